From an optimization exercise on the open Yosys and OpenROAD flow, aimed at small area, a short achievable clock period and few clock cycles per item; shortcuts taken in it are not production practice.
Where RTL was checked, it was by simulation tests only, not by an equivalence proof against the original.
Order is by start time. A run may have started before the one above it ended, and the first run may already hold edits.
Not every run is shown, and edits may drop behaviour that the tests do not exercise.
Only the layout flow was run in runs 1 to 4; the RTL was not checked for function there.
Power and IR drop assume default switching activity.

## design/flow/design.v

```verilog
module lc_binarizer #(
    parameter W = 12
) (
    input  wire [8*W-1:0] rd,
    output reg  [7:0]     pat
);
    reg [W-1:0] mn, mx, r;
    reg [W:0]   s;
    integer i;
    always @(*) begin
        mn = rd[8*W-1 -: W];
        mx = rd[8*W-1 -: W];
        for (i = 1; i < 8; i = i + 1) begin
            r = rd[W*(8-i)-1 -: W];
            if (r < mn) mn = r;
            if (r > mx) mx = r;
        end
        s = {1'b0, mn} + {1'b0, mx};
        for (i = 0; i < 8; i = i + 1) begin
            r = rd[W*(8-i)-1 -: W];
            pat[7-i] = ({r, 1'b0} >= s);
        end
    end
endmodule
module lc_lut_rom (
    input  wire [7:0] pat,
    output reg  [7:0] pos
);
    always @(*) begin
        case (pat)
            8'h18: pos = 8'h00;
            8'h10: pos = 8'h02;
            8'h38: pos = 8'h02;
            8'h08: pos = 8'hFE;
            8'h1C: pos = 8'hFE;
            8'h30: pos = 8'h03;
            8'h0C: pos = 8'hFD;
            8'h20: pos = 8'h04;
            8'h70: pos = 8'h04;
            8'h04: pos = 8'hFC;
            8'h0E: pos = 8'hFC;
            8'h60: pos = 8'h05;
            8'hE0: pos = 8'h05;
            8'h06: pos = 8'hFB;
            8'h07: pos = 8'hFB;
            8'h40: pos = 8'h06;
            8'hF0: pos = 8'h06;
            8'h02: pos = 8'hFA;
            8'h0F: pos = 8'hFA;
            8'hC0: pos = 8'h07;
            8'h03: pos = 8'hF9;
            8'h80: pos = 8'h08;
            8'h01: pos = 8'hF8;
            default: pos = 8'h80;
        endcase
    end
endmodule
module lc_core (
    input  wire        clk,
    input  wire        rst,
    input  wire        cmd_valid,
    output wire        cmd_ready,
    input  wire [15:0] cmd_word,
    input  wire [95:0] cmd_rd,
    output reg         rsp_valid,
    output reg  [1:0]  rsp_status,
    output reg  [7:0]  rsp_pat,
    output reg  [7:0]  rsp_pos,
    output wire        acq_req,
    input  wire        acq_done,
    input  wire        acq_err,
    input  wire [95:0] acq_rd,
    output wire        busy,
    output wire [7:0]  last_pos
);
    localparam W = 12;
    localparam [1:0] S_IDLE = 2'd0, S_EXEC = 2'd1, S_WAIT_ACQ = 2'd2;
    localparam [2:0] OP_BIN = 3'd0, OP_LUT = 3'd1, OP_TRKP = 3'd2,
                     OP_TRKV = 3'd3, OP_TRKA = 3'd4;
    localparam [1:0] ST_OK = 2'b00, ST_ILLEGAL = 2'b01, ST_TRANSPORT = 2'b10;
    localparam [7:0] UNDEF = 8'h80;
    reg  [1:0]     seq;
    reg  [7:0]     last_q;
    reg  [15:0]    cap_word;
    reg  [8*W-1:0] cap_rd;
    reg            cap_err;
    assign cmd_ready = (seq == S_IDLE) && !rst;
    assign busy      = (seq != S_IDLE);
    assign acq_req   = (seq == S_WAIT_ACQ);
    assign last_pos  = last_q;
    wire [2:0] in_op    = cmd_word[10:8];
    wire       in_legal = (cmd_word[15:11] == 5'd0) && (in_op <= OP_TRKA);
    wire [2:0] op    = cap_word[10:8];
    wire       legal = (cap_word[15:11] == 5'd0) && (op <= OP_TRKA);
    wire [7:0] bin_pat;
    lc_binarizer #(.W(W)) u_bin (.rd(cap_rd), .pat(bin_pat));
    wire       pat_from_word = (op == OP_LUT) || (op == OP_TRKP);
    wire [7:0] lk_pat = pat_from_word ? cap_word[7:0] : bin_pat;
    wire [7:0] lk_pos;
    lc_lut_rom u_rom (.pat(lk_pat), .pos(lk_pos));
    wire [7:0] resolved = (lk_pos == UNDEF) ? last_q : lk_pos;
    always @(posedge clk) begin
        if (rst) begin
            seq        <= S_IDLE;
            last_q     <= 8'h00;
            rsp_valid  <= 1'b0;
            rsp_status <= ST_OK;
            rsp_pat    <= 8'h00;
            rsp_pos    <= UNDEF;
        end else begin
            rsp_valid <= 1'b0;
            case (seq)
                S_IDLE: begin
                    if (cmd_valid) begin
                        cap_word <= cmd_word;
                        cap_rd   <= cmd_rd;
                        if (in_legal && in_op == OP_TRKA)
                            seq <= S_WAIT_ACQ;
                        else
                            seq <= S_EXEC;
                    end
                end
                S_WAIT_ACQ: begin
                    if (acq_done) begin
                        cap_err <= acq_err;
                        if (!acq_err)
                            cap_rd <= acq_rd;
                        seq <= S_EXEC;
                    end
                end
                S_EXEC: begin
                    seq       <= S_IDLE;
                    rsp_valid <= 1'b1;
                    if (!legal) begin
                        rsp_status <= ST_ILLEGAL;
                        rsp_pat    <= 8'h00;
                        rsp_pos    <= UNDEF;
                    end else begin
                        case (op)
                            OP_BIN: begin
                                rsp_status <= ST_OK;
                                rsp_pat    <= bin_pat;
                                rsp_pos    <= UNDEF;
                            end
                            OP_LUT: begin
                                rsp_status <= ST_OK;
                                rsp_pat    <= lk_pat;
                                rsp_pos    <= lk_pos;
                            end
                            default: begin  
                                if (op == OP_TRKA && cap_err) begin
                                    rsp_status <= ST_TRANSPORT;
                                    rsp_pat    <= 8'h00;
                                    rsp_pos    <= UNDEF;
                                end else begin
                                    rsp_status <= ST_OK;
                                    rsp_pat    <= lk_pat;
                                    rsp_pos    <= resolved;
                                    last_q     <= resolved;
                                end
                            end
                        endcase
                    end
                end
                default: seq <= S_IDLE;
            endcase
        end
    end
endmodule
```

## design/flow/run.sh

```bash
#!/bin/bash
# synth_recipe.tcl (not shown) runs the flow's synth.tcl, then flattens the netlist and writes it again
# the make line also repeats each setting of config.mk as NAME=value (left out here)
make -C /OpenROAD-flow-scripts/flow DESIGN_CONFIG=/design/flow/config.mk WORK_HOME=/design/flow/orfs CLKGATE_MAP_FILE= SYNTH_SCRIPT=/design/flow/synth_recipe.tcl finish
```

## design/flow/config.mk

```make
export PLATFORM = sky130hd
export DESIGN_NAME = lc_core
export DESIGN_NICKNAME = lc_core
export VERILOG_FILES = /design/flow/design.v
export SDC_FILE = /design/flow/constraint.sdc
export NUM_CORES = 4
export LEC_CHECK = 0
export CAP_MARGIN = 20
export CORE_MARGIN = 2
export CORE_UTILIZATION = 40
export SLEW_MARGIN = 20
```

## design/flow/constraint.sdc

```tcl
create_clock -name core_clock -period 22.0 [get_ports {clk}]
set_input_delay 4.4000 -clock core_clock [delete_from_list [all_inputs] [get_ports {clk}]]
set_output_delay 4.4000 -clock core_clock [all_outputs]
set_load 0.01 [all_outputs]
```

==> results of run 1 <==
==> cells in the final DEF (no fill, tap or decap), types with 76 or more instances in the layout <==
master	count
edfxtp_1	113
mux2_2	130
nand2_1	76
inv_1	131
o21ai_0	77
nor2_1	111
ha_1	224
clkdlybuf4s50_1	242
a21oi_1	132
buf_4	90
==> timing repair <==
action	4_1_cts	5_1_grt
setup buffers	0	2
resized for setup	0	12
endpoints found under the hold margin	0	0
setup endpoints to repair	0	18
==> critical path: cells and delay by family, from the launching register on <==
kind,cells,cell delay (ns)
buf+inv,11,1.86
flops,1,0.45
compound gates,38,7.96
mux,5,1.61
simple gates,29,4.94
fa+ha+maj,12,3.70
==> stage by stage <==
stage               instances  hold WS (ns)
global placement         2452        0.4465
finish                   2486        0.4572
CTS                      2484        0.4624
detailed placement       2452        0.4529
floorplan                1666        0.4785
global route             2486        0.4924
==> sequential cells by signal (all words and copies together), names as in the netlist <==
signal      cells
seq             2
rsp_status      2
rsp_valid       1
cap_word       16
cap_rd         96
cap_err         1
rsp_pos         8
last_q          8
rsp_pat         8
==> report_power, final <==
group | total (mW) | switching [mW] | internal [mW]
clock | 0.296 | 0.134 | 0.163
sequential | 0.318 | 0.0166 | 0.301
combinational | 2.67 | 1.40 | 1.28
total | 3.29 | 1.55 | 1.74
==> path summary, 6_finish.rpt <==
path / start / end / slack, ns / cells past startpoint
max: cap_rd[75]$_DFFE_PP_ / last_q[7]$_SDFFE_PP0P_ / 1.38 / 95
min: rsp_pos[3]$_SDFFE_PP0P_ / rsp_pos[3]$_SDFFE_PP0P_ / 0.46 / 2
max reg2reg: cap_rd[75]$_DFFE_PP_ / last_q[7]$_SDFFE_PP0P_ / 1.38 / 95
min reg2reg: rsp_pos[3]$_SDFFE_PP0P_ / rsp_pos[3]$_SDFFE_PP0P_ / 0.46 / 2
==> logic make-up after synthesis <==
kind of cell	Yosys count
compound gates	450
xor+xnor	21
fa+ha+maj	242
buf+inv	191
flops	142
mux	199
simple gates	421
==> cell type report <==
type	instances	area (µm²)
Fill cell	3525	18120
Clock buffer	18	439.2
Tap cell	511	639.4
Multi-Input combinational cell	1333	10570
Sequential cell	142	3974
Timing Repair Buffer	337	3198
Clock inverter	14	145.1
Inverter	131	491.7
==> metal layers <==
| metal | share of wire (%) | global-route usage, % | up-vias |
|---|---|---|---|
| met5 | 0 | 0 | - |
| li1 | - | - | 6851 |
| met1 | 45 | 32.31 | 6498 |
| met3 | 5.9 | 4.798 | 65 |
| met2 | 47 | 41.66 | 428 |
| met4 | 2.8 | 8.624 | 0 |
==> reports/summary.txt, run 1 <==
FLOORPLAN
----------------------------------------------------------------------------------------
Total I/O pin count .......................................................          243
Area of the core ..........................................................   37,580 µm²
Overall die area ..........................................................   39,610 µm²
Cell row count ............................................................           71
Die boundary width ........................................................     199.0 µm
Effective utilization at floorplan ........................................       40.49%
Height of the die .........................................................     199.0 µm

LOGIC SYNTHESIS
----------------------------------------------------------------------------------------
Number of distinct library cells after synthesis ..........................           88
Portion of the post-synthesis area used by sequential elements ............       26.12%
Register bit total from synthesis .........................................          142
Fraction of post-synthesis cell area in the top cell type by area .........       22.30%
Primary FF master, synth ..................................................     edfxtp_1
Number of flops mapped to enable cells by yosys ...........................          113
Main combinational cell family by area after synthesis .................... compound AO/OA/AOI/OAI gates
Mux contribution to synthesized area ......................................       14.16%
Post-Synthesis Cells ......................................................        1,666
Simple-Gate Fraction of Synth Area ........................................       14.03%
Net count after synthesis .................................................        2,104
Most repeated cell in the gate-level netlist after synthesis ..............         ha_1
Ys async rst share ........................................................           0%
Biggest area consumer among synthesized cells .............................     edfxtp_1
Cell types with the largest area share after synthesis .................... edfxtp_1, ha_1, mux2_2
Fraction of the mapped netlist area in adder cells ........................       19.67%
Post-synthesis compound-gate area fraction ................................       19.98%
Synthesized area per cell .................................................    9.132 µm²
Mapped cell area ..........................................................   15,210 µm²
Most used standard cells in the synthesized netlist ....................... ha_1, a21oi_1, inv_1
Xor/xnor cell area share of the yosys netlist .............................       1.209%
Synth warn ................................................................            3

STA
----------------------------------------------------------------------------------------
Portion of the clock cycle consumed by the worst path in the final layout .       93.73%
Setup tns final ...........................................................         0 ns
Unrepaired setup endpoints after global routing ...........................           no
Final period demand of the worst path .....................................     20.62 ns
Max transition margin .....................................................       31.76%
Fin. max-slew vios ........................................................            0
Final count of negative-setup-slack endpoints .............................            0
Fmax ......................................................................    48.50 MHz
Final number of hold-violating endpoints ..................................            0
Worst-case setup margin in the final layout ...............................     1.380 ns
Transition at the pin with the smallest max-transition slack ..............     1.020 ns
Worst clock skew ..........................................................  0.009686 ns

ROUTING
----------------------------------------------------------------------------------------
Number of violations reported at the end of detailed-routing iteration 0 ..          825
DRC violation count after routing .........................................            0
Post-DR wirelength/cell ...................................................     19.79 µm
Antenna viol nets, final ..................................................            0
Vias ......................................................................       13,840
Vias per inst .............................................................        5.568
Pre-Repair DR Iteration Count .............................................            7
Total length of routed wires ..............................................    49,200 µm

PLACE
----------------------------------------------------------------------------------------
HPWL after detailed placement .............................................    39,720 µm
Dpl ws ....................................................................    0.5818 ns
Final estimated routing congestion in global placement ....................       0.9551
Cell area after placement .................................................   18,820 µm²
Number of input and output port buffers inserted ..........................          242

GRT
----------------------------------------------------------------------------------------
First-pass GRT wire length ................................................    76,000 µm
Antenna violations before repair ..........................................            0
Pin count of the biggest net entering global routing ......................           54
GRT Resource Usage Total ..................................................       25.02%
Vias in the first global route ............................................       13,920
GR Overflow Total .........................................................            0

FLOW RUN
----------------------------------------------------------------------------------------
Max-capacitance violation count ...........................................            0

WORST HOLD PATH
----------------------------------------------------------------------------------------
Classification of the worst-slack hold path ............................... flop to flop

SETUP PATH
----------------------------------------------------------------------------------------
Cell repeated most along the worst path ...................................       o21a_1
Worst-path cell with the longest stage delay ..............................        or3_1
Peak fanout along the critical path .......................................           22
Highest cell delay on the worst timing path ...............................      0.50 ns
Critical path data arrival time ...........................................     20.96 ns
Worst path required time ..................................................     22.34 ns
Nature of the critical path startpoint ....................................         flop
Setup crit end kind .......................................................         flop
CP Class .................................................................. flop to flop

LAYOUT
----------------------------------------------------------------------------------------
NumNets Final .............................................................        2,400
Relative area change from synthesis to final layout .......................       27.90%
Count of antenna diodes in the layout .....................................            0
Utilization of the core after routing .....................................       51.78%
Fraction of final layout cells sized beyond drive strength 1 ..............       15.29%
Design area ...............................................................   19,460 µm²

POWER AND IR DROP
----------------------------------------------------------------------------------------
Power per cell area ....................................................... 169.0 nW/µm²
Worst IR drop on VDD ......................................................     111.2 µV
Leakage power total .......................................................     8.217 nW
Final Total Pwr ...........................................................     3.288 mW

CTS
----------------------------------------------------------------------------------------
TritonCTS clock tree ......................................................         done
Insertion delay of the later-clocked pin in the worst-skew pair ...........      0.45 ns
CTS Buf Count .............................................................           17
Clock root buffer .........................................................    clkbuf_16
Count of hold buffers inserted by post-cts repair .........................            0
Max clock buf depth .......................................................            2
Clock H-tree levels .......................................................            4
Clk pin slew, worst setup/hold paths ......................................      0.07 ns
CTS Sinks .................................................................          142

RUN STATUS
----------------------------------------------------------------------------------------
Run status ................................................................ complete, no violations

==> inputs of run 2 (changes only) <==
==> design/flow/design.v (replaced) <==
module lc_binarizer #(
    parameter W = 12
) (
    input  wire [8*W-1:0] rd,
    output reg  [7:0]     pat
);
    reg [W-1:0] r [0:7];
    reg [W-1:0] lo [0:3];
    reg [W-1:0] hi [0:3];
    reg [W-1:0] lo2 [0:1];
    reg [W-1:0] hi2 [0:1];
    reg [W-1:0] mn, mx;
    reg [W:0]   s;
    integer i;
    always @(*) begin
        for (i = 0; i < 8; i = i + 1)
            r[i] = rd[W*(8-i)-1 -: W];
        for (i = 0; i < 4; i = i + 1) begin
            if (r[2*i] < r[2*i+1]) begin
                lo[i] = r[2*i];   hi[i] = r[2*i+1];
            end else begin
                lo[i] = r[2*i+1]; hi[i] = r[2*i];
            end
        end
        for (i = 0; i < 2; i = i + 1) begin
            lo2[i] = (lo[2*i] < lo[2*i+1]) ? lo[2*i] : lo[2*i+1];
            hi2[i] = (hi[2*i] > hi[2*i+1]) ? hi[2*i] : hi[2*i+1];
        end
        mn = (lo2[0] < lo2[1]) ? lo2[0] : lo2[1];
        mx = (hi2[0] > hi2[1]) ? hi2[0] : hi2[1];
        s = {1'b0, mn} + {1'b0, mx};
        for (i = 0; i < 8; i = i + 1)
            pat[7-i] = ({r[i], 1'b0} >= s);
    end
endmodule
module lc_lut_rom (
    input  wire [7:0] pat,
    output reg  [7:0] pos
);
    always @(*) begin
        case (pat)
            8'h18: pos = 8'h00;
            8'h10: pos = 8'h02;
            8'h38: pos = 8'h02;
            8'h08: pos = 8'hFE;
            8'h1C: pos = 8'hFE;
            8'h30: pos = 8'h03;
            8'h0C: pos = 8'hFD;
            8'h20: pos = 8'h04;
            8'h70: pos = 8'h04;
            8'h04: pos = 8'hFC;
            8'h0E: pos = 8'hFC;
            8'h60: pos = 8'h05;
            8'hE0: pos = 8'h05;
            8'h06: pos = 8'hFB;
            8'h07: pos = 8'hFB;
            8'h40: pos = 8'h06;
            8'hF0: pos = 8'h06;
            8'h02: pos = 8'hFA;
            8'h0F: pos = 8'hFA;
            8'hC0: pos = 8'h07;
            8'h03: pos = 8'hF9;
            8'h80: pos = 8'h08;
            8'h01: pos = 8'hF8;
            default: pos = 8'h80;
        endcase
    end
endmodule
module lc_core (
    input  wire        clk,
    input  wire        rst,
    input  wire        cmd_valid,
    output wire        cmd_ready,
    input  wire [15:0] cmd_word,
    input  wire [95:0] cmd_rd,
    output reg         rsp_valid,
    output reg  [1:0]  rsp_status,
    output reg  [7:0]  rsp_pat,
    output reg  [7:0]  rsp_pos,
    output wire        acq_req,
    input  wire        acq_done,
    input  wire        acq_err,
    input  wire [95:0] acq_rd,
    output wire        busy,
    output wire [7:0]  last_pos
);
    localparam W = 12;
    localparam [2:0] OP_BIN = 3'd0, OP_LUT = 3'd1, OP_TRKP = 3'd2,
                     OP_TRKV = 3'd3, OP_TRKA = 3'd4;
    localparam [1:0] ST_OK = 2'b00, ST_ILLEGAL = 2'b01, ST_TRANSPORT = 2'b10;
    localparam [7:0] UNDEF = 8'h80;
    reg        busy_q;    
    reg        wait_q;    
    reg  [7:0] last_q;
    reg  [7:0] p_q;       
    reg  [1:0] st_q;      
    reg        lut_q;     
    reg        trk_q;     
    wire exec = busy_q && !wait_q;
    assign cmd_ready = !busy_q && !rst;
    assign busy      = busy_q;
    assign acq_req   = wait_q;
    assign last_pos  = last_q;
    wire [2:0] in_op    = cmd_word[10:8];
    wire       in_legal = (cmd_word[15:11] == 5'd0) && (in_op <= OP_TRKA);
    wire [8*W-1:0] bin_rd = wait_q ? acq_rd : cmd_rd;
    wire [7:0]     bin_pat;
    lc_binarizer #(.W(W)) u_bin (.rd(bin_rd), .pat(bin_pat));
    wire [7:0] lk_pos;
    lc_lut_rom u_rom (.pat(p_q), .pos(lk_pos));
    wire [7:0] resolved = (lk_pos == UNDEF) ? last_q : lk_pos;
    always @(posedge clk) begin
        if (rst) begin
            busy_q     <= 1'b0;
            wait_q     <= 1'b0;
            last_q     <= 8'h00;
            rsp_valid  <= 1'b0;
            rsp_status <= ST_OK;
            rsp_pat    <= 8'h00;
            rsp_pos    <= UNDEF;
        end else begin
            rsp_valid <= exec;
            if (!busy_q) begin
                if (cmd_valid) begin
                    busy_q <= 1'b1;
                    wait_q <= in_legal && (in_op == OP_TRKA);
                end
            end else if (wait_q) begin
                if (acq_done)
                    wait_q <= 1'b0;
            end else begin
                busy_q     <= 1'b0;
                rsp_status <= st_q;
                rsp_pat    <= p_q;
                rsp_pos    <= trk_q ? resolved : (lut_q ? lk_pos : UNDEF);
                if (trk_q)
                    last_q <= resolved;
            end
        end
    end
    always @(posedge clk) begin
        if (!exec) begin
            if (wait_q) begin
                st_q  <= acq_err ? ST_TRANSPORT : ST_OK;
                p_q   <= acq_err ? 8'h00 : bin_pat;
                lut_q <= 1'b0;
                trk_q <= !acq_err;
            end else begin
                st_q  <= in_legal ? ST_OK : ST_ILLEGAL;
                p_q   <= !in_legal ? 8'h00 :
                         (in_op == OP_LUT || in_op == OP_TRKP) ? cmd_word[7:0] : bin_pat;
                lut_q <= in_legal && (in_op == OP_LUT);
                trk_q <= in_legal && (in_op == OP_TRKP || in_op == OP_TRKV || in_op == OP_TRKA);
            end
        end
    end
endmodule
==> reports/summary.txt, run 2 <==
STA
----------------------------------------------------------------------------------------
Fin. max-slew vios ........................................................            0   unchanged
Final count of negative-setup-slack endpoints .............................            0   unchanged
Unrepaired setup endpoints after global routing ...........................           no   unchanged
Max transition margin .....................................................       27.69%   was 31.76%
Final period demand of the worst path .....................................     15.71 ns   was 20.62 ns
Portion of the clock cycle consumed by the worst path in the final layout .       71.43%   was 93.73%
Final number of hold-violating endpoints ..................................            0   unchanged
Transition at the pin with the smallest max-transition slack ..............     1.077 ns   was 1.020 ns
Worst-case setup margin in the final layout ...............................     6.286 ns   was 1.380 ns
Fmax ......................................................................    63.64 MHz   was 48.50 MHz
Setup tns final ...........................................................         0 ns   unchanged
Worst clock skew ..........................................................  0.007482 ns   was 0.009686 ns

SETUP PATH
----------------------------------------------------------------------------------------
Peak fanout along the critical path .......................................           22   unchanged
Cell repeated most along the worst path ...................................      o21ai_0   was o21a_1
Nature of the critical path startpoint ....................................    input pin   was flop
Highest cell delay on the worst timing path ...............................      0.75 ns   was 0.50 ns
CP Class .................................................................. input pin to flop   was flop to flop
Critical path data arrival time ...........................................     15.74 ns   was 20.96 ns
Worst-path cell with the longest stage delay ..............................       xor2_1   was or3_1
Worst path required time ..................................................     22.02 ns   was 22.34 ns
Setup crit end kind .......................................................         flop   unchanged

CTS
----------------------------------------------------------------------------------------
Clock H-tree levels .......................................................            2   was 4
Setup Fix Bufs, Post-CTS ..................................................            0   unchanged
Clock root buffer .........................................................    clkbuf_16   unchanged
Insertion delay of the later-clocked pin in the worst-skew pair ...........      0.29 ns   was 0.45 ns
TritonCTS clock tree ......................................................         done   unchanged
Count of hold buffers inserted by post-cts repair .........................            0   unchanged
Clk pin slew, worst setup/hold paths ......................................      0.06 ns   was 0.07 ns
CTS Buf Count .............................................................            5   was 17
Max clock buf depth .......................................................            2   unchanged
CTS Sinks .................................................................           41   was 142
CTS-repair resized insts ..................................................            0   unchanged

FLOORPLAN
----------------------------------------------------------------------------------------
Cell row count ............................................................           57   was 71
Overall die area ..........................................................   26,160 µm²   was 39,610 µm²
Height of the die .........................................................     161.7 µm   was 199.0 µm
Total I/O pin count .......................................................          243   unchanged
Die boundary width ........................................................     161.7 µm   was 199.0 µm
Effective utilization at floorplan ........................................       40.80%   was 40.49%
Area of the core ..........................................................   24,390 µm²   was 37,580 µm²

LOGIC SYNTHESIS
----------------------------------------------------------------------------------------
Post-Synthesis Cells ......................................................        1,259   was 1,666
Ys async rst share ........................................................           0%   unchanged
Synth warn ................................................................            8   was 3
Fraction of post-synthesis cell area in the top cell type by area .........       24.52%   was 22.30%
Mapped cell area ..........................................................     9952 µm²   was 15,210 µm²
Most used standard cells in the synthesized netlist ....................... ha_1, mux2i_1, nand2_1   was ha_1, a21oi_1, inv_1
Primary FF master, synth ..................................................      dfxtp_1   was edfxtp_1
Most repeated cell in the gate-level netlist after synthesis ..............         ha_1   unchanged
Number of flops mapped to enable cells by yosys ...........................           12   was 113
Cell types with the largest area share after synthesis .................... ha_1, mux2i_1, dfxtp_1   was edfxtp_1, ha_1, mux2_2
Net count after synthesis .................................................        1,668   was 2,104
Number of distinct library cells after synthesis ..........................           71   was 88
Register bit total from synthesis .........................................           41   was 142
Portion of the post-synthesis area used by sequential elements ............       9.454%   was 26.12%
Biggest area consumer among synthesized cells .............................         ha_1   was edfxtp_1
Synthesized area per cell .................................................    7.905 µm²   was 9.132 µm²

PLACE
----------------------------------------------------------------------------------------
Dpl ws ....................................................................     6.071 ns   was 0.5818 ns
Final estimated routing congestion in global placement ....................       0.9106   was 0.9551
Number of input and output port buffers inserted ..........................          242   unchanged
HPWL after detailed placement .............................................    26,420 µm   was 39,720 µm
Total instance count after detailed placement .............................        1,780   was 2,452
Cell area after placement .................................................   12,630 µm²   was 18,820 µm²

POWER AND IR DROP
----------------------------------------------------------------------------------------
Worst IR drop on VDD ......................................................     158.9 µV   was 111.2 µV
Power per cell area ....................................................... 145.9 nW/µm²   was 169.0 nW/µm²
Leakage power total .......................................................     5.611 nW   was 8.217 nW
Fraction of power consumed by the clock network ...........................         4.3%   was 9.0%
Net switching power .......................................................     1.009 mW   was 1.546 mW
Cell-internal power .......................................................     856.9 µW   was 1.742 mW
Part of the power in combinational logic ..................................        91.1%   was 81.3%
Net switching share of the total power ....................................       54.08%   was 47.02%
Relative contribution of sequential cells to total power ..................         4.6%   was 9.7%

ROUTING
----------------------------------------------------------------------------------------
Post-DR wirelength/cell ...................................................     17.19 µm   was 19.79 µm
Total length of routed wires ..............................................    30,740 µm   was 49,200 µm
DRC violation count after routing .........................................            0   unchanged
Vias ......................................................................        9,747   was 13,840
Antenna viol nets, final ..................................................            0   unchanged
Number of violations reported at the end of detailed-routing iteration 0 ..          410   was 825
Vias per inst .............................................................        5.451   was 5.568
Pre-Repair DR Iteration Count .............................................            5   was 7

LAYOUT
----------------------------------------------------------------------------------------
NumNets Final .............................................................        1,872   was 2,400
Most common cell after layout, fill and taps aside ........................ clkdlybuf4s50_1   unchanged
Top library cells by usage in the layout, fill and taps aside ............. clkdlybuf4s50_1, ha_1, mux2i_1   was clkdlybuf4s50_1, ha_1, a21oi_1
Count of antenna diodes in the layout .....................................            0   unchanged
Count of non-filler cells in the finished layout ..........................        1,788   was 2,486
Relative area change from synthesis to final layout .......................       28.54%   was 27.90%
Fraction of final layout cells sized beyond drive strength 1 ..............       6.284%   was 15.29%
Design area ...............................................................   12,790 µm²   was 19,460 µm²

GRT
----------------------------------------------------------------------------------------
GR Overflow Total .........................................................            0   unchanged
Vias in the first global route ............................................        9,317   was 13,920
Pin count of the biggest net entering global routing ......................           59   was 54
First-pass GRT wire length ................................................    48,900 µm   was 76,000 µm
Antenna violations before repair ..........................................            0   unchanged
GRT Resource Usage Total ..................................................       22.98%   was 25.02%

WORST HOLD PATH
----------------------------------------------------------------------------------------
Classification of the worst-slack hold path ............................... flop to flop   unchanged

FLOW RUN
----------------------------------------------------------------------------------------
Max-capacitance violation count ...........................................            0   unchanged

RUN STATUS
----------------------------------------------------------------------------------------
Run status ................................................................ complete, no violations   unchanged

run 2: metal layers:
metal / up-vias / routed length, µm / global-route usage (%)
li1: 5074 / - / -
met1: 4400 / 13970 / 29.85
met2: 238 / 15100 / 41.41
met3: 35 / 1084 / 1.762
met4: 0 / 581 / 5.390
met5: - / 0 / 0
run 2: cell type report:
cell class	count	area, µm²
tap	324	405.4
fill	2402	11600
multi-input combinational	1062	8412
clock inverter	2	16.27
inverter	103	386.6
timing repair buffer	250	2477
clock buffer	6	150.1
sequential	41	944.7
run 2: cell families after synthesis:
group / after synthesis / share of synthesized area [%]
AO/OA/AOI/OAI: 359 / 23.87
XOR/XNOR: 16 / 1.408
adder cells (fa/ha/maj): 212 / 26.35
buffers and inverters: 156 / 6.248
flip-flops: 41 / 9.454
multiplexers: 189 / 19.60
AND/OR/NAND/NOR: 286 / 13.06
run 2: worst paths after layout:
kind	startpoint	to	slack, ns	cells after the start
setup / recovery	acq_rd[85]	p_q[6]$_DFFE_PN_	6.29	48
hold / removal	rsp_pat[1]$_SDFFE_PP0P_	rsp_pat[1]$_SDFFE_PP0P_	0.45	2
setup reg to reg	wait_q$_SDFFE_PP0P_	p_q[6]$_DFFE_PN_	9.10	49
hold reg to reg	rsp_pat[1]$_SDFFE_PP0P_	rsp_pat[1]$_SDFFE_PP0P_	0.45	2
run 2: metrics by stage:
stage	power, mW	hold WS (ns)	utilization (%)
global route	2.100	0.4767	52.45
detailed placement	1.768	0.4471	51.76
floorplan	1.329	0.4713	-
finish	1.866	0.4533	52.45
global placement	1.740	0.4428	51.75
CTS	1.862	0.4553	52.45
run 2: worst max-delay path: cells and delay by family:
kind | cells | cell delay (ns)
AND/OR/NAND/NOR | 9 | 1.33
AO/OA/AOI/OAI | 23 | 4.92
XOR/XNOR | 1 | 0.75
buffers and inverters | 4 | 1.00
adder cells (fa/ha/maj) | 8 | 2.17
multiplexers | 3 | 1.12
run 2: power by group through the flow:
stage	Clock, mW	Combinational, mW	Sequential (mW)
global route	0.0858	1.93	0.0865
detailed placement	0	1.68	0.0875
global placement	0	1.65	0.0875
finish	0.0807	1.70	0.0860
floorplan	0	1.24	0.0846
CTS	0.0829	1.69	0.0858
==> inputs of run 3 (changes only) <==
==> design/flow/flow/run.sh (new file) <==
#!/bin/bash
set -euo pipefail
MARGIN=12
bash standard.sh finish SETUP_SLACK_MARGIN=$MARGIN > standard_flow.log 2>&1
==> design/flow/standard.sh (new file) <==
#!/bin/bash
# synth_recipe.tcl (not shown) runs the flow's synth.tcl, then flattens the netlist and writes it again
# the make line also repeats each setting of config.mk as NAME=value (left out here)
make -C /OpenROAD-flow-scripts/flow DESIGN_CONFIG=/design/flow/config.mk WORK_HOME=/design/flow/orfs CLKGATE_MAP_FILE= SYNTH_SCRIPT=/design/flow/synth_recipe.tcl "${@:-finish}"
removed: design/flow/run.sh
==> reports/summary.txt, run 3 <==
RUN STATUS
----------------------------------------------------------------------------------------
Run status ................................................................ complete, no violations   unchanged

SETUP PATH
----------------------------------------------------------------------------------------
Worst-path cell with the longest stage delay ..............................        or3_1   was xor2_1
Slack of the worst reg-to-reg path ........................................     10.34 ns   was 9.10 ns
Cell repeated most along the worst path ...................................      a21oi_1   was o21ai_0
Worst reg2reg path endpoint ............................................... p_q[2]$_DFFE_PN_   was p_q[6]$_DFFE_PN_
Nature of the critical path startpoint ....................................    input pin   unchanged
Peak fanout along the critical path .......................................            6   was 22
Critical path data arrival time ...........................................     13.36 ns   was 15.74 ns
Worst path required time ..................................................     22.02 ns   about the same
Reg-to-reg critical path startpoint ....................................... wait_q$_SDFFE_PP0P_   unchanged
Highest cell delay on the worst timing path ...............................      0.43 ns   was 0.75 ns
Setup crit end kind .......................................................         flop   unchanged
CP Class .................................................................. input pin to flop   unchanged
Reg2reg path depth ........................................................           47   was 49

LAYOUT
----------------------------------------------------------------------------------------
Fraction of final layout cells sized beyond drive strength 1 ..............       37.69%   was 6.284%
Top library cells by usage in the layout, fill and taps aside ............. buf_4, dlymetal6s2s_1, ha_1   was clkdlybuf4s50_1, ha_1, mux2i_1
Count of antenna diodes in the layout .....................................            0   unchanged
Most common cell after layout, fill and taps aside ........................        buf_4   was clkdlybuf4s50_1
Utilization of the core after routing .....................................       73.02%   was 52.45%
NumNets Final .............................................................        2,114   was 1,872
Fill count ................................................................        1,665   was 2,402
Relative area change from synthesis to final layout .......................       78.97%   was 28.54%

WORST HOLD PATH
----------------------------------------------------------------------------------------
Worst hold start .......................................................... rsp_status[1]$_SDFFE_PP0P_   was rsp_pat[1]$_SDFFE_PP0P_
Classification of the worst-slack hold path ............................... flop to flop   unchanged
Hold path endpoint ........................................................ rsp_status[1]$_SDFFE_PP0P_   was rsp_pat[1]$_SDFFE_PP0P_
Worst hold stages .........................................................            2   unchanged

STA
----------------------------------------------------------------------------------------
Worst-case setup margin in the final layout ...............................     8.657 ns   was 6.286 ns
Minimum hold slack ........................................................    0.4534 ns   was 0.4533 ns
Worst clock skew ..........................................................  0.004396 ns   was 0.007482 ns
Portion of the clock cycle consumed by the worst path in the final layout .       60.65%   was 71.43%
Transition at the pin with the smallest max-transition slack ..............     1.420 ns   was 1.077 ns
Max transition margin .....................................................       5.300%   was 27.69%
Fin. max-slew vios ........................................................            0   unchanged
Setup tns final ...........................................................         0 ns   unchanged
Final period demand of the worst path .....................................     13.34 ns   was 15.71 ns
Final number of hold-violating endpoints ..................................            0   unchanged
Fmax ......................................................................    74.95 MHz   was 63.64 MHz
Unrepaired setup endpoints after global routing ...........................          yes   was no
Final count of negative-setup-slack endpoints .............................            0   unchanged

LOGIC SYNTHESIS
----------------------------------------------------------------------------------------
Number of distinct library cells after synthesis ..........................           71   unchanged
Post-Synthesis Cells ......................................................        1,259   unchanged
Simple-Gate Fraction of Synth Area ........................................       13.06%   unchanged
Mux contribution to synthesized area ......................................       19.60%   unchanged
Mapped cell area ..........................................................     9952 µm²   unchanged
Most repeated cell in the gate-level netlist after synthesis ..............         ha_1   unchanged
Net count after synthesis .................................................        1,668   unchanged
Register bit total from synthesis .........................................           41   unchanged
Portion of the post-synthesis area used by sequential elements ............       9.454%   unchanged
Fraction of the mapped netlist area in adder cells ........................       26.35%   unchanged
Xor/xnor cell area share of the yosys netlist .............................       1.408%   unchanged
Synthesized area per cell .................................................    7.905 µm²   unchanged
Most used standard cells in the synthesized netlist ....................... ha_1, mux2i_1, nand2_1   unchanged
Cell types with the largest area share after synthesis .................... ha_1, mux2i_1, dfxtp_1   unchanged
Ys async rst share ........................................................           0%   unchanged
Post-synthesis compound-gate area fraction ................................       23.87%   unchanged
Synth warn ................................................................            8   unchanged
Main combinational cell family by area after synthesis ....................  adder cells   unchanged
Biggest area consumer among synthesized cells .............................         ha_1   unchanged
Number of flops mapped to enable cells by yosys ...........................           12   unchanged
Fraction of post-synthesis cell area in the top cell type by area .........       24.52%   unchanged
Primary FF master, synth ..................................................      dfxtp_1   unchanged

POWER AND IR DROP
----------------------------------------------------------------------------------------
Net switching share of the total power ....................................       50.52%   was 54.08%
Leakage power total .......................................................     8.716 nW   was 5.611 nW
Worst IR drop on VDD ......................................................     155.8 µV   was 158.9 µV
Part of the power in combinational logic ..................................        94.5%   was 91.1%
Relative contribution of sequential cells to total power ..................         3.0%   was 4.6%
Net switching power .......................................................     1.468 mW   was 1.009 mW
Fraction of power consumed by the clock network ...........................         2.5%   was 4.3%
Cell-internal power .......................................................     1.438 mW   was 856.9 µW
Power per cell area ....................................................... 163.1 nW/µm²   was 145.9 nW/µm²

ROUTING
----------------------------------------------------------------------------------------
Total length of routed wires ..............................................    42,000 µm   was 30,740 µm
Post-DR wirelength/cell ...................................................     20.69 µm   was 17.19 µm
Antenna viol nets, final ..................................................            0   unchanged
Vias ......................................................................       11,870   was 9,747
Number of violations reported at the end of detailed-routing iteration 0 ..          902   was 410
Vias per inst .............................................................        5.849   was 5.451
Pre-Repair DR Iteration Count .............................................            6   was 5
DRC violation count after routing .........................................            0   unchanged

CTS
----------------------------------------------------------------------------------------
CTS Sinks .................................................................           41   unchanged
TritonCTS clock tree ......................................................         done   unchanged
Clock H-tree levels .......................................................            2   unchanged
Clk pin slew, worst setup/hold paths ......................................      0.06 ns   about the same
Insertion delay of the later-clocked pin in the worst-skew pair ...........      0.29 ns   about the same
Count of hold buffers inserted by post-cts repair .........................            0   unchanged
Max clock buf depth .......................................................            2   unchanged
Clock root buffer .........................................................    clkbuf_16   unchanged
CTS Buf Count .............................................................            5   unchanged

GRT
----------------------------------------------------------------------------------------
First-pass GRT wire length ................................................    52,740 µm   was 48,900 µm
Pin count of the biggest net entering global routing ......................           64   was 59
GRT Resource Usage Total ..................................................       24.87%   was 22.98%
Antenna violations before repair ..........................................            0   unchanged
Vias in the first global route ............................................       10,150   was 9,317
GR Overflow Total .........................................................            0   unchanged

FLOORPLAN
----------------------------------------------------------------------------------------
Total I/O pin count .......................................................          243   unchanged
Area of the core ..........................................................   24,390 µm²   unchanged
Cell row count ............................................................           57   unchanged
Overall die area ..........................................................   26,160 µm²   unchanged
Effective utilization at floorplan ........................................       40.80%   unchanged
Height of the die .........................................................     161.7 µm   unchanged
Die boundary width ........................................................     161.7 µm   unchanged

PLACE
----------------------------------------------------------------------------------------
HPWL after detailed placement .............................................    26,000 µm   was 26,420 µm
Number of input and output port buffers inserted ..........................          242   unchanged
Dpl ws ....................................................................     6.679 ns   was 6.071 ns
Final estimated routing congestion in global placement ....................       0.8795   was 0.9106

FLOW RUN
----------------------------------------------------------------------------------------
Max-capacitance violation count ...........................................            0   unchanged

run 3: cell families (layout without fill, tap and decap cells):
family | after synthesis | after routing
multiplexers | 189 | 189
AND/OR/NAND/NOR | 286 | 287
flip-flops | 41 | 41
XOR/XNOR | 16 | 16
adder cells (fa/ha/maj) | 212 | 212
AO/OA/AOI/OAI | 359 | 365
buffers and inverters | 156 | 596
run 3: timing repair:
action / in CTS / in global routing
setup buffers: 73 / 158
endpoints found under the setup margin: 9 / 8
gates resized for setup: 116 / 520
cloned: 8 / 3
pin swaps: 40 / 146
run 3: worst max-delay path by stage:
stage | from | end | slack [ns] | cells after the start
detailed placement | acq_rd[85] | p_q[1]$_DFFE_PN_ | 6.68 | 47
floorplan | cmd_rd[13] | p_q[6]$_DFFE_PN_ | 9.73 | 48
global route | acq_rd[89] | p_q[2]$_DFFE_PN_ | 8.29 | 53
global placement | acq_rd[85] | p_q[6]$_DFFE_PN_ | 6.79 | 47
finish | acq_rd[89] | p_q[2]$_DFFE_PN_ | 8.66 | 50
CTS | acq_rd[38] | p_q[3]$_DFFE_PN_ | 8.78 | 44
run 3: critical path: cells and delay by family:
| family | cells | cell delay (ns) |
|---|---|---|
| multiplexers | 2 | 0.42 |
| XOR/XNOR | 1 | 0.18 |
| buffers and inverters | 8 | 1.17 |
| adder cells (fa/ha/maj) | 7 | 1.92 |
| AND/OR/NAND/NOR | 9 | 1.20 |
| AO/OA/AOI/OAI | 23 | 4.06 |
run 3: power groups by stage:
stage,Clock [mW],Combinational (mW),Sequential [mW]
global placement,0,1.74,0.0876
global route,0.0769,2.94,0.0866
floorplan,0,1.33,0.0846
detailed placement,0,1.76,0.0876
CTS,0.0738,2.17,0.0860
finish,0.0724,2.75,0.0861
run 3: layer usage:
| metal | part of all wire (%) | vias to the layer above | global-route usage [%] | routed length, µm |
|---|---|---|---|---|
| li1 | - | 5592 | - | - |
| met1 | 40 | 5545 | 33.09 | 16790 |
| met2 | 50 | 603 | 44.37 | 20960 |
| met3 | 6.7 | 134 | 1.762 | 2825 |
| met4 | 3.4 | 0 | 5.068 | 1421 |
| met5 | 0 | - | 0 | 0 |
run 3: final cells by class:
| type | instances | area, µm² | share of cell area (%) |
|---|---|---|---|
| flip-flops and latches | 41 | 944.7 | 5.304 |
| repair buffers | 485 | 4878 | 27.39 |
| multi-input cells | 1069 | 11040 | 62.01 |
| clock inverters | 3 | 16.27 | 0.09132 |
| inverters | 103 | 396.6 | 2.227 |
| well taps | 324 | 405.4 | 2.276 |
| clock buffers | 5 | 125.1 | 0.7025 |
run 3: through the flow:
step	total power, mW	area (µm²)	std cells
after floorplan	1.415	10390	1259
after global placement	1.827	12930	1780
after detailed placement	1.848	12930	1780
after CTS	2.326	14390	1869
after global routing	3.101	17810	2030
final	2.905	17810	2030
==> inputs of run 4 (changes only) <==
--- a/design/flow/design.v
+++ b/design/flow/design.v
@@ -4,33 +4,43 @@
     input  wire [8*W-1:0] rd,
     output reg  [7:0]     pat
 );
+    function automatic lt;
+        input [W-1:0] a, b;
+        integer k;
+        begin
+            lt = 1'b0;
+            for (k = 0; k < W; k = k + 1)
+                lt = (~a[k] & b[k]) | (~(a[k] & ~b[k]) & lt);
+        end
+    endfunction
     reg [W-1:0] r [0:7];
     reg [W-1:0] lo [0:3];
     reg [W-1:0] hi [0:3];
     reg [W-1:0] lo2 [0:1];
     reg [W-1:0] hi2 [0:1];
-    reg [W-1:0] mn, mx;
+    reg [W-1:0] mn, mx, h;
     reg [W:0]   s;
     integer i;
     always @(*) begin
         for (i = 0; i < 8; i = i + 1)
             r[i] = rd[W*(8-i)-1 -: W];
         for (i = 0; i < 4; i = i + 1) begin
-            if (r[2*i] < r[2*i+1]) begin
+            if (lt(r[2*i], r[2*i+1])) begin
                 lo[i] = r[2*i];   hi[i] = r[2*i+1];
             end else begin
                 lo[i] = r[2*i+1]; hi[i] = r[2*i];
             end
         end
         for (i = 0; i < 2; i = i + 1) begin
-            lo2[i] = (lo[2*i] < lo[2*i+1]) ? lo[2*i] : lo[2*i+1];
-            hi2[i] = (hi[2*i] > hi[2*i+1]) ? hi[2*i] : hi[2*i+1];
+            lo2[i] = lt(lo[2*i], lo[2*i+1]) ? lo[2*i] : lo[2*i+1];
+            hi2[i] = lt(hi[2*i], hi[2*i+1]) ? hi[2*i+1] : hi[2*i];
         end
-        mn = (lo2[0] < lo2[1]) ? lo2[0] : lo2[1];
-        mx = (hi2[0] > hi2[1]) ? hi2[0] : hi2[1];
-        s = {1'b0, mn} + {1'b0, mx};
+        mn = lt(lo2[0], lo2[1]) ? lo2[0] : lo2[1];
+        mx = lt(hi2[0], hi2[1]) ? hi2[1] : hi2[0];
+        s = {1'b0, mn} + {1'b0, mx} + 1'b1;
+        h = s[W:1];
         for (i = 0; i < 8; i = i + 1)
-            pat[7-i] = ({r[i], 1'b0} >= s);
+            pat[7-i] = !lt(r[i], h);
     end
 endmodule
 module lc_lut_rom (
@@ -89,13 +99,16 @@
                      OP_TRKV = 3'd3, OP_TRKA = 3'd4;
     localparam [1:0] ST_OK = 2'b00, ST_ILLEGAL = 2'b01, ST_TRANSPORT = 2'b10;
     localparam [7:0] UNDEF = 8'h80;
-    reg        busy_q;    
-    reg        wait_q;    
-    reg  [7:0] last_q;
-    reg  [7:0] p_q;       
-    reg  [1:0] st_q;      
-    reg        lut_q;     
-    reg        trk_q;     
+    reg            busy_q;    
+    reg            wait_q;    
+    reg  [7:0]     last_q;
+    reg  [8*W-1:0] cap_rd;    
+    reg  [7:0]     cap_pat;   
+    reg  [1:0]     st_q;      
+    reg            zero_q;    
+    reg            word_q;    
+    reg            lut_q;     
+    reg            trk_q;     
     wire exec = busy_q && !wait_q;
     assign cmd_ready = !busy_q && !rst;
     assign busy      = busy_q;
@@ -103,11 +116,11 @@
     assign last_pos  = last_q;
     wire [2:0] in_op    = cmd_word[10:8];
     wire       in_legal = (cmd_word[15:11] == 5'd0) && (in_op <= OP_TRKA);
-    wire [8*W-1:0] bin_rd = wait_q ? acq_rd : cmd_rd;
-    wire [7:0]     bin_pat;
-    lc_binarizer #(.W(W)) u_bin (.rd(bin_rd), .pat(bin_pat));
+    wire [7:0] bin_pat;
+    lc_binarizer #(.W(W)) u_bin (.rd(cap_rd), .pat(bin_pat));
+    wire [7:0] pat = word_q ? cap_pat : bin_pat;
     wire [7:0] lk_pos;
-    lc_lut_rom u_rom (.pat(p_q), .pos(lk_pos));
+    lc_lut_rom u_rom (.pat(pat), .pos(lk_pos));
     wire [7:0] resolved = (lk_pos == UNDEF) ? last_q : lk_pos;
     always @(posedge clk) begin
         if (rst) begin
@@ -131,7 +144,7 @@
             end else begin
                 busy_q     <= 1'b0;
                 rsp_status <= st_q;
-                rsp_pat    <= p_q;
+                rsp_pat    <= zero_q ? 8'h00 : pat;
                 rsp_pos    <= trk_q ? resolved : (lut_q ? lk_pos : UNDEF);
                 if (trk_q)
                     last_q <= resolved;
@@ -139,18 +152,23 @@
         end
     end
     always @(posedge clk) begin
+        cap_rd  <= wait_q ? acq_rd : cmd_rd;
+        cap_pat <= cmd_word[7:0];
+    end
+    always @(posedge clk) begin
         if (!exec) begin
             if (wait_q) begin
-                st_q  <= acq_err ? ST_TRANSPORT : ST_OK;
-                p_q   <= acq_err ? 8'h00 : bin_pat;
-                lut_q <= 1'b0;
-                trk_q <= !acq_err;
+                st_q   <= acq_err ? ST_TRANSPORT : ST_OK;
+                zero_q <= acq_err;
+                word_q <= 1'b0;
+                lut_q  <= 1'b0;
+                trk_q  <= !acq_err;
             end else begin
-                st_q  <= in_legal ? ST_OK : ST_ILLEGAL;
-                p_q   <= !in_legal ? 8'h00 :
-                         (in_op == OP_LUT || in_op == OP_TRKP) ? cmd_word[7:0] : bin_pat;
-                lut_q <= in_legal && (in_op == OP_LUT);
-                trk_q <= in_legal && (in_op == OP_TRKP || in_op == OP_TRKV || in_op == OP_TRKA);
+                st_q   <= in_legal ? ST_OK : ST_ILLEGAL;
+                zero_q <= !in_legal;
+                word_q <= in_op == OP_LUT || in_op == OP_TRKP;
+                lut_q  <= in_legal && (in_op == OP_LUT);
+                trk_q  <= in_legal && (in_op == OP_TRKP || in_op == OP_TRKV || in_op == OP_TRKA);
             end
         end
     end
==> design/flow/run.sh (new file) <==
#!/bin/bash
# synth_recipe.tcl (not shown) runs the flow's synth.tcl, then flattens the netlist and writes it again
# the make line also repeats each setting of config.mk as NAME=value (left out here)
make -C /OpenROAD-flow-scripts/flow DESIGN_CONFIG=/design/flow/config.mk WORK_HOME=/design/flow/orfs CLKGATE_MAP_FILE= SYNTH_SCRIPT=/design/flow/synth_recipe.tcl finish
--- a/design/flow/config.mk
+++ b/design/flow/config.mk
@@ -5,6 +5,7 @@
 export SDC_FILE = /design/flow/constraint.sdc
 export NUM_CORES = 4
 export LEC_CHECK = 0
+export ABC_AREA = 1
 export CAP_MARGIN = 20
 export CORE_MARGIN = 2
 export CORE_UTILIZATION = 40
removed: design/flow/flow/run.sh
removed: design/flow/standard.sh
==> reports/summary.txt, run 4 <==
STA
----------------------------------------------------------------------------------------
Fmax ......................................................................    96.84 MHz   was 74.95 MHz
Worst clock skew ..........................................................   0.01724 ns   was 0.004396 ns
Final number of hold-violating endpoints ..................................            0   unchanged
Max transition margin .....................................................       31.53%   was 5.300%
Final count of negative-setup-slack endpoints .............................            0   unchanged
Transition at the pin with the smallest max-transition slack ..............     1.027 ns   was 1.420 ns
Minimum hold slack ........................................................    0.4549 ns   was 0.4534 ns
Final period demand of the worst path .....................................     10.33 ns   was 13.34 ns
Setup tns final ...........................................................         0 ns   unchanged
Portion of the clock cycle consumed by the worst path in the final layout .       46.94%   was 60.65%
Fin. max-slew vios ........................................................            0   unchanged
Unrepaired setup endpoints after global routing ...........................           no   was yes

SETUP PATH
----------------------------------------------------------------------------------------
Highest cell delay on the worst timing path ...............................      0.69 ns   was 0.43 ns
Setup crit end kind .......................................................  output port   was flop
CP Class .................................................................. input pin to output port   was input pin to flop
Peak fanout along the critical path .......................................           16   was 6
Cell breakdown of the critical path ....................................... clkdlybuf4s50_1 > nor2_1 > clkdlybuf4s50_1
Critical path data arrival time ...........................................      5.93 ns   was 13.36 ns
Reg2reg path depth ........................................................           80   was 47
Worst path required time ..................................................     17.60 ns   was 22.02 ns
Worst-path cell with the longest stage delay .............................. clkdlybuf4s50_1   was or3_1
Cell repeated most along the worst path ................................... clkdlybuf4s50_1   was a21oi_1
Nature of the critical path startpoint ....................................    input pin   unchanged

FLOORPLAN
----------------------------------------------------------------------------------------
Height of the die .........................................................     173.2 µm   was 161.7 µm
Area of the core ..........................................................   28,010 µm²   was 24,390 µm²
Cell row count ............................................................           61   was 57
Total I/O pin count .......................................................          243   unchanged
Overall die area ..........................................................   30,010 µm²   was 26,160 µm²
Die boundary width ........................................................     173.2 µm   was 161.7 µm
Effective utilization at floorplan ........................................       40.89%   was 40.80%

GRT
----------------------------------------------------------------------------------------
Pin count of the biggest net entering global routing ......................          101   was 64
GRT Resource Usage Total ..................................................       23.44%   was 24.87%
GR Overflow Total .........................................................            0   unchanged
First-pass GRT wire length ................................................    57,300 µm   was 52,740 µm
Antenna violations before repair ..........................................            0   unchanged
Vias in the first global route ............................................       11,710   was 10,150

LOGIC SYNTHESIS
----------------------------------------------------------------------------------------
Synthesized area per cell .................................................    5.563 µm²   was 7.905 µm²
Fraction of post-synthesis cell area in the top cell type by area .........       30.57%   was 24.52%
Net count after synthesis .................................................        2,284   was 1,668
Most used standard cells in the synthesized netlist ....................... nand2_1, inv_1, nand3_1   was ha_1, mux2i_1, nand2_1
Synth warn ................................................................            8   unchanged
Ys async rst share ........................................................           0%   unchanged
Number of flops mapped to enable cells by yosys ...........................            6   was 12
Post-Synthesis Cells ......................................................        2,059   was 1,259
Cell types with the largest area share after synthesis .................... nand2_1, dfxtp_1, inv_1   was ha_1, mux2i_1, dfxtp_1
Most repeated cell in the gate-level netlist after synthesis ..............      nand2_1   was ha_1
Primary FF master, synth ..................................................      dfxtp_1   unchanged
Number of distinct library cells after synthesis ..........................           51   was 71
Portion of the post-synthesis area used by sequential elements ............       24.82%   was 9.454%
Biggest area consumer among synthesized cells .............................      nand2_1   was ha_1
Register bit total from synthesis .........................................          139   was 41
Mapped cell area ..........................................................   11,450 µm²   was 9952 µm²

ROUTING
----------------------------------------------------------------------------------------
Antenna viol nets, final ..................................................            0   unchanged
DRC violation count after routing .........................................            0   unchanged
Post-DR wirelength/cell ...................................................     13.31 µm   was 20.69 µm
Number of violations reported at the end of detailed-routing iteration 0 ..          947   was 902
Pre-Repair DR Iteration Count .............................................            5   was 6
Vias per inst .............................................................        4.828   was 5.849
Total length of routed wires ..............................................    35,380 µm   was 42,000 µm
Vias ......................................................................       12,840   was 11,870

CTS
----------------------------------------------------------------------------------------
Clock root buffer .........................................................    clkbuf_16   unchanged
CTS Buf Count .............................................................           17   was 5
Clock H-tree levels .......................................................            4   was 2
CTS Sinks .................................................................          139   was 41
Setup Fix Bufs, Post-CTS ..................................................            0   was 73
Insertion delay of the later-clocked pin in the worst-skew pair ...........      0.44 ns   was 0.29 ns
Max clock buf depth .......................................................            2   unchanged
TritonCTS clock tree ......................................................         done   unchanged
CTS-repair resized insts ..................................................            0   was 116
Clk pin slew, worst setup/hold paths ......................................      0.07 ns   was 0.06 ns
Count of hold buffers inserted by post-cts repair .........................            0   unchanged

POWER AND IR DROP
----------------------------------------------------------------------------------------
Final Total Pwr ...........................................................     1.794 mW   was 2.905 mW
Power per cell area ....................................................... 122.5 nW/µm²   was 163.1 nW/µm²
Worst IR drop on VDD ......................................................     73.43 µV   was 155.8 µV
Leakage power total .......................................................     7.777 nW   was 8.716 nW

RUN STATUS
----------------------------------------------------------------------------------------
Run status ................................................................ complete, no violations   unchanged

LAYOUT
----------------------------------------------------------------------------------------
Max FFs per register ......................................................           96
Top library cells by usage in the layout, fill and taps aside ............. nand2_1, inv_1, clkdlybuf4s50_1   was buf_4, dlymetal6s2s_1, ha_1
Fraction of final layout cells sized beyond drive strength 1 ..............       8.724%   was 37.69%
Most common cell after layout, fill and taps aside ........................      nand2_1   was buf_4
NumNets Final .............................................................        2,493   was 2,114
Count of antenna diodes in the layout .....................................            0   unchanged
Utilization of the core after routing .....................................       52.27%   was 73.02%
Relative area change from synthesis to final layout .......................       27.81%   was 78.97%
Design area ...............................................................   14,640 µm²   was 17,810 µm²
Register with the most flip-flops .........................................       cap_rd

WORST HOLD PATH
----------------------------------------------------------------------------------------
Classification of the worst-slack hold path ............................... flop to flop   unchanged
Worst hold stages .........................................................            2   unchanged

FLOW RUN
----------------------------------------------------------------------------------------
Max-capacitance violation count ...........................................            0   unchanged

PLACE
----------------------------------------------------------------------------------------
HPWL after detailed placement .............................................    28,200 µm   was 26,000 µm
Number of input and output port buffers inserted ..........................          242   unchanged
Cell area after placement .................................................   14,040 µm²   was 12,930 µm²
Final estimated routing congestion in global placement ....................       0.9039   was 0.8795

==> run 4: through the flow <==
stage / setup slack (ns) / std cells
6_report: 11.67 / 2659
3_3_place_gp: 11.71 / 2627
3_5_place_dp: 11.66 / 2627
5_1_grt: 11.36 / 2659
4_1_cts: 11.66 / 2659
2_1_floorplan: 12.86 / 2059
==> run 4: area by class of cell <==
type	count	area, µm²
sequential	139	2846
tap	378	473.0
inverter	310	1164
fill	2923	13370
timing repair buffer	245	2445
clock buffer	17	425.4
clock inverter	15	175.2
multi-input combinational	1555	7112
==> run 4: cells by family after synthesis <==
logic type | synth area share (%)
simple gates | 46.78
buf+inv | 13.13
compound gates | 13.73
flops | 24.82
fa+ha+maj | 1.464
xor+xnor | 0.07647
==> run 4: path summary, 6_finish.rpt <==
kind / from / endpoint / slack [ns]
max: rst / cmd_ready / 11.67
min: rsp_pos[2]$_SDFFE_PP0P_ / rsp_pos[2]$_SDFFE_PP0P_ / 0.45
max reg2reg: cap_rd[3]$_DFF_P_ / last_q[3]$_SDFFE_PP0P_ / 12.47
min reg2reg: rsp_pos[2]$_SDFFE_PP0P_ / rsp_pos[2]$_SDFFE_PP0P_ / 0.45
==> run 4: where the power goes <==
| group | switching (mW) | internal, mW |
|---|---|---|
| Sequential | 0.0146 | 0.266 |
| Clock | 0.141 | 0.154 |
| Combinational | 0.826 | 0.392 |
==> run 4: worst max-delay path: cells and delay by family <==
family	cells	cell delay, ns
simple gates	1	0.26
buf+inv	2	1.27
==> run 4: metal layers <==
metal	up-vias	global-route usage [%]	share of wire, %
met1	5547	33.53	50
met3	46	4.013	7.0
met2	416	35.82	41
met4	0	7.274	2.6
li1	6829	-	-
met5	-	0	0
==> inputs of run 5 (changes only) <==
--- a/design/flow/design.v
+++ b/design/flow/design.v
@@ -1,8 +1,10 @@
-module lc_binarizer #(
+module lc_bin_pairs #(
     parameter W = 12
 ) (
     input  wire [8*W-1:0] rd,
-    output reg  [7:0]     pat
+    output reg  [4*W-1:0] lo,
+    output reg  [4*W-1:0] hi,
+    output reg  [3:0]     sw
 );
     function automatic lt;
         input [W-1:0] a, b;
@@ -13,34 +15,62 @@
                 lt = (~a[k] & b[k]) | (~(a[k] & ~b[k]) & lt);
         end
     endfunction
-    reg [W-1:0] r [0:7];
-    reg [W-1:0] lo [0:3];
-    reg [W-1:0] hi [0:3];
-    reg [W-1:0] lo2 [0:1];
-    reg [W-1:0] hi2 [0:1];
+    reg [W-1:0] a, b;
+    integer j;
+    always @(*) begin
+        for (j = 0; j < 4; j = j + 1) begin
+            a = rd[W*(8-2*j)-1 -: W];
+            b = rd[W*(7-2*j)-1 -: W];
+            sw[3-j] = lt(b, a);
+            lo[W*(4-j)-1 -: W] = sw[3-j] ? b : a;
+            hi[W*(4-j)-1 -: W] = sw[3-j] ? a : b;
+        end
+    end
+endmodule
+module lc_binarizer #(
+    parameter W = 12
+) (
+    input  wire [4*W-1:0] lo,
+    input  wire [4*W-1:0] hi,
+    input  wire [3:0]     sw,
+    output reg  [7:0]     pat
+);
+    function automatic lt;
+        input [W-1:0] a, b;
+        integer k;
+        begin
+            lt = 1'b0;
+            for (k = 0; k < W; k = k + 1)
+                lt = (~a[k] & b[k]) | (~(a[k] & ~b[k]) & lt);
+        end
+    endfunction
+    reg [W-1:0] l [0:3];
+    reg [W-1:0] u [0:3];
+    reg [W-1:0] l2 [0:1];
+    reg [W-1:0] u2 [0:1];
     reg [W-1:0] mn, mx, h;
     reg [W:0]   s;
-    integer i;
+    reg         glo, ghi;
+    integer j;
     always @(*) begin
-        for (i = 0; i < 8; i = i + 1)
-            r[i] = rd[W*(8-i)-1 -: W];
-        for (i = 0; i < 4; i = i + 1) begin
-            if (lt(r[2*i], r[2*i+1])) begin
-                lo[i] = r[2*i];   hi[i] = r[2*i+1];
-            end else begin
-                lo[i] = r[2*i+1]; hi[i] = r[2*i];
-            end
-        end
-        for (i = 0; i < 2; i = i + 1) begin
-            lo2[i] = lt(lo[2*i], lo[2*i+1]) ? lo[2*i] : lo[2*i+1];
-            hi2[i] = lt(hi[2*i], hi[2*i+1]) ? hi[2*i+1] : hi[2*i];
-        end
-        mn = lt(lo2[0], lo2[1]) ? lo2[0] : lo2[1];
-        mx = lt(hi2[0], hi2[1]) ? hi2[1] : hi2[0];
+        for (j = 0; j < 4; j = j + 1) begin
+            l[j] = lo[W*(4-j)-1 -: W];
+            u[j] = hi[W*(4-j)-1 -: W];
+        end
+        for (j = 0; j < 2; j = j + 1) begin
+            l2[j] = lt(l[2*j], l[2*j+1]) ? l[2*j] : l[2*j+1];
+            u2[j] = lt(u[2*j], u[2*j+1]) ? u[2*j+1] : u[2*j];
+        end
+        mn = lt(l2[0], l2[1]) ? l2[0] : l2[1];
+        mx = lt(u2[0], u2[1]) ? u2[1] : u2[0];
         s = {1'b0, mn} + {1'b0, mx} + 1'b1;
         h = s[W:1];
-        for (i = 0; i < 8; i = i + 1)
-            pat[7-i] = !lt(r[i], h);
+        for (j = 0; j < 4; j = j + 1) begin
+            glo = !lt(l[j], h);
+            ghi = !lt(u[j], h);
+            pat[7-2*j] = sw[3-j] ? ghi : glo;
+            pat[6-2*j] = sw[3-j] ? glo : ghi;
+        end
     end
 endmodule
 module lc_lut_rom (
@@ -102,7 +132,9 @@
     reg            busy_q;    
     reg            wait_q;    
     reg  [7:0]     last_q;
-    reg  [8*W-1:0] cap_rd;    
+    reg  [4*W-1:0] cap_lo;    
+    reg  [4*W-1:0] cap_hi;    
+    reg  [3:0]     cap_sw;    
     reg  [7:0]     cap_pat;   
     reg  [1:0]     st_q;      
     reg            zero_q;    
@@ -117,7 +149,7 @@
     wire [2:0] in_op    = cmd_word[10:8];
     wire       in_legal = (cmd_word[15:11] == 5'd0) && (in_op <= OP_TRKA);
     wire [7:0] bin_pat;
-    lc_binarizer #(.W(W)) u_bin (.rd(cap_rd), .pat(bin_pat));
+    lc_binarizer #(.W(W)) u_bin (.lo(cap_lo), .hi(cap_hi), .sw(cap_sw), .pat(bin_pat));
     wire [7:0] pat = word_q ? cap_pat : bin_pat;
     wire [7:0] lk_pos;
     lc_lut_rom u_rom (.pat(pat), .pos(lk_pos));
@@ -151,8 +183,14 @@
             end
         end
     end
+    wire [4*W-1:0] in_lo, in_hi;
+    wire [3:0]     in_sw;
+    lc_bin_pairs #(.W(W)) u_pairs (.rd(wait_q ? acq_rd : cmd_rd),
+                                   .lo(in_lo), .hi(in_hi), .sw(in_sw));
     always @(posedge clk) begin
-        cap_rd  <= wait_q ? acq_rd : cmd_rd;
+        cap_lo  <= in_lo;
+        cap_hi  <= in_hi;
+        cap_sw  <= in_sw;
         cap_pat <= cmd_word[7:0];
     end
     always @(posedge clk) begin
==> reports/summary.txt, run 5 <==
LAYOUT
----------------------------------------------------------------------------------------
Fill count ................................................................        2,808   was 2,923
Largest registers ......................................................... cap_hi x48, cap_lo x48
Most common cell after layout, fill and taps aside ........................      nand2_1   unchanged
Sequential cell area in the final layout ..................................     2927 µm²   was 2846 µm²
Top library cells by usage in the layout, fill and taps aside ............. nand2_1, inv_1, clkdlybuf4s50_1   unchanged
Utilization of the core after routing .....................................       52.88%   was 52.27%
NumNets Final .............................................................        2,301   was 2,493
Relative area change from synthesis to final layout .......................       29.48%   was 27.81%
Fraction of final layout cells sized beyond drive strength 1 ..............       10.63%   was 8.724%
Area occupied by multi-input gates ........................................     6783 µm²   was 7112 µm²
Count of antenna diodes in the layout .....................................            0   unchanged

LOGIC SYNTHESIS
----------------------------------------------------------------------------------------
Most used standard cells in the synthesized netlist ....................... nand2_1, inv_1, o21ai_0   was nand2_1, inv_1, nand3_1
Synthesized area per cell .................................................    5.931 µm²   was 5.563 µm²
Xor/xnor cell area share of the yosys netlist .............................      0.2381%   was 0.07646%
Biggest area consumer among synthesized cells .............................      dfxtp_1   was nand2_1
Portion of the post-synthesis area used by sequential elements ............       26.48%   was 24.82%
Most repeated cell in the gate-level netlist after synthesis ..............      nand2_1   unchanged
Number of flops mapped to enable cells by yosys ...........................            6   unchanged
Fraction of post-synthesis cell area in the top cell type by area .........       24.85%   was 30.57%
Post-Synthesis Cells ......................................................        1,861   was 2,059
Net count after synthesis .................................................        2,086   was 2,284
Register bit total from synthesis .........................................          143   was 139
Main combinational cell family by area after synthesis .................... simple AND/OR/NAND/NOR gates   unchanged
Fraction of the mapped netlist area in adder cells ........................       1.428%   was 1.464%
Simple-Gate Fraction of Synth Area ........................................       38.81%   was 46.78%
Ys async rst share ........................................................           0%   unchanged
Post-synthesis compound-gate area fraction ................................       18.75%   was 13.73%
Synth warn ................................................................            8   unchanged
Number of distinct library cells after synthesis ..........................           50   was 51
Mapped cell area ..........................................................   11,040 µm²   was 11,450 µm²
Cell types with the largest area share after synthesis .................... dfxtp_1, nand2_1, o21ai_0   was nand2_1, dfxtp_1, inv_1
Primary FF master, synth ..................................................      dfxtp_1   unchanged
Mux contribution to synthesized area ......................................       2.177%   was 0%

CTS
----------------------------------------------------------------------------------------
Clock H-tree levels .......................................................            4   unchanged
Max clock buf depth .......................................................            2   unchanged
TritonCTS clock tree ......................................................         done   unchanged
Clk pin slew, worst setup/hold paths ......................................      0.07 ns   about the same
CTS-repair resized insts ..................................................            0   unchanged
Insertion delay of the later-clocked pin in the worst-skew pair ...........      0.44 ns   about the same
CTS Buf Count .............................................................           17   unchanged
Clock root buffer .........................................................    clkbuf_16   unchanged
Setup Fix Bufs, Post-CTS ..................................................            0   unchanged
CTS Sinks .................................................................          143   was 139
Count of hold buffers inserted by post-cts repair .........................            0   unchanged

FLOORPLAN
----------------------------------------------------------------------------------------
Overall die area ..........................................................   28,940 µm²   was 30,010 µm²
Effective utilization at floorplan ........................................       40.84%   was 40.89%
Height of the die .........................................................     170.1 µm   was 173.2 µm
Cell row count ............................................................           60   was 61
Die boundary width ........................................................     170.1 µm   was 173.2 µm
Total I/O pin count .......................................................          243   unchanged
Area of the core ..........................................................   27,030 µm²   was 28,010 µm²

POWER AND IR DROP
----------------------------------------------------------------------------------------
Fraction of power consumed by the clock network ...........................        17.1%   was 16.5%
Relative contribution of sequential cells to total power ..................        17.8%   was 15.6%
Cell-internal power .......................................................     854.6 µW   was 811.4 µW
Worst IR drop on VDD ......................................................     73.68 µV   was 73.43 µV
Net switching power .......................................................     921.2 µW   was 982.6 µW
Part of the power in combinational logic ..................................        65.1%   was 67.9%
Power per cell area ....................................................... 124.3 nW/µm²   was 122.5 nW/µm²
Final Total Pwr ...........................................................     1.776 mW   was 1.794 mW
Net switching share of the total power ....................................       51.88%   was 54.77%
Leakage power total .......................................................     6.863 nW   was 7.777 nW

STA
----------------------------------------------------------------------------------------
Worst-case setup margin in the final layout ...............................     11.69 ns   was 11.67 ns
Minimum hold slack ........................................................    0.4546 ns   was 0.4549 ns
Fin. max-slew vios ........................................................            0   unchanged
Fmax ......................................................................    96.96 MHz   was 96.84 MHz
Worst clock skew ..........................................................   0.02051 ns   was 0.01724 ns
Portion of the clock cycle consumed by the worst path in the final layout .       46.88%   was 46.94%
Unrepaired setup endpoints after global routing ...........................           no   unchanged
Transition at the pin with the smallest max-transition slack ..............     1.128 ns   was 1.027 ns
Setup tns final ...........................................................         0 ns   unchanged
Final count of negative-setup-slack endpoints .............................            0   unchanged
Max transition margin .....................................................       23.98%   was 31.53%
Final period demand of the worst path .....................................     10.31 ns   was 10.33 ns
Final number of hold-violating endpoints ..................................            0   unchanged

SETUP PATH
----------------------------------------------------------------------------------------
Peak fanout along the critical path .......................................           15   was 16
Highest cell delay on the worst timing path ...............................      0.69 ns   about the same
Cell breakdown of the critical path ....................................... clkdlybuf4s50_1 > nor2_1 > clkdlybuf4s50_1   unchanged
Slack of the worst reg-to-reg path ........................................     13.74 ns   was 12.47 ns
Crit path capture .........................................................    cmd_ready   unchanged
Worst path required time ..................................................     17.60 ns   about the same
Critical path data arrival time ...........................................      5.91 ns   was 5.93 ns
CP Class .................................................................. input pin to output port   unchanged
Cell repeated most along the worst path ................................... clkdlybuf4s50_1   unchanged
Reg2reg path depth ........................................................           64   was 80
Worst reg2reg path endpoint ............................................... rsp_pos[0]$_SDFFE_PP0P_   was last_q[3]$_SDFFE_PP0P_
Reg-to-reg critical path startpoint ....................................... cap_lo[25]$_DFF_P_   was cap_rd[3]$_DFF_P_
Count of cell instances traversed by the critical path ....................            3   unchanged
Setup crit end kind .......................................................  output port   unchanged
Launch point of the critical path .........................................          rst   unchanged
Worst-path cell with the longest stage delay .............................. clkdlybuf4s50_1   unchanged
CP bufs+invs ..............................................................            2   unchanged
Nature of the critical path startpoint ....................................    input pin   unchanged
CP top delay family ....................................................... buffers and inverters   unchanged

FLOW RUN
----------------------------------------------------------------------------------------
Max-capacitance violation count ...........................................            0   unchanged

ROUTING
----------------------------------------------------------------------------------------
Total length of routed wires ..............................................    36,370 µm   was 35,380 µm
Met3 WL ...................................................................      2201 µm   was 2479 µm
Post-DR wirelength/cell ...................................................     14.97 µm   was 13.31 µm
Vias per inst .............................................................        4.981   was 4.828
Antenna viol nets, final ..................................................            0   unchanged
Detailed-routing wirelength on met1 .......................................    18,420 µm   was 17,580 µm
Number of violations reported at the end of detailed-routing iteration 0 ..          700   was 947
Pre-Repair DR Iteration Count .............................................            5   unchanged
Routed wl met2 ............................................................    15,140 µm   was 14,420 µm
DRC violation count after routing .........................................            0   unchanged
Top layer in use ..........................................................         met4   unchanged
Vias ......................................................................       12,110   was 12,840

GRT
----------------------------------------------------------------------------------------
GR Overflow Total .........................................................            0   unchanged
Pin count of the biggest net entering global routing ......................           70   was 101
Vias in the first global route ............................................       11,310   was 11,710
Antenna violations before repair ..........................................            0   unchanged
First-pass GRT wire length ................................................    57,160 µm   was 57,300 µm
GRT Resource Usage Total ..................................................       25.40%   was 23.44%

PLACE
----------------------------------------------------------------------------------------
Final estimated routing congestion in global placement ....................       0.8852   was 0.9039
Dpl ws ....................................................................     11.72 ns   was 11.66 ns
HPWL after detailed placement .............................................    30,130 µm   was 28,200 µm
Number of input and output port buffers inserted ..........................          242   unchanged

WORST HOLD PATH
----------------------------------------------------------------------------------------
Classification of the worst-slack hold path ............................... flop to flop   unchanged

RUN STATUS
----------------------------------------------------------------------------------------
Run status ................................................................ complete, no violations   unchanged

[run 5: cell count changes after synthesis, moves of 11 or more]
cell	previous run	this run
nand2_2	43	29
mux2i_1	0	24
o21ai_0	82	228
buf_6	14	3
nand2_1	933	619
o21ai_1	70	24
o221ai_1	0	14
inv_2	61	29
nor2_1	74	62
nand3_1	161	117
or2_2	14	95
[run 5: cell families after synthesis]
| logic type | count (synthesis) |
|---|---|
| simple gates | 965 |
| mux | 24 |
| fa+ha+maj | 12 |
| compound gates | 376 |
| buf+inv | 338 |
| xor+xnor | 3 |
| flops | 143 |
[run 5: routing by layer]
metal / track usage, % / vias up
met2: 38.71 / 332
met3: 4.419 / 27
met4: 6.429 / 0
li1: - / 6381
met5: 0 / -
met1: 36.92 / 5365
[run 5: worst min-delay path by stage]
stage	startpoint	endpoint	slack, ns	cells after the start
floorplan	st_q[0]$_SDFFCE_PP0N_	rsp_status[0]$_SDFFE_PP0P_	0.44	1
global placement	rsp_pos[1]$_SDFFE_PP0P_	rsp_pos[1]$_SDFFE_PP0P_	0.44	2
detailed placement	rsp_pos[6]$_SDFFE_PP0P_	rsp_pos[6]$_SDFFE_PP0P_	0.44	2
CTS	rsp_pos[4]$_SDFFE_PP0P_	rsp_pos[4]$_SDFFE_PP0P_	0.46	2
global route	rsp_pos[4]$_SDFFE_PP0P_	rsp_pos[4]$_SDFFE_PP0P_	0.47	2
finish	rsp_pos[6]$_SDFFE_PP0P_	rsp_pos[6]$_SDFFE_PP0P_	0.45	2
[run 5: metrics by stage]
step | std cells | cell area, µm²
2_1_floorplan | 1861 | 11040
3_3_place_gp | 2398 | 13680
3_5_place_dp | 2398 | 13680
4_1_cts | 2430 | 14290
5_1_grt | 2430 | 14290
6_report | 2430 | 14290
[run 5: power by group through the flow]
stage / logic [mW] / clock network (mW) / registers [mW]
finish: 1.16 / 0.304 / 0.316
global route: 1.31 / 0.319 / 0.320
CTS: 1.15 / 0.308 / 0.315
detailed placement: 1.15 / 0 / 0.321
global placement: 1.13 / 0 / 0.321
floorplan: 0.868 / 0 / 0.310
[run 5: tightest hold or removal path, delay by kind of cell (launching register included)]
kind / cells / cell delay (ns)
flip-flops: 1 / 0.31
AND/OR/NAND/NOR: 2 / 0.11
[run 5: final cells by class]
cell class | instances | area share [%]
clock buffer | 18 | 3.152
clock inverter | 14 | 1.086
inverter | 286 | 7.565
multi-input combinational | 1380 | 47.47
sequential | 143 | 20.48
tap | 341 | 2.986
timing repair buffer | 248 | 17.27
Testbench counts for the RTL of run 5, summed over its fixed seeds: cycles 22,201, commands 8,000.
==> inputs of run 6 (changes only) <==
==> design/flow/flow/run.sh (new file) <==
#!/bin/bash
# The standard layout (standard.sh), with the ports buffered by the
# smallest buffer instead of buffer_ports' default delay cell. The full make
# output goes to standard_flow.log; ORFS keeps each step's log in orfs/logs.
set -euo pipefail
bash standard.sh finish "BUFFER_PORTS_ARGS=-buffer_cell sky130_fd_sc_hd__buf_1" > standard_flow.log 2>&1
==> design/flow/standard.sh (new file) <==
#!/bin/bash
# synth_recipe.tcl (not shown) runs the flow's synth.tcl, then flattens the netlist and writes it again
# the make line also repeats each setting of config.mk as NAME=value (left out here)
make -C /OpenROAD-flow-scripts/flow DESIGN_CONFIG=/design/flow/config.mk WORK_HOME=/design/flow/orfs CLKGATE_MAP_FILE= SYNTH_SCRIPT=/design/flow/synth_recipe.tcl "${@:-finish}"
--- a/design/flow/config.mk
+++ b/design/flow/config.mk
@@ -8,5 +8,6 @@
 export ABC_AREA = 1
 export CAP_MARGIN = 20
 export CORE_MARGIN = 2
-export CORE_UTILIZATION = 40
+export CORE_UTILIZATION = 60
+export CTS_BUF_LIST = sky130_fd_sc_hd__clkbuf_4 sky130_fd_sc_hd__clkbuf_8
 export SLEW_MARGIN = 20
removed: design/flow/run.sh
==> reports/summary.txt, run 6 <==
CTS
----------------------------------------------------------------------------------------
Clock H-tree levels .......................................................            4   unchanged
Max clock buf depth .......................................................            2   unchanged
Count of hold buffers inserted by post-cts repair .........................            0   unchanged
CTS Buf Count .............................................................           17   unchanged
Clock root buffer .........................................................     clkbuf_8   was clkbuf_16
CTS Sinks .................................................................          143   unchanged
CTS-repair resized insts ..................................................            0   unchanged
Setup Fix Bufs, Post-CTS ..................................................            0   unchanged
Clk pin slew, worst setup/hold paths ......................................      0.09 ns   was 0.07 ns
Insertion delay of the later-clocked pin in the worst-skew pair ...........      0.47 ns   was 0.44 ns
TritonCTS clock tree ......................................................         done   unchanged

LOGIC SYNTHESIS
----------------------------------------------------------------------------------------
Most repeated cell in the gate-level netlist after synthesis ..............      nand2_1   unchanged
Synth warn ................................................................            8   unchanged
Synthesized area per cell .................................................    5.931 µm²   unchanged
Register bit total from synthesis .........................................          143   unchanged
Number of flops mapped to enable cells by yosys ...........................            6   unchanged
Most used standard cells in the synthesized netlist ....................... nand2_1, inv_1, o21ai_0   unchanged
Biggest area consumer among synthesized cells .............................      dfxtp_1   unchanged
Cell types with the largest area share after synthesis .................... dfxtp_1, nand2_1, o21ai_0   unchanged
Post-Synthesis Cells ......................................................        1,861   unchanged
Portion of the post-synthesis area used by sequential elements ............       26.48%   unchanged
Fraction of post-synthesis cell area in the top cell type by area .........       24.85%   unchanged
Mapped cell area ..........................................................   11,040 µm²   unchanged
Ys async rst share ........................................................           0%   unchanged
Number of distinct library cells after synthesis ..........................           50   unchanged
Primary FF master, synth ..................................................      dfxtp_1   unchanged
Net count after synthesis .................................................        2,086   unchanged

FLOORPLAN
----------------------------------------------------------------------------------------
Effective utilization at floorplan ........................................       61.23%   was 40.84%
Cell row count ............................................................           49   was 60
Die boundary width ........................................................     139.6 µm   was 170.1 µm
Overall die area ..........................................................   19,500 µm²   was 28,940 µm²
Total I/O pin count .......................................................          243   unchanged
Height of the die .........................................................     139.6 µm   was 170.1 µm
Area of the core ..........................................................   18,020 µm²   was 27,030 µm²

WORST HOLD PATH
----------------------------------------------------------------------------------------
Hold path endpoint ........................................................ rsp_pos[1]$_SDFFE_PP0P_   was rsp_pos[6]$_SDFFE_PP0P_
Classification of the worst-slack hold path ............................... flop to flop   unchanged
Worst hold stages .........................................................            2   unchanged
Worst hold start .......................................................... rsp_pos[1]$_SDFFE_PP0P_   was rsp_pos[6]$_SDFFE_PP0P_

POWER AND IR DROP
----------------------------------------------------------------------------------------
Cell-internal power .......................................................     750.7 µW   was 854.6 µW
Fraction of power consumed by the clock network ...........................        12.9%   was 17.1%
Net switching power .......................................................     895.3 µW   was 921.2 µW
Final Total Pwr ...........................................................     1.646 mW   was 1.776 mW
Power per cell area ....................................................... 132.4 nW/µm²   was 124.3 nW/µm²
Net switching share of the total power ....................................       54.39%   was 51.88%
Worst IR drop on VDD ......................................................     155.1 µV   was 73.68 µV
Leakage power total .......................................................     6.114 nW   was 6.863 nW
Relative contribution of sequential cells to total power ..................        19.3%   was 17.8%
Part of the power in combinational logic ..................................        67.8%   was 65.1%

SETUP PATH
----------------------------------------------------------------------------------------
Setup crit end kind .......................................................  output port   unchanged
CP bufs+invs ..............................................................            2   unchanged
Worst-path cell with the longest stage delay ..............................        buf_1   was clkdlybuf4s50_1
Cell breakdown of the critical path ....................................... buf_1 > nor2_1 > buf_1   was clkdlybuf4s50_1 > nor2_1 > clkdlybuf4s50_1
Slack of the worst reg-to-reg path ........................................     14.31 ns   was 13.74 ns
Highest cell delay on the worst timing path ...............................      0.52 ns   was 0.69 ns
CP top delay family ....................................................... buffers and inverters   unchanged
Worst path required time ..................................................     17.60 ns   about the same
Worst reg2reg path endpoint ............................................... rsp_pos[4]$_SDFFE_PP0P_   was rsp_pos[0]$_SDFFE_PP0P_
Peak fanout along the critical path .......................................           15   unchanged
Reg-to-reg critical path startpoint ....................................... cap_lo[16]$_DFF_P_   was cap_lo[25]$_DFF_P_
CP Class .................................................................. input pin to output port   unchanged
Reg2reg path depth ........................................................           62   was 64
Cell repeated most along the worst path ...................................        buf_1   was clkdlybuf4s50_1
Nature of the critical path startpoint ....................................    input pin   unchanged
Critical path data arrival time ...........................................      5.22 ns   was 5.91 ns

STA
----------------------------------------------------------------------------------------
Max transition margin .....................................................       32.53%   was 23.98%
Portion of the clock cycle consumed by the worst path in the final layout .       43.75%   was 46.88%
Fmax ......................................................................    103.9 MHz   was 96.96 MHz
Transition at the pin with the smallest max-transition slack ..............     1.002 ns   was 1.128 ns
Setup tns final ...........................................................         0 ns   unchanged
Final count of negative-setup-slack endpoints .............................            0   unchanged
Final period demand of the worst path .....................................     9.625 ns   was 10.31 ns
Final number of hold-violating endpoints ..................................            0   unchanged
Worst clock skew ..........................................................   0.02080 ns   was 0.02051 ns
Worst-case setup margin in the final layout ...............................     12.38 ns   was 11.69 ns
Unrepaired setup endpoints after global routing ...........................           no   unchanged
Fin. max-slew vios ........................................................            0   unchanged

PLACE
----------------------------------------------------------------------------------------
Cell area after placement .................................................   12,020 µm²   was 13,680 µm²
Number of input and output port buffers inserted ..........................          242   unchanged
HPWL after detailed placement .............................................    27,630 µm   was 30,130 µm
Final estimated routing congestion in global placement ....................       0.9754   was 0.8852
Dpl ws ....................................................................     12.43 ns   was 11.72 ns

GRT
----------------------------------------------------------------------------------------
First-pass GRT wire length ................................................    52,990 µm   was 57,160 µm
GR Overflow Total .........................................................            0   unchanged
GRT Resource Usage Total ..................................................       33.92%   was 25.40%
Vias in the first global route ............................................       10,940   was 11,310
Antenna violations before repair ..........................................            0   unchanged
Pin count of the biggest net entering global routing ......................           78   was 70

ROUTING
----------------------------------------------------------------------------------------
DRC violation count after routing .........................................            0   unchanged
Met3 WL ...................................................................      2973 µm   was 2201 µm
Antenna viol nets, final ..................................................            0   unchanged
Pre-Repair DR Iteration Count .............................................            5   unchanged
Vias per inst .............................................................        5.349   was 4.981
Detailed-routing wirelength on met1 .......................................    15,490 µm   was 18,420 µm
Number of violations reported at the end of detailed-routing iteration 0 ..          927   was 700
Routed wl met2 ............................................................    14,060 µm   was 15,140 µm
Post-DR wirelength/cell ...................................................     14.35 µm   was 14.97 µm
Vias ......................................................................       12,390   was 12,110
Total length of routed wires ..............................................    33,240 µm   was 36,370 µm
Top layer in use ..........................................................         met4   unchanged

LAYOUT
----------------------------------------------------------------------------------------
NumNets Final .............................................................        2,300   was 2,301
Most common cell after layout, fill and taps aside ........................      nand2_1   unchanged
Design area ...............................................................   12,430 µm²   was 14,290 µm²
Count of antenna diodes in the layout .....................................            0   unchanged
Sequential cell area in the final layout ..................................     2927 µm²   unchanged
Largest registers ......................................................... cap_hi x48, cap_lo x48   unchanged
Area occupied by multi-input gates ........................................     6783 µm²   unchanged
Relative area change from synthesis to final layout .......................       12.61%   was 29.48%
Top library cells by usage in the layout, fill and taps aside ............. nand2_1, inv_1, buf_1   was nand2_1, inv_1, clkdlybuf4s50_1
Fraction of final layout cells sized beyond drive strength 1 ..............       10.54%   was 10.63%
Fill count ................................................................        1,733   was 2,808

RUN STATUS
----------------------------------------------------------------------------------------
Run status ................................................................ complete, no violations   unchanged

FLOW RUN
----------------------------------------------------------------------------------------
Max-capacitance violation count ...........................................            0   unchanged

-- run 6: worst max-delay path by stage --
stage	from	to	slack, ns	cells after the start
after floorplan	rst	cmd_ready	13.01	1
after global placement	rst	cmd_ready	12.45	3
after detailed placement	rst	cmd_ready	12.43	3
after CTS	rst	cmd_ready	12.43	3
after global routing	rst	cmd_ready	12.31	3
final	rst	cmd_ready	12.38	3
-- run 6: area by class of cell --
cell class | instances | area share, %
Clock buffer | 17 | 1.883
Inverter | 286 | 8.698
Tap cell | 229 | 2.305
Clock inverter | 15 | 1.379
Timing Repair Buffer | 247 | 7.611
Multi-Input combinational cell | 1380 | 54.58
Sequential cell | 143 | 23.55
-- run 6: stage by stage --
stage | hold WS (ns) | util (%) | std cells
final | 0.4590 | 68.95 | 2317
after global routing | 0.4730 | 68.95 | 2317
after detailed placement | 0.4374 | 66.69 | 2285
after floorplan | 0.4355 | - | 1861
after global placement | 0.4381 | 66.69 | 2285
after CTS | 0.4580 | 68.94 | 2317
-- run 6: power by group through the flow --
stage               sequential, mW  combinational, mW  clock [mW]
finish                       0.317               1.12       0.212
global route                 0.320               1.28       0.227
CTS                          0.315               1.10       0.213
detailed placement           0.322               1.10           0
global placement             0.321               1.08           0
floorplan                    0.310              0.868           0
-- run 6: layer usage --
layer  GRT usage, %  vias to the layer above
met2          51.68                      498
li1               -                     6373
met5              0                        -
met3          5.609                       48
met1          49.75                     5475
met4          9.368                        0
-- run 6: kinds of logic (layout without fill, tap and decap cells) --
logic type / count (synthesis) / count (layout) / share of synthesized area, %
mux: 24 / 24 / 2.177
compound gates: 376 / 376 / 18.75
buf+inv: 338 / 565 / 12.12
simple gates: 965 / 965 / 38.81
xor+xnor: 3 / 3 / 0.2381
flops: 143 / 143 / 26.48
fa+ha+maj: 12 / 12 / 1.428
-- run 6: worst register-to-register path, delay by kind of cell (launching register included) --
kind,cells,cell delay (ns)
DFF,1,0.43
AOI/OAI and AO/OA,6,1.28
adders and majority gates,1,0.28
buffers and inverters,6,0.58
and+or+nand+nor,49,5.04
==> inputs of run 7 (changes only) <==
==> design/flow/flow/run.sh (replaced) <==
#!/bin/bash
# The standard layout (standard.sh) with two changes to how it is made:
# the ports are buffered by the smallest buffer instead of buffer_ports'
# default delay cell, and repair_timing is asked for a setup margin so that
# it works on the slowest paths although the 22 ns clock leaves them slack.
# The SDC and the clock period are the standard flow's. The full make output goes to
# standard_flow.log; ORFS keeps each step's log in orfs/logs.
set -euo pipefail
bash standard.sh finish \
    "BUFFER_PORTS_ARGS=-buffer_cell sky130_fd_sc_hd__buf_1" \
    "SETUP_SLACK_MARGIN=12.8" > standard_flow.log 2>&1
--- a/design/flow/config.mk
+++ b/design/flow/config.mk
@@ -8,6 +8,6 @@
 export ABC_AREA = 1
 export CAP_MARGIN = 20
 export CORE_MARGIN = 2
-export CORE_UTILIZATION = 60
+export CORE_UTILIZATION = 70
 export CTS_BUF_LIST = sky130_fd_sc_hd__clkbuf_4 sky130_fd_sc_hd__clkbuf_8
 export SLEW_MARGIN = 20
==> reports/summary.txt, run 7 <==
RUN STATUS
----------------------------------------------------------------------------------------
Run status ................................................................ complete, no violations   unchanged

GRT
----------------------------------------------------------------------------------------
First-pass GRT wire length ................................................    52,780 µm   was 52,990 µm
GR Overflow Total .........................................................            0   unchanged
Vias in the first global route ............................................       11,090   was 10,940
Antenna violations before repair ..........................................            0   unchanged
Pin count of the biggest net entering global routing ......................           75   was 78
GRT Resource Usage Total ..................................................       40.07%   was 33.92%

POWER AND IR DROP
----------------------------------------------------------------------------------------
Fraction of power consumed by the clock network ...........................        12.1%   was 12.9%
Cell-internal power .......................................................     739.4 µW   was 750.7 µW
Net switching power .......................................................     901.5 µW   was 895.3 µW
Relative contribution of sequential cells to total power ..................        19.3%   about the same
Leakage power total .......................................................     6.109 nW   was 6.114 nW
Worst IR drop on VDD ......................................................     130.7 µV   was 155.1 µV
Net switching share of the total power ....................................       54.94%   was 54.39%
Part of the power in combinational logic ..................................        68.6%   was 67.8%
Power per cell area ....................................................... 132.3 nW/µm²   was 132.4 nW/µm²

SETUP PATH
----------------------------------------------------------------------------------------
Nature of the critical path startpoint ....................................    input pin   unchanged
Critical path data arrival time ...........................................      4.78 ns   was 5.22 ns
Reg2reg path depth ........................................................           61   was 62
Worst-path cell with the longest stage delay ..............................        buf_6   was buf_1
Peak fanout along the critical path .......................................           15   unchanged
Cell breakdown of the critical path ....................................... buf_6 > nor2_2 > buf_2   was buf_1 > nor2_1 > buf_1
Setup crit end kind .......................................................  output port   unchanged
Highest cell delay on the worst timing path ...............................      0.14 ns   was 0.52 ns
Slack of the worst reg-to-reg path ........................................     14.27 ns   was 14.31 ns
Reg-to-reg critical path startpoint ....................................... cap_hi[40]$_DFF_P_   was cap_lo[16]$_DFF_P_
CP Class .................................................................. input pin to output port   unchanged
Worst path required time ..................................................     17.60 ns   about the same
Worst reg2reg path endpoint ............................................... last_q[4]$_SDFFE_PP0P_   was rsp_pos[4]$_SDFFE_PP0P_
Launch point of the critical path .........................................          rst   unchanged
Crit path capture .........................................................    cmd_ready   unchanged

CTS
----------------------------------------------------------------------------------------
Setup Fix Bufs, Post-CTS ..................................................            0   unchanged
Clock H-tree levels .......................................................            4   unchanged
Clk pin slew, worst setup/hold paths ......................................      0.09 ns   about the same
Insertion delay of the later-clocked pin in the worst-skew pair ...........      0.46 ns   was 0.47 ns
CTS Sinks .................................................................          143   unchanged
Clock root buffer .........................................................     clkbuf_8   unchanged
Count of hold buffers inserted by post-cts repair .........................            0   unchanged
CTS Buf Count .............................................................           17   unchanged
Max clock buf depth .......................................................            2   unchanged
TritonCTS clock tree ......................................................         done   unchanged

STA
----------------------------------------------------------------------------------------
Fmax ......................................................................    109.0 MHz   was 103.9 MHz
Max transition margin .....................................................       37.87%   was 32.53%
Final period demand of the worst path .....................................     9.179 ns   was 9.625 ns
Setup tns final ...........................................................         0 ns   unchanged
Unrepaired setup endpoints after global routing ...........................           no   unchanged
Transition at the pin with the smallest max-transition slack ..............    0.9297 ns   was 1.002 ns
Worst clock skew ..........................................................   0.02182 ns   was 0.02080 ns
Final number of hold-violating endpoints ..................................            0   unchanged
Portion of the clock cycle consumed by the worst path in the final layout .       41.72%   was 43.75%
Final count of negative-setup-slack endpoints .............................            0   unchanged
Fin. max-slew vios ........................................................            0   unchanged

FLOW RUN
----------------------------------------------------------------------------------------
Max-capacitance violation count ...........................................            0   unchanged

WORST HOLD PATH
----------------------------------------------------------------------------------------
Classification of the worst-slack hold path ............................... flop to flop   unchanged

LAYOUT
----------------------------------------------------------------------------------------
Area occupied by multi-input gates ........................................     6785 µm²   was 6783 µm²
Fill count ................................................................        1,215   was 1,733
Count of antenna diodes in the layout .....................................            0   unchanged
Most common cell after layout, fill and taps aside ........................      nand2_1   unchanged
Fraction of final layout cells sized beyond drive strength 1 ..............       10.72%   was 10.54%
Largest registers ......................................................... cap_hi x48, cap_lo x48   unchanged
Sequential cell area in the final layout ..................................     2927 µm²   unchanged
Top library cells by usage in the layout, fill and taps aside ............. nand2_1, inv_1, buf_1   unchanged
Utilization of the core after routing .....................................       80.97%   was 68.95%
NumNets Final .............................................................        2,301   was 2,300
Relative area change from synthesis to final layout .......................       12.36%   was 12.61%

LOGIC SYNTHESIS
----------------------------------------------------------------------------------------
Post-Synthesis Cells ......................................................        1,861   unchanged
Mapped cell area ..........................................................   11,040 µm²   unchanged
Synthesized area per cell .................................................    5.931 µm²   unchanged
Most used standard cells in the synthesized netlist ....................... nand2_1, inv_1, o21ai_0   unchanged
Most repeated cell in the gate-level netlist after synthesis ..............      nand2_1   unchanged
Number of distinct library cells after synthesis ..........................           50   unchanged
Primary FF master, synth ..................................................      dfxtp_1   unchanged
Fraction of post-synthesis cell area in the top cell type by area .........       24.85%   unchanged
Synth warn ................................................................            8   unchanged
Net count after synthesis .................................................        2,086   unchanged
Portion of the post-synthesis area used by sequential elements ............       26.48%   unchanged
Number of flops mapped to enable cells by yosys ...........................            6   unchanged
Biggest area consumer among synthesized cells .............................      dfxtp_1   unchanged
Ys async rst share ........................................................           0%   unchanged
Cell types with the largest area share after synthesis .................... dfxtp_1, nand2_1, o21ai_0   unchanged
Register bit total from synthesis .........................................          143   unchanged

FLOORPLAN
----------------------------------------------------------------------------------------
Total I/O pin count .......................................................          243   unchanged
Area of the core ..........................................................   15,310 µm²   was 18,020 µm²
Effective utilization at floorplan ........................................       72.07%   was 61.23%
Die boundary width ........................................................     129.6 µm   was 139.6 µm
Overall die area ..........................................................   16,790 µm²   was 19,500 µm²
Cell row count ............................................................           45   was 49
Height of the die .........................................................     129.6 µm   was 139.6 µm

PLACE
----------------------------------------------------------------------------------------
Number of input and output port buffers inserted ..........................          242   unchanged
HPWL after detailed placement .............................................    27,590 µm   was 27,630 µm
Final estimated routing congestion in global placement ....................       0.9690   was 0.9754

ROUTING
----------------------------------------------------------------------------------------
Antenna viol nets, final ..................................................            0   unchanged
Total length of routed wires ..............................................    33,930 µm   was 33,240 µm
Vias per inst .............................................................        5.561   was 5.349
Number of violations reported at the end of detailed-routing iteration 0 ..        1,473   was 927
Pre-Repair DR Iteration Count .............................................            6   was 5
Vias ......................................................................       12,790   was 12,390
DRC violation count after routing .........................................            0   unchanged
Post-DR wirelength/cell ...................................................     14.75 µm   was 14.35 µm

-- run 7: changes by cell type in the layout (fill, tap and decap cells not counted), sizes merged --
cell and delta:
clkinvlp +2, buf +1, bufinv -1, inv -1
-- run 7: layer usage --
metal	part of all wire, %	global-route usage [%]	up-vias	routed length, µm
li1	-	-	6369	-
met1	42	56.01	5637	14240
met2	43	62.33	692	14740
met3	11	6.895	93	3784
met4	3.4	14.61	0	1170
met5	0	0	-	0
-- run 7: kinds of logic (layout without fill, tap and decap cells) --
logic type / after synthesis / after routing / synth area share, %
adder cells (fa/ha/maj): 12 / 12 / 1.428
multiplexers: 24 / 24 / 2.177
flip-flops: 143 / 143 / 26.48
AND/OR/NAND/NOR: 965 / 965 / 38.81
XOR/XNOR: 3 / 3 / 0.2381
buffers and inverters: 338 / 566 / 12.12
AO/OA/AOI/OAI: 376 / 376 / 18.75
-- run 7: how the worst min path moves through the flow --
stage | cells after the start | slack [ns] | start | end
finish | 2 | 0.46 | rsp_pos[2]$_SDFFE_PP0P_ | rsp_pos[2]$_SDFFE_PP0P_
floorplan | 1 | 0.44 | st_q[0]$_SDFFCE_PP0N_ | rsp_status[0]$_SDFFE_PP0P_
global placement | 2 | 0.44 | rsp_pat[7]$_SDFFE_PP0P_ | rsp_pat[7]$_SDFFE_PP0P_
global route | 2 | 0.48 | rsp_pos[2]$_SDFFE_PP0P_ | rsp_pos[2]$_SDFFE_PP0P_
CTS | 2 | 0.46 | rsp_pos[2]$_SDFFE_PP0P_ | rsp_pos[2]$_SDFFE_PP0P_
detailed placement | 2 | 0.44 | rsp_pos[2]$_SDFFE_PP0P_ | rsp_pos[2]$_SDFFE_PP0P_
-- run 7: through the flow --
stage	std cells	hold WS [ns]	worst slack (ns)	instance area [µm²]	total power, mW
after floorplan	1861	0.4355	13.01	11040	1.178
after global placement	2268	0.4363	12.43	12010	1.378
after detailed placement	2268	0.4411	12.45	12010	1.414
after CTS	2300	0.4585	12.84	12400	1.613
after global routing	2300	0.4760	12.81	12400	1.802
final	2300	0.4624	12.82	12400	1.641
-- run 7: worst max-delay path, delay by kind of cell --
family                 cells  cell delay (ns)
buffers and inverters      2             0.28
and+or+nand+nor            1             0.10
-- run 7: repair_timing --
| action | 4_1_cts | 5_1_grt |
|---|---|---|
| endpoints found under the setup margin | 1 | 0 |
| gates resized for setup | 5 | 0 |
| endpoints found under the hold margin | 0 | 0 |
-- run 7: power by group through the flow --
| stage | Sequential, mW | Combinational [mW] | Clock, mW |
|---|---|---|---|
| 2_1_floorplan | 0.310 | 0.868 | 0 |
| 3_3_place_gp | 0.320 | 1.06 | 0 |
| 3_5_place_dp | 0.321 | 1.09 | 0 |
| 4_1_cts | 0.315 | 1.10 | 0.197 |
| 5_1_grt | 0.319 | 1.27 | 0.209 |
| 6_report | 0.317 | 1.13 | 0.198 |
-- run 7: area by class of cell --
| cell class | count | share of cell area, % |
|---|---|---|
| clock inverter | 15 | 1.191 |
| tap | 211 | 2.129 |
| clock buffer | 17 | 1.887 |
| sequential | 143 | 23.60 |
| timing repair buffer | 248 | 7.759 |
| inverter | 286 | 8.718 |
| multi-input combinational | 1380 | 54.72 |
==> inputs of run 8 (changes only) <==
--- a/design/flow/config.mk
+++ b/design/flow/config.mk
@@ -8,6 +8,6 @@
 export ABC_AREA = 1
 export CAP_MARGIN = 20
 export CORE_MARGIN = 2
-export CORE_UTILIZATION = 70
-export CTS_BUF_LIST = sky130_fd_sc_hd__clkbuf_4 sky130_fd_sc_hd__clkbuf_8
+export CORE_UTILIZATION = 80
+export CTS_BUF_LIST = sky130_fd_sc_hd__clkbuf_4
 export SLEW_MARGIN = 20
==> reports/summary.txt, run 8 <==
FLOORPLAN
--------------------------------------------------------------------------------
Effective utilization at floorplan ................................       82.69%   was 72.07%
Total I/O pin count ...............................................          243   unchanged
Cell row count ....................................................           42   was 45
Die boundary width ................................................     121.5 µm   was 129.6 µm
Height of the die .................................................     121.5 µm   was 129.6 µm

LOGIC SYNTHESIS
--------------------------------------------------------------------------------
Biggest area consumer among synthesized cells .....................      dfxtp_1   unchanged
Synthesized area per cell .........................................    5.931 µm²   unchanged
Ys async rst share ................................................           0%   unchanged
Number of flops mapped to enable cells by yosys ...................            6   unchanged
Cell types with the largest area share after synthesis ............ dfxtp_1, nand2_1, o21ai_0   unchanged
Post-Synthesis Cells ..............................................        1,861   unchanged
Fraction of post-synthesis cell area in the top cell type by area .       24.85%   unchanged
Synth warn ........................................................            8   unchanged
Portion of the post-synthesis area used by sequential elements ....       26.48%   unchanged
Mapped cell area ..................................................   11,040 µm²   unchanged
Most used standard cells in the synthesized netlist ............... nand2_1, inv_1, o21ai_0   unchanged
Number of distinct library cells after synthesis ..................           50   unchanged
Primary FF master, synth ..........................................      dfxtp_1   unchanged
Net count after synthesis .........................................        2,086   unchanged
Most repeated cell in the gate-level netlist after synthesis ......      nand2_1   unchanged
Register bit total from synthesis .................................          143   unchanged

RUN STATUS
--------------------------------------------------------------------------------
Last stage ........................................................ 3_3_place_gp
Error msg ......................................................... [ERROR GPL-0301] Utilization 102.695 % exceeds 100%.
Run status ........................................................ aborted with a tool error   was complete, no violations

PLACE
--------------------------------------------------------------------------------
Number of input and output port buffers inserted ..................          242   unchanged

==> run 8: cell families after synthesis <==
logic type	synth area share, %
muxes	2.177
adders and majority gates	1.428
DFF	26.48
and+or+nand+nor	38.81
AOI/OAI and AO/OA	18.75
buffers and inverters	12.12
xor gates and xnor gates	0.2381
==> inputs of run 9 (changes only) <==
--- a/design/flow/config.mk
+++ b/design/flow/config.mk
@@ -8,6 +8,8 @@
 export ABC_AREA = 1
 export CAP_MARGIN = 20
 export CORE_MARGIN = 2
-export CORE_UTILIZATION = 80
-export CTS_BUF_LIST = sky130_fd_sc_hd__clkbuf_4
+export CORE_UTILIZATION = 70
+export CTS_BUF_LIST = sky130_fd_sc_hd__clkbuf_4 sky130_fd_sc_hd__clkbuf_8
+export CTS_CLUSTER_DIAMETER = 100
+export CTS_CLUSTER_SIZE = 30
 export SLEW_MARGIN = 20
==> reports/summary.txt, run 9 <==
RUN STATUS
----------------------------------------------------------------------------------------
Run status ................................................................ complete, no violations   was aborted with a tool error

SETUP PATH
----------------------------------------------------------------------------------------
Worst-path cell with the longest stage delay ..............................        buf_6
CP bufs+invs ..............................................................            2
Highest cell delay on the worst timing path ...............................      0.14 ns
Critical path data arrival time ...........................................      4.78 ns
CP top delay family ....................................................... buffers and inverters
Peak fanout along the critical path .......................................           15
CP Class .................................................................. input pin to output port
Worst path required time ..................................................     17.60 ns
Cell breakdown of the critical path ....................................... buf_6 > nor2_2 > buf_2
Setup crit end kind .......................................................  output port
Nature of the critical path startpoint ....................................    input pin

LAYOUT
----------------------------------------------------------------------------------------
Most common cell after layout, fill and taps aside ........................      nand2_1
Top library cells by usage in the layout, fill and taps aside ............. nand2_1, inv_1, buf_1
Largest registers ......................................................... cap_hi x48, cap_lo x48
Fill count ................................................................        1,215
Sequential cell area in the final layout ..................................     2927 µm²
Area occupied by multi-input gates ........................................     6785 µm²
Relative area change from synthesis to final layout .......................       12.36%
Fraction of final layout cells sized beyond drive strength 1 ..............       10.72%
Count of antenna diodes in the layout .....................................            0
NumNets Final .............................................................        2,301

GRT
----------------------------------------------------------------------------------------
Vias in the first global route ............................................       11,090
GR Overflow Total .........................................................            0
First-pass GRT wire length ................................................    52,780 µm
GRT Resource Usage Total ..................................................       40.07%
Antenna violations before repair ..........................................            0
Pin count of the biggest net entering global routing ......................           75

STA
----------------------------------------------------------------------------------------
Portion of the clock cycle consumed by the worst path in the final layout .       41.72%
Max transition margin .....................................................       37.87%
Setup tns final ...........................................................         0 ns
Final number of hold-violating endpoints ..................................            0
Unrepaired setup endpoints after global routing ...........................           no
Final period demand of the worst path .....................................     9.179 ns
Worst clock skew ..........................................................   0.02182 ns
Fmax ......................................................................    109.0 MHz
Minimum hold slack ........................................................    0.4624 ns
Final count of negative-setup-slack endpoints .............................            0
Fin. max-slew vios ........................................................            0
Transition at the pin with the smallest max-transition slack ..............    0.9297 ns

ROUTING
----------------------------------------------------------------------------------------
DRC violation count after routing .........................................            0
Vias per inst .............................................................        5.561
Pre-Repair DR Iteration Count .............................................            6
Vias ......................................................................       12,790
Total length of routed wires ..............................................    33,930 µm
Antenna viol nets, final ..................................................            0
Number of violations reported at the end of detailed-routing iteration 0 ..        1,473
Post-DR wirelength/cell ...................................................     14.75 µm

LOGIC SYNTHESIS
----------------------------------------------------------------------------------------
Number of flops mapped to enable cells by yosys ...........................            6   unchanged
Fraction of post-synthesis cell area in the top cell type by area .........       24.85%   unchanged
Fraction of the mapped netlist area in adder cells ........................       1.428%   unchanged
Cell types with the largest area share after synthesis .................... dfxtp_1, nand2_1, o21ai_0   unchanged
Synthesized area per cell .................................................    5.931 µm²   unchanged
Number of distinct library cells after synthesis ..........................           50   unchanged
Primary FF master, synth ..................................................      dfxtp_1   unchanged
Portion of the post-synthesis area used by sequential elements ............       26.48%   unchanged
Xor/xnor cell area share of the yosys netlist .............................      0.2381%   unchanged
Most used standard cells in the synthesized netlist ....................... nand2_1, inv_1, o21ai_0   unchanged
Main combinational cell family by area after synthesis .................... simple AND/OR/NAND/NOR gates   unchanged
Post-synthesis compound-gate area fraction ................................       18.75%   unchanged
Post-Synthesis Cells ......................................................        1,861   unchanged
Ys async rst share ........................................................           0%   unchanged
Most repeated cell in the gate-level netlist after synthesis ..............      nand2_1   unchanged
Register bit total from synthesis .........................................          143   unchanged
Simple-Gate Fraction of Synth Area ........................................       38.81%   unchanged
Net count after synthesis .................................................        2,086   unchanged
Synth warn ................................................................            8   unchanged
Biggest area consumer among synthesized cells .............................      dfxtp_1   unchanged
Mux contribution to synthesized area ......................................       2.177%   unchanged
Mapped cell area ..........................................................   11,040 µm²   unchanged

POWER AND IR DROP
----------------------------------------------------------------------------------------
Relative contribution of sequential cells to total power ..................        19.3%
Part of the power in combinational logic ..................................        68.6%
Power per cell area ....................................................... 132.3 nW/µm²
Final Total Pwr ...........................................................     1.641 mW
Cell-internal power .......................................................     739.4 µW
Net switching share of the total power ....................................       54.94%
Worst IR drop on VDD ......................................................     130.7 µV
Fraction of power consumed by the clock network ...........................        12.1%
Leakage power total .......................................................     6.109 nW
Net switching power .......................................................     901.5 µW

FLOORPLAN
----------------------------------------------------------------------------------------
Area of the core ..........................................................   15,310 µm²
Total I/O pin count .......................................................          243   unchanged
Height of the die .........................................................     129.6 µm   was 121.5 µm
Die boundary width ........................................................     129.6 µm   was 121.5 µm
Effective utilization at floorplan ........................................       72.07%   was 82.69%
Cell row count ............................................................           45   was 42
Overall die area ..........................................................   16,790 µm²

WORST HOLD PATH
----------------------------------------------------------------------------------------
Classification of the worst-slack hold path ............................... flop to flop

CTS
----------------------------------------------------------------------------------------
CTS Buf Count .............................................................           17
CTS-repair resized insts ..................................................            5
CTS Sinks .................................................................          143
Max clock buf depth .......................................................            2
Clock H-tree levels .......................................................            4
Insertion delay of the later-clocked pin in the worst-skew pair ...........      0.46 ns
Clk pin slew, worst setup/hold paths ......................................      0.09 ns
Clock root buffer .........................................................     clkbuf_8
Setup Fix Bufs, Post-CTS ..................................................            0
Count of hold buffers inserted by post-cts repair .........................            0
TritonCTS clock tree ......................................................         done

FLOW RUN
----------------------------------------------------------------------------------------
Max-capacitance violation count ...........................................            0

PLACE
----------------------------------------------------------------------------------------
HPWL after detailed placement .............................................    27,590 µm
Final estimated routing congestion in global placement ....................       0.9690
Number of input and output port buffers inserted ..........................          242   unchanged

[run 9: final timing paths]
path / depth (start not counted) / endpoint / slack [ns] / startpoint
worst max-delay path: 3 / cmd_ready / 12.82 / rst
worst min-delay path: 2 / rsp_pos[2]$_SDFFE_PP0P_ / 0.46 / rsp_pos[2]$_SDFFE_PP0P_
worst max register to register: 61 / last_q[4]$_SDFFE_PP0P_ / 14.27 / cap_hi[40]$_DFF_P_
worst min register to register: 2 / rsp_pos[2]$_SDFFE_PP0P_ / 0.46 / rsp_pos[2]$_SDFFE_PP0P_
[run 9: cell families (layout without fill, tap and decap cells)]
| family | count (synthesis) | count (layout) |
|---|---|---|
| mux | 24 | 24 |
| simple gates | 965 | 965 |
| flops | 143 | 143 |
| buf+inv | 338 | 566 |
| compound gates | 376 | 376 |
| fa+ha+maj | 12 | 12 |
| xor+xnor | 3 | 3 |
[run 9: stage by stage]
stage | instances | util (%) | setup WS (ns) | cell area [µm²]
2_1_floorplan | 1861 | - | 13.01 | 11040
3_3_place_gp | 2268 | 78.39 | 12.43 | 12010
3_5_place_dp | 2268 | 78.39 | 12.45 | 12010
4_1_cts | 2300 | 80.96 | 12.84 | 12400
5_1_grt | 2300 | 80.97 | 12.81 | 12400
6_report | 2300 | 80.97 | 12.82 | 12400
[run 9: metal layers]
layer	up-vias	GRT usage [%]	share of wire (%)
met1	5637	56.01	42
met3	93	6.895	11
met4	0	14.61	3.4
met5	-	0	0
met2	692	62.33	43
li1	6369	-	-
[run 9: power by group through the flow]
stage	Sequential [mW]	Clock [mW]	Combinational (mW)
3_3_place_gp	0.320	0	1.06
5_1_grt	0.319	0.209	1.27
2_1_floorplan	0.310	0	0.868
6_report	0.317	0.198	1.13
4_1_cts	0.315	0.197	1.10
3_5_place_dp	0.321	0	1.09
[run 9: area by class of cell]
class / count / share of cell area [%]
repair buffers: 248 / 7.759
inverters: 286 / 8.718
multi-input cells: 1380 / 54.72
well taps: 211 / 2.129
clock buffers: 17 / 1.887
flip-flops and latches: 143 / 23.60
clock inverters: 15 / 1.191
[run 9: tightest hold or removal path, cell delays in order, from the launching register on]
cell     delay (ns)
dfxtp_1        0.32
nand2_1        0.06
nand2_1        0.04
==> inputs of run 10 (changes only) <==
--- a/design/flow/design.v
+++ b/design/flow/design.v
@@ -135,9 +135,7 @@
     reg  [4*W-1:0] cap_lo;    
     reg  [4*W-1:0] cap_hi;    
     reg  [3:0]     cap_sw;    
-    reg  [7:0]     cap_pat;   
     reg  [1:0]     st_q;      
-    reg            zero_q;    
     reg            word_q;    
     reg            lut_q;     
     reg            trk_q;     
@@ -148,9 +146,14 @@
     assign last_pos  = last_q;
     wire [2:0] in_op    = cmd_word[10:8];
     wire       in_legal = (cmd_word[15:11] == 5'd0) && (in_op <= OP_TRKA);
+    wire       in_word  = (in_op == OP_LUT) || (in_op == OP_TRKP);
+    wire [4*W-1:0] in_lo, in_hi;
+    wire [3:0]     in_sw;
+    lc_bin_pairs #(.W(W)) u_pairs (.rd(wait_q ? acq_rd : cmd_rd),
+                                   .lo(in_lo), .hi(in_hi), .sw(in_sw));
     wire [7:0] bin_pat;
     lc_binarizer #(.W(W)) u_bin (.lo(cap_lo), .hi(cap_hi), .sw(cap_sw), .pat(bin_pat));
-    wire [7:0] pat = word_q ? cap_pat : bin_pat;
+    wire [7:0] pat = word_q ? cap_lo[7:0] : bin_pat;
     wire [7:0] lk_pos;
     lc_lut_rom u_rom (.pat(pat), .pos(lk_pos));
     wire [7:0] resolved = (lk_pos == UNDEF) ? last_q : lk_pos;
@@ -176,38 +179,28 @@
             end else begin
                 busy_q     <= 1'b0;
                 rsp_status <= st_q;
-                rsp_pat    <= zero_q ? 8'h00 : pat;
+                rsp_pat    <= (st_q != ST_OK) ? 8'h00 : pat;
                 rsp_pos    <= trk_q ? resolved : (lut_q ? lk_pos : UNDEF);
                 if (trk_q)
                     last_q <= resolved;
             end
         end
     end
-    wire [4*W-1:0] in_lo, in_hi;
-    wire [3:0]     in_sw;
-    lc_bin_pairs #(.W(W)) u_pairs (.rd(wait_q ? acq_rd : cmd_rd),
-                                   .lo(in_lo), .hi(in_hi), .sw(in_sw));
     always @(posedge clk) begin
-        cap_lo  <= in_lo;
-        cap_hi  <= in_hi;
-        cap_sw  <= in_sw;
-        cap_pat <= cmd_word[7:0];
-    end
-    always @(posedge clk) begin
-        if (!exec) begin
-            if (wait_q) begin
-                st_q   <= acq_err ? ST_TRANSPORT : ST_OK;
-                zero_q <= acq_err;
-                word_q <= 1'b0;
-                lut_q  <= 1'b0;
-                trk_q  <= !acq_err;
-            end else begin
-                st_q   <= in_legal ? ST_OK : ST_ILLEGAL;
-                zero_q <= !in_legal;
-                word_q <= in_op == OP_LUT || in_op == OP_TRKP;
-                lut_q  <= in_legal && (in_op == OP_LUT);
-                trk_q  <= in_legal && (in_op == OP_TRKP || in_op == OP_TRKV || in_op == OP_TRKA);
-            end
-        end
-    end
-endmodule
+        cap_lo[4*W-1:8] <= in_lo[4*W-1:8];
+        cap_lo[7:0]     <= (!wait_q && in_word) ? cmd_word[7:0] : in_lo[7:0];
+        cap_hi          <= in_hi;
+        cap_sw          <= in_sw;
+        if (wait_q) begin
+            st_q   <= acq_err ? ST_TRANSPORT : ST_OK;
+            word_q <= 1'b0;
+            lut_q  <= 1'b0;
+            trk_q  <= !acq_err;
+        end else begin
+            st_q   <= in_legal ? ST_OK : ST_ILLEGAL;
+            word_q <= in_word;
+            lut_q  <= in_legal && (in_op == OP_LUT);
+            trk_q  <= in_legal && (in_op == OP_TRKP || in_op == OP_TRKV || in_op == OP_TRKA);
+        end
+    end
+endmodule
--- a/design/flow/config.mk
+++ b/design/flow/config.mk
@@ -10,6 +10,4 @@
 export CORE_MARGIN = 2
 export CORE_UTILIZATION = 70
 export CTS_BUF_LIST = sky130_fd_sc_hd__clkbuf_4 sky130_fd_sc_hd__clkbuf_8
-export CTS_CLUSTER_DIAMETER = 100
-export CTS_CLUSTER_SIZE = 30
 export SLEW_MARGIN = 20
==> reports/summary.txt, run 10 <==
RUN STATUS
----------------------------------------------------------------------------------------
Run status ................................................................ complete, no violations   unchanged

CTS
----------------------------------------------------------------------------------------
Clock H-tree levels .......................................................            4   unchanged
TritonCTS clock tree ......................................................         done   unchanged
CTS Sinks .................................................................          134   was 143
Max clock buf depth .......................................................            2   unchanged
Insertion delay of the later-clocked pin in the worst-skew pair ...........      0.46 ns   about the same
Clock root buffer .........................................................     clkbuf_8   unchanged
CTS-repair resized insts ..................................................            1   was 5
Clk pin slew, worst setup/hold paths ......................................      0.07 ns   was 0.09 ns
CTS Buf Count .............................................................           17   unchanged
Setup Fix Bufs, Post-CTS ..................................................            0   unchanged
Count of hold buffers inserted by post-cts repair .........................            0   unchanged

POWER AND IR DROP
----------------------------------------------------------------------------------------
Net switching share of the total power ....................................       54.88%   was 54.94%
Power per cell area ....................................................... 137.9 nW/µm²   was 132.3 nW/µm²
Cell-internal power .......................................................     754.1 µW   was 739.4 µW
Worst IR drop on VDD ......................................................     115.6 µV   was 130.7 µV
Leakage power total .......................................................     6.006 nW   was 6.109 nW
Net switching power .......................................................     917.1 µW   was 901.5 µW
Fraction of power consumed by the clock network ...........................        12.5%   was 12.1%
Relative contribution of sequential cells to total power ..................        18.0%   was 19.3%
Part of the power in combinational logic ..................................        69.5%   was 68.6%

GRT
----------------------------------------------------------------------------------------
First-pass GRT wire length ................................................    55,730 µm   was 52,780 µm
GRT Resource Usage Total ..................................................       43.72%   was 40.07%
Vias in the first global route ............................................       11,460   was 11,090
Pin count of the biggest net entering global routing ......................           66   was 75
Antenna violations before repair ..........................................            0   unchanged
GR Overflow Total .........................................................            0   unchanged

LOGIC SYNTHESIS
----------------------------------------------------------------------------------------
Simple-Gate Fraction of Synth Area ........................................       38.52%   was 38.81%
Most used standard cells in the synthesized netlist ....................... nand2_1, inv_1, o21ai_0   unchanged
Most repeated cell in the gate-level netlist after synthesis ..............      nand2_1   unchanged
Mapped cell area ..........................................................   10,790 µm²   was 11,040 µm²
Biggest area consumer among synthesized cells .............................      dfxtp_1   unchanged
Post-synthesis compound-gate area fraction ................................       19.40%   was 18.75%
Mux contribution to synthesized area ......................................       3.062%   was 2.177%
Synth warn ................................................................            8   unchanged
Net count after synthesis .................................................        2,050   was 2,086
Portion of the post-synthesis area used by sequential elements ............       24.86%   was 26.48%
Main combinational cell family by area after synthesis .................... simple AND/OR/NAND/NOR gates   unchanged
Fraction of the mapped netlist area in adder cells ........................       1.554%   was 1.428%
Post-Synthesis Cells ......................................................        1,825   was 1,861
Register bit total from synthesis .........................................          134   was 143
Ys async rst share ........................................................           0%   unchanged
Synthesized area per cell .................................................    5.912 µm²   was 5.931 µm²
Number of distinct library cells after synthesis ..........................           51   was 50
Number of flops mapped to enable cells by yosys ...........................            0   was 6
Fraction of post-synthesis cell area in the top cell type by area .........       24.86%   was 24.85%
Primary FF master, synth ..................................................      dfxtp_1   unchanged
Xor/xnor cell area share of the yosys netlist .............................      0.3131%   was 0.2381%
Cell types with the largest area share after synthesis .................... dfxtp_1, nand2_1, o21ai_0   unchanged

LAYOUT
----------------------------------------------------------------------------------------
Design area ...............................................................   12,120 µm²   was 12,400 µm²
Relative area change from synthesis to final layout .......................       12.36%   about the same
Count of non-filler cells in the finished layout ..........................        2,237   was 2,300
Count of antenna diodes in the layout .....................................            0   unchanged
Fraction of final layout cells sized beyond drive strength 1 ..............       9.322%   was 10.72%
Top library cells by usage in the layout, fill and taps aside ............. nand2_1, inv_1, buf_1   unchanged
Largest registers ......................................................... cap_hi x48, cap_lo x48   unchanged
Most common cell after layout, fill and taps aside ........................      nand2_1   unchanged
NumNets Final .............................................................        2,261   was 2,301

SETUP PATH
----------------------------------------------------------------------------------------
Worst path required time ..................................................     17.60 ns   about the same
CP Class .................................................................. input pin to output port   unchanged
Worst-path cell with the longest stage delay ..............................        buf_2   was buf_6
Highest cell delay on the worst timing path ...............................      0.15 ns   was 0.14 ns
Nature of the critical path startpoint ....................................    input pin   unchanged
Critical path data arrival time ...........................................      4.78 ns   about the same
Slack of the worst reg-to-reg path ........................................     13.64 ns   was 14.27 ns
Cell repeated most along the worst path ...................................        buf_2
Peak fanout along the critical path .......................................            7   was 15
Cell breakdown of the critical path ....................................... buf_2 > nor2_1 > buf_2   was buf_6 > nor2_2 > buf_2
Setup crit end kind .......................................................  output port   unchanged

STA
----------------------------------------------------------------------------------------
Portion of the clock cycle consumed by the worst path in the final layout .       41.71%   was 41.72%
Final count of negative-setup-slack endpoints .............................            0   unchanged
Final period demand of the worst path .....................................     9.176 ns   was 9.179 ns
Final number of hold-violating endpoints ..................................            0   unchanged
Worst-case setup margin in the final layout ...............................     12.82 ns   about the same
Minimum hold slack ........................................................    0.4569 ns   was 0.4624 ns
Worst clock skew ..........................................................   0.01916 ns   was 0.02182 ns
Max transition margin .....................................................       30.56%   was 37.87%
Fmax ......................................................................    109.0 MHz   about the same
Unrepaired setup endpoints after global routing ...........................           no   unchanged
Fin. max-slew vios ........................................................            0   unchanged
Setup tns final ...........................................................         0 ns   unchanged
Transition at the pin with the smallest max-transition slack ..............     1.039 ns   was 0.9297 ns

FLOORPLAN
----------------------------------------------------------------------------------------
Height of the die .........................................................     128.2 µm   was 129.6 µm
Cell row count ............................................................           45   unchanged
Overall die area ..........................................................   16,420 µm²   was 16,790 µm²
Total I/O pin count .......................................................          243   unchanged
Effective utilization at floorplan ........................................       71.24%   was 72.07%
Area of the core ..........................................................   15,150 µm²   was 15,310 µm²
Die boundary width ........................................................     128.2 µm   was 129.6 µm

ROUTING
----------------------------------------------------------------------------------------
Pre-Repair DR Iteration Count .............................................            6   unchanged
Vias ......................................................................       13,090   was 12,790
Detailed-routing wirelength on met1 .......................................    14,610 µm   was 14,240 µm
Antenna viol nets, final ..................................................            0   unchanged
Vias per inst .............................................................        5.849   was 5.561
Number of violations reported at the end of detailed-routing iteration 0 ..        1,794   was 1,473
Top layer in use ..........................................................         met4   unchanged
Total length of routed wires ..............................................    36,880 µm   was 33,930 µm
Routed wl met2 ............................................................    15,740 µm   was 14,740 µm
Post-DR wirelength/cell ...................................................     16.49 µm   was 14.75 µm
DRC violation count after routing .........................................            0   unchanged
Met3 WL ...................................................................      4633 µm   was 3784 µm

PLACE
----------------------------------------------------------------------------------------
Total instance count after detailed placement .............................        2,204   was 2,268
HPWL after detailed placement .............................................    28,970 µm   was 27,590 µm
Cell area after placement .................................................   11,710 µm²   was 12,010 µm²
Dpl ws ....................................................................     12.72 ns   was 12.45 ns
Number of input and output port buffers inserted ..........................          242   unchanged
Final estimated routing congestion in global placement ....................        1.019   was 0.9690

WORST HOLD PATH
----------------------------------------------------------------------------------------
Classification of the worst-slack hold path ............................... flop to flop   unchanged

FLOW RUN
----------------------------------------------------------------------------------------
Max-capacitance violation count ...........................................            0   unchanged

[run 10: changes by cell type after synthesis, moves of 7 or more]
cell,change
inv_2,-22
o21bai_1,+7
inv_1,+23
a31oi_1,+8
mux2i_1,+9
nand2_1,-63
nand3_1,+50
nand2_2,-8
o21ai_1,-10
[run 10: power by group through the flow]
stage               clock network, mW  logic, mW  registers [mW]
finish                          0.210       1.16           0.301
global route                    0.217       1.30           0.301
CTS                             0.208       1.13           0.297
detailed placement                  0       1.12           0.303
global placement                    0       1.09           0.302
floorplan                           0      0.890           0.289
[run 10: path summary, 6_finish.rpt]
check | start | depth (start not counted) | end
worst max-delay path | rst | 3 | cmd_ready
worst min-delay path | rsp_pat[4]$_SDFFE_PP0P_ | 2 | rsp_pat[4]$_SDFFE_PP0P_
worst min register to register | rsp_pat[4]$_SDFFE_PP0P_ | 2 | rsp_pat[4]$_SDFFE_PP0P_
worst max register to register | cap_hi[39]$_DFF_P_ | 65 | rsp_pos[5]$_SDFFE_PP0P_
[run 10: logic make-up (layout without fill, tap and decap cells)]
group                    Yosys count  in the layout
adder cells (fa/ha/maj)           13             13
buffers and inverters            339            563
flip-flops                       134            134
AO/OA/AOI/OAI                    370            370
AND/OR/NAND/NOR                  933            933
XOR/XNOR                           3              3
multiplexers                      33             33
[run 10: cell type report]
| type | count | area (µm²) |
|---|---|---|
| Multi-Input combinational cell | 1352 | 6785 |
| Clock buffer | 21 | 270.3 |
| Inverter | 284 | 1066 |
| Timing Repair Buffer | 247 | 955.9 |
| Sequential cell | 134 | 2686 |
| Fill cell | 1151 | 3023 |
| Tap cell | 188 | 235.2 |
| Clock inverter | 11 | 123.9 |
[run 10: critical path, delay by kind of cell]
kind | cells | cell delay [ns]
buf+inv | 2 | 0.28
simple gates | 1 | 0.09
[run 10: metrics by stage]
| step | total power [mW] | utilization, % |
|---|---|---|
| 2_1_floorplan | 1.179 | - |
| 3_3_place_gp | 1.389 | 77.30 |
| 3_5_place_dp | 1.421 | 77.30 |
| 4_1_cts | 1.632 | 79.91 |
| 5_1_grt | 1.814 | 80.04 |
| 6_report | 1.671 | 80.04 |
[run 10: routing by layer]
| layer | vias up | global-route usage, % |
|---|---|---|
| li1 | 6311 | - |
| met1 | 5772 | 57.27 |
| met2 | 866 | 67.95 |
| met3 | 136 | 9.975 |
| met4 | 0 | 21.46 |
| met5 | - | 0 |
Testbench counts for the RTL of run 10, summed over its fixed seeds: cycles 22,201, commands 8,000.
==> inputs of run 11 (changes only) <==
--- a/design/flow/flow/run.sh
+++ b/design/flow/flow/run.sh
@@ -8,4 +8,4 @@
 set -euo pipefail
 bash standard.sh finish \
     "BUFFER_PORTS_ARGS=-buffer_cell sky130_fd_sc_hd__buf_1" \
-    "SETUP_SLACK_MARGIN=12.8" > standard_flow.log 2>&1
+    "SETUP_SLACK_MARGIN=13.3" > standard_flow.log 2>&1
==> reports/summary.txt, run 11 <==
RUN STATUS
----------------------------------------------------------------------------------------
Run status ................................................................ complete, no violations   unchanged

LAYOUT
----------------------------------------------------------------------------------------
Area occupied by multi-input gates ........................................     6835 µm²   was 6785 µm²
Count of non-filler cells in the finished layout ..........................        2,239   was 2,237
Fill count ................................................................        1,105   was 1,151
Fraction of final layout cells sized beyond drive strength 1 ..............       9.659%   was 9.322%
Relative area change from synthesis to final layout .......................       13.38%   was 12.36%
Utilization of the core after routing .....................................       80.77%   was 80.04%
Most common cell after layout, fill and taps aside ........................      nand2_1   unchanged
Top library cells by usage in the layout, fill and taps aside ............. nand2_1, inv_1, buf_1   unchanged
NumNets Final .............................................................        2,262   was 2,261
Sequential cell area in the final layout ..................................     2686 µm²   unchanged
Largest registers ......................................................... cap_hi x48, cap_lo x48   unchanged

LOGIC SYNTHESIS
----------------------------------------------------------------------------------------
Primary FF master, synth ..................................................      dfxtp_1   unchanged
Cell types with the largest area share after synthesis .................... dfxtp_1, nand2_1, o21ai_0   unchanged
Synthesized area per cell .................................................    5.912 µm²   unchanged
Synth warn ................................................................            8   unchanged
Portion of the post-synthesis area used by sequential elements ............       24.86%   unchanged
Mapped cell area ..........................................................   10,790 µm²   unchanged
Most repeated cell in the gate-level netlist after synthesis ..............      nand2_1   unchanged
Most used standard cells in the synthesized netlist ....................... nand2_1, inv_1, o21ai_0   unchanged
Ys async rst share ........................................................           0%   unchanged
Net count after synthesis .................................................        2,050   unchanged
Register bit total from synthesis .........................................          134   unchanged
Post-Synthesis Cells ......................................................        1,825   unchanged
Biggest area consumer among synthesized cells .............................      dfxtp_1   unchanged
Fraction of post-synthesis cell area in the top cell type by area .........       24.86%   unchanged
Number of flops mapped to enable cells by yosys ...........................            0   unchanged
Number of distinct library cells after synthesis ..........................           51   unchanged

CTS
----------------------------------------------------------------------------------------
Max clock buf depth .......................................................            2   unchanged
Clk pin slew, worst setup/hold paths ......................................      0.08 ns   was 0.07 ns
Insertion delay of the later-clocked pin in the worst-skew pair ...........      0.46 ns   about the same
Clock H-tree levels .......................................................            4   unchanged
Clock root buffer .........................................................     clkbuf_8   unchanged
CTS Sinks .................................................................          134   unchanged
CTS Buf Count .............................................................           17   unchanged
TritonCTS clock tree ......................................................         done   unchanged
Count of hold buffers inserted by post-cts repair .........................            0   unchanged

POWER AND IR DROP
----------------------------------------------------------------------------------------
Net switching share of the total power ....................................       54.44%   was 54.88%
Relative contribution of sequential cells to total power ..................        17.6%   was 18.0%
Final Total Pwr ...........................................................     1.706 mW   was 1.671 mW
Cell-internal power .......................................................     777.4 µW   was 754.1 µW
Leakage power total .......................................................     6.038 nW   was 6.006 nW
Part of the power in combinational logic ..................................        69.1%   was 69.5%
Fraction of power consumed by the clock network ...........................        13.3%   was 12.5%
Worst IR drop on VDD ......................................................     67.78 µV   was 115.6 µV
Power per cell area ....................................................... 139.5 nW/µm²   was 137.9 nW/µm²
Net switching power .......................................................     929.0 µW   was 917.1 µW

FLOORPLAN
----------------------------------------------------------------------------------------
Cell row count ............................................................           45   unchanged
Overall die area ..........................................................   16,420 µm²   unchanged
Die boundary width ........................................................     128.2 µm   unchanged
Effective utilization at floorplan ........................................       71.24%   unchanged
Total I/O pin count .......................................................          243   unchanged
Area of the core ..........................................................   15,150 µm²   unchanged
Height of the die .........................................................     128.2 µm   unchanged

SETUP PATH
----------------------------------------------------------------------------------------
Peak fanout along the critical path .......................................            2   was 7
Setup crit end kind .......................................................  output port   unchanged
Reg2reg path depth ........................................................           62   was 65
Nature of the critical path startpoint ....................................    input pin   unchanged
CP Class .................................................................. input pin to output port   unchanged
Critical path data arrival time ...........................................      4.68 ns   was 4.78 ns
Worst path required time ..................................................     17.60 ns   about the same
Slack of the worst reg-to-reg path ........................................     14.10 ns   was 13.64 ns
Reg-to-reg critical path startpoint ....................................... cap_hi[2]$_DFF_P_   was cap_hi[39]$_DFF_P_
Worst reg2reg path endpoint ............................................... rsp_pos[2]$_SDFFE_PP0P_   was rsp_pos[5]$_SDFFE_PP0P_

ROUTING
----------------------------------------------------------------------------------------
Post-DR wirelength/cell ...................................................     16.71 µm   was 16.49 µm
Vias per inst .............................................................        5.932   was 5.849
DRC violation count after routing .........................................            0   unchanged
Number of violations reported at the end of detailed-routing iteration 0 ..        1,949   was 1,794
Detailed-routing wirelength on met1 .......................................    14,400 µm   was 14,610 µm
Total length of routed wires ..............................................    37,420 µm   was 36,880 µm
Top layer in use ..........................................................         met4   unchanged
Vias ......................................................................       13,280   was 13,090
Pre-Repair DR Iteration Count .............................................           12   was 6
Met3 WL ...................................................................      5080 µm   was 4633 µm
Antenna viol nets, final ..................................................            0   unchanged
Routed wl met2 ............................................................    15,890 µm   was 15,740 µm

PLACE
----------------------------------------------------------------------------------------
HPWL after detailed placement .............................................    28,760 µm   was 28,970 µm
Number of input and output port buffers inserted ..........................          242   unchanged
Final estimated routing congestion in global placement ....................        1.011   was 1.019
Total instance count after detailed placement .............................        2,203   was 2,204

GRT
----------------------------------------------------------------------------------------
GRT Resource Usage Total ..................................................       44.87%   was 43.72%
GR Overflow Total .........................................................            0   unchanged
Vias in the first global route ............................................       11,580   was 11,460
Pin count of the biggest net entering global routing ......................           81   was 66
Antenna violations before repair ..........................................            0   unchanged
First-pass GRT wire length ................................................    57,730 µm   was 55,730 µm

STA
----------------------------------------------------------------------------------------
Final period demand of the worst path .....................................     9.081 ns   was 9.176 ns
Transition at the pin with the smallest max-transition slack ..............     1.027 ns   was 1.039 ns
Unrepaired setup endpoints after global routing ...........................          yes   was no
Fin. max-slew vios ........................................................            0   unchanged
Max transition margin .....................................................       31.35%   was 30.56%
Setup tns final ...........................................................         0 ns   unchanged
Worst clock skew ..........................................................   0.01125 ns   was 0.01916 ns
Final count of negative-setup-slack endpoints .............................            0   unchanged
Final number of hold-violating endpoints ..................................            0   unchanged
Portion of the clock cycle consumed by the worst path in the final layout .       41.28%   was 41.71%
Fmax ......................................................................    110.1 MHz   was 109.0 MHz
Minimum hold slack ........................................................    0.4582 ns   was 0.4569 ns

WORST HOLD PATH
----------------------------------------------------------------------------------------
Classification of the worst-slack hold path ............................... flop to flop   unchanged
Worst hold stages .........................................................            2   unchanged
Hold path endpoint ........................................................ rsp_pat[6]$_SDFFE_PP0P_   was rsp_pat[4]$_SDFFE_PP0P_
Worst hold start .......................................................... rsp_pat[6]$_SDFFE_PP0P_   was rsp_pat[4]$_SDFFE_PP0P_

FLOW RUN
----------------------------------------------------------------------------------------
Max-capacitance violation count ...........................................            0   unchanged

-- run 11: cell counts after synthesis --
No cell type changed its count.
-- run 11: cells by family (layout without fill, tap and decap cells) --
| group | after synthesis | in the layout | share of synthesized area [%] |
|---|---|---|---|
| simple gates | 933 | 933 | 38.52 |
| compound gates | 370 | 370 | 19.40 |
| buf+inv | 339 | 564 | 12.28 |
| flops | 134 | 134 | 24.86 |
| mux | 33 | 33 | 3.062 |
| fa+ha+maj | 13 | 13 | 1.554 |
| xor+xnor | 3 | 3 | 0.3132 |
| other cells | 0 | 1 | 0 |
-- run 11: power groups by stage --
| stage | Sequential, mW | Combinational (mW) | Clock (mW) |
|---|---|---|---|
| after floorplan | 0.289 | 0.891 | 0 |
| after global placement | 0.303 | 1.08 | 0 |
| after detailed placement | 0.303 | 1.11 | 0 |
| after CTS | 0.298 | 1.12 | 0.225 |
| after global routing | 0.302 | 1.33 | 0.234 |
| final | 0.301 | 1.18 | 0.227 |
-- run 11: area by class of cell --
cell class	instances	share of cell area (%)
well taps	188	1.923
inverters	284	8.714
clock buffers	19	2.138
clock inverters	13	1.381
repair buffers	248	7.988
diodes	1	0.02046
flip-flops and latches	134	21.96
multi-input cells	1352	55.88
-- run 11: per-stage QoR --
| step | cell area (µm²) | setup slack [ns] |
|---|---|---|
| 6_report | 12230 | 12.92 |
| 3_5_place_dp | 11710 | 12.67 |
| 3_3_place_gp | 11710 | 12.69 |
| 4_1_cts | 12170 | 12.93 |
| 5_1_grt | 12230 | 12.91 |
| 2_1_floorplan | 10820 | 12.95 |
-- run 11: critical path, stage by stage --
cell and delay [ns]:
buf_12 0.10, nor2_4 0.07, buf_6 0.10
-- run 11: worst max path at each step --
stage	start	endpoint	slack (ns)	cells after the start
global route	rst	cmd_ready	12.91	3
detailed placement	rst	cmd_ready	12.67	3
floorplan	rst	cmd_ready	12.95	2
global placement	rst	cmd_ready	12.69	3
finish	rst	cmd_ready	12.92	3
CTS	rst	cmd_ready	12.93	3
-- run 11: layer usage --
layer	track usage, %	up-vias
met5	0	-
met4	21.65	0
met1	62.26	5845
li1	-	6320
met3	7.846	156
met2	67.60	960
-- run 11: what timing repair did --
item | in CTS | in global routing
gates resized for setup | 7 | 7
setup endpoints to repair | 1 | 17
pin swaps | 1 | 0
setup buffers | 1 | 2
==> inputs of run 12 (changes only) <==
==> design/flow/flow/run.sh (replaced) <==
#!/bin/bash
# The standard layout (standard.sh) with three changes to how it is
# made: the ports are buffered by the smallest buffer instead of
# buffer_ports' default delay cell; repair_timing is asked for a setup
# margin so that it works on the slowest paths although the 22 ns clock
# leaves them slack; and clock tree synthesis adds no dummy loads. The SDC
# and the clock period are the standard flow's. The full make output goes to
# standard_flow.log; ORFS keeps each step's log in orfs/logs.
set -euo pipefail
bash standard.sh finish \
    "BUFFER_PORTS_ARGS=-buffer_cell sky130_fd_sc_hd__buf_1" \
    "SETUP_SLACK_MARGIN=12.8" \
    "CTS_ARGS=-sink_clustering_enable -repair_clock_nets -dont_use_dummy_load -buf_list {sky130_fd_sc_hd__clkbuf_4 sky130_fd_sc_hd__clkbuf_8}" \
    > standard_flow.log 2>&1
==> reports/summary.txt, run 12 <==
RUN STATUS
----------------------------------------------------------------------------------------
Run status ................................................................ complete, no violations   unchanged

GRT
----------------------------------------------------------------------------------------
First-pass GRT wire length ................................................    54,030 µm   was 57,730 µm
Vias in the first global route ............................................       11,150   was 11,580
GRT Resource Usage Total ..................................................       42.28%   was 44.87%
Pin count of the biggest net entering global routing ......................           66   was 81
GR Overflow Total .........................................................            0   unchanged
Antenna violations before repair ..........................................            0   unchanged

LAYOUT
----------------------------------------------------------------------------------------
Count of non-filler cells in the finished layout ..........................        2,222   was 2,239
Count of antenna diodes in the layout .....................................            0   was 1
Most common cell after layout, fill and taps aside ........................      nand2_1   unchanged
Relative area change from synthesis to final layout .......................       10.88%   was 13.38%
NumNets Final .............................................................        2,261   was 2,262
Fraction of final layout cells sized beyond drive strength 1 ..............       8.653%   was 9.659%
Largest registers ......................................................... cap_hi x48, cap_lo x48   unchanged
Top library cells by usage in the layout, fill and taps aside ............. nand2_1, inv_1, buf_1   unchanged

STA
----------------------------------------------------------------------------------------
Final count of negative-setup-slack endpoints .............................            0   unchanged
Unrepaired setup endpoints after global routing ...........................           no   was yes
Worst clock skew ..........................................................   0.03362 ns   was 0.01125 ns
Max transition margin .....................................................       32.17%   was 31.35%
Fin. max-slew vios ........................................................            0   unchanged
Transition at the pin with the smallest max-transition slack ..............     1.015 ns   was 1.027 ns
Fmax ......................................................................    109.0 MHz   was 110.1 MHz
Final period demand of the worst path .....................................     9.178 ns   was 9.081 ns
Portion of the clock cycle consumed by the worst path in the final layout .       41.72%   was 41.28%
Worst-case setup margin in the final layout ...............................     12.82 ns   was 12.92 ns
Setup tns final ...........................................................         0 ns   unchanged
Final number of hold-violating endpoints ..................................            0   unchanged

FLOORPLAN
----------------------------------------------------------------------------------------
Cell row count ............................................................           45   unchanged
Total I/O pin count .......................................................          243   unchanged
Overall die area ..........................................................   16,420 µm²   unchanged
Height of the die .........................................................     128.2 µm   unchanged
Effective utilization at floorplan ........................................       71.24%   unchanged
Die boundary width ........................................................     128.2 µm   unchanged
Area of the core ..........................................................   15,150 µm²   unchanged

LOGIC SYNTHESIS
----------------------------------------------------------------------------------------
Biggest area consumer among synthesized cells .............................      dfxtp_1   unchanged
Ys async rst share ........................................................           0%   unchanged
Number of flops mapped to enable cells by yosys ...........................            0   unchanged
Fraction of post-synthesis cell area in the top cell type by area .........       24.86%   unchanged
Most repeated cell in the gate-level netlist after synthesis ..............      nand2_1   unchanged
Primary FF master, synth ..................................................      dfxtp_1   unchanged
Cell types with the largest area share after synthesis .................... dfxtp_1, nand2_1, o21ai_0   unchanged
Portion of the post-synthesis area used by sequential elements ............       24.86%   unchanged
Mapped cell area ..........................................................   10,790 µm²   unchanged
Synthesized area per cell .................................................    5.912 µm²   unchanged
Synth warn ................................................................            8   unchanged
Net count after synthesis .................................................        2,050   unchanged
Post-Synthesis Cells ......................................................        1,825   unchanged
Register bit total from synthesis .........................................          134   unchanged
Number of distinct library cells after synthesis ..........................           51   unchanged
Most used standard cells in the synthesized netlist ....................... nand2_1, inv_1, o21ai_0   unchanged

POWER AND IR DROP
----------------------------------------------------------------------------------------
Power per cell area ....................................................... 134.2 nW/µm²   was 139.5 nW/µm²
Leakage power total .......................................................     5.931 nW   was 6.038 nW
Final Total Pwr ...........................................................     1.606 mW   was 1.706 mW
Worst IR drop on VDD ......................................................     116.4 µV   was 67.78 µV

PLACE
----------------------------------------------------------------------------------------
Number of input and output port buffers inserted ..........................          242   unchanged
Dpl ws ....................................................................     12.72 ns   was 12.67 ns
Final estimated routing congestion in global placement ....................        1.019   was 1.011
Total instance count after detailed placement .............................        2,204   was 2,203
HPWL after detailed placement .............................................    28,970 µm   was 28,760 µm

ROUTING
----------------------------------------------------------------------------------------
DRC violation count after routing .........................................            0   unchanged
Pre-Repair DR Iteration Count .............................................            8   was 12
Number of violations reported at the end of detailed-routing iteration 0 ..        1,545   was 1,949
Antenna viol nets, final ..................................................            0   unchanged
Post-DR wirelength/cell ...................................................     16.00 µm   was 16.71 µm
Vias per inst .............................................................        5.779   was 5.932
Total length of routed wires ..............................................    35,560 µm   was 37,420 µm
Vias ......................................................................       12,840   was 13,280

SETUP PATH
----------------------------------------------------------------------------------------
Setup crit end kind .......................................................  output port   unchanged
CP Class .................................................................. input pin to output port   unchanged
Nature of the critical path startpoint ....................................    input pin   unchanged
Worst path required time ..................................................     17.60 ns   about the same
Peak fanout along the critical path .......................................            7   was 2
Critical path data arrival time ...........................................      4.78 ns   was 4.68 ns
Slack of the worst reg-to-reg path ........................................     13.68 ns   was 14.10 ns

CTS
----------------------------------------------------------------------------------------
Setup Fix Bufs, Post-CTS ..................................................            0   was 1
Clk pin slew, worst setup/hold paths ......................................      0.06 ns   was 0.08 ns
Clock root buffer .........................................................     clkbuf_8   unchanged
Insertion delay of the later-clocked pin in the worst-skew pair ...........      0.46 ns   about the same
Clock H-tree levels .......................................................            4   unchanged
CTS Sinks .................................................................          134   unchanged
CTS Buf Count .............................................................           17   unchanged
Max clock buf depth .......................................................            2   unchanged
Count of hold buffers inserted by post-cts repair .........................            0   unchanged
TritonCTS clock tree ......................................................         done   unchanged

FLOW RUN
----------------------------------------------------------------------------------------
Max-capacitance violation count ...........................................            0   unchanged

WORST HOLD PATH
----------------------------------------------------------------------------------------
Classification of the worst-slack hold path ............................... flop to flop   unchanged

[run 12: changes by cell type in the layout (fill, tap and decap cells not counted), sizes merged]
cell and delta:
buf -1, bufinv -3, clkbuf -2, clkinv -3, clkinvlp -3, diode -1
inv -4
[run 12: final cells by class]
class                   count  area, µm²
multi-input cells        1352       6785
inverters                 284       1066
clock buffers              17      234.0
flip-flops and latches    134       2686
repair buffers            247      955.9
fillers                  1194       3183
well taps                 188      235.2
[run 12: through the flow]
step	hold WS (ns)	instance area, µm²	utilization (%)
6_report	0.4536	11960	78.98
3_3_place_gp	0.4394	11710	77.30
2_1_floorplan	0.4429	10790	-
4_1_cts	0.4600	11940	78.85
5_1_grt	0.4771	11960	78.98
3_5_place_dp	0.4427	11710	77.30
[run 12: final timing paths]
| path | from | to | cells after the start |
|---|---|---|---|
| hold reg to reg | rsp_pat[4]$_SDFFE_PP0P_ | rsp_pat[4]$_SDFFE_PP0P_ | 2 |
| hold / removal | rsp_pat[4]$_SDFFE_PP0P_ | rsp_pat[4]$_SDFFE_PP0P_ | 2 |
| setup / recovery | rst | cmd_ready | 3 |
| setup reg to reg | cap_hi[39]$_DFF_P_ | rsp_pos[0]$_SDFFE_PP0P_ | 65 |
[run 12: timing repair]
item	4_1_cts	5_1_grt
setup endpoints to repair	1	17
gates resized for setup	1	3
pin swaps	0	0
[run 12: layer usage]
metal  GRT usage (%)  wire length, µm  up-vias
li1                -                -     6301
met1           56.79            14250     5592
met2           64.93            15100      844
met3           9.182             4632      105
met4           19.65             1588        0
met5               0                0        -
[run 12: power breakdown]
group,switching (mW),internal (mW),total [mW]
Combinational,0.775,0.379,1.15
Clock,0.0831,0.0678,0.151
Sequential,0.0334,0.267,0.300
Total,0.891,0.714,1.61
[run 12: cells by family after synthesis]
kind of cell,Yosys count,synth area share [%]
buffers and inverters,339,12.28
xor gates and xnor gates,3,0.3132
AOI/OAI and AO/OA,370,19.40
muxes,33,3.062
adders and majority gates,13,1.554
DFF,134,24.86
and+or+nand+nor,933,38.52
[run 12: worst max-delay path, cell delays in order]
cell and delay (ns):
buf_2 0.15, nor2_1 0.09, buf_2 0.13
==> inputs of run 13 (changes only) <==
==> design/flow/flow/run.sh (replaced) <==
#!/bin/bash
# The standard layout (standard.sh) with these changes to how it is made:
#  - the ports are buffered by the smallest buffer instead of buffer_ports'
#    default delay cell;
#  - repair_timing is asked for a setup margin so that it works on the
#    slowest paths although the 22 ns clock leaves them slack;
#  - clock tree synthesis adds no dummy loads.
# The SDC and the clock period are the standard flow's. The full make output goes to
# standard_flow.log; ORFS keeps each step's log in orfs/logs.
set -euo pipefail
HERE=$PWD
sed "s|log_cmd abc {\*}\$abc_args|log_cmd abc -script $HERE/flow/abc_map.script {*}[lrange \$abc_args 2 end]|" \
    "$FLOW_HOME/scripts/synth.tcl" > lc_synth_core.tcl
grep -q "flow/abc_map.script" lc_synth_core.tcl
sed "s|source \$::env(SCRIPTS_DIR)/synth.tcl|source $HERE/lc_synth_core.tcl|" synth_recipe.tcl > lc_synth.tcl
grep -q "lc_synth_core.tcl" lc_synth.tcl
bash standard.sh finish \
    "SYNTH_SCRIPT=$HERE/lc_synth.tcl" \
    "BUFFER_PORTS_ARGS=-buffer_cell sky130_fd_sc_hd__buf_1" \
    "SETUP_SLACK_MARGIN=12.8" \
    "CTS_ARGS=-sink_clustering_enable -repair_clock_nets -dont_use_dummy_load -buf_list {sky130_fd_sc_hd__clkbuf_4 sky130_fd_sc_hd__clkbuf_8}" \
    > standard_flow.log 2>&1
==> design/flow/flow/abc_map.script (new file) <==
strash
dch
amap
topo
stime -c
buffer -c
upsize -c
dnsize -c
==> reports/summary.txt, run 13 <==
LOGIC SYNTHESIS
--------------------------------------------------------------------------------
Post-Synthesis Cells ..............................................        1,311   was 1,825
Number of distinct library cells after synthesis ..................           66   was 51
Net count after synthesis .........................................        1,536   was 2,050
Register bit total from synthesis .................................          134   unchanged
Most used standard cells in the synthesized netlist ............... o22ai_1, inv_1, nor2_1   was nand2_1, inv_1, o21ai_0
Portion of the post-synthesis area used by sequential elements ....       29.77%   was 24.86%
Ys async rst share ................................................           0%   unchanged
Primary FF master, synth ..........................................      dfxtp_1   unchanged
Number of flops mapped to enable cells by yosys ...................            0   unchanged
Biggest area consumer among synthesized cells .....................      dfxtp_1   unchanged
Mapped cell area ..................................................     9010 µm²   was 10,790 µm²
Fraction of post-synthesis cell area in the top cell type by area .       29.77%   was 24.86%
Most repeated cell in the gate-level netlist after synthesis ......      o22ai_1   was nand2_1
Synth warn ........................................................            8   unchanged
Synthesized area per cell .........................................    6.873 µm²   was 5.912 µm²
Cell types with the largest area share after synthesis ............ dfxtp_1, o22ai_1, inv_1   was dfxtp_1, nand2_1, o21ai_0

GRT
--------------------------------------------------------------------------------
Pin count of the biggest net entering global routing ..............           90
GR Overflow Total .................................................          134
GRT Resource Usage Total ..........................................       82.62%

PLACE
--------------------------------------------------------------------------------
Cell area after placement .........................................     9980 µm²   was 11,710 µm²
HPWL after detailed placement .....................................    25,020 µm   was 28,970 µm
Final estimated routing congestion in global placement ............       0.9967   was 1.019
Number of input and output port buffers inserted ..................          242   unchanged
Dpl ws ............................................................     10.37 ns   was 12.72 ns
Total instance count after detailed placement .....................        1,676   was 2,204

CTS
--------------------------------------------------------------------------------
Count of hold buffers inserted by post-cts repair .................            0   unchanged
CTS Sinks .........................................................          134   unchanged
Clock H-tree levels ...............................................            4   unchanged
Clock root buffer .................................................     clkbuf_8   unchanged
Max clock buf depth ...............................................            2   unchanged
CTS Buf Count .....................................................           17   unchanged

RUN STATUS
--------------------------------------------------------------------------------
Last stage ........................................................      5_1_grt
Run status ........................................................ aborted with a tool error   was complete, no violations
Error msg ......................................................... [ERROR GRT-0232] Routing congestion too high. Check the congestion heatmap in the GUI.

FLOORPLAN
--------------------------------------------------------------------------------
Die boundary width ................................................     117.5 µm   was 128.2 µm
Cell row count ....................................................           41   was 45
Height of the die .................................................     117.5 µm   was 128.2 µm
Total I/O pin count ...............................................          243   unchanged
Effective utilization at floorplan ................................       71.69%   was 71.24%

STA
--------------------------------------------------------------------------------
Worst EP Category ................................................. register data pin
Worst-path endpoint after global-route repair_timing .............. rsp_pos[7]$_SDFFE_PP1P_/D

run 13: cell count changes after synthesis, moves of 16 or more:
cell	previous run	this run
or2_2	90	4
nand2_2	21	1
a21oi_1	32	140
o21ai_0	223	24
nor2_1	62	174
o22ai_1	42	286
mux2i_1	33	0
nand3_1	167	6
nand2_1	556	70
inv_1	273	188
o32ai_1	0	16
run 13: kinds of logic after synthesis:
family / after synthesis / synth area share, %
flip-flops: 134 / 29.77
adder cells (fa/ha/maj): 12 / 1.750
AO/OA/AOI/OAI: 603 / 43.19
AND/OR/NAND/NOR: 296 / 13.82
buffers and inverters: 266 / 11.47
run 13: power groups by stage:
stage                     clock network [mW]  logic (mW)  registers, mW
after CTS                              0.147        1.57          0.301
after detailed placement                   0        1.13          0.304
after global placement                     0        1.10          0.303
after floorplan                            0       0.925          0.290
run 13: worst max path at each step:
stage	from	end	slack, ns	cells past startpoint
2_1_floorplan	cap_hi[1]$_DFF_P_	rsp_pos[7]$_SDFFE_PP1P_	12.80	73
3_3_place_gp	cap_hi[1]$_DFF_P_	rsp_pos[4]$_SDFFE_PP0P_	10.68	74
3_5_place_dp	cap_hi[1]$_DFF_P_	rsp_pos[6]$_SDFFE_PP0P_	10.37	74
4_1_cts	cap_hi[1]$_DFF_P_	rsp_pos[7]$_SDFFE_PP1P_	12.13	76
run 13: metal layers:
metal  GRT usage (%)  GRT overflow
met1           81.73             9
met5           51.47             0
met4           83.06            35
met2           98.98            79
met3           66.18            11
run 13: timing repair:
item / in CTS
endpoints found under the setup margin: 25
setup buffers: 86
resized for setup: 150
gates cloned: 1
pin swaps: 53
hold endpoints to repair: 0
==> inputs of run 14 (changes only) <==
==> design/flow/flow/abc_map.script (replaced) <==
strash
dch
map -D 5000
strash
dch
map -D 5000
strash
dch
map -D 5000
topo
stime -c
buffer -c
upsize -c
dnsize -c
==> reports/summary.txt, run 14 <==
SETUP PATH
----------------------------------------------------------------------------------------
Nature of the critical path startpoint ....................................    input pin
Cell breakdown of the critical path ....................................... buf_2 > nor2_1 > buf_2
Highest cell delay on the worst timing path ...............................      0.14 ns
Launch point of the critical path .........................................          rst
Setup crit end kind .......................................................  output port
Peak fanout along the critical path .......................................            8
CP Class .................................................................. input pin to output port
Worst-path cell with the longest stage delay ..............................        buf_2
Slack of the worst reg-to-reg path ........................................     13.39 ns
Cell repeated most along the worst path ...................................        buf_2
Worst path required time ..................................................     17.60 ns
Reg-to-reg critical path startpoint ....................................... cap_lo[14]$_DFF_P_
Critical path data arrival time ...........................................      4.75 ns

LAYOUT
----------------------------------------------------------------------------------------
NumNets Final .............................................................        1,911
Top library cells by usage in the layout, fill and taps aside ............. nand2_1, buf_1, inv_1
Largest registers ......................................................... cap_hi x48, cap_lo x48
Fraction of final layout cells sized beyond drive strength 1 ..............       7.245%
Count of antenna diodes in the layout .....................................            0
Area occupied by multi-input gates ........................................     6271 µm²
Fill count ................................................................        1,065
Utilization of the core after routing .....................................       80.28%
Sequential cell area in the final layout ..................................     2686 µm²
Relative area change from synthesis to final layout .......................       12.60%
Most common cell after layout, fill and taps aside ........................      nand2_1

FLOORPLAN
----------------------------------------------------------------------------------------
Die boundary width ........................................................     122.7 µm   was 117.5 µm
Total I/O pin count .......................................................          243   unchanged
Area of the core ..........................................................   13,830 µm²
Cell row count ............................................................           43   was 41
Overall die area ..........................................................   15,050 µm²
Effective utilization at floorplan ........................................       71.30%   was 71.69%
Height of the die .........................................................     122.7 µm   was 117.5 µm

POWER AND IR DROP
----------------------------------------------------------------------------------------
Leakage power total .......................................................     4.564 nW
Power per cell area ....................................................... 148.0 nW/µm²
Worst IR drop on VDD ......................................................     118.3 µV

ROUTING
----------------------------------------------------------------------------------------
Antenna viol nets, final ..................................................            0
Vias ......................................................................       11,540
Pre-Repair DR Iteration Count .............................................            6
Post-DR wirelength/cell ...................................................     16.63 µm
DRC violation count after routing .........................................            0
Vias per inst .............................................................        6.190
Number of violations reported at the end of detailed-routing iteration 0 ..        1,566
Total length of routed wires ..............................................    31,000 µm

STA
----------------------------------------------------------------------------------------
Worst-case setup margin in the final layout ...............................     12.85 ns
Max transition margin .....................................................       29.38%
Fmax ......................................................................    109.3 MHz
Final period demand of the worst path .....................................     9.152 ns
Setup tns final ...........................................................         0 ns
Transition at the pin with the smallest max-transition slack ..............     1.055 ns
Worst clock skew ..........................................................   0.03365 ns
Portion of the clock cycle consumed by the worst path in the final layout .       41.60%
Final number of hold-violating endpoints ..................................            0
Fin. max-slew vios ........................................................            0
Final count of negative-setup-slack endpoints .............................            0
Minimum hold slack ........................................................    0.4680 ns
Unrepaired setup endpoints after global routing ...........................          yes

LOGIC SYNTHESIS
----------------------------------------------------------------------------------------
Most used standard cells in the synthesized netlist ....................... nand2_1, o21ai_0, inv_1   was o22ai_1, inv_1, nor2_1
Net count after synthesis .................................................        1,701   was 1,536
Portion of the post-synthesis area used by sequential elements ............       27.21%   was 29.77%
Synth warn ................................................................            8   unchanged
Cell types with the largest area share after synthesis .................... dfxtp_1, nand2_1, o21ai_0   was dfxtp_1, o22ai_1, inv_1
Number of flops mapped to enable cells by yosys ...........................            0   unchanged
Post-Synthesis Cells ......................................................        1,476   was 1,311
Mapped cell area ..........................................................     9858 µm²   was 9010 µm²
Number of distinct library cells after synthesis ..........................           65   was 66
Primary FF master, synth ..................................................      dfxtp_1   unchanged
Fraction of post-synthesis cell area in the top cell type by area .........       27.21%   was 29.77%
Ys async rst share ........................................................           0%   unchanged
Synthesized area per cell .................................................    6.679 µm²   was 6.873 µm²
Most repeated cell in the gate-level netlist after synthesis ..............      nand2_1   was o22ai_1
Register bit total from synthesis .........................................          134   unchanged
Biggest area consumer among synthesized cells .............................      dfxtp_1   unchanged

PLACE
----------------------------------------------------------------------------------------
Dpl ws ....................................................................     12.75 ns   was 10.37 ns
Final estimated routing congestion in global placement ....................        1.059   was 0.9967
HPWL after detailed placement .............................................    24,760 µm   was 25,020 µm
Number of input and output port buffers inserted ..........................          242   unchanged

CTS
----------------------------------------------------------------------------------------
Max clock buf depth .......................................................            2   unchanged
TritonCTS clock tree ......................................................         done
CTS Sinks .................................................................          134   unchanged
Clock root buffer .........................................................     clkbuf_8   unchanged
Clock H-tree levels .......................................................            4   unchanged
CTS Buf Count .............................................................           17   unchanged
Clk pin slew, worst setup/hold paths ......................................      0.06 ns
Insertion delay of the later-clocked pin in the worst-skew pair ...........      0.44 ns

GRT
----------------------------------------------------------------------------------------
GRT Resource Usage Total ..................................................       39.17%
Vias in the first global route ............................................        9,292
First-pass GRT wire length ................................................    45,980 µm
Pin count of the biggest net entering global routing ......................           81
GR Overflow Total .........................................................            0
Global route hottest layer ................................................         met2
Met1 layer usage reported by global route .................................       54.95%
Met3 Usage GRT ............................................................       6.459%
Met2 track demand over resource ...........................................       60.39%
Antenna violations before repair ..........................................            0

WORST HOLD PATH
----------------------------------------------------------------------------------------
Worst hold start .......................................................... st_q[1]$_SDFF_PN0_
Classification of the worst-slack hold path ............................... flop to flop

FLOW RUN
----------------------------------------------------------------------------------------
Max-capacitance violation count ...........................................            0

RUN STATUS
----------------------------------------------------------------------------------------
Run status ................................................................ complete, no violations   was aborted with a tool error

## run 14: cell count changes after synthesis, moves of 10 or more
cell,change
o211ai_1,+14
inv_1,-10
o21ai_0,+155
a21oi_1,-30
mux2i_1,+58
a22oi_1,+46
o32ai_1,-16
nand3_1,+42
nand2_1,+173
or2_2,+24
o22ai_1,-221
nor2b_1,-12
o221ai_1,+12
nor2_1,-53
## run 14: cell type report
cell class,instances,share of cell area [%]
Sequential cell,134,24.20
Tap cell,180,2.029
Clock buffer,17,2.108
Multi-Input combinational cell,1094,56.49
Inverter,188,6.357
Timing Repair Buffer,251,8.814
## run 14: kinds of logic after synthesis
group | count (synthesis) | share of synthesized area (%)
muxes | 58 | 5.889
AOI/OAI and AO/OA | 536 | 33.66
and+or+nand+nor | 483 | 21.18
adders and majority gates | 13 | 1.701
xor gates and xnor gates | 3 | 0.5332
buffers and inverters | 249 | 9.823
DFF | 134 | 27.21
## run 14: path summary, 6_finish.rpt
path / end / depth (start not counted)
hold reg to reg: rsp_status[1]$_SDFFE_PP0P_ / 2
setup / recovery: cmd_ready / 3
hold / removal: rsp_status[1]$_SDFFE_PP0P_ / 2
setup reg to reg: last_q[4]$_SDFFE_PP0P_ / 54
## run 14: through the flow
| stage | cell area, µm² | std cells | power (mW) |
|---|---|---|---|
| after floorplan | 9858 | 1476 | 1.175 |
| after global placement | 10810 | 1846 | 1.401 |
| after detailed placement | 10810 | 1846 | 1.434 |
| after CTS | 11050 | 1863 | 1.580 |
| after global routing | 11100 | 1864 | 1.751 |
| final | 11100 | 1864 | 1.643 |
## run 14: routing by layer
metal  vias up  share of wire (%)  wire length [µm]
met1      5057                 40             12520
met4         0                4.0              1232
met2       805                 43             13470
li1       5575                  -                 -
met5         -                  0                 0
met3       102                 12              3778
## run 14: power by group
| group | internal, mW | switching, mW |
|---|---|---|
| Combinational | 0.393 | 0.806 |
| Clock | 0.0678 | 0.0780 |
| Sequential | 0.268 | 0.0305 |
| Total | 0.728 | 0.914 |
## run 14: repair_timing
item	4_1_cts	5_1_grt
pin swaps	0	0
gates resized for setup	1	13
setup endpoints to repair	1	17
cloned	0	1
setup buffers	0	0
hold buffers	0	0
## run 14: worst max-delay path: cells and delay by family
kind / cells / cell delay, ns
buf+inv: 2 / 0.27
simple gates: 1 / 0.08
==> inputs of run 15 (changes only) <==
--- a/design/flow/config.mk
+++ b/design/flow/config.mk
@@ -8,6 +8,6 @@
 export ABC_AREA = 1
 export CAP_MARGIN = 20
 export CORE_MARGIN = 2
-export CORE_UTILIZATION = 70
+export CORE_UTILIZATION = 76
 export CTS_BUF_LIST = sky130_fd_sc_hd__clkbuf_4 sky130_fd_sc_hd__clkbuf_8
 export SLEW_MARGIN = 20
==> reports/summary.txt, run 15 <==
LAYOUT
----------------------------------------------------------------------------------------
Largest registers ......................................................... cap_hi x48, cap_lo x48   unchanged
Fraction of final layout cells sized beyond drive strength 1 ..............       8.191%   was 7.245%
NumNets Final .............................................................        1,924   was 1,911
Most common cell after layout, fill and taps aside ........................      nand2_1   unchanged
Relative area change from synthesis to final layout .......................       14.06%   was 12.60%
Top library cells by usage in the layout, fill and taps aside ............. nand2_1, buf_1, o21ai_0   was nand2_1, buf_1, inv_1
Count of antenna diodes in the layout .....................................            0   unchanged
Area occupied by multi-input gates ........................................     6314 µm²   was 6271 µm²
Utilization of the core after routing .....................................       89.10%   was 80.28%
Fill count ................................................................          713   was 1,065
Sequential cell area in the final layout ..................................     2686 µm²   unchanged
Count of non-filler cells in the finished layout ..........................        1,869   was 1,864

STA
----------------------------------------------------------------------------------------
Unrepaired setup endpoints after global routing ...........................           no   was yes
Final number of hold-violating endpoints ..................................            0   unchanged
Setup tns final ...........................................................         0 ns   unchanged
Minimum hold slack ........................................................    0.4671 ns   was 0.4680 ns
Max transition margin .....................................................       33.96%   was 29.38%
Final period demand of the worst path .....................................     9.166 ns   was 9.152 ns
Fin. max-slew vios ........................................................            0   unchanged
Worst clock skew ..........................................................   0.03441 ns   was 0.03365 ns
Portion of the clock cycle consumed by the worst path in the final layout .       41.67%   was 41.60%
Fmax ......................................................................    109.1 MHz   was 109.3 MHz
Final count of negative-setup-slack endpoints .............................            0   unchanged
Transition at the pin with the smallest max-transition slack ..............    0.9907 ns   was 1.055 ns

ROUTING
----------------------------------------------------------------------------------------
Pre-Repair DR Iteration Count .............................................            9   was 6
Detailed-routing wirelength on met1 .......................................    12,050 µm   was 12,520 µm
Met3 WL ...................................................................      4652 µm   was 3778 µm
DRC violation count after routing .........................................            0   unchanged
Top layer in use ..........................................................         met4   unchanged
Total length of routed wires ..............................................    33,260 µm   was 31,000 µm
Routed wl met2 ............................................................    14,890 µm   was 13,470 µm
Vias ......................................................................       12,110   was 11,540
Post-DR wirelength/cell ...................................................     17.80 µm   was 16.63 µm
Antenna viol nets, final ..................................................            0   unchanged
Vias per inst .............................................................        6.481   was 6.190
Number of violations reported at the end of detailed-routing iteration 0 ..        2,071   was 1,566

SETUP PATH
----------------------------------------------------------------------------------------
Worst reg2reg path endpoint ............................................... rsp_pos[0]$_SDFFE_PP0P_   was last_q[4]$_SDFFE_PP0P_
Highest cell delay on the worst timing path ...............................      0.15 ns   was 0.14 ns
Worst path required time ..................................................     17.60 ns   about the same
Reg2reg path depth ........................................................           53   was 54
Critical path data arrival time ...........................................      4.77 ns   was 4.75 ns
Setup crit end kind .......................................................  output port   unchanged
Peak fanout along the critical path .......................................            8   unchanged
Reg-to-reg critical path startpoint ....................................... cap_hi[25]$_DFF_P_   was cap_lo[14]$_DFF_P_
Nature of the critical path startpoint ....................................    input pin   unchanged
Slack of the worst reg-to-reg path ........................................     13.32 ns   was 13.39 ns
Worst-path cell with the longest stage delay ..............................        buf_2   unchanged
CP Class .................................................................. input pin to output port   unchanged
Cell breakdown of the critical path ....................................... buf_2 > nor2_1 > clkbuf_2   was buf_2 > nor2_1 > buf_2

RUN STATUS
----------------------------------------------------------------------------------------
Run status ................................................................ complete, no violations   unchanged

LOGIC SYNTHESIS
----------------------------------------------------------------------------------------
Main combinational cell family by area after synthesis .................... compound AO/OA/AOI/OAI gates   unchanged
Number of flops mapped to enable cells by yosys ...........................            0   unchanged
Mux contribution to synthesized area ......................................       5.889%   unchanged
Mapped cell area ..........................................................     9858 µm²   unchanged
Xor/xnor cell area share of the yosys netlist .............................      0.5331%   unchanged
Primary FF master, synth ..................................................      dfxtp_1   unchanged
Portion of the post-synthesis area used by sequential elements ............       27.21%   unchanged
Number of distinct library cells after synthesis ..........................           65   unchanged
Most used standard cells in the synthesized netlist ....................... nand2_1, o21ai_0, inv_1   unchanged
Most repeated cell in the gate-level netlist after synthesis ..............      nand2_1   unchanged
Net count after synthesis .................................................        1,701   unchanged
Register bit total from synthesis .........................................          134   unchanged
Cell types with the largest area share after synthesis .................... dfxtp_1, nand2_1, o21ai_0   unchanged
Fraction of the mapped netlist area in adder cells ........................       1.701%   unchanged
Simple-Gate Fraction of Synth Area ........................................       21.18%   unchanged
Post-Synthesis Cells ......................................................        1,476   unchanged
Synthesized area per cell .................................................    6.679 µm²   unchanged
Ys async rst share ........................................................           0%   unchanged
Fraction of post-synthesis cell area in the top cell type by area .........       27.21%   unchanged
Biggest area consumer among synthesized cells .............................      dfxtp_1   unchanged
Post-synthesis compound-gate area fraction ................................       33.66%   unchanged
Synth warn ................................................................            8   unchanged

CTS
----------------------------------------------------------------------------------------
Clk pin slew, worst setup/hold paths ......................................      0.08 ns   was 0.06 ns
CTS Buf Count .............................................................           17   unchanged
TritonCTS clock tree ......................................................         done   unchanged
Insertion delay of the later-clocked pin in the worst-skew pair ...........      0.47 ns   was 0.44 ns
Clock root buffer .........................................................     clkbuf_8   unchanged
CTS Sinks .................................................................          134   unchanged
Max clock buf depth .......................................................            2   unchanged
Clock H-tree levels .......................................................            4   unchanged

PLACE
----------------------------------------------------------------------------------------
Final estimated routing congestion in global placement ....................        1.054   was 1.059
HPWL after detailed placement .............................................    24,930 µm   was 24,760 µm
Total instance count after detailed placement .............................        1,836   was 1,846
Number of input and output port buffers inserted ..........................          242   unchanged

GRT
----------------------------------------------------------------------------------------
First-pass GRT wire length ................................................    50,570 µm   was 45,980 µm
Antenna violations before repair ..........................................            0   unchanged
GR Overflow Total .........................................................            0   unchanged
GRT Resource Usage Total ..................................................       44.45%   was 39.17%
Vias in the first global route ............................................       10,670   was 9,292
Pin count of the biggest net entering global routing ......................           82   was 81

FLOORPLAN
----------------------------------------------------------------------------------------
Overall die area ..........................................................   13,900 µm²   was 15,050 µm²
Effective utilization at floorplan ........................................       78.12%   was 71.30%
Die boundary width ........................................................     117.9 µm   was 122.7 µm
Area of the core ..........................................................   12,620 µm²   was 13,830 µm²
Height of the die .........................................................     117.9 µm   was 122.7 µm
Total I/O pin count .......................................................          243   unchanged
Cell row count ............................................................           41   was 43

POWER AND IR DROP
----------------------------------------------------------------------------------------
Power per cell area ....................................................... 154.9 nW/µm²   was 148.0 nW/µm²
Leakage power total .......................................................     4.624 nW   was 4.564 nW
Worst IR drop on VDD ......................................................     143.1 µV   was 118.3 µV

WORST HOLD PATH
----------------------------------------------------------------------------------------
Worst hold start .......................................................... st_q[1]$_SDFF_PN0_   unchanged
Hold path endpoint ........................................................ rsp_status[1]$_SDFFE_PP0P_   unchanged
Worst hold stages .........................................................            2   unchanged
Classification of the worst-slack hold path ............................... flop to flop   unchanged

FLOW RUN
----------------------------------------------------------------------------------------
Max-capacitance violation count ...........................................            0   unchanged

## run 15: cell counts after synthesis
Identical to the previous run, type by type.
## run 15: metal layers
layer	track usage, %	up-vias
met5	0	-
met4	19.65	0
met3	11.97	207
met2	71.37	1000
met1	55.95	5315
li1	-	5591
## run 15: layout make-up
| class | instances | area share [%] |
|---|---|---|
| inverters | 188 | 6.343 |
| flip-flops and latches | 134 | 23.89 |
| repair inverters | 1 | 0.04451 |
| repair buffers | 262 | 9.581 |
| multi-input cells | 1095 | 56.15 |
| clock buffers | 17 | 2.081 |
| well taps | 172 | 1.914 |
## run 15: logic make-up (layout without fill, tap and decap cells)
logic type | count (synthesis) | count (layout)
AOI/OAI and AO/OA | 536 | 538
muxes | 58 | 58
DFF | 134 | 134
buffers and inverters | 249 | 468
xor gates and xnor gates | 3 | 3
and+or+nand+nor | 483 | 483
adders and majority gates | 13 | 13
## run 15: timing repair
action                     in CTS  in global routing
setup buffers                   0                 13
cloned                          0                  3
pin swaps                       0                  3
resized for setup               2                 19
setup endpoints to repair       2                 17
hold buffers                    0                  0
## run 15: worst max path at each step
stage                     cells after the start                 endpoint                from  slack, ns
after floorplan                               2                cmd_ready                 rst      12.87
after global placement                        3                cmd_ready                 rst      12.76
after detailed placement                      3                cmd_ready                 rst      12.75
after CTS                                     3                cmd_ready                 rst      12.82
after global routing                         53  rsp_pos[0]$_SDFFE_PP0P_  cap_hi[25]$_DFF_P_      12.69
final                                         3                cmd_ready                 rst      12.83
## run 15: metrics by stage
stage               instance area (µm²)  worst slack (ns)  total power, mW
floorplan                          9858             12.87            1.175
global placement                  10790             12.76            1.364
detailed placement                10790             12.75            1.402
CTS                               11030             12.82            1.559
global route                      11240             12.69            1.841
finish                            11240             12.83            1.742
## run 15: power breakdown
group | switching (mW) | internal, mW
combinational | 0.846 | 0.446
clock | 0.0817 | 0.0677
sequential | 0.0322 | 0.268
## run 15: critical path, delay by kind of cell
| kind | cells | cell delay, ns |
|---|---|---|
| buffers and inverters | 2 | 0.28 |
| AND/OR/NAND/NOR | 1 | 0.09 |
==> inputs of run 16 (changes only) <==
==> design/flow/flow/abc_map.script (replaced) <==
strash
strash
dch
map -D 6000
strash
dch
map -D 6000
strash
dch
map -D 6000
topo
stime -c
buffer -c
upsize -c
dnsize -c
--- a/design/flow/config.mk
+++ b/design/flow/config.mk
@@ -8,6 +8,6 @@
 export ABC_AREA = 1
 export CAP_MARGIN = 20
 export CORE_MARGIN = 2
-export CORE_UTILIZATION = 76
+export CORE_UTILIZATION = 70
 export CTS_BUF_LIST = sky130_fd_sc_hd__clkbuf_4 sky130_fd_sc_hd__clkbuf_8
 export SLEW_MARGIN = 20
==> reports/summary.txt, run 16 <==
LAYOUT
----------------------------------------------------------------------------------------
Top library cells by usage in the layout, fill and taps aside ............. nand2_1, buf_1, inv_1   was nand2_1, buf_1, o21ai_0
Design area ...............................................................   11,170 µm²   was 11,240 µm²
Fill count ................................................................          947   was 713
Largest registers ......................................................... cap_hi x48, cap_lo x48   unchanged
NumNets Final .............................................................        1,918   was 1,924
Sequential cell area in the final layout ..................................     2688 µm²   was 2686 µm²
Utilization of the core after routing .....................................       83.70%   was 89.10%
Count of antenna diodes in the layout .....................................            0   unchanged
Fraction of final layout cells sized beyond drive strength 1 ..............       9.994%   was 8.191%
Most common cell after layout, fill and taps aside ........................      nand2_1   unchanged
Area occupied by multi-input gates ........................................     6185 µm²   was 6314 µm²
Relative area change from synthesis to final layout .......................       16.23%   was 14.06%

LOGIC SYNTHESIS
----------------------------------------------------------------------------------------
Net count after synthesis .................................................        1,689   was 1,701
Register bit total from synthesis .........................................          134   unchanged
Number of distinct library cells after synthesis ..........................           56   was 65
Fraction of the mapped netlist area in adder cells ........................       1.744%   was 1.701%
Synth warn ................................................................            8   unchanged
Post-Synthesis Cells ......................................................        1,464   was 1,476
Ys async rst share ........................................................           0%   unchanged
Portion of the post-synthesis area used by sequential elements ............       27.91%   was 27.21%
Main combinational cell family by area after synthesis .................... compound AO/OA/AOI/OAI gates   unchanged
Mapped cell area ..........................................................     9612 µm²   was 9858 µm²
Synthesized area per cell .................................................    6.565 µm²   was 6.679 µm²
Fraction of post-synthesis cell area in the top cell type by area .........       27.91%   was 27.21%
Simple-Gate Fraction of Synth Area ........................................       21.82%   was 21.18%
Post-synthesis compound-gate area fraction ................................       32.22%   was 33.66%
Primary FF master, synth ..................................................      dfxtp_1   unchanged
Mux contribution to synthesized area ......................................       5.832%   was 5.889%
Most used standard cells in the synthesized netlist ....................... nand2_1, inv_1, o21ai_0   was nand2_1, o21ai_0, inv_1
Most repeated cell in the gate-level netlist after synthesis ..............      nand2_1   unchanged
Biggest area consumer among synthesized cells .............................      dfxtp_1   unchanged
Cell types with the largest area share after synthesis .................... dfxtp_1, nand2_1, o21ai_0   unchanged
Number of flops mapped to enable cells by yosys ...........................            0   unchanged
Xor/xnor cell area share of the yosys netlist .............................     0.09112%   was 0.5331%

WORST HOLD PATH
----------------------------------------------------------------------------------------
Worst hold start .......................................................... rsp_pos[4]$_SDFFE_PP0P_   was st_q[1]$_SDFF_PN0_
Classification of the worst-slack hold path ............................... flop to flop   unchanged
Worst hold stages .........................................................            2   unchanged
Hold path endpoint ........................................................ rsp_pos[4]$_SDFFE_PP0P_   was rsp_status[1]$_SDFFE_PP0P_

SETUP PATH
----------------------------------------------------------------------------------------
CP Class .................................................................. input pin to output port   unchanged
Worst path required time ..................................................     17.60 ns   about the same
Nature of the critical path startpoint ....................................    input pin   unchanged
Critical path data arrival time ...........................................      4.75 ns   was 4.77 ns
Reg-to-reg critical path startpoint ....................................... cap_lo[12]$_DFF_P_   was cap_hi[25]$_DFF_P_
Slack of the worst reg-to-reg path ........................................     13.16 ns   was 13.32 ns
Worst reg2reg path endpoint ............................................... rsp_pos[7]$_SDFFE_PP1P_   was rsp_pos[0]$_SDFFE_PP0P_
Setup crit end kind .......................................................  output port   unchanged
Peak fanout along the critical path .......................................            9   was 8
Reg2reg path depth ........................................................           55   was 53

STA
----------------------------------------------------------------------------------------
Portion of the clock cycle consumed by the worst path in the final layout .       41.59%   was 41.67%
Final period demand of the worst path .....................................     9.149 ns   was 9.166 ns
Worst clock skew ..........................................................   0.02830 ns   was 0.03441 ns
Final number of hold-violating endpoints ..................................            0   unchanged
Setup tns final ...........................................................         0 ns   unchanged
Fin. max-slew vios ........................................................            0   unchanged
Unrepaired setup endpoints after global routing ...........................           no   unchanged
Transition at the pin with the smallest max-transition slack ..............    0.8047 ns   was 0.9907 ns
Fmax ......................................................................    109.3 MHz   was 109.1 MHz
Max transition margin .....................................................       46.16%   was 33.96%
Final count of negative-setup-slack endpoints .............................            0   unchanged

ROUTING
----------------------------------------------------------------------------------------
Routed wl met2 ............................................................    14,360 µm   was 14,890 µm
Number of violations reported at the end of detailed-routing iteration 0 ..        2,205   was 2,071
Pre-Repair DR Iteration Count .............................................            7   was 9
Met3 WL ...................................................................      4690 µm   was 4652 µm
Detailed-routing wirelength on met1 .......................................    12,270 µm   was 12,050 µm
DRC violation count after routing .........................................            0   unchanged
Top layer in use ..........................................................         met5   was met4
Antenna viol nets, final ..................................................            0   unchanged
Vias per inst .............................................................        6.439   was 6.481
Total length of routed wires ..............................................    33,010 µm   was 33,260 µm
Post-DR wirelength/cell ...................................................     17.68 µm   was 17.80 µm
Vias ......................................................................       12,020   was 12,110

RUN STATUS
----------------------------------------------------------------------------------------
Run status ................................................................ complete, no violations   unchanged

CTS
----------------------------------------------------------------------------------------
CTS Sinks .................................................................          134   unchanged
Insertion delay of the later-clocked pin in the worst-skew pair ...........      0.47 ns   about the same
Max clock buf depth .......................................................            2   unchanged
CTS Buf Count .............................................................           17   unchanged
Clock H-tree levels .......................................................            4   unchanged
TritonCTS clock tree ......................................................         done   unchanged
Clock root buffer .........................................................     clkbuf_8   unchanged
Clk pin slew, worst setup/hold paths ......................................      0.09 ns   was 0.08 ns

PLACE
----------------------------------------------------------------------------------------
Number of input and output port buffers inserted ..........................          242   unchanged
HPWL after detailed placement .............................................    25,040 µm   was 24,930 µm
Final estimated routing congestion in global placement ....................        1.084   was 1.054
Cell area after placement .................................................   10,570 µm²   was 10,790 µm²

FLOORPLAN
----------------------------------------------------------------------------------------
Die boundary width ........................................................     121.2 µm   was 117.9 µm
Area of the core ..........................................................   13,350 µm²   was 12,620 µm²
Effective utilization at floorplan ........................................       72.01%   was 78.12%
Cell row count ............................................................           42   was 41
Height of the die .........................................................     121.2 µm   was 117.9 µm
Total I/O pin count .......................................................          243   unchanged
Overall die area ..........................................................   14,680 µm²   was 13,900 µm²

POWER AND IR DROP
----------------------------------------------------------------------------------------
Worst IR drop on VDD ......................................................     107.8 µV   was 143.1 µV
Power per cell area ....................................................... 155.6 nW/µm²   was 154.9 nW/µm²
Leakage power total .......................................................     4.687 nW   was 4.624 nW
Final Total Pwr ...........................................................     1.738 mW   was 1.742 mW

GRT
----------------------------------------------------------------------------------------
Antenna violations before repair ..........................................            1   was 0
First-pass GRT wire length ................................................    49,040 µm   was 50,570 µm
GR Overflow Total .........................................................            0   unchanged
Vias in the first global route ............................................       10,030   was 10,670
Pin count of the biggest net entering global routing ......................           54   was 82
GRT Resource Usage Total ..................................................       42.66%   was 44.45%

FLOW RUN
----------------------------------------------------------------------------------------
Max-capacitance violation count ...........................................            0   unchanged

## run 16: cell types whose count changed after synthesis, moves of 9 or more
cell      before  now
nand2_1      243  273
a22oi_1       50   32
o221ai_1      26   42
o21ai_0      179  164
o211ai_1      18    5
inv_2          9   20
a31oi_1        5   15
nor3_1        12    3
## run 16: critical path: stages
cell	delay, ns
buf_4	0.15
nor2_2	0.07
buf_2	0.13
## run 16: per-layer routing
layer	GRT usage, %	up-vias
met5	0	-
met3	9.727	183
met2	66.71	952
met4	18.39	2
met1	56.54	5352
li1	-	5532
## run 16: worst max path at each step
| stage | startpoint | slack (ns) | endpoint | depth (start not counted) |
|---|---|---|---|---|
| finish | rst | 12.85 | cmd_ready | 3 |
| global route | cap_hi[25]$_DFF_P_ | 12.69 | rsp_pos[5]$_SDFFE_PP0P_ | 61 |
| CTS | cap_lo[2]$_DFF_P_ | 12.81 | last_q[7]$_SDFFE_PP0P_ | 56 |
| detailed placement | cap_lo[2]$_DFF_P_ | 12.49 | rsp_pos[2]$_SDFFE_PP0P_ | 54 |
| global placement | rst | 12.70 | cmd_ready | 3 |
| floorplan | rst | 12.84 | cmd_ready | 2 |
## run 16: repair_timing
action | CTS | global route
hold buffers | 0 | 0
setup buffers | 0 | 11
resized for setup | 5 | 61
endpoints found under the setup margin | 17 | 17
cloned | 0 | 5
pin swaps | 0 | 13
## run 16: area by class of cell
| class | count | share of cell area [%] |
|---|---|---|
| Clock buffer | 17 | 2.094 |
| Inverter | 200 | 6.787 |
| Multi-Input combinational cell | 1076 | 55.36 |
| Sequential cell | 134 | 24.06 |
| Tap cell | 176 | 1.971 |
| Timing Repair Buffer | 263 | 9.665 |
| Timing Repair inverter | 1 | 0.06720 |
## run 16: report_power, final
group | total (mW) | internal (mW) | switching (mW)
clock | 0.149 | 0.0678 | 0.0812
combinational | 1.29 | 0.437 | 0.855
sequential | 0.297 | 0.268 | 0.0295
## run 16: cells by family (layout without fill, tap and decap cells)
family          Yosys count  after routing
xor+xnor                  1              1
flops                   134            134
fa+ha+maj                13             13
mux                      56             56
buf+inv                 257            481
simple gates            502            502
compound gates          501            504
## run 16: per-stage QoR
stage / cells / worst slack [ns] / hold WS [ns]
after CTS: 1851 / 12.81 / 0.4736
after global placement: 1834 / 12.70 / 0.4583
final: 1867 / 12.85 / 0.4716
after global routing: 1867 / 12.69 / 0.4931
after floorplan: 1464 / 12.84 / 0.4469
after detailed placement: 1834 / 12.49 / 0.4551
==> inputs of run 17 (changes only) <==
==> design/flow/flow/abc_map.script (replaced) <==
strash
dch
map -D 5000
strash
dch
map -D 5000
strash
dch
map -D 5000
topo
stime -c
==> reports/summary.txt, run 17 <==
RUN STATUS
----------------------------------------------------------------------------------------
Run status ................................................................ complete, no violations   unchanged

SETUP PATH
----------------------------------------------------------------------------------------
CP Class .................................................................. input pin to output port   unchanged
Worst reg2reg path endpoint ............................................... rsp_pos[7]$_SDFFE_PP1P_   unchanged
CP bufs+invs ..............................................................            2   unchanged
Cell breakdown of the critical path ....................................... buf_4 > nor2_2 > buf_2   unchanged
Worst path required time ..................................................     17.60 ns   about the same
CP top delay family ....................................................... buffers and inverters   unchanged
Reg-to-reg critical path startpoint ....................................... cap_lo[0]$_DFF_P_   was cap_lo[12]$_DFF_P_
Worst-path cell with the longest stage delay ..............................        buf_4   unchanged
Nature of the critical path startpoint ....................................    input pin   unchanged
Peak fanout along the critical path .......................................            8   was 9
Reg2reg path depth ........................................................           54   was 55
Highest cell delay on the worst timing path ...............................      0.15 ns   about the same
Critical path data arrival time ...........................................      4.78 ns   was 4.75 ns
Slack of the worst reg-to-reg path ........................................     13.22 ns   was 13.16 ns
Setup crit end kind .......................................................  output port   unchanged

LOGIC SYNTHESIS
----------------------------------------------------------------------------------------
Net count after synthesis .................................................        1,640   was 1,689
Biggest area consumer among synthesized cells .............................      dfxtp_1   unchanged
Portion of the post-synthesis area used by sequential elements ............       28.67%   was 27.91%
Number of flops mapped to enable cells by yosys ...........................            0   unchanged
Mapped cell area ..........................................................     9355 µm²   was 9612 µm²
Number of distinct library cells after synthesis ..........................           38   was 56
Ys async rst share ........................................................           0%   unchanged
Fraction of post-synthesis cell area in the top cell type by area .........       28.67%   was 27.91%
Synth warn ................................................................            8   unchanged
Cell types with the largest area share after synthesis .................... dfxtp_1, o21ai_0, nand2_1   was dfxtp_1, nand2_1, o21ai_0
Most used standard cells in the synthesized netlist ....................... nand2_1, o21ai_0, clkinv_1   was nand2_1, inv_1, o21ai_0
Primary FF master, synth ..................................................      dfxtp_1   unchanged
Synthesized area per cell .................................................    6.611 µm²   was 6.565 µm²
Post-Synthesis Cells ......................................................        1,415   was 1,464
Most repeated cell in the gate-level netlist after synthesis ..............      nand2_1   unchanged
Register bit total from synthesis .........................................          134   unchanged

STA
----------------------------------------------------------------------------------------
Final number of hold-violating endpoints ..................................            0   unchanged
Unrepaired setup endpoints after global routing ...........................           no   unchanged
Final count of negative-setup-slack endpoints .............................            0   unchanged
Final period demand of the worst path .....................................     9.176 ns   was 9.149 ns
Max transition margin .....................................................       42.58%   was 46.16%
Fin. max-slew vios ........................................................            0   unchanged
Fmax ......................................................................    109.0 MHz   was 109.3 MHz
Setup tns final ...........................................................         0 ns   unchanged
Transition at the pin with the smallest max-transition slack ..............    0.8584 ns   was 0.8047 ns
Worst clock skew ..........................................................   0.02321 ns   was 0.02830 ns
Portion of the clock cycle consumed by the worst path in the final layout .       41.71%   was 41.59%

FLOW RUN
----------------------------------------------------------------------------------------
Max-capacitance violation count ...........................................            0   unchanged

ROUTING
----------------------------------------------------------------------------------------
Post-DR wirelength/cell ...................................................     16.45 µm   was 17.68 µm
Number of violations reported at the end of detailed-routing iteration 0 ..        1,642   was 2,205
Vias ......................................................................       11,870   was 12,020
DRC violation count after routing .........................................            0   unchanged
Total length of routed wires ..............................................    30,850 µm   was 33,010 µm
Vias per inst .............................................................        6.325   was 6.439
Antenna viol nets, final ..................................................            0   unchanged
Pre-Repair DR Iteration Count .............................................            8   was 7

PLACE
----------------------------------------------------------------------------------------
HPWL after detailed placement .............................................    23,330 µm   was 25,040 µm
Final estimated routing congestion in global placement ....................        1.138   was 1.084
Number of input and output port buffers inserted ..........................          242   unchanged

LAYOUT
----------------------------------------------------------------------------------------
Top library cells by usage in the layout, fill and taps aside ............. nand2_1, buf_1, o21ai_0   was nand2_1, buf_1, inv_1
Relative area change from synthesis to final layout .......................       18.66%   was 16.23%
Area occupied by multi-input gates ........................................     6131 µm²   was 6185 µm²
Fill count ................................................................          899   was 947
Count of antenna diodes in the layout .....................................            0   unchanged
Sequential cell area in the final layout ..................................     2688 µm²   unchanged
Largest registers ......................................................... cap_hi x48, cap_lo x48   unchanged
Fraction of final layout cells sized beyond drive strength 1 ..............       7.471%   was 9.994%
NumNets Final .............................................................        1,927   was 1,918
Most common cell after layout, fill and taps aside ........................      nand2_1   unchanged

GRT
----------------------------------------------------------------------------------------
Antenna violations before repair ..........................................            0   was 1
GRT Resource Usage Total ..................................................       40.90%   was 42.66%
Vias in the first global route ............................................       10,140   was 10,030
Pin count of the biggest net entering global routing ......................           61   was 54
First-pass GRT wire length ................................................    47,260 µm   was 49,040 µm
GR Overflow Total .........................................................            0   unchanged

FLOORPLAN
----------------------------------------------------------------------------------------
Area of the core ..........................................................   13,140 µm²   was 13,350 µm²
Cell row count ............................................................           42   unchanged
Effective utilization at floorplan ........................................       71.21%   was 72.01%
Total I/O pin count .......................................................          243   unchanged
Height of the die .........................................................     119.6 µm   was 121.2 µm
Die boundary width ........................................................     119.6 µm   was 121.2 µm
Overall die area ..........................................................   14,310 µm²   was 14,680 µm²

WORST HOLD PATH
----------------------------------------------------------------------------------------
Worst hold stages .........................................................            2   unchanged
Hold path endpoint ........................................................ rsp_status[0]$_SDFFE_PP0P_   was rsp_pos[4]$_SDFFE_PP0P_
Classification of the worst-slack hold path ............................... flop to flop   unchanged
Worst hold start .......................................................... st_q[0]$_SDFF_PP0_   was rsp_pos[4]$_SDFFE_PP0P_

CTS
----------------------------------------------------------------------------------------
CTS Sinks .................................................................          134   unchanged
Clock H-tree levels .......................................................            4   unchanged
Insertion delay of the later-clocked pin in the worst-skew pair ...........      0.46 ns   was 0.47 ns
Max clock buf depth .......................................................            2   unchanged
Count of hold buffers inserted by post-cts repair .........................            0   unchanged
Clock root buffer .........................................................     clkbuf_8   unchanged
Clk pin slew, worst setup/hold paths ......................................      0.07 ns   was 0.09 ns
TritonCTS clock tree ......................................................         done   unchanged
CTS Buf Count .............................................................           17   unchanged

POWER AND IR DROP
----------------------------------------------------------------------------------------
Leakage power total .......................................................     3.962 nW   was 4.687 nW
Power per cell area ....................................................... 152.5 nW/µm²   was 155.6 nW/µm²
Final Total Pwr ...........................................................     1.693 mW   was 1.738 mW
Worst IR drop on VDD ......................................................     101.8 µV   was 107.8 µV

[run 17: layout make-up]
| class | count | area share [%] |
|---|---|---|
| flip-flops and latches | 134 | 24.21 |
| inverters | 188 | 6.436 |
| clock buffers | 17 | 2.108 |
| repair buffers | 268 | 10.03 |
| multi-input cells | 1093 | 55.23 |
| well taps | 176 | 1.984 |
[run 17: worst min-delay path, cell delays in order (launching register included)]
cell and delay (ns):
dfxtp_1 0.30, clkinv_1 0.06, o21ai_0 0.07
[run 17: kinds of logic after synthesis]
family	share of synthesized area (%)
buffers and inverters	7.543
AND/OR/NAND/NOR	21.39
AO/OA/AOI/OAI	34.12
multiplexers	6.206
XOR/XNOR	0.2809
flip-flops	28.67
adder cells (fa/ha/maj)	1.792
[run 17: routing by layer]
layer / up-vias / global-route usage, % / part of all wire [%]
met5: - / 0 / 0
met4: 0 / 20.29 / 5.1
met3: 156 / 9.316 / 11
met2: 840 / 66.89 / 45
met1: 5248 / 50.73 / 38
li1: 5622 / - / -
[run 17: stage by stage]
step | util (%) | hold WS (ns) | cell area (µm²) | setup WS [ns] | std cells
2_1_floorplan | - | 0.4374 | 9355 | 13.04 | 1415
3_3_place_gp | 80.85 | 0.4407 | 10620 | 12.73 | 1848
3_5_place_dp | 80.85 | 0.4725 | 10620 | 12.72 | 1848
4_1_cts | 82.66 | 0.4821 | 10860 | 12.82 | 1865
5_1_grt | 84.50 | 0.5023 | 11100 | 12.70 | 1876
6_report | 84.50 | 0.4861 | 11100 | 12.82 | 1876
[run 17: worst max path at each step]
stage                                   end  depth (start not counted)              start  slack [ns]
floorplan                         cmd_ready                          1                rst       13.04
global placement                  cmd_ready                          3                rst       12.73
detailed placement                cmd_ready                          3                rst       12.72
CTS                               cmd_ready                          3                rst       12.82
global route        rsp_pos[7]$_SDFFE_PP1P_                         54  cap_lo[0]$_DFF_P_       12.70
finish                            cmd_ready                          3                rst       12.82
[run 17: power breakdown]
part           switching (mW)  internal (mW)  total, mW
Clock                  0.0809         0.0677      0.149
Combinational           0.825          0.421       1.25
Sequential             0.0308          0.268      0.299
[run 17: repair_timing]
action                     in CTS  in global routing
setup buffers                   0                 11
pin swaps                       0                  9
setup endpoints to repair       7                 17
gates resized for setup         3                 56
==> inputs of run 18 (changes only) <==
--- a/design/flow/flow/run.sh
+++ b/design/flow/flow/run.sh
@@ -17,6 +17,6 @@
 bash standard.sh finish \
     "SYNTH_SCRIPT=$HERE/lc_synth.tcl" \
     "BUFFER_PORTS_ARGS=-buffer_cell sky130_fd_sc_hd__buf_1" \
-    "SETUP_SLACK_MARGIN=12.8" \
+    "SETUP_SLACK_MARGIN=13.0" \
     "CTS_ARGS=-sink_clustering_enable -repair_clock_nets -dont_use_dummy_load -buf_list {sky130_fd_sc_hd__clkbuf_4 sky130_fd_sc_hd__clkbuf_8}" \
     > standard_flow.log 2>&1
==> design/flow/flow/abc_map.script (replaced) <==
strash
dch
map -D 5000
strash
dch
map -D 5000
strash
dch
map -D 5000
topo
stime -c
buffer -c
upsize -c
dnsize -c
==> reports/summary.txt, run 18 <==
RUN STATUS
----------------------------------------------------------------------------------------
Run status ................................................................ complete, no violations   unchanged

FLOORPLAN
----------------------------------------------------------------------------------------
Cell row count ............................................................           43   was 42
Total I/O pin count .......................................................          243   unchanged
Effective utilization at floorplan ........................................       71.30%   was 71.21%
Die boundary width ........................................................     122.7 µm   was 119.6 µm
Area of the core ..........................................................   13,830 µm²   was 13,140 µm²
Overall die area ..........................................................   15,050 µm²   was 14,310 µm²
Height of the die .........................................................     122.7 µm   was 119.6 µm

GRT
----------------------------------------------------------------------------------------
First-pass GRT wire length ................................................    49,290 µm   was 47,260 µm
GRT Resource Usage Total ..................................................       42.13%   was 40.90%
Vias in the first global route ............................................        9,874   was 10,140
Antenna violations before repair ..........................................            0   unchanged
GR Overflow Total .........................................................            0   unchanged
Pin count of the biggest net entering global routing ......................           74   was 61

LOGIC SYNTHESIS
----------------------------------------------------------------------------------------
Mapped cell area ..........................................................     9858 µm²   was 9355 µm²
Most used standard cells in the synthesized netlist ....................... nand2_1, o21ai_0, inv_1   was nand2_1, o21ai_0, clkinv_1
Most repeated cell in the gate-level netlist after synthesis ..............      nand2_1   unchanged
Portion of the post-synthesis area used by sequential elements ............       27.21%   was 28.67%
Register bit total from synthesis .........................................          134   unchanged
Primary FF master, synth ..................................................      dfxtp_1   unchanged
Synthesized area per cell .................................................    6.679 µm²   was 6.611 µm²
Number of distinct library cells after synthesis ..........................           65   was 38
Fraction of post-synthesis cell area in the top cell type by area .........       27.21%   was 28.67%
Number of flops mapped to enable cells by yosys ...........................            0   unchanged
Cell types with the largest area share after synthesis .................... dfxtp_1, nand2_1, o21ai_0   was dfxtp_1, o21ai_0, nand2_1
Biggest area consumer among synthesized cells .............................      dfxtp_1   unchanged
Ys async rst share ........................................................           0%   unchanged
Net count after synthesis .................................................        1,701   was 1,640
Post-Synthesis Cells ......................................................        1,476   was 1,415
Synth warn ................................................................            8   unchanged

LAYOUT
----------------------------------------------------------------------------------------
Design area ...............................................................   11,260 µm²   was 11,100 µm²
Largest registers ......................................................... cap_hi x48, cap_lo x48   unchanged
Relative area change from synthesis to final layout .......................       14.18%   was 18.66%
Count of antenna diodes in the layout .....................................            0   unchanged
Fill count ................................................................          982   was 899
Top library cells by usage in the layout, fill and taps aside ............. nand2_1, buf_1, inv_1   was nand2_1, buf_1, o21ai_0
Fraction of final layout cells sized beyond drive strength 1 ..............       8.437%   was 7.471%
NumNets Final .............................................................        1,922   was 1,927
Most common cell after layout, fill and taps aside ........................      nand2_1   unchanged

CTS
----------------------------------------------------------------------------------------
CTS Buf Count .............................................................           17   unchanged
CTS Sinks .................................................................          134   unchanged
Clock H-tree levels .......................................................            4   unchanged
Clk pin slew, worst setup/hold paths ......................................      0.06 ns   was 0.07 ns
Max clock buf depth .......................................................            2   unchanged
TritonCTS clock tree ......................................................         done   unchanged
Insertion delay of the later-clocked pin in the worst-skew pair ...........      0.47 ns   was 0.46 ns
Clock root buffer .........................................................     clkbuf_8   unchanged

WORST HOLD PATH
----------------------------------------------------------------------------------------
Classification of the worst-slack hold path ............................... flop to flop   unchanged
Worst hold start .......................................................... rsp_pos[2]$_SDFFE_PP0P_   was st_q[0]$_SDFF_PP0_
Worst hold stages .........................................................            2   unchanged
Hold path endpoint ........................................................ rsp_pos[2]$_SDFFE_PP0P_   was rsp_status[0]$_SDFFE_PP0P_

SETUP PATH
----------------------------------------------------------------------------------------
Setup crit end kind .......................................................  output port   unchanged
Reg-to-reg critical path startpoint ....................................... cap_hi[37]$_DFF_P_   was cap_lo[0]$_DFF_P_
Peak fanout along the critical path .......................................            3   was 8
Worst path required time ..................................................     17.60 ns   about the same
Launch point of the critical path .........................................          rst   unchanged
CP Class .................................................................. input pin to output port   unchanged
Slack of the worst reg-to-reg path ........................................     13.60 ns   was 13.22 ns
Reg2reg path depth ........................................................           53   was 54
Worst reg2reg path endpoint ............................................... rsp_pos[7]$_SDFFE_PP1P_   unchanged
Nature of the critical path startpoint ....................................    input pin   unchanged
Critical path data arrival time ...........................................      4.68 ns   was 4.78 ns

PLACE
----------------------------------------------------------------------------------------
Final estimated routing congestion in global placement ....................       0.9870   was 1.138
Number of input and output port buffers inserted ..........................          242   unchanged
HPWL after detailed placement .............................................    25,420 µm   was 23,330 µm
Cell area after placement .................................................   10,830 µm²   was 10,620 µm²

FLOW RUN
----------------------------------------------------------------------------------------
Max-capacitance violation count ...........................................            0   unchanged

STA
----------------------------------------------------------------------------------------
Final number of hold-violating endpoints ..................................            0   unchanged
Final period demand of the worst path .....................................     9.080 ns   was 9.176 ns
Fmax ......................................................................    110.1 MHz   was 109.0 MHz
Final count of negative-setup-slack endpoints .............................            0   unchanged
Worst clock skew ..........................................................   0.02375 ns   was 0.02321 ns
Fin. max-slew vios ........................................................            0   unchanged
Transition at the pin with the smallest max-transition slack ..............    0.8988 ns   was 0.8584 ns
Unrepaired setup endpoints after global routing ...........................          yes   was no
Portion of the clock cycle consumed by the worst path in the final layout .       41.27%   was 41.71%
Setup tns final ...........................................................         0 ns   unchanged
Max transition margin .....................................................       40.08%   was 42.58%

ROUTING
----------------------------------------------------------------------------------------
Post-DR wirelength/cell ...................................................     17.49 µm   was 16.45 µm
Total length of routed wires ..............................................    32,790 µm   was 30,850 µm
Vias per inst .............................................................        6.308   was 6.325
Pre-Repair DR Iteration Count .............................................            6   was 8
Vias ......................................................................       11,830   was 11,870
Antenna viol nets, final ..................................................            0   unchanged
DRC violation count after routing .........................................            0   unchanged
Number of violations reported at the end of detailed-routing iteration 0 ..        1,971   was 1,642

POWER AND IR DROP
----------------------------------------------------------------------------------------
Worst IR drop on VDD ......................................................     95.83 µV   was 101.8 µV
Leakage power total .......................................................     4.624 nW   was 3.962 nW
Power per cell area ....................................................... 155.1 nW/µm²   was 152.5 nW/µm²
Final Total Pwr ...........................................................     1.745 mW   was 1.693 mW

==> run 18: changes by cell type after synthesis, sizes merged <==
cell	previous run	this run
clkinv	188	1
inv	0	187
clkbuf	0	45
buf	0	16
and2b	1	0
nor2b	0	1
==> run 18: repair_timing <==
item,in CTS,in global routing
setup endpoints to repair,16,17
pin swaps,1,4
resized for setup,6,25
hold buffers,0,0
setup buffers,0,8
gates cloned,0,3
==> run 18: kinds of logic (layout without fill, tap and decap cells) <==
logic type / after synthesis / count (layout) / synth area share (%)
compound gates: 536 / 539 / 33.66
xor+xnor: 3 / 3 / 0.5332
fa+ha+maj: 13 / 13 / 1.701
buf+inv: 249 / 465 / 9.823
flops: 134 / 134 / 27.21
mux: 58 / 58 / 5.889
simple gates: 483 / 483 / 21.18
==> run 18: how the worst max path moves through the flow <==
stage	to	slack (ns)	cells past startpoint
floorplan	cmd_ready	12.95	2
global placement	cmd_ready	12.72	3
detailed placement	cmd_ready	12.71	3
CTS	cmd_ready	12.91	3
global route	cmd_ready	12.92	3
finish	cmd_ready	12.92	3
==> run 18: stage by stage <==
step / cells / hold WS (ns) / utilization [%] / setup slack [ns]
floorplan: 1476 / 0.4469 / - / 12.95
global placement: 1847 / 0.4588 / 78.32 / 12.72
detailed placement: 1847 / 0.4711 / 78.32 / 12.71
CTS: 1864 / 0.4814 / 80.14 / 12.91
global route: 1875 / 0.5070 / 81.40 / 12.92
finish: 1875 / 0.4793 / 81.40 / 12.92
==> run 18: layer usage <==
layer | vias up | global-route usage [%] | share of wire (%)
met4 | 2 | 15.88 | 3.6
li1 | 5593 | - | -
met2 | 827 | 64.85 | 44
met1 | 5272 | 57.57 | 39
met5 | - | 0 | 0.070
met3 | 133 | 9.294 | 13
==> run 18: area by class of cell <==
type / count / area, µm² / area share, %
Timing Repair Buffer: 260 / 1071 / 9.515
Clock buffer: 17 / 234.0 / 2.079
Tap cell: 180 / 225.2 / 2.001
Inverter: 188 / 709.4 / 6.303
Sequential cell: 134 / 2686 / 23.87
Multi-Input combinational cell: 1096 / 6330 / 56.24
==> run 18: report_power, final <==
| part | switching, mW | total (mW) | internal [mW] |
|---|---|---|---|
| registers | 0.0313 | 0.299 | 0.268 |
| clock network | 0.0831 | 0.151 | 0.0677 |
| logic | 0.869 | 1.30 | 0.426 |
==> run 18: worst max-delay path: stages <==
cell	delay [ns]
buf_12	0.11
nor2_4	0.07
buf_6	0.10

[what the ideal ports hide]
No port has a modelled driver above. Below, the same layouts with a new extraction and two added sets of constraints.
Step 1 (the two cells are an assumption about what drives the block):
set clk [get_ports {clk}]
set_driving_cell -lib_cell sky130_fd_sc_hd__clkbuf_16 $clk
set_driving_cell -lib_cell sky130_fd_sc_hd__buf_2 [delete_from_list [all_inputs] $clk]
Step 2 adds t to the input delays and takes it off the output delays; t is the mean of the earliest and latest rising clock arrival at the registers after step 1. Input paths then give back, and output paths get back, about the clock's delay inside the block.
Three values: no drivers, after step 1, after step 2; two values: the first two.
| run | t, ns | setup slack, ns | worst register clock-pin slew, ns | worst slew at a driven data input, ns |
|---|---|---|---|---|
| run 1 | 0.508 | 1.380 / 1.380 / 1.380 | 0.07 / 0.07 | 0.08 |
| run 2 | 0.322 | 6.286 / 6.298 / 5.976 | 0.07 / 0.07 | 0.06 |
| run 3 | 0.319 | 8.657 / 8.669 / 8.351 | 0.06 / 0.06 | 0.07 |
| run 4 | 0.480 | 11.674 / 11.651 / 11.651 | 0.08 / 0.08 | 0.05 |
| run 5 | 0.481 | 11.687 / 11.665 / 11.665 | 0.07 / 0.07 | 0.07 |
| run 6 | 0.489 | 12.375 / 12.348 / 12.348 | 0.10 / 0.10 | 0.07 |
| run 7 | 0.491 | 12.822 / 12.789 / 12.789 | 0.10 / 0.10 | 0.08 |
| run 9 | 0.491 | 12.822 / 12.789 / 12.789 | 0.10 / 0.10 | 0.08 |
| run 10 | 0.495 | 12.824 / 12.805 / 12.805 | 0.08 / 0.08 | 0.08 |
| run 11 | 0.499 | 12.919 / 12.866 / 12.866 | 0.09 / 0.09 | 0.08 |
| run 12 | 0.480 | 12.822 / 12.803 / 12.803 | 0.08 / 0.08 | 0.08 |
| run 14 | 0.454 | 12.848 / 12.829 / 12.829 | 0.08 / 0.08 | 0.07 |
| run 15 | 0.481 | 12.834 / 12.815 / 12.815 | 0.08 / 0.08 | 0.07 |
| run 16 | 0.488 | 12.851 / 12.829 / 12.829 | 0.09 / 0.09 | 0.06 |
| run 17 | 0.486 | 12.824 / 12.800 / 12.800 | 0.08 / 0.08 | 0.04 |
| run 18 | 0.491 | 12.920 / 12.820 / 12.820 | 0.08 / 0.08 | 0.15 |
After both steps setup and hold are still met in every run listed. For run 2, which loses most, drivers alone change the setup slack by +0.012 ns; drivers and shift together by -0.310 ns.
